Source: an optimization exercise on an open RTL-to-GDS flow (aim: small area, a short achievable clock period and few clock cycles). Production flows keep margins and buffers that such runs may drop. Only simulation tests tie the RTL to the original design; equivalence was not proved. Order is by start time. A run may have started before the one above it ended, and the first run may already hold edits. The series may have gaps, and a smaller design here may also do less where the tests do not look.

==> design/flow/config.mk <==
export PLATFORM = sky130hd
export DESIGN_NAME = pect
export DESIGN_NICKNAME = pect
export VERILOG_FILES = /design/flow/design.v
export SDC_FILE = /design/flow/constraint.sdc
export NUM_CORES = 4
export LEC_CHECK = 0
export CAP_MARGIN = 20
export CORE_MARGIN = 2
export CORE_UTILIZATION = 40
export SLEW_MARGIN = 20
export SYNTH_MEMORY_MAX_BITS = 16384
==> design/flow/constraint.sdc <==
create_clock -name core_clock -period 18.0 [get_ports {clk}]
set_input_delay 3.6000 -clock core_clock [delete_from_list [all_inputs] [get_ports {clk}]]
set_output_delay 3.6000 -clock core_clock [all_outputs]
set_load 0.01 [all_outputs]
==> design/flow/design.v <==
module pect_asin (
  input  wire [16:0] s,
  output wire [14:0] a
);
  function [14:0] asin_tab;
    input [8:0] k;
    begin
      case (k)
      9'd0: asin_tab = 15'd0;
      9'd1: asin_tab = 15'd57;
      9'd2: asin_tab = 15'd114;
      9'd3: asin_tab = 15'd171;
      9'd4: asin_tab = 15'd229;
      9'd5: asin_tab = 15'd286;
      9'd6: asin_tab = 15'd343;
      9'd7: asin_tab = 15'd401;
      9'd8: asin_tab = 15'd458;
      9'd9: asin_tab = 15'd515;
      9'd10: asin_tab = 15'd573;
      9'd11: asin_tab = 15'd630;
      9'd12: asin_tab = 15'd687;
      9'd13: asin_tab = 15'd745;
      9'd14: asin_tab = 15'd802;
      9'd15: asin_tab = 15'd859;
      9'd16: asin_tab = 15'd917;
      9'd17: asin_tab = 15'd974;
      9'd18: asin_tab = 15'd1032;
      9'd19: asin_tab = 15'd1089;
      9'd20: asin_tab = 15'd1147;
      9'd21: asin_tab = 15'd1204;
      9'd22: asin_tab = 15'd1262;
      9'd23: asin_tab = 15'd1319;
      9'd24: asin_tab = 15'd1377;
      9'd25: asin_tab = 15'd1434;
      9'd26: asin_tab = 15'd1492;
      9'd27: asin_tab = 15'd1549;
      9'd28: asin_tab = 15'd1607;
      9'd29: asin_tab = 15'd1665;
      9'd30: asin_tab = 15'd1722;
      9'd31: asin_tab = 15'd1780;
      9'd32: asin_tab = 15'd1838;
      9'd33: asin_tab = 15'd1896;
      9'd34: asin_tab = 15'd1953;
      9'd35: asin_tab = 15'd2011;
      9'd36: asin_tab = 15'd2069;
      9'd37: asin_tab = 15'd2127;
      9'd38: asin_tab = 15'd2185;
      9'd39: asin_tab = 15'd2243;
      9'd40: asin_tab = 15'd2301;
      9'd41: asin_tab = 15'd2359;
      9'd42: asin_tab = 15'd2417;
      9'd43: asin_tab = 15'd2475;
      9'd44: asin_tab = 15'd2533;
      9'd45: asin_tab = 15'd2591;
      9'd46: asin_tab = 15'd2649;
      9'd47: asin_tab = 15'd2708;
      9'd48: asin_tab = 15'd2766;
      9'd49: asin_tab = 15'd2824;
      9'd50: asin_tab = 15'd2883;
      9'd51: asin_tab = 15'd2941;
      9'd52: asin_tab = 15'd3000;
      9'd53: asin_tab = 15'd3058;
      9'd54: asin_tab = 15'd3117;
      9'd55: asin_tab = 15'd3176;
      9'd56: asin_tab = 15'd3234;
      9'd57: asin_tab = 15'd3293;
      9'd58: asin_tab = 15'd3352;
      9'd59: asin_tab = 15'd3411;
      9'd60: asin_tab = 15'd3470;
      9'd61: asin_tab = 15'd3528;
      9'd62: asin_tab = 15'd3588;
      9'd63: asin_tab = 15'd3647;
      9'd64: asin_tab = 15'd3706;
      9'd65: asin_tab = 15'd3765;
      9'd66: asin_tab = 15'd3824;
      9'd67: asin_tab = 15'd3884;
      9'd68: asin_tab = 15'd3943;
      9'd69: asin_tab = 15'd4002;
      9'd70: asin_tab = 15'd4062;
      9'd71: asin_tab = 15'd4122;
      9'd72: asin_tab = 15'd4181;
      9'd73: asin_tab = 15'd4241;
      9'd74: asin_tab = 15'd4301;
      9'd75: asin_tab = 15'd4361;
      9'd76: asin_tab = 15'd4421;
      9'd77: asin_tab = 15'd4481;
      9'd78: asin_tab = 15'd4541;
      9'd79: asin_tab = 15'd4601;
      9'd80: asin_tab = 15'd4661;
      9'd81: asin_tab = 15'd4722;
      9'd82: asin_tab = 15'd4782;
      9'd83: asin_tab = 15'd4843;
      9'd84: asin_tab = 15'd4903;
      9'd85: asin_tab = 15'd4964;
      9'd86: asin_tab = 15'd5025;
      9'd87: asin_tab = 15'd5086;
      9'd88: asin_tab = 15'd5147;
      9'd89: asin_tab = 15'd5208;
      9'd90: asin_tab = 15'd5269;
      9'd91: asin_tab = 15'd5330;
      9'd92: asin_tab = 15'd5391;
      9'd93: asin_tab = 15'd5453;
      9'd94: asin_tab = 15'd5514;
      9'd95: asin_tab = 15'd5576;
      9'd96: asin_tab = 15'd5638;
      9'd97: asin_tab = 15'd5700;
      9'd98: asin_tab = 15'd5762;
      9'd99: asin_tab = 15'd5824;
      9'd100: asin_tab = 15'd5886;
      9'd101: asin_tab = 15'd5948;
      9'd102: asin_tab = 15'd6011;
      9'd103: asin_tab = 15'd6073;
      9'd104: asin_tab = 15'd6136;
      9'd105: asin_tab = 15'd6198;
      9'd106: asin_tab = 15'd6261;
      9'd107: asin_tab = 15'd6324;
      9'd108: asin_tab = 15'd6387;
      9'd109: asin_tab = 15'd6451;
      9'd110: asin_tab = 15'd6514;
      9'd111: asin_tab = 15'd6578;
      9'd112: asin_tab = 15'd6641;
      9'd113: asin_tab = 15'd6705;
      9'd114: asin_tab = 15'd6769;
      9'd115: asin_tab = 15'd6833;
      9'd116: asin_tab = 15'd6897;
      9'd117: asin_tab = 15'd6962;
      9'd118: asin_tab = 15'd7026;
      9'd119: asin_tab = 15'd7091;
      9'd120: asin_tab = 15'd7156;
      9'd121: asin_tab = 15'd7220;
      9'd122: asin_tab = 15'd7286;
      9'd123: asin_tab = 15'd7351;
      9'd124: asin_tab = 15'd7416;
      9'd125: asin_tab = 15'd7482;
      9'd126: asin_tab = 15'd7548;
      9'd127: asin_tab = 15'd7613;
      9'd128: asin_tab = 15'd7680;
      9'd129: asin_tab = 15'd7746;
      9'd130: asin_tab = 15'd7812;
      9'd131: asin_tab = 15'd7879;
      9'd132: asin_tab = 15'd7946;
      9'd133: asin_tab = 15'd8013;
      9'd134: asin_tab = 15'd8080;
      9'd135: asin_tab = 15'd8147;
      9'd136: asin_tab = 15'd8215;
      9'd137: asin_tab = 15'd8282;
      9'd138: asin_tab = 15'd8350;
      9'd139: asin_tab = 15'd8418;
      9'd140: asin_tab = 15'd8487;
      9'd141: asin_tab = 15'd8555;
      9'd142: asin_tab = 15'd8624;
      9'd143: asin_tab = 15'd8693;
      9'd144: asin_tab = 15'd8762;
      9'd145: asin_tab = 15'd8832;
      9'd146: asin_tab = 15'd8901;
      9'd147: asin_tab = 15'd8971;
      9'd148: asin_tab = 15'd9041;
      9'd149: asin_tab = 15'd9111;
      9'd150: asin_tab = 15'd9182;
      9'd151: asin_tab = 15'd9253;
      9'd152: asin_tab = 15'd9324;
      9'd153: asin_tab = 15'd9395;
      9'd154: asin_tab = 15'd9467;
      9'd155: asin_tab = 15'd9539;
      9'd156: asin_tab = 15'd9611;
      9'd157: asin_tab = 15'd9683;
      9'd158: asin_tab = 15'd9756;
      9'd159: asin_tab = 15'd9829;
      9'd160: asin_tab = 15'd9902;
      9'd161: asin_tab = 15'd9976;
      9'd162: asin_tab = 15'd10050;
      9'd163: asin_tab = 15'd10124;
      9'd164: asin_tab = 15'd10198;
      9'd165: asin_tab = 15'd10273;
      9'd166: asin_tab = 15'd10348;
      9'd167: asin_tab = 15'd10423;
      9'd168: asin_tab = 15'd10499;
      9'd169: asin_tab = 15'd10575;
      9'd170: asin_tab = 15'd10652;
      9'd171: asin_tab = 15'd10729;
      9'd172: asin_tab = 15'd10806;
      9'd173: asin_tab = 15'd10883;
      9'd174: asin_tab = 15'd10961;
      9'd175: asin_tab = 15'd11040;
      9'd176: asin_tab = 15'd11118;
      9'd177: asin_tab = 15'd11197;
      9'd178: asin_tab = 15'd11277;
      9'd179: asin_tab = 15'd11357;
      9'd180: asin_tab = 15'd11437;
      9'd181: asin_tab = 15'd11518;
      9'd182: asin_tab = 15'd11599;
      9'd183: asin_tab = 15'd11681;
      9'd184: asin_tab = 15'd11763;
      9'd185: asin_tab = 15'd11846;
      9'd186: asin_tab = 15'd11929;
      9'd187: asin_tab = 15'd12012;
      9'd188: asin_tab = 15'd12097;
      9'd189: asin_tab = 15'd12181;
      9'd190: asin_tab = 15'd12267;
      9'd191: asin_tab = 15'd12352;
      9'd192: asin_tab = 15'd12439;
      9'd193: asin_tab = 15'd12526;
      9'd194: asin_tab = 15'd12613;
      9'd195: asin_tab = 15'd12701;
      9'd196: asin_tab = 15'd12790;
      9'd197: asin_tab = 15'd12879;
      9'd198: asin_tab = 15'd12969;
      9'd199: asin_tab = 15'd13060;
      9'd200: asin_tab = 15'd13152;
      9'd201: asin_tab = 15'd13244;
      9'd202: asin_tab = 15'd13337;
      9'd203: asin_tab = 15'd13430;
      9'd204: asin_tab = 15'd13525;
      9'd205: asin_tab = 15'd13620;
      9'd206: asin_tab = 15'd13716;
      9'd207: asin_tab = 15'd13813;
      9'd208: asin_tab = 15'd13911;
      9'd209: asin_tab = 15'd14010;
      9'd210: asin_tab = 15'd14109;
      9'd211: asin_tab = 15'd14210;
      9'd212: asin_tab = 15'd14312;
      9'd213: asin_tab = 15'd14414;
      9'd214: asin_tab = 15'd14518;
      9'd215: asin_tab = 15'd14623;
      9'd216: asin_tab = 15'd14729;
      9'd217: asin_tab = 15'd14837;
      9'd218: asin_tab = 15'd14945;
      9'd219: asin_tab = 15'd15055;
      9'd220: asin_tab = 15'd15167;
      9'd221: asin_tab = 15'd15279;
      9'd222: asin_tab = 15'd15394;
      9'd223: asin_tab = 15'd15510;
      9'd224: asin_tab = 15'd15627;
      9'd225: asin_tab = 15'd15746;
      9'd226: asin_tab = 15'd15867;
      9'd227: asin_tab = 15'd15990;
      9'd228: asin_tab = 15'd16115;
      9'd229: asin_tab = 15'd16242;
      9'd230: asin_tab = 15'd16372;
      9'd231: asin_tab = 15'd16503;
      9'd232: asin_tab = 15'd16637;
      9'd233: asin_tab = 15'd16774;
      9'd234: asin_tab = 15'd16914;
      9'd235: asin_tab = 15'd17057;
      9'd236: asin_tab = 15'd17203;
      9'd237: asin_tab = 15'd17353;
      9'd238: asin_tab = 15'd17506;
      9'd239: asin_tab = 15'd17664;
      9'd240: asin_tab = 15'd17826;
      9'd241: asin_tab = 15'd17994;
      9'd242: asin_tab = 15'd18166;
      9'd243: asin_tab = 15'd18345;
      9'd244: asin_tab = 15'd18531;
      9'd245: asin_tab = 15'd18724;
      9'd246: asin_tab = 15'd18926;
      9'd247: asin_tab = 15'd19139;
      9'd248: asin_tab = 15'd19363;
      9'd249: asin_tab = 15'd19602;
      9'd250: asin_tab = 15'd19858;
      9'd251: asin_tab = 15'd20136;
      9'd252: asin_tab = 15'd20443;
      9'd253: asin_tab = 15'd20792;
      9'd254: asin_tab = 15'd21205;
      9'd255: asin_tab = 15'd21743;
      9'd256: asin_tab = 15'd23040;
      default: asin_tab = 15'd23040;
      endcase
    end
  endfunction
  wire [8:0]  k  = s[16:8];
  wire [7:0]  f  = s[7:0];
  wire [14:0] t0 = asin_tab(k);
  wire [14:0] t1 = asin_tab(k + 9'd1);
  wire [14:0] d  = t1 - t0;
  wire [22:0] p  = d * f;
  assign a = t0 + p[22:8];
endmodule
module pect_conv (
  input  wire               clk,
  input  wire               rst,
  input  wire               start,
  input  wire [15:0]        h,
  input  wire [15:0]        l,
  input  wire [15:0]        off,
  input  wire [15:0]        sc,
  output reg                fin,
  output reg                refused,
  output reg                clamped,
  output reg signed [15:0]  angle
);
  localparam C_IDLE = 3'd0, C_MUL1 = 3'd1, C_MUL2 = 3'd2, C_DIV = 3'd3, C_ASIN = 3'd4;
  reg [2:0]          st;
  reg [15:0]         rh, rl, roff, rsc;
  reg signed [34:0]  num;
  reg                neg;
  reg [49:0]         dvd;       
  reg [24:0]         den;
  reg [24:0]         rem;
  reg [5:0]          cnt;
  wire [16:0]        n     = {1'b0, rh} + {1'b0, rl};
  wire [32:0]        offn  = roff * n;
  wire signed [51:0] prod  = num * $signed({1'b0, rsc});
  wire [51:0]        pmag  = prod[51] ? -prod : prod;
  wire [25:0]        rsh   = {rem, dvd[49]};
  wire               ge    = rsh >= {1'b0, den};
  wire [25:0]        rsub  = rsh - {1'b0, den};
  wire               big   = dvd > 50'd65536;
  wire [16:0]        smag  = big ? 17'd65536 : dvd[16:0];
  wire [14:0]        amag;
  pect_asin u_asin (.s(smag), .a(amag));
  always @(posedge clk) begin
    if (rst) begin
      st      <= C_IDLE;
      fin     <= 1'b0;
      refused <= 1'b0;
      clamped <= 1'b0;
      angle   <= 16'sd0;
      rh      <= 16'd0;
      rl      <= 16'd0;
      roff    <= 16'd0;
      rsc     <= 16'd0;
      num     <= 35'sd0;
      neg     <= 1'b0;
      dvd     <= 50'd0;
      den     <= 25'd0;
      rem     <= 25'd0;
      cnt     <= 6'd0;
    end else begin
      fin <= 1'b0;
      case (st)
        C_IDLE: begin
          if (start) begin
            rh   <= h;
            rl   <= l;
            roff <= off;
            rsc  <= sc;
            st   <= C_MUL1;
          end
        end
        C_MUL1: begin
          if (n == 17'd0) begin
            fin     <= 1'b1;
            refused <= 1'b1;
            clamped <= 1'b0;
            st      <= C_IDLE;
          end else begin
            num <= $signed({3'b000, rh, 16'h0000}) - $signed({2'b00, offn});
            st  <= C_MUL2;
          end
        end
        C_MUL2: begin
          neg <= prod[51];
          dvd <= pmag[49:0];
          den <= {n, 8'h00};
          rem <= 25'd0;
          cnt <= 6'd50;
          st  <= C_DIV;
        end
        C_DIV: begin
          if (ge) begin
            rem <= rsub[24:0];
            dvd <= {dvd[48:0], 1'b1};
          end else begin
            rem <= rsh[24:0];
            dvd <= {dvd[48:0], 1'b0};
          end
          cnt <= cnt - 6'd1;
          if (cnt == 6'd1)
            st <= C_ASIN;
        end
        C_ASIN: begin
          fin     <= 1'b1;
          refused <= 1'b0;
          clamped <= big;
          angle   <= neg ? -$signed({1'b0, amag}) : $signed({1'b0, amag});
          st      <= C_IDLE;
        end
        default: st <= C_IDLE;
      endcase
    end
  end
endmodule
module pect_channel (
  input  wire               clk,
  input  wire               rst,
  input  wire               edge_valid,
  input  wire               edge_rise,
  input  wire [15:0]        edge_ts,
  input  wire               tick,
  input  wire               cal_we,
  input  wire [31:0]        cal_wdata,
  input  wire               diag_clr,
  input  wire               angle_we,
  input  wire signed [15:0] angle_in,
  input  wire               div0_inc,
  input  wire               clamp_inc,
  input  wire               push_we,
  input  wire signed [15:0] push_val,
  input  wire               split_we,
  input  wire signed [15:0] split_angle,
  output reg                st_state,
  output reg                st_primed,
  output reg                st_valid,
  output reg  [15:0]        rise_ts,
  output reg  [15:0]        fall_ts,
  output reg  [15:0]        dur_high,
  output reg  [15:0]        dur_low,
  output reg  [15:0]        cal_off,
  output reg  [15:0]        cal_scale,
  output reg signed [15:0]  angle,
  output reg  [15:0]        div0_cnt,
  output reg  [15:0]        clamp_cnt,
  output reg  [2:0]         wptr,
  output reg signed [15:0]  win0,
  output reg signed [15:0]  win1,
  output reg signed [15:0]  win2,
  output reg signed [15:0]  win3,
  output reg signed [15:0]  win4,
  output wire signed [15:0] mean,
  output reg signed [15:0]  high_ticks,
  output reg signed [15:0]  low_ticks,
  output reg  [6:0]         pwm_cnt,
  output reg                pwm_out
);
  wire signed [18:0] sum = win0 + win1 + win2 + win3 + win4;
  wire signed [18:0] q5  = sum / 19'sd5;
  assign mean = q5[15:0];
  wire signed [15:0] deg = split_angle / 16'sd256;
  wire signed [15:0] ht  = 16'sd50 + deg;
  wire signed [15:0] lt  = 16'sd100 - ht;
  wire [6:0]         n    = pwm_cnt + 7'd1;
  wire signed [15:0] ns   = $signed({9'b0, n});
  wire signed [15:0] per  = high_ticks + low_ticks;
  always @(posedge clk) begin
    if (rst) begin
      st_state   <= 1'b0;
      st_primed  <= 1'b0;
      st_valid   <= 1'b0;
      rise_ts    <= 16'd0;
      fall_ts    <= 16'd0;
      dur_high   <= 16'd0;
      dur_low    <= 16'd0;
      cal_off    <= 16'h8000;
      cal_scale  <= 16'h0800;
      angle      <= 16'sd0;
      div0_cnt   <= 16'd0;
      clamp_cnt  <= 16'd0;
      wptr       <= 3'd0;
      win0       <= 16'sd0;
      win1       <= 16'sd0;
      win2       <= 16'sd0;
      win3       <= 16'sd0;
      win4       <= 16'sd0;
      high_ticks <= 16'sd50;
      low_ticks  <= 16'sd50;
      pwm_cnt    <= 7'd0;
      pwm_out    <= 1'b0;
    end else begin
      if (edge_valid) begin
        if (edge_rise && !st_state) begin
          if (st_primed) begin
            dur_high <= fall_ts - rise_ts;
            dur_low  <= edge_ts - fall_ts;
            st_valid <= 1'b1;
          end
          rise_ts   <= edge_ts;
          st_primed <= 1'b1;
          st_state  <= 1'b1;
        end else if (!edge_rise && st_state) begin
          fall_ts  <= edge_ts;
          st_state <= 1'b0;
        end
      end
      if (cal_we) begin
        cal_scale <= cal_wdata[31:16];
        cal_off   <= cal_wdata[15:0];
      end
      if (angle_we)
        angle <= angle_in;
      if (diag_clr) begin
        div0_cnt  <= 16'd0;
        clamp_cnt <= 16'd0;
      end else begin
        if (div0_inc && div0_cnt != 16'hFFFF)
          div0_cnt <= div0_cnt + 16'd1;
        if (clamp_inc && clamp_cnt != 16'hFFFF)
          clamp_cnt <= clamp_cnt + 16'd1;
      end
      if (push_we) begin
        case (wptr)
          3'd0: win0 <= push_val;
          3'd1: win1 <= push_val;
          3'd2: win2 <= push_val;
          3'd3: win3 <= push_val;
          default: win4 <= push_val;
        endcase
        wptr <= (wptr == 3'd4) ? 3'd0 : wptr + 3'd1;
      end
      if (split_we) begin
        high_ticks <= ht;
        low_ticks  <= lt;
      end
      if (tick) begin
        if (ns <= high_ticks)
          pwm_out <= 1'b1;
        else if (ns < per)
          pwm_out <= 1'b0;
        if (ns >= per)
          pwm_cnt <= 7'd0;
        else
          pwm_cnt <= n;
      end
    end
  end
endmodule
module pect (
  input  wire        clk,
  input  wire        rst,
  input  wire [1:0]  edge_valid,
  input  wire [1:0]  edge_rise,
  input  wire [15:0] edge_ts0,
  input  wire [15:0] edge_ts1,
  input  wire        tick,
  input  wire        host_valid,
  input  wire        host_write,
  input  wire [8:0]  host_addr,
  input  wire [31:0] host_wdata,
  output wire        host_ready,
  output reg         host_done,
  output reg  [31:0] host_rdata,
  output wire [1:0]  arm_pol,
  output wire [1:0]  pwm_out
);
  localparam S_IDLE = 2'd0, S_CONV = 2'd1, S_PUSH = 2'd2, S_SPLIT = 2'd3;
  reg  [1:0]  state;
  reg         op_ch;
  reg         op_sample;
  reg         illegal;
  wire        acc      = host_valid && host_ready;
  wire [6:0]  widx     = host_addr[8:2];
  wire        a_cmd    = (widx == 7'd0);
  wire        a_status = (widx == 7'd1);
  wire        a_ch0    = (widx[6:5] == 2'b01);
  wire        a_ch1    = (widx[6:5] == 2'b10);
  wire [4:0]  roff     = widx[4:0];
  wire [3:0]  w_op     = host_wdata[31:28];
  wire        w_ch     = host_wdata[27];
  wire        w_rsv0   = (host_wdata[26:16] == 11'd0);
  wire        w_imm0   = (host_wdata[15:0] == 16'd0);
  wire signed [15:0] w_imm = host_wdata[15:0];
  wire        cmd_we   = acc && host_write && a_cmd;
  wire        is_nop     = w_op == 4'h0 && !w_ch && w_imm0;
  wire        is_convert = w_op == 4'h3 && w_imm0;
  wire        is_push    = w_op == 4'h4 && w_imm0;
  wire        is_pushi   = w_op == 4'h5;
  wire        is_split   = w_op == 4'h6 && w_imm0;
  wire        is_spliti  = w_op == 4'h7;
  wire        is_sample  = w_op == 4'h9 && w_imm0;
  wire        legal      = w_rsv0 && (is_nop || is_convert || is_push || is_pushi ||
                                      is_split || is_spliti || is_sample);
  wire        c_conv   = cmd_we && legal && (is_convert || is_sample);
  wire        c_push   = cmd_we && legal && (is_push || is_pushi);
  wire        c_split  = cmd_we && legal && (is_split || is_spliti);
  wire        c_ill    = cmd_we && !legal;
  wire        ch_state  [0:1];
  wire        ch_primed [0:1];
  wire        ch_valid  [0:1];
  wire [15:0] ch_rise   [0:1];
  wire [15:0] ch_fall   [0:1];
  wire [15:0] ch_dh     [0:1];
  wire [15:0] ch_dl     [0:1];
  wire [15:0] ch_off    [0:1];
  wire [15:0] ch_sc     [0:1];
  wire [15:0] ch_angle  [0:1];
  wire [15:0] ch_div0   [0:1];
  wire [15:0] ch_clamp  [0:1];
  wire [2:0]  ch_wptr   [0:1];
  wire [15:0] ch_win0   [0:1];
  wire [15:0] ch_win1   [0:1];
  wire [15:0] ch_win2   [0:1];
  wire [15:0] ch_win3   [0:1];
  wire [15:0] ch_win4   [0:1];
  wire [15:0] ch_mean   [0:1];
  wire [15:0] ch_ht     [0:1];
  wire [15:0] ch_lt     [0:1];
  wire [6:0]  ch_cnt    [0:1];
  wire        ch_pwm    [0:1];
  wire        cv_fin, cv_refused, cv_clamped;
  wire [15:0] cv_angle;
  wire        cv_ch    = host_wdata[27];
  pect_conv u_conv (
    .clk     (clk),
    .rst     (rst),
    .start   (c_conv),
    .h       (ch_dh[cv_ch]),
    .l       (ch_dl[cv_ch]),
    .off     (ch_off[cv_ch]),
    .sc      (ch_sc[cv_ch]),
    .fin     (cv_fin),
    .refused (cv_refused),
    .clamped (cv_clamped),
    .angle   (cv_angle)
  );
  genvar c;
  generate
    for (c = 0; c < 2; c = c + 1) begin : g_ch
      wire sel_acc  = acc && host_write && (c == 0 ? a_ch0 : a_ch1);
      wire cv_here  = (state == S_CONV) && cv_fin && (op_ch == c);
      wire cmd_here = (w_ch == c);
      pect_channel u_ch (
        .clk         (clk),
        .rst         (rst),
        .edge_valid  (edge_valid[c]),
        .edge_rise   (edge_rise[c]),
        .edge_ts     (c == 0 ? edge_ts0 : edge_ts1),
        .tick        (tick),
        .cal_we      (sel_acc && roff == 5'd6),
        .cal_wdata   (host_wdata),
        .diag_clr    (sel_acc && roff == 5'd15),
        .angle_we    (cv_here && !cv_refused),
        .angle_in    (cv_angle),
        .div0_inc    (cv_here && cv_refused),
        .clamp_inc   (cv_here && !cv_refused && cv_clamped),
        .push_we     ((c_push && cmd_here) || (state == S_PUSH && op_ch == c)),
        .push_val    (state == S_PUSH ? ch_angle[c] : (is_pushi ? w_imm : ch_angle[c])),
        .split_we    ((c_split && cmd_here) || (state == S_SPLIT && op_ch == c)),
        .split_angle (state == S_SPLIT ? ch_mean[c] : (is_spliti ? w_imm : ch_mean[c])),
        .st_state    (ch_state[c]),
        .st_primed   (ch_primed[c]),
        .st_valid    (ch_valid[c]),
        .rise_ts     (ch_rise[c]),
        .fall_ts     (ch_fall[c]),
        .dur_high    (ch_dh[c]),
        .dur_low     (ch_dl[c]),
        .cal_off     (ch_off[c]),
        .cal_scale   (ch_sc[c]),
        .angle       (ch_angle[c]),
        .div0_cnt    (ch_div0[c]),
        .clamp_cnt   (ch_clamp[c]),
        .wptr        (ch_wptr[c]),
        .win0        (ch_win0[c]),
        .win1        (ch_win1[c]),
        .win2        (ch_win2[c]),
        .win3        (ch_win3[c]),
        .win4        (ch_win4[c]),
        .mean        (ch_mean[c]),
        .high_ticks  (ch_ht[c]),
        .low_ticks   (ch_lt[c]),
        .pwm_cnt     (ch_cnt[c]),
        .pwm_out     (ch_pwm[c])
      );
      assign arm_pol[c] = ch_state[c];
      assign pwm_out[c] = ch_pwm[c];
    end
  endgenerate
  reg [31:0] rd;
  reg        rch;
  always @* begin
    rd  = 32'd0;
    rch = a_ch1;
    if (a_status)
      rd = {31'd0, illegal};
    else if (a_ch0 || a_ch1) begin
      case (roff)
        5'd0:  rd = {29'd0, ch_valid[rch], ch_primed[rch], ch_state[rch]};
        5'd1:  rd = {16'd0, ch_rise[rch]};
        5'd2:  rd = {16'd0, ch_fall[rch]};
        5'd3:  rd = {ch_dh[rch], ch_dl[rch]};
        5'd4:  rd = {16'd0, ch_dh[rch]};
        5'd5:  rd = {16'd0, ch_dl[rch]};
        5'd6:  rd = {ch_sc[rch], ch_off[rch]};
        5'd7:  rd = {{16{ch_angle[rch][15]}}, ch_angle[rch]};
        5'd8:  rd = {{16{ch_mean[rch][15]}}, ch_mean[rch]};
        5'd9:  rd = {29'd0, ch_wptr[rch]};
        5'd10: rd = {{16{ch_win0[rch][15]}}, ch_win0[rch]};
        5'd11: rd = {{16{ch_win1[rch][15]}}, ch_win1[rch]};
        5'd12: rd = {{16{ch_win2[rch][15]}}, ch_win2[rch]};
        5'd13: rd = {{16{ch_win3[rch][15]}}, ch_win3[rch]};
        5'd14: rd = {{16{ch_win4[rch][15]}}, ch_win4[rch]};
        5'd15: rd = {ch_clamp[rch], ch_div0[rch]};
        5'd16: rd = {ch_ht[rch], ch_lt[rch]};
        5'd17: rd = {23'd0, ch_pwm[rch], 1'b0, ch_cnt[rch]};
        default: rd = 32'd0;
      endcase
    end
  end
  assign host_ready = (state == S_IDLE);
  always @(posedge clk) begin
    if (rst) begin
      state      <= S_IDLE;
      op_ch      <= 1'b0;
      op_sample  <= 1'b0;
      illegal    <= 1'b0;
      host_done  <= 1'b0;
      host_rdata <= 32'd0;
    end else begin
      host_done <= 1'b0;
      if (c_ill)
        illegal <= 1'b1;
      else if (acc && host_write && a_status && host_wdata[0])
        illegal <= 1'b0;
      case (state)
        S_IDLE: begin
          if (acc) begin
            host_rdata <= host_write ? 32'd0 : rd;
            if (c_conv) begin
              op_ch     <= w_ch;
              op_sample <= is_sample;
              state     <= S_CONV;
            end else begin
              host_done <= 1'b1;
            end
          end
        end
        S_CONV: begin
          if (cv_fin) begin
            if (op_sample) begin
              state <= S_PUSH;
            end else begin
              host_done <= 1'b1;
              state     <= S_IDLE;
            end
          end
        end
        S_PUSH: begin
          state <= S_SPLIT;
        end
        S_SPLIT: begin
          host_done <= 1'b1;
          state     <= S_IDLE;
        end
        default: state <= S_IDLE;
      endcase
    end
  end
endmodule
==> design/flow/run.sh <==
#!/bin/bash
# synth_recipe.tcl (not shown) runs the flow's synth.tcl, then flattens the netlist and writes it again
# the make line also repeats each setting of config.mk as NAME=value (left out here)
make -C /OpenROAD-flow-scripts/flow DESIGN_CONFIG=/design/flow/config.mk WORK_HOME=/design/flow/orfs CLKGATE_MAP_FILE= SYNTH_SCRIPT=/design/flow/synth_recipe.tcl finish
==> summary.md, run 1 <==
| Metric | Value |
|---|---|
| Post-synthesis sequential area ratio | `between 15 and 20%` |
| Total track usage | `about 28%` |
| Vias per Instance | `approximately 6` |
| H-tree depth | `3` |
| Max Fanout on Critical Path | `10` |
| #FFs+latches synth | `about 800` |
| Worst Setup Path Type | `flop to flop` |
| Worst setup EP type | `flop` |
| Worst setup margin | `roughly 1.0 ns` |
| First-pass GRT wire length | `524000 um` |
| Multiplexer share of the synthesized area | `~3.2%` |
| Clk Latency, worst-skew pair | `roughly 0.75 ns` |
| CP top delay family | `compound AO/OA/AOI/OAI gates` |
| Critical path arrival | `roughly 18 ns` |
| Final period util | `a little over nine tenths` |
| Initial antenna violation count | `7` |
| Largest family of logic cells by synthesized area | `adder cells` |
| Worst hold path stage count | `2` |
| Final WL | `between 300000 and 400000 um` |
| Total Nets Final | `approximately 13000` |
| Fmax | `59.0 MHz` |
| Biggest regs | `u_conv.dvd x50, u_conv.num x34` |
| Worst path bufs/invs | `6` |
| Synth Instances | `around 12000` |
| Post-Place Worst Slack | `0.418 ns` |
| Iter 0 DRT Violations | `8332` |
| Clock skew | `about 0.071 ns` |
| ANT nets after route | `0` |
| PortBufs | `roughly 120` |
| Share of cells above drive strength 1 | `roughly 5.5%` |
| Max-Slew Margin vs Limit | `13.1%` |
| TritonCTS clock tree | `done` |
| Clock buffer depth | `3` |
| Critical path startpoint category | `flop` |
| Max-cap violations | `0` |
| Number of synthesized flops with an enable pin | `0` |
| Final core occ | `between 40% and 50%` |
| Hold Violations, Final | `0` |
| Fin area | `just over 0.1 mm^2` |
| Avg WL per Cell | `~23 um` |
| Synth area leader | `fa_1` |
| CP max stage delay | `~0.5 ns` |
| Adder-cell share of the synthesized area | `between 20% and 30%` |
| Die W | `between 400 and 500 um` |
| Largest register FFs | `50` |
| Largest net degree at the start of global routing | `202` |
| Die footprint | `0.237 mm^2` |
| Clock Sinks | `~800` |
| Drt drc | `0` |
| Slowest-stage cell, CP | `a2111o_1` |
| Register with the most flip-flops | `u_conv.dvd` |
| Req. time, crit path | `18.67 ns` |
| Placed Area | `~0.1 mm^2` |
| Status | `no timing/DRC/antenna violations` |
| Most used cell, CP | `a21oi_1` |
| Netlist cell types | `130` |
| Die H | `a little under 500 um` |
| Compound-Gate Fraction of Synth Area | `about a fifth` |
| Num rows | `roughly 180` |
| Yosys top cell area share | `about a fifth` |
| Vias in the first global route | `about 85000` |
| Syn Area/Cell | `~7.9 um^2` |
| CTS Buf Count | `92` |
| Core Area | `roughly 0.23 mm^2` |
| DR vias | `86500` |
| Gr ovfl total | `0` |
| Initial core utilization | `between 40% and 50%` |
| Final Max Tran Viols | `0` |
| Syn nets | `between 10000 and 15000` |
| CP Depth | `68` |
| Asr flop ratio synth | `0%` |
| Yosys warns | `4` |
| Fin crit period | `about 17 ns` |
| Mapped cell area | `0.0932 mm^2` |
| CTS clk-pin slew, worst paths | `about 0.06 ns` |
| 1st-pass router iterations | `8` |
| Setup violators final | `0` |
| Top FF cell, synth | `dfxtp_1` |
| Slew @ Worst Pin | `roughly 1.3 ns` |
| Placer congestion estimate | `0.998` |
| Simple-gate area share of the yosys netlist | `18.3%` |
| Synth top area cells | `fa_1 (20%), dfxtp_1 (17%), ha_1 (7.9%)` |
| Synthesis-to-finish area growth | `8.66%` |
| Clk root buf | `clkbuf_16` |
| Reg2Reg Depth | `68` |
| Hold Crit Class | `flop to flop` |
| Fillers | `around 23000` |
| DP Wirelength | `roughly 260000 um` |
| Top Ports | `120` |
| XOR/XNOR Fraction of Synth Area | `slightly above 5%` |
==> logic make-up (layout without fill, tap and decap cells) <==
logic type	count (synthesis)	in the layout
compound gates	2880	2881
mux	298	298
other cells	0	2
buf+inv	2041	1868
simple gates	3806	3806
fa+ha+maj	1500	1500
xor+xnor	534	534
flops	795	795
==> repair_timing <==
item	4_1_cts	5_1_grt
gates resized for setup	0	68
setup endpoints to repair	0	48
setup buffers	0	29
hold buffers	0	0
==> layer usage <==
layer	up-vias	part of all wire, %	GRT usage, %
met5	-	0.011	0
met2	3606	45	45.6
met3	784	7.0	3.95
met4	6	5.8	14.0
met1	42300	42	37.4
li1	39800	-	-
==> synth_stat cells, types with 174 or more instances <==
library cell	number
a21oi_1	892
and2_1	374
ha_1	589
inv_1	1318
nor2_1	1071
dfxtp_1	795
xor2_1	228
clkbuf_1	633
o21ai_0	367
nand3_1	198
mux2i_1	285
xnor2_1	303
fa_1	909
a211oi_1	362
nand2_1	1519
nor3_1	174
==> layout by cell type, fill, tap and decap left out, types with 115 or more instances in the layout <==
master	instances
nand3_1	196
o21ai_0	359
nand2_1	1513
a21oi_1	890
fa_1	909
ha_1	586
dfxtp_1	793
a211oi_1	360
and2_1	372
inv_1	1318
mux2i_1	285
xnor2_1	294
a21o_1	165
nor3_1	165
xor2_1	226
nor2_1	1059
buf_4	254
clkdlybuf4s50_1	115
==> layout make-up <==
type,instances,area [um^2],share of cell area (%)
multi-input combinational,9019,70200,69.3
sequential,795,15900,15.7
inverter,1323,4970,4.90
tap,3043,3810,3.76
timing repair buffer,378,3210,3.17
clock buffer,131,2700,2.66
clock inverter,36,546,0.538
antenna,2,5.00,0.00494
==> through the flow <==
stage          TNS, ns  std cells  hold WS (ns)
2_1_floorplan        0      11900         0.436
4_1_cts              0      14700         0.458
5_1_grt        -0.0579      14700         0.480
3_3_place_gp         0      14500         0.445
3_5_place_dp         0      14500         0.450
6_report             0      14700         0.459
==> final timing paths <==
kind                         from                         end  slack [ns]
min reg2reg        u_conv.den[20]              u_conv.den[20]        0.46
max          g_ch[1].u_ch.win1[0]  g_ch[1].u_ch.low_ticks[13]        1.05
max reg2reg  g_ch[1].u_ch.win1[0]  g_ch[1].u_ch.low_ticks[13]        1.05
min                u_conv.den[20]              u_conv.den[20]        0.46
==> worst min-delay path, delay by kind of cell (launching register included) <==
kind	cells	cell delay (ns)
compound gates	1	0.05
flops	1	0.31
simple gates	1	0.05
Testbench counts, summed over its fixed seeds: cycles 64,585.
Power of run 1 is not shown: the default activity estimate is doubtful for this run.
==> inputs of run 2 (changes only) <==
==> design/flow/design.v (replaced) <==
module pect_asin (
  input  wire [8:0]  k,
  output reg  [14:0] t,
  output reg  [10:0] d
);
  always @* begin
    case (k)
      9'd0: begin t = 15'd0; d = 11'd57; end
      9'd1: begin t = 15'd57; d = 11'd57; end
      9'd2: begin t = 15'd114; d = 11'd57; end
      9'd3: begin t = 15'd171; d = 11'd58; end
      9'd4: begin t = 15'd229; d = 11'd57; end
      9'd5: begin t = 15'd286; d = 11'd57; end
      9'd6: begin t = 15'd343; d = 11'd58; end
      9'd7: begin t = 15'd401; d = 11'd57; end
      9'd8: begin t = 15'd458; d = 11'd57; end
      9'd9: begin t = 15'd515; d = 11'd58; end
      9'd10: begin t = 15'd573; d = 11'd57; end
      9'd11: begin t = 15'd630; d = 11'd57; end
      9'd12: begin t = 15'd687; d = 11'd58; end
      9'd13: begin t = 15'd745; d = 11'd57; end
      9'd14: begin t = 15'd802; d = 11'd57; end
      9'd15: begin t = 15'd859; d = 11'd58; end
      9'd16: begin t = 15'd917; d = 11'd57; end
      9'd17: begin t = 15'd974; d = 11'd58; end
      9'd18: begin t = 15'd1032; d = 11'd57; end
      9'd19: begin t = 15'd1089; d = 11'd58; end
      9'd20: begin t = 15'd1147; d = 11'd57; end
      9'd21: begin t = 15'd1204; d = 11'd58; end
      9'd22: begin t = 15'd1262; d = 11'd57; end
      9'd23: begin t = 15'd1319; d = 11'd58; end
      9'd24: begin t = 15'd1377; d = 11'd57; end
      9'd25: begin t = 15'd1434; d = 11'd58; end
      9'd26: begin t = 15'd1492; d = 11'd57; end
      9'd27: begin t = 15'd1549; d = 11'd58; end
      9'd28: begin t = 15'd1607; d = 11'd58; end
      9'd29: begin t = 15'd1665; d = 11'd57; end
      9'd30: begin t = 15'd1722; d = 11'd58; end
      9'd31: begin t = 15'd1780; d = 11'd58; end
      9'd32: begin t = 15'd1838; d = 11'd58; end
      9'd33: begin t = 15'd1896; d = 11'd57; end
      9'd34: begin t = 15'd1953; d = 11'd58; end
      9'd35: begin t = 15'd2011; d = 11'd58; end
      9'd36: begin t = 15'd2069; d = 11'd58; end
      9'd37: begin t = 15'd2127; d = 11'd58; end
      9'd38: begin t = 15'd2185; d = 11'd58; end
      9'd39: begin t = 15'd2243; d = 11'd58; end
      9'd40: begin t = 15'd2301; d = 11'd58; end
      9'd41: begin t = 15'd2359; d = 11'd58; end
      9'd42: begin t = 15'd2417; d = 11'd58; end
      9'd43: begin t = 15'd2475; d = 11'd58; end
      9'd44: begin t = 15'd2533; d = 11'd58; end
      9'd45: begin t = 15'd2591; d = 11'd58; end
      9'd46: begin t = 15'd2649; d = 11'd59; end
      9'd47: begin t = 15'd2708; d = 11'd58; end
      9'd48: begin t = 15'd2766; d = 11'd58; end
      9'd49: begin t = 15'd2824; d = 11'd59; end
      9'd50: begin t = 15'd2883; d = 11'd58; end
      9'd51: begin t = 15'd2941; d = 11'd59; end
      9'd52: begin t = 15'd3000; d = 11'd58; end
      9'd53: begin t = 15'd3058; d = 11'd59; end
      9'd54: begin t = 15'd3117; d = 11'd59; end
      9'd55: begin t = 15'd3176; d = 11'd58; end
      9'd56: begin t = 15'd3234; d = 11'd59; end
      9'd57: begin t = 15'd3293; d = 11'd59; end
      9'd58: begin t = 15'd3352; d = 11'd59; end
      9'd59: begin t = 15'd3411; d = 11'd59; end
      9'd60: begin t = 15'd3470; d = 11'd58; end
      9'd61: begin t = 15'd3528; d = 11'd60; end
      9'd62: begin t = 15'd3588; d = 11'd59; end
      9'd63: begin t = 15'd3647; d = 11'd59; end
      9'd64: begin t = 15'd3706; d = 11'd59; end
      9'd65: begin t = 15'd3765; d = 11'd59; end
      9'd66: begin t = 15'd3824; d = 11'd60; end
      9'd67: begin t = 15'd3884; d = 11'd59; end
      9'd68: begin t = 15'd3943; d = 11'd59; end
      9'd69: begin t = 15'd4002; d = 11'd60; end
      9'd70: begin t = 15'd4062; d = 11'd60; end
      9'd71: begin t = 15'd4122; d = 11'd59; end
      9'd72: begin t = 15'd4181; d = 11'd60; end
      9'd73: begin t = 15'd4241; d = 11'd60; end
      9'd74: begin t = 15'd4301; d = 11'd60; end
      9'd75: begin t = 15'd4361; d = 11'd60; end
      9'd76: begin t = 15'd4421; d = 11'd60; end
      9'd77: begin t = 15'd4481; d = 11'd60; end
      9'd78: begin t = 15'd4541; d = 11'd60; end
      9'd79: begin t = 15'd4601; d = 11'd60; end
      9'd80: begin t = 15'd4661; d = 11'd61; end
      9'd81: begin t = 15'd4722; d = 11'd60; end
      9'd82: begin t = 15'd4782; d = 11'd61; end
      9'd83: begin t = 15'd4843; d = 11'd60; end
      9'd84: begin t = 15'd4903; d = 11'd61; end
      9'd85: begin t = 15'd4964; d = 11'd61; end
      9'd86: begin t = 15'd5025; d = 11'd61; end
      9'd87: begin t = 15'd5086; d = 11'd61; end
      9'd88: begin t = 15'd5147; d = 11'd61; end
      9'd89: begin t = 15'd5208; d = 11'd61; end
      9'd90: begin t = 15'd5269; d = 11'd61; end
      9'd91: begin t = 15'd5330; d = 11'd61; end
      9'd92: begin t = 15'd5391; d = 11'd62; end
      9'd93: begin t = 15'd5453; d = 11'd61; end
      9'd94: begin t = 15'd5514; d = 11'd62; end
      9'd95: begin t = 15'd5576; d = 11'd62; end
      9'd96: begin t = 15'd5638; d = 11'd62; end
      9'd97: begin t = 15'd5700; d = 11'd62; end
      9'd98: begin t = 15'd5762; d = 11'd62; end
      9'd99: begin t = 15'd5824; d = 11'd62; end
      9'd100: begin t = 15'd5886; d = 11'd62; end
      9'd101: begin t = 15'd5948; d = 11'd63; end
      9'd102: begin t = 15'd6011; d = 11'd62; end
      9'd103: begin t = 15'd6073; d = 11'd63; end
      9'd104: begin t = 15'd6136; d = 11'd62; end
      9'd105: begin t = 15'd6198; d = 11'd63; end
      9'd106: begin t = 15'd6261; d = 11'd63; end
      9'd107: begin t = 15'd6324; d = 11'd63; end
      9'd108: begin t = 15'd6387; d = 11'd64; end
      9'd109: begin t = 15'd6451; d = 11'd63; end
      9'd110: begin t = 15'd6514; d = 11'd64; end
      9'd111: begin t = 15'd6578; d = 11'd63; end
      9'd112: begin t = 15'd6641; d = 11'd64; end
      9'd113: begin t = 15'd6705; d = 11'd64; end
      9'd114: begin t = 15'd6769; d = 11'd64; end
      9'd115: begin t = 15'd6833; d = 11'd64; end
      9'd116: begin t = 15'd6897; d = 11'd65; end
      9'd117: begin t = 15'd6962; d = 11'd64; end
      9'd118: begin t = 15'd7026; d = 11'd65; end
      9'd119: begin t = 15'd7091; d = 11'd65; end
      9'd120: begin t = 15'd7156; d = 11'd64; end
      9'd121: begin t = 15'd7220; d = 11'd66; end
      9'd122: begin t = 15'd7286; d = 11'd65; end
      9'd123: begin t = 15'd7351; d = 11'd65; end
      9'd124: begin t = 15'd7416; d = 11'd66; end
      9'd125: begin t = 15'd7482; d = 11'd66; end
      9'd126: begin t = 15'd7548; d = 11'd65; end
      9'd127: begin t = 15'd7613; d = 11'd67; end
      9'd128: begin t = 15'd7680; d = 11'd66; end
      9'd129: begin t = 15'd7746; d = 11'd66; end
      9'd130: begin t = 15'd7812; d = 11'd67; end
      9'd131: begin t = 15'd7879; d = 11'd67; end
      9'd132: begin t = 15'd7946; d = 11'd67; end
      9'd133: begin t = 15'd8013; d = 11'd67; end
      9'd134: begin t = 15'd8080; d = 11'd67; end
      9'd135: begin t = 15'd8147; d = 11'd68; end
      9'd136: begin t = 15'd8215; d = 11'd67; end
      9'd137: begin t = 15'd8282; d = 11'd68; end
      9'd138: begin t = 15'd8350; d = 11'd68; end
      9'd139: begin t = 15'd8418; d = 11'd69; end
      9'd140: begin t = 15'd8487; d = 11'd68; end
      9'd141: begin t = 15'd8555; d = 11'd69; end
      9'd142: begin t = 15'd8624; d = 11'd69; end
      9'd143: begin t = 15'd8693; d = 11'd69; end
      9'd144: begin t = 15'd8762; d = 11'd70; end
      9'd145: begin t = 15'd8832; d = 11'd69; end
      9'd146: begin t = 15'd8901; d = 11'd70; end
      9'd147: begin t = 15'd8971; d = 11'd70; end
      9'd148: begin t = 15'd9041; d = 11'd70; end
      9'd149: begin t = 15'd9111; d = 11'd71; end
      9'd150: begin t = 15'd9182; d = 11'd71; end
      9'd151: begin t = 15'd9253; d = 11'd71; end
      9'd152: begin t = 15'd9324; d = 11'd71; end
      9'd153: begin t = 15'd9395; d = 11'd72; end
      9'd154: begin t = 15'd9467; d = 11'd72; end
      9'd155: begin t = 15'd9539; d = 11'd72; end
      9'd156: begin t = 15'd9611; d = 11'd72; end
      9'd157: begin t = 15'd9683; d = 11'd73; end
      9'd158: begin t = 15'd9756; d = 11'd73; end
      9'd159: begin t = 15'd9829; d = 11'd73; end
      9'd160: begin t = 15'd9902; d = 11'd74; end
      9'd161: begin t = 15'd9976; d = 11'd74; end
      9'd162: begin t = 15'd10050; d = 11'd74; end
      9'd163: begin t = 15'd10124; d = 11'd74; end
      9'd164: begin t = 15'd10198; d = 11'd75; end
      9'd165: begin t = 15'd10273; d = 11'd75; end
      9'd166: begin t = 15'd10348; d = 11'd75; end
      9'd167: begin t = 15'd10423; d = 11'd76; end
      9'd168: begin t = 15'd10499; d = 11'd76; end
      9'd169: begin t = 15'd10575; d = 11'd77; end
      9'd170: begin t = 15'd10652; d = 11'd77; end
      9'd171: begin t = 15'd10729; d = 11'd77; end
      9'd172: begin t = 15'd10806; d = 11'd77; end
      9'd173: begin t = 15'd10883; d = 11'd78; end
      9'd174: begin t = 15'd10961; d = 11'd79; end
      9'd175: begin t = 15'd11040; d = 11'd78; end
      9'd176: begin t = 15'd11118; d = 11'd79; end
      9'd177: begin t = 15'd11197; d = 11'd80; end
      9'd178: begin t = 15'd11277; d = 11'd80; end
      9'd179: begin t = 15'd11357; d = 11'd80; end
      9'd180: begin t = 15'd11437; d = 11'd81; end
      9'd181: begin t = 15'd11518; d = 11'd81; end
      9'd182: begin t = 15'd11599; d = 11'd82; end
      9'd183: begin t = 15'd11681; d = 11'd82; end
      9'd184: begin t = 15'd11763; d = 11'd83; end
      9'd185: begin t = 15'd11846; d = 11'd83; end
      9'd186: begin t = 15'd11929; d = 11'd83; end
      9'd187: begin t = 15'd12012; d = 11'd85; end
      9'd188: begin t = 15'd12097; d = 11'd84; end
      9'd189: begin t = 15'd12181; d = 11'd86; end
      9'd190: begin t = 15'd12267; d = 11'd85; end
      9'd191: begin t = 15'd12352; d = 11'd87; end
      9'd192: begin t = 15'd12439; d = 11'd87; end
      9'd193: begin t = 15'd12526; d = 11'd87; end
      9'd194: begin t = 15'd12613; d = 11'd88; end
      9'd195: begin t = 15'd12701; d = 11'd89; end
      9'd196: begin t = 15'd12790; d = 11'd89; end
      9'd197: begin t = 15'd12879; d = 11'd90; end
      9'd198: begin t = 15'd12969; d = 11'd91; end
      9'd199: begin t = 15'd13060; d = 11'd92; end
      9'd200: begin t = 15'd13152; d = 11'd92; end
      9'd201: begin t = 15'd13244; d = 11'd93; end
      9'd202: begin t = 15'd13337; d = 11'd93; end
      9'd203: begin t = 15'd13430; d = 11'd95; end
      9'd204: begin t = 15'd13525; d = 11'd95; end
      9'd205: begin t = 15'd13620; d = 11'd96; end
      9'd206: begin t = 15'd13716; d = 11'd97; end
      9'd207: begin t = 15'd13813; d = 11'd98; end
      9'd208: begin t = 15'd13911; d = 11'd99; end
      9'd209: begin t = 15'd14010; d = 11'd99; end
      9'd210: begin t = 15'd14109; d = 11'd101; end
      9'd211: begin t = 15'd14210; d = 11'd102; end
      9'd212: begin t = 15'd14312; d = 11'd102; end
      9'd213: begin t = 15'd14414; d = 11'd104; end
      9'd214: begin t = 15'd14518; d = 11'd105; end
      9'd215: begin t = 15'd14623; d = 11'd106; end
      9'd216: begin t = 15'd14729; d = 11'd108; end
      9'd217: begin t = 15'd14837; d = 11'd108; end
      9'd218: begin t = 15'd14945; d = 11'd110; end
      9'd219: begin t = 15'd15055; d = 11'd112; end
      9'd220: begin t = 15'd15167; d = 11'd112; end
      9'd221: begin t = 15'd15279; d = 11'd115; end
      9'd222: begin t = 15'd15394; d = 11'd116; end
      9'd223: begin t = 15'd15510; d = 11'd117; end
      9'd224: begin t = 15'd15627; d = 11'd119; end
      9'd225: begin t = 15'd15746; d = 11'd121; end
      9'd226: begin t = 15'd15867; d = 11'd123; end
      9'd227: begin t = 15'd15990; d = 11'd125; end
      9'd228: begin t = 15'd16115; d = 11'd127; end
      9'd229: begin t = 15'd16242; d = 11'd130; end
      9'd230: begin t = 15'd16372; d = 11'd131; end
      9'd231: begin t = 15'd16503; d = 11'd134; end
      9'd232: begin t = 15'd16637; d = 11'd137; end
      9'd233: begin t = 15'd16774; d = 11'd140; end
      9'd234: begin t = 15'd16914; d = 11'd143; end
      9'd235: begin t = 15'd17057; d = 11'd146; end
      9'd236: begin t = 15'd17203; d = 11'd150; end
      9'd237: begin t = 15'd17353; d = 11'd153; end
      9'd238: begin t = 15'd17506; d = 11'd158; end
      9'd239: begin t = 15'd17664; d = 11'd162; end
      9'd240: begin t = 15'd17826; d = 11'd168; end
      9'd241: begin t = 15'd17994; d = 11'd172; end
      9'd242: begin t = 15'd18166; d = 11'd179; end
      9'd243: begin t = 15'd18345; d = 11'd186; end
      9'd244: begin t = 15'd18531; d = 11'd193; end
      9'd245: begin t = 15'd18724; d = 11'd202; end
      9'd246: begin t = 15'd18926; d = 11'd213; end
      9'd247: begin t = 15'd19139; d = 11'd224; end
      9'd248: begin t = 15'd19363; d = 11'd239; end
      9'd249: begin t = 15'd19602; d = 11'd256; end
      9'd250: begin t = 15'd19858; d = 11'd278; end
      9'd251: begin t = 15'd20136; d = 11'd307; end
      9'd252: begin t = 15'd20443; d = 11'd349; end
      9'd253: begin t = 15'd20792; d = 11'd413; end
      9'd254: begin t = 15'd21205; d = 11'd538; end
      9'd255: begin t = 15'd21743; d = 11'd1297; end
      9'd256: begin t = 15'd23040; d = 11'd0; end
      default: begin t = 15'd23040; d = 11'd0; end
    endcase
  end
endmodule
module pect_conv (
  input  wire               clk,
  input  wire               rst,
  input  wire               start,
  input  wire               sch,
  output wire               cch,      
  input  wire [15:0]        h,
  input  wire [15:0]        l,
  input  wire [15:0]        off,
  input  wire [15:0]        sc,
  output reg                ov,
  output reg                och,
  output reg                oref,
  output reg                oclamp,
  output reg  [15:0]        oang,
  output wire               busy0,
  output wire               busy1
);
  reg         busy;
  reg         ch;
  reg  [3:0]  ph;
  reg  [16:0] nn;
  reg  [50:0] acc;
  reg  [16:0] rem;
  reg  [16:0] dq;
  reg         neg;
  reg         ovf;
  assign cch   = start ? sch : ch;
  assign busy0 = (busy && !ch) || (ov && !och);
  assign busy1 = (busy && ch) || (ov && och);
  reg  signed [17:0] ma;
  reg  signed [16:0] mb;
  reg  signed [50:0] madd;
  always @* begin
    case (ph)
      4'd1: begin    
        ma   = $signed({1'b0, nn});
        mb   = $signed({1'b0, off});
        madd = -$signed({19'd0, h, 16'd0});
      end
      4'd2: begin    
        ma   = $signed(acc[34:17]);
        mb   = $signed({1'b0, sc});
        madd = 51'sd0;
      end
      default: begin  
        ma   = $signed({1'b0, acc[16:0]});
        mb   = $signed({1'b0, sc});
        madd = $signed({acc[50:17], 17'd0});
      end
    endcase
  end
  wire signed [50:0] mout = madd + ma * mb;
  wire [49:0] pabs = acc[50] ? -acc[49:0] : acc[49:0];
  wire [24:0] r0   = pabs[49:25];
  wire        ov0  = r0 >= {8'd0, nn};
  function [17:0] dstep;    
    input [16:0] r;
    input        b;
    input [16:0] d;
    reg   [17:0] t;
    begin
      t = {r, b} - {1'b0, d};
      dstep = t[17] ? {1'b0, r[15:0], b} : {1'b1, t[16:0]};
    end
  endfunction
  wire [17:0] d1   = dstep(rem, dq[16], nn);
  wire [17:0] d2   = dstep(d1[16:0], dq[15], nn);
  wire [17:0] d3   = dstep(d2[16:0], dq[14], nn);
  wire        big  = ovf || (dq > 17'd65536);
  wire [16:0] smag = big ? 17'd65536 : dq;
  wire [14:0] tk;
  wire [10:0] dk;
  pect_asin u_asin (.k(smag[16:8]), .t(tk), .d(dk));
  wire [18:0] ip   = acc[18:8] * acc[7:0];
  wire [14:0] amag = acc[33:19] + {4'd0, ip[18:8]};
  always @(posedge clk) begin
    if (rst) begin
      busy   <= 1'b0;
      ch     <= 1'b0;
      ph     <= 4'd0;
      ov     <= 1'b0;
      och    <= 1'b0;
      oref   <= 1'b0;
      oclamp <= 1'b0;
      oang   <= 16'd0;
    end else begin
      ov <= 1'b0;
      if (start) begin
        busy <= 1'b1;
        ch   <= sch;
        ph   <= 4'd1;
        nn   <= {1'b0, h} + {1'b0, l};
      end else if (busy) begin
        ph <= ph + 4'd1;
        case (ph)
          4'd1: begin
            acc <= mout;
            if (nn == 17'd0) begin
              busy <= 1'b0;
              ov   <= 1'b1;
              och  <= ch;
              oref <= 1'b1;
            end
          end
          4'd2: acc <= {mout[33:0], acc[16:0]};
          4'd3: acc <= mout;
          4'd4: begin
            neg <= !acc[50];
            ovf <= ov0;
            rem <= r0[16:0];
            dq  <= pabs[24:8];
          end
          4'd5: begin
            rem <= d2[16:0];
            dq  <= {dq[14:0], d1[17], d2[17]};
          end
          4'd6, 4'd7, 4'd8, 4'd9, 4'd10: begin
            rem <= d3[16:0];
            dq  <= {dq[13:0], d1[17], d2[17], d3[17]};
          end
          4'd11: begin
            oclamp <= big;
            acc[33:19] <= tk;
            acc[18:8]  <= dk;
            acc[7:0]   <= smag[7:0];
          end
          default: begin
            busy   <= 1'b0;
            ov     <= 1'b1;
            och    <= ch;
            oref   <= 1'b0;
            oang   <= neg ? -{1'b0, amag} : {1'b0, amag};
          end
        endcase
      end
    end
  end
endmodule
module pect_channel (
  input  wire               clk,
  input  wire               rst,
  input  wire               edge_valid,
  input  wire               edge_rise,
  input  wire [15:0]        edge_ts,
  input  wire               tick,
  input  wire               res_we,
  input  wire               res_ref_in,
  input  wire               res_clamp_in,
  input  wire [15:0]        res_ang_in,
  input  wire               cal_we,
  input  wire [31:0]        cal_wdata,
  input  wire               diag_clr,
  input  wire               conv_ex,      
  input  wire               push_ex,      
  input  wire               push_imm,     
  input  wire               push_ang,     
  input  wire               split_ex,     
  input  wire               split_nx,     
  input  wire               split_imm,    
  input  wire [15:0]        imm,
  input  wire               xs_imm,       
  input  wire               xs_ang,       
  output wire               chg,
  output wire               settled,
  output reg                ang_eq_pv,
  output reg                st_state,
  output reg                st_primed,
  output reg                st_valid,
  output reg  [15:0]        rise_ts,
  output reg  [15:0]        fall_ts,
  output reg  [15:0]        dur_high,
  output reg  [15:0]        dur_low,
  output reg  [15:0]        cal_off,
  output reg  [15:0]        cal_scale,
  output reg  [15:0]        angle,
  output reg  [15:0]        div0_cnt,
  output reg  [15:0]        clamp_cnt,
  output reg  [2:0]         wptr,
  output reg  [15:0]        win0,
  output reg  [15:0]        win1,
  output reg  [15:0]        win2,
  output reg  [15:0]        win3,
  output reg  [15:0]        win4,
  output reg  [15:0]        mean,
  output reg  [8:0]         ht,
  output reg  [6:0]         pwm_cnt,
  output reg                pwm_out
);
  reg                res_ref, res_clamp;
  reg  [15:0]        res_ang;
  reg  [18:0]        smx;
  reg  [15:0]        mean_nx;
  reg  [1:0]         unset;
  wire cap_rise = edge_valid && edge_rise && !st_state;
  wire cap_fall = edge_valid && !edge_rise && st_state;
  assign chg     = (cap_rise && st_primed) || cal_we;
  assign settled = (unset == 2'd0);
  wire [15:0] pv = res_ref ? angle : res_ang;
  reg  [15:0] wsel;
  always @* begin
    case (wptr)
      3'd0: wsel = win0;
      3'd1: wsel = win1;
      3'd2: wsel = win2;
      3'd3: wsel = win3;
      default: wsel = win4;
    endcase
  end
  wire signed [18:0] wsum = $signed(win0) + $signed(win1) + $signed(win2) +
                            $signed(win3) + $signed(win4);
  wire signed [18:0] smx_d = wsum - $signed(wsel);
  wire [15:0] xv = xs_imm ? imm : (xs_ang ? angle : pv);
  wire signed [18:0] s2  = $signed(smx) + $signed(xv);
  wire        [18:0] u   = s2 + (s2[18] ? 19'sd163844 : 19'sd163840);
  wire        [41:0] uq  = u * 23'd838861;
  wire        [15:0] q5  = uq[37:22];
  wire        [15:0] mnx_d = {~q5[15], q5[14:0]};
  wire [15:0] sm = split_nx ? mean_nx : (split_imm ? imm : mean);
  wire [7:0]  dq = sm[15:8] + {7'd0, sm[15] && (sm[7:0] != 8'd0)};
  wire [8:0]  ht_d = {dq[7], dq} + 9'd50;
  wire [15:0] pval = push_imm ? imm : (push_ang ? angle : pv);
  wire [6:0]  n    = pwm_cnt + 7'd1;
  wire        n_le = $signed({2'b00, n}) <= $signed(ht);
  wire        n_ge = n >= 7'd100;
  always @(posedge clk) begin
    if (rst) begin
      st_state   <= 1'b0;
      st_primed  <= 1'b0;
      st_valid   <= 1'b0;
      rise_ts    <= 16'd0;
      fall_ts    <= 16'd0;
      dur_high   <= 16'd0;
      dur_low    <= 16'd0;
      cal_off    <= 16'h8000;
      cal_scale  <= 16'h0800;
      angle      <= 16'd0;
      div0_cnt   <= 16'd0;
      clamp_cnt  <= 16'd0;
      wptr       <= 3'd0;
      win0       <= 16'd0;
      win1       <= 16'd0;
      win2       <= 16'd0;
      win3       <= 16'd0;
      win4       <= 16'd0;
      mean       <= 16'd0;
      ht         <= 9'd50;
      pwm_cnt    <= 7'd0;
      pwm_out    <= 1'b0;
      res_ref    <= 1'b1;
      res_clamp  <= 1'b0;
      res_ang    <= 16'd0;
      smx        <= 19'd0;
      mean_nx    <= 16'd0;
      unset      <= 2'd0;
      ang_eq_pv  <= 1'b1;
    end else begin
      if (cap_rise) begin
        if (st_primed) begin
          dur_high <= fall_ts - rise_ts;
          dur_low  <= edge_ts - fall_ts;
          st_valid <= 1'b1;
        end
        rise_ts   <= edge_ts;
        st_primed <= 1'b1;
        st_state  <= 1'b1;
      end else if (cap_fall) begin
        fall_ts  <= edge_ts;
        st_state <= 1'b0;
      end
      if (cal_we) begin
        cal_scale <= cal_wdata[31:16];
        cal_off   <= cal_wdata[15:0];
      end
      if (res_we) begin
        res_ref   <= res_ref_in;
        res_clamp <= res_clamp_in;
        res_ang   <= res_ang_in;
      end
      if (conv_ex && !res_ref)
        angle <= res_ang;
      if (diag_clr) begin
        div0_cnt  <= 16'd0;
        clamp_cnt <= 16'd0;
      end else if (conv_ex) begin
        if (res_ref && div0_cnt != 16'hFFFF)
          div0_cnt <= div0_cnt + 16'd1;
        if (!res_ref && res_clamp && clamp_cnt != 16'hFFFF)
          clamp_cnt <= clamp_cnt + 16'd1;
      end
      if (conv_ex)
        ang_eq_pv <= 1'b1;
      else if (res_we)
        ang_eq_pv <= 1'b0;
      if (push_ex) begin
        case (wptr)
          3'd0: win0 <= pval;
          3'd1: win1 <= pval;
          3'd2: win2 <= pval;
          3'd3: win3 <= pval;
          default: win4 <= pval;
        endcase
        wptr <= (wptr == 3'd4) ? 3'd0 : wptr + 3'd1;
        mean <= mean_nx;
      end
      smx     <= smx_d;
      mean_nx <= mnx_d;
      if (push_ex)
        unset <= 2'd2;
      else if (res_we)
        unset <= 2'd1;
      else if (unset != 2'd0)
        unset <= unset - 2'd1;
      if (split_ex)
        ht <= ht_d;
      if (tick) begin
        if (n_le)
          pwm_out <= 1'b1;
        else if (!n_ge)
          pwm_out <= 1'b0;
        pwm_cnt <= n_ge ? 7'd0 : n;
      end
    end
  end
endmodule
module pect (
  input  wire        clk,
  input  wire        rst,
  input  wire [1:0]  edge_valid,
  input  wire [1:0]  edge_rise,
  input  wire [15:0] edge_ts0,
  input  wire [15:0] edge_ts1,
  input  wire        tick,
  input  wire        host_valid,
  input  wire        host_write,
  input  wire [8:0]  host_addr,
  input  wire [31:0] host_wdata,
  output wire        host_ready,
  output reg         host_done,
  output reg  [31:0] host_rdata,
  output wire [1:0]  arm_pol,
  output wire [1:0]  pwm_out
);
  localparam S_IDLE = 1'b0, S_EXEC = 1'b1;
  reg         state;
  reg         xcnt;         
  reg         illegal;
  reg  [6:0]  op_widx;
  reg  [31:0] op_wdata;
  wire        acc      = host_valid && host_ready;
  wire [6:0]  widx     = host_addr[8:2];
  wire        a_ch0    = (widx[6:5] == 2'b01);
  wire        a_ch1    = (widx[6:5] == 2'b10);
  wire [4:0]  roff     = widx[4:0];
  function [7:0] dec;        
    input [31:0] w;
    reg r0, i0, ch;
    reg [3:0] op;
    begin
      op = w[31:28]; ch = w[27];
      r0 = (w[26:16] == 11'd0); i0 = (w[15:0] == 16'd0);
      dec[6] = op == 4'h0 && !ch && i0;
      dec[5] = op == 4'h3 && i0;
      dec[4] = op == 4'h9 && i0;
      dec[3] = op == 4'h4 && i0;
      dec[2] = op == 4'h5;
      dec[1] = op == 4'h6 && i0;
      dec[0] = op == 4'h7;
      dec[7] = r0 && (dec[6:0] != 7'd0);
    end
  endfunction
  wire [7:0]  fd       = dec(host_wdata);
  wire        f_ch     = host_wdata[27];
  wire        f_cmd    = acc && host_write && (widx == 7'd0) && fd[7];
  wire [7:0]  sd       = dec(op_wdata);
  wire        s_ch     = op_wdata[27];
  wire        s_on     = (state == S_EXEC);
  wire        s_cmd    = s_on && (op_widx == 7'd0);
  wire        s_a_ch0  = (op_widx[6:5] == 2'b01);
  wire        s_a_ch1  = (op_widx[6:5] == 2'b10);
  wire        ch_state  [0:1];
  wire        ch_primed [0:1];
  wire        ch_valid  [0:1];
  wire [15:0] ch_rise   [0:1];
  wire [15:0] ch_fall   [0:1];
  wire [15:0] ch_dh     [0:1];
  wire [15:0] ch_dl     [0:1];
  wire [15:0] ch_off    [0:1];
  wire [15:0] ch_sc     [0:1];
  wire [15:0] ch_angle  [0:1];
  wire [15:0] ch_div0   [0:1];
  wire [15:0] ch_clamp  [0:1];
  wire [2:0]  ch_wptr   [0:1];
  wire [15:0] ch_win0   [0:1];
  wire [15:0] ch_win1   [0:1];
  wire [15:0] ch_win2   [0:1];
  wire [15:0] ch_win3   [0:1];
  wire [15:0] ch_win4   [0:1];
  wire [15:0] ch_mean   [0:1];
  wire [8:0]  ch_ht     [0:1];
  wire [6:0]  ch_cnt    [0:1];
  wire        ch_pwm    [0:1];
  wire        ch_chg    [0:1];
  wire        ch_settled[0:1];
  wire        ch_aeq    [0:1];
  reg         pend0, pend1;
  wire        cv_busy0, cv_busy1;
  wire        cv_ov, cv_och, cv_oref, cv_oclamp;
  wire [15:0] cv_oang;
  wire        cv_cch;
  wire        go0   = pend0 && !cv_busy1;
  wire        go1   = pend1 && !go0 && !cv_busy0;
  wire        gch   = !go0;
  wire        rdy0  = !pend0 && !cv_busy0;
  wire        rdy1  = !pend1 && !cv_busy1;
  pect_conv u_conv (
    .clk    (clk),
    .rst    (rst),
    .start  (go0 || go1),
    .sch    (gch),
    .cch    (cv_cch),
    .h      (ch_dh[cv_cch]),
    .l      (ch_dl[cv_cch]),
    .off    (ch_off[cv_cch]),
    .sc     (ch_sc[cv_cch]),
    .ov     (cv_ov),
    .och    (cv_och),
    .oref   (cv_oref),
    .oclamp (cv_oclamp),
    .oang   (cv_oang),
    .busy0  (cv_busy0),
    .busy1  (cv_busy1)
  );
  always @(posedge clk) begin
    if (rst) begin
      pend0 <= 1'b0;
      pend1 <= 1'b0;
    end else begin
      pend0 <= ch_chg[0] || (pend0 && !go0);
      pend1 <= ch_chg[1] || (pend1 && !go1);
    end
  end
  wire        rdy   [0:1];
  assign rdy[0] = rdy0;
  assign rdy[1] = rdy1;
  wire        f_ok  = fd[6] || fd[1] ||
                      (fd[5] && rdy[f_ch]) ||
                      (fd[4] && rdy[f_ch] && ch_settled[f_ch]) ||
                      (fd[3] && ch_aeq[f_ch] && ch_settled[f_ch]);
  wire        f_go  = f_cmd && f_ok;
  wire        s_ok  = !sd[7] || sd[6] || sd[1] || sd[0] ||
                      (sd[5] && rdy[s_ch]) ||
                      (sd[4] && rdy[s_ch] && ch_settled[s_ch]) ||
                      ((sd[3] || sd[2]) && xcnt && ch_settled[s_ch]);
  wire        s_go  = s_cmd && s_ok;
  wire        s_fin = s_on && (op_widx != 7'd0 || s_ok);
  genvar c;
  generate
    for (c = 0; c < 2; c = c + 1) begin : g_ch
      wire f_here = f_go && (f_ch == c);
      wire s_here = s_go && sd[7] && (s_ch == c);
      wire s_reg  = s_on && (c == 0 ? s_a_ch0 : s_a_ch1);
      pect_channel u_ch (
        .clk          (clk),
        .rst          (rst),
        .edge_valid   (edge_valid[c]),
        .edge_rise    (edge_rise[c]),
        .edge_ts      (c == 0 ? edge_ts0 : edge_ts1),
        .tick         (tick),
        .res_we       (cv_ov && (cv_och == c)),
        .res_ref_in   (cv_oref),
        .res_clamp_in (cv_oclamp),
        .res_ang_in   (cv_oang),
        .cal_we       (s_reg && op_widx[4:0] == 5'd6),
        .cal_wdata    (op_wdata),
        .diag_clr     (s_reg && op_widx[4:0] == 5'd15),
        .conv_ex      ((f_here && (fd[5] || fd[4])) || (s_here && (sd[5] || sd[4]))),
        .push_ex      ((f_here && (fd[4] || fd[3])) || (s_here && (sd[4] || sd[3] || sd[2]))),
        .push_imm     (s_on && sd[2]),
        .push_ang     (s_on && sd[3]),
        .split_ex     ((f_here && (fd[4] || fd[1])) || (s_here && (sd[4] || sd[1] || sd[0]))),
        .split_nx     (s_on ? sd[4] : fd[4]),
        .split_imm    (s_on && sd[0]),
        .imm          (op_wdata[15:0]),
        .xs_imm       (s_cmd && sd[2] && (s_ch == c)),
        .xs_ang       (s_cmd && sd[3] && (s_ch == c)),
        .chg          (ch_chg[c]),
        .settled      (ch_settled[c]),
        .ang_eq_pv    (ch_aeq[c]),
        .st_state     (ch_state[c]),
        .st_primed    (ch_primed[c]),
        .st_valid     (ch_valid[c]),
        .rise_ts      (ch_rise[c]),
        .fall_ts      (ch_fall[c]),
        .dur_high     (ch_dh[c]),
        .dur_low      (ch_dl[c]),
        .cal_off      (ch_off[c]),
        .cal_scale    (ch_sc[c]),
        .angle        (ch_angle[c]),
        .div0_cnt     (ch_div0[c]),
        .clamp_cnt    (ch_clamp[c]),
        .wptr         (ch_wptr[c]),
        .win0         (ch_win0[c]),
        .win1         (ch_win1[c]),
        .win2         (ch_win2[c]),
        .win3         (ch_win3[c]),
        .win4         (ch_win4[c]),
        .mean         (ch_mean[c]),
        .ht           (ch_ht[c]),
        .pwm_cnt      (ch_cnt[c]),
        .pwm_out      (ch_pwm[c])
      );
      assign arm_pol[c] = ch_state[c];
      assign pwm_out[c] = ch_pwm[c];
    end
  endgenerate
  reg [31:0] rd;
  reg        rch;
  reg [15:0] lt;
  always @* begin
    rd  = 32'd0;
    rch = a_ch1;
    lt  = 16'd100 - {{7{ch_ht[rch][8]}}, ch_ht[rch]};
    if (widx == 7'd1)
      rd = {31'd0, illegal};
    else if (a_ch0 || a_ch1) begin
      case (roff)
        5'd0:  rd = {29'd0, ch_valid[rch], ch_primed[rch], ch_state[rch]};
        5'd1:  rd = {16'd0, ch_rise[rch]};
        5'd2:  rd = {16'd0, ch_fall[rch]};
        5'd3:  rd = {ch_dh[rch], ch_dl[rch]};
        5'd4:  rd = {16'd0, ch_dh[rch]};
        5'd5:  rd = {16'd0, ch_dl[rch]};
        5'd6:  rd = {ch_sc[rch], ch_off[rch]};
        5'd7:  rd = {{16{ch_angle[rch][15]}}, ch_angle[rch]};
        5'd8:  rd = {{16{ch_mean[rch][15]}}, ch_mean[rch]};
        5'd9:  rd = {29'd0, ch_wptr[rch]};
        5'd10: rd = {{16{ch_win0[rch][15]}}, ch_win0[rch]};
        5'd11: rd = {{16{ch_win1[rch][15]}}, ch_win1[rch]};
        5'd12: rd = {{16{ch_win2[rch][15]}}, ch_win2[rch]};
        5'd13: rd = {{16{ch_win3[rch][15]}}, ch_win3[rch]};
        5'd14: rd = {{16{ch_win4[rch][15]}}, ch_win4[rch]};
        5'd15: rd = {ch_clamp[rch], ch_div0[rch]};
        5'd16: rd = {{7{ch_ht[rch][8]}}, ch_ht[rch], lt};
        5'd17: rd = {23'd0, ch_pwm[rch], 1'b0, ch_cnt[rch]};
        default: rd = 32'd0;
      endcase
    end
  end
  assign host_ready = (state == S_IDLE);
  always @(posedge clk) begin
    if (rst) begin
      state      <= S_IDLE;
      xcnt       <= 1'b0;
      illegal    <= 1'b0;
      op_widx    <= 7'd0;
      op_wdata   <= 32'd0;
      host_done  <= 1'b0;
      host_rdata <= 32'd0;
    end else begin
      host_done <= 1'b0;
      if (s_cmd && !sd[7])
        illegal <= 1'b1;
      else if (s_on && op_widx == 7'd1 && op_wdata[0])
        illegal <= 1'b0;
      if (state == S_IDLE) begin
        xcnt <= 1'b0;
        if (acc) begin
          host_rdata <= rd;
          op_widx    <= widx;
          op_wdata   <= host_wdata;
          if (!host_write || f_go)
            host_done <= 1'b1;
          else
            state <= S_EXEC;
        end
      end else begin
        xcnt <= 1'b1;
        if (s_fin) begin
          host_done <= 1'b1;
          state     <= S_IDLE;
        end
      end
    end
  end
endmodule
--- a/design/flow/config.mk
+++ b/design/flow/config.mk
@@ -7,2 +7,3 @@
 export LEC_CHECK = 0
+export ABC_CLOCK_PERIOD_IN_PS = 5000
 export CAP_MARGIN = 20
==> summary.md, run 2 <==
| Metric | Value |
|---|---|
| Vias in the first global route | `77900 (was 85100)` |
| Fillers | `21500 (was 23300)` |
| Req. time, crit path | `18.64 ns (was 18.67 ns)` |
| 1st-pass router iterations | `9 (was 8)` |
| DP Wirelength | `271000 um (was 262000 um)` |
| Synthesis-to-finish area growth | `8.60% (was 8.66%)` |
| Count leader, synth | `nand2_1 (unchanged)` |
| TritonCTS clock tree | `done (unchanged)` |
| Largest register FFs | `51 (was 50)` |
| Die footprint | `0.218 mm^2 (was 0.237 mm^2)` |
| Slowest-stage cell, CP | `nor3_1 (was a2111o_1)` |
| Fin crit period | `13.62 ns (was 16.95 ns)` |
| Most used cell, CP | `o21ai_0 (was a21oi_1)` |
| Reg2Reg Depth | `51 (was 68)` |
| Initial antenna violation count | `9 (was 7)` |
| Register with the most flip-flops | `u_conv.acc (was u_conv.dvd)` |
| CTS clk-pin slew, worst paths | `0.07 ns (was 0.06 ns)` |
| #FFs+latches synth | `845 (was 795)` |
| Vias per Instance | `5.96 (was 5.87)` |
| Worst setup margin | `4.38 ns (was 1.05 ns)` |
| PortBufs | `117 (unchanged)` |
| Core Area | `0.214 mm^2 (was 0.232 mm^2)` |
| Clock Sinks | `845 (was 795)` |
| First-pass GRT wire length | `510000 um (was 524000 um)` |
| Clock buffer depth | `3 (unchanged)` |
| Syn Area/Cell | `7.91 um^2 (was 7.87 um^2)` |
| Initial core utilization | `40.1% (was 40.2%)` |
| Setup violators final | `0 (unchanged)` |
| Resize count post-CTS | `0 (unchanged)` |
| Fmax | `73.4 MHz (was 59.0 MHz)` |
| Synth area leader | `dfxtp_1 (was fa_1)` |
| Cts hold-fix bufs | `0 (unchanged)` |
| Die W | `467 um (was 487 um)` |
| Buffers inserted by post-CTS timing repair | `0 (unchanged)` |
| Synth top area cells | `dfxtp_1 (17%), fa_1 (15%), ha_1 (11%) (was fa_1 (20%), dfxtp_1 (17%), ha_1 (7.9%))` |
| DR vias | `80900 (was 86500)` |
| Max Fanout on Critical Path | `15 (was 10)` |
| Top Ports | `120 (unchanged)` |
| Sum Neg Setup Slack | `0 ns (unchanged)` |
| Final WL | `348000 um (was 344000 um)` |
| Status | `no timing/DRC/antenna violations (unchanged)` |
| Yosys warns | `4 (unchanged)` |
| Clock skew | `0.0802 ns (was 0.0709 ns)` |
| RSZ-0062 raised after global routing | `no` |
| Yosys top cell area share | `17.3% (was 19.5%)` |
| Iter 0 DRT Violations | `9370 (was 8332)` |
| Placer congestion estimate | `1.02 (was 0.998)` |
| Biggest regs | `u_conv.acc x51, g_ch.u_ch.smx x38 (was u_conv.dvd x50, u_conv.num x34)` |
| Final Max Tran Viols | `0 (unchanged)` |
| Largest net degree at the start of global routing | `198 (was 202)` |
| Gr ovfl total | `0 (unchanged)` |
| Die H | `467 um (was 487 um)` |
| Netlist cell types | `108 (was 130)` |
| Critical path startpoint category | `flop (unchanged)` |
| Drt drc | `0 (unchanged)` |
| Number of synthesized flops with an enable pin | `104 (was 0)` |
| Critical path arrival | `14.26 ns (was 17.62 ns)` |
| Commonest non-fill, non-tap cell in the layout | `nand2_1 (unchanged)` |
| Post-Place Worst Slack | `4.41 ns (was 0.418 ns)` |
| Total track usage | `31.1% (was 28.4%)` |
| Clk root buf | `clkbuf_16 (unchanged)` |
| Worst setup EP type | `flop (unchanged)` |
| Syn nets | `12300 (was 13400)` |
| Worst hold path stage count | `2 (unchanged)` |
| Total Nets Final | `12100 (was 13200)` |
| Clk Latency, worst-skew pair | `0.79 ns (was 0.75 ns)` |
| Num rows | `170 (was 177)` |
| Max-Slew Margin vs Limit | `17.7% (was 13.1%)` |
| H-tree depth | `3 (unchanged)` |
| Hold Crit Class | `flop to flop (unchanged)` |
| Asr flop ratio synth | `0% (unchanged)` |
| ANT nets after route | `0 (unchanged)` |
| Avg WL per Cell | `25.6 um (was 23.3 um)` |
| Post-synthesis sequential area ratio | `20.9% (was 17.1%)` |
| Commonest cells after routing, fill and taps aside | `nand2_1 (1772), inv_1 (1178), a21oi_1 (943) (was nand2_1 (1513), inv_1 (1318), nor2_1 (1059))` |
| Share of cells above drive strength 1 | `4.50% (was 5.52%)` |
| Max-cap violations | `0 (unchanged)` |
| Worst Setup Path Type | `flop to flop (unchanged)` |
| CP max stage delay | `0.79 ns (was 0.49 ns)` |
| Most frequent cells after synthesis | `nand2_1 (1776), inv_1 (1180), a21oi_1 (946) (was nand2_1 (1519), inv_1 (1318), nor2_1 (1071))` |
| Mapped cell area | `0.0858 mm^2 (was 0.0932 mm^2)` |
| Top FF cell, synth | `dfxtp_1 (unchanged)` |
| Hold Violations, Final | `0 (unchanged)` |
| Final period util | `75.7% (was 94.2%)` |
| Synth Instances | `10800 (was 11900)` |
| Slew @ Worst Pin | `1.23 ns (was 1.29 ns)` |
| Hold Slack | `0.429 ns (was 0.459 ns)` |
| CTS Buf Count | `97 (was 92)` |
-- run 2: per-layer routing --
layer  share of wire, %  global-route usage (%)  vias up
met3                9.5                    7.20      975
li1                   -                       -    36400
met4                7.0                    18.4       14
met5              0.052                   0.439        -
met2                 44                    48.5     4161
met1                 39                    39.1    39300
-- run 2: kinds of logic (layout without fill, tap and decap cells) --
group,after synthesis,count (layout),synth area share [%]
muxes,282,282,3.47
xor gates and xnor gates,446,446,4.55
other,0,8,0
AOI/OAI and AO/OA,2532,2532,18.4
buffers and inverters,1750,1625,7.74
adders and majority gates,1418,1418,26.5
and+or+nand+nor,3575,3575,18.4
DFF,845,845,20.9
-- run 2: final timing paths --
path	from	end	slack, ns
setup / recovery	op_wdata[0]	g_ch[1].u_ch.mean_nx[15]	4.38
hold / removal	g_ch[0].u_ch.mean_nx[3]	g_ch[0].u_ch.mean[3]	0.43
setup reg to reg	op_wdata[0]	g_ch[1].u_ch.mean_nx[15]	4.38
hold reg to reg	g_ch[0].u_ch.mean_nx[3]	g_ch[0].u_ch.mean[3]	0.43
-- run 2: worst max-delay path: cells and delay by family, from the launching register on --
kind / cells / cell delay, ns
compound gates: 19 / 4.84
mux: 1 / 0.25
buf+inv: 5 / 0.53
simple gates: 13 / 3.16
flops: 1 / 0.55
fa+ha+maj: 10 / 3.57
xor+xnor: 3 / 0.60
-- run 2: final cells by class --
class | count | area (um^2) | area share, %
multi-input cells | 8253 | 61500 | 66.0
inverters | 1181 | 4430 | 4.76
well taps | 2838 | 3550 | 3.81
repair buffers | 265 | 2330 | 2.50
diodes | 8 | 20.0 | 0.0215
clock inverters | 51 | 679 | 0.729
flip-flops and latches | 845 | 18000 | 19.3
clock buffers | 128 | 2760 | 2.96
-- run 2: metrics by stage --
stage	cell area, um^2	utilization, %	instances
after floorplan	85800	-	10800
after detailed placement	89700	41.9	13400
after CTS	93100	43.5	13600
final	93200	43.6	13600
after global placement	89700	41.9	13400
after global routing	93200	43.6	13600
Testbench counts for the RTL of run 2, summed over its fixed seeds: cycles 19,337.
Power of run 2 is not shown: the default activity estimate is doubtful for this run.
==> inputs of run 3 (changes only) <==
--- a/design/flow/design.v
+++ b/design/flow/design.v
@@ -271,135 +271,252 @@
   input  wire               rst,
-  input  wire               start,
-  input  wire               sch,
-  output wire               cch,      
-  input  wire [15:0]        h,
-  input  wire [15:0]        l,
-  input  wire [15:0]        off,
-  input  wire [15:0]        sc,
-  output reg                ov,
-  output reg                och,
-  output reg                oref,
-  output reg                oclamp,
-  output reg  [15:0]        oang,
-  output wire               busy0,
-  output wire               busy1
+  input  wire [1:0]         start,
+  input  wire [15:0]        h0,
+  input  wire [15:0]        l0,
+  input  wire [15:0]        off0,
+  input  wire [15:0]        sc0,
+  input  wire [15:0]        h1,
+  input  wire [15:0]        l1,
+  input  wire [15:0]        off1,
+  input  wire [15:0]        sc1,
+  output wire [1:0]         busy,
+  output wire [1:0]         res_we,
+  output reg  [1:0]         res_ref,
+  output reg  [1:0]         res_clamp,
+  output reg  [15:0]        res_ang0,
+  output reg  [15:0]        res_ang1
 );
-  reg         busy;
-  reg         ch;
-  reg  [3:0]  ph;
-  reg  [16:0] nn;
-  reg  [50:0] acc;
-  reg  [16:0] rem;
-  reg  [16:0] dq;
-  reg         neg;
-  reg         ovf;
-  assign cch   = start ? sch : ch;
-  assign busy0 = (busy && !ch) || (ov && !och);
-  assign busy1 = (busy && ch) || (ov && och);
-  reg  signed [17:0] ma;
-  reg  signed [16:0] mb;
-  reg  signed [50:0] madd;
+  wire        bz0, bz1;
+  wire [3:0]  ph0, ph1;
+  wire [16:0] nn0, nn1;
+  wire [49:0] acc0, acc1;
+  wire [15:0] dq0, dq1;
+  wire        neg0, neg1, ovf0, ovf1, q160, q161;
+  assign busy = {bz1, bz0};
+  reg  [2:0] mo0, mo1;
+  wire need_m0 = |mo0;
+  wire need_m1 = |mo1;
+  reg  need_t0, need_t1, need_i0, need_i1;
+  wire gm = !need_m0;                   
+  wire gt = !need_t0;                   
+  wire gi = !need_i0;                   
+  wire run0 = bz0;
+  wire run1 = bz1 && !(need_m1 && need_m0) && !(need_t1 && need_t0) && !(need_i1 && need_i0);
+  function [2:0] mo_next;
+    input       st, rn;
+    input [3:0] p;
+    input [2:0] cur;
+    begin
+      if (st)
+        mo_next = 3'b001;
+      else if (rn)
+        mo_next = (p == 4'd2) ? 3'b010 : (p == 4'd3) ? 3'b100 : 3'b000;
+      else
+        mo_next = cur;
+    end
+  endfunction
+  always @(posedge clk) begin
+    if (rst) begin
+      mo0 <= 3'b000;
+      mo1 <= 3'b000;
+      need_t0 <= 1'b0;
+      need_t1 <= 1'b0;
+      need_i0 <= 1'b0;
+      need_i1 <= 1'b0;
+    end else begin
+      mo0 <= mo_next(start[0], run0, ph0, mo0);
+      mo1 <= mo_next(start[1], run1, ph1, mo1);
+      need_t0 <= !start[0] && (run0 ? ph0 == 4'd7 : need_t0);
+      need_t1 <= !start[1] && (run1 ? ph1 == 4'd7 : need_t1);
+      need_i0 <= !start[0] && (run0 ? ph0 == 4'd9 : need_i0);
+      need_i1 <= !start[1] && (run1 ? ph1 == 4'd9 : need_i1);
+    end
+  end
+  wire [2:0]  mop  = gm ? mo1 : mo0;
+  wire [16:0] mnn  = gm ? nn1 : nn0;
+  wire [49:0] macc = gm ? acc1 : acc0;
+  wire [15:0] moff = gm ? off1 : off0;
+  wire [15:0] msc  = gm ? sc1 : sc0;
+  reg  [16:0] ma;
+  reg  [15:0] mb;
   always @* begin
-    case (ph)
-      4'd1: begin    
-        ma   = $signed({1'b0, nn});
-        mb   = $signed({1'b0, off});
-        madd = -$signed({19'd0, h, 16'd0});
-      end
-      4'd2: begin    
-        ma   = $signed(acc[34:17]);
-        mb   = $signed({1'b0, sc});
-        madd = 51'sd0;
+    if (mop[0]) begin           
+      ma = mnn;
+      mb = moff;
+    end else if (mop[1]) begin  
+      ma = macc[33:17];
+      mb = msc;
+    end else begin              
+      ma = macc[16:0];
+      mb = msc;
+    end
+  end
+  wire [24:0] mpl = ma * mb[7:0];
+  wire [24:0] mph = ma * mb[15:8];
+  reg  [24:0] rpl, rph;
+  reg  [2:0]  rop;
+  reg         rctx;
+  always @(posedge clk) begin
+    if (rst)
+      rop <= 3'b000;
+    else
+      rop <= (need_m0 || need_m1) ? mop : 3'b000;
+    rpl  <= mpl;
+    rph  <= mph;
+    rctx <= gm;
+  end
+  wire [15:0] mh2   = rctx ? h1 : h0;
+  wire [49:0] macc2 = rctx ? acc1 : acc0;
+  wire [32:0] mprod = {8'd0, rpl} + {rph, 8'd0};
+  wire [49:0] mout  = {17'd0, mprod} + (rop[2] ? {macc2[49:17], 17'd0} : 50'd0);
+  wire [34:0] wpos  = {2'b00, mprod} - {3'b000, mh2, 16'd0};
+  wire [34:0] wneg  = {3'b000, mh2, 16'd0} - {2'b00, mprod};
+  wire        wsgn  = wpos[34];                     
+  wire [33:0] wabs  = wsgn ? wneg[33:0] : wpos[33:0];
+  wire [1:0]  m2w   = rop[0] ? {rctx, !rctx} : 2'b00;
+  wire [1:0]  m2t   = rop[1] ? {rctx, !rctx} : 2'b00;
+  wire [1:0]  m2p   = rop[2] ? {rctx, !rctx} : 2'b00;
+  wire [15:0] tdq  = gt ? dq1 : dq0;        
+  wire        tbig = gt ? ovf1 : ovf0;      
+  wire        tk16 = gt ? q161 : q160;      
+  wire [8:0]  tk   = tk16 ? 9'd256 : {1'b0, tdq[7:0]};
+  wire        tneg = gt ? neg1 : neg0;
+  wire [14:0] tt;
+  wire [10:0] td;
+  pect_asin u_asin (.k(tk), .t(tt), .d(td));
+  wire [15:0] tts  = tneg ? -{1'b0, tt} : {1'b0, tt};
+  wire [11:0] tds  = tneg ? -{1'b0, td} : {1'b0, td};
+  wire [49:0] tab  = {tbig, tneg, 4'd0, tts, tds, 16'd0};
+  wire [49:0] iacc = gi ? acc1 : acc0;
+  wire [15:0] idq  = gi ? dq1 : dq0;        
+  wire signed [24:0] iz = $signed({iacc[43:28], 8'd0}) + $signed(iacc[27:16]) * $signed({1'b0, idq[7:0]}) +
+                          $signed({17'd0, {8{iacc[48]}}});
+  wire [15:0] ang  = iz[23:8];
+  wire        iclamp = iacc[49];
+  wire fref0, fok0, fref1, fok1;
+  pect_ctx u_c0 (
+    .clk(clk), .rst(rst), .start(start[0]), .run(run0), .h(h0), .l(l0),
+    .m2w(m2w[0]), .m2t(m2t[0]), .m2p(m2p[0]), .mout(mout), .wabs(wabs), .wsgn(wsgn),
+    .tab(tab), .bz(bz0), .ph(ph0), .nn(nn0), .acc(acc0), .dq(dq0),
+    .neg(neg0), .ovf(ovf0), .q16(q160), .fin_ref(fref0), .fin_ok(fok0));
+  pect_ctx u_c1 (
+    .clk(clk), .rst(rst), .start(start[1]), .run(run1), .h(h1), .l(l1),
+    .m2w(m2w[1]), .m2t(m2t[1]), .m2p(m2p[1]), .mout(mout), .wabs(wabs), .wsgn(wsgn),
+    .tab(tab), .bz(bz1), .ph(ph1), .nn(nn1), .acc(acc1), .dq(dq1),
+    .neg(neg1), .ovf(ovf1), .q16(q161), .fin_ref(fref1), .fin_ok(fok1));
+  assign res_we = {fref1 || fok1, fref0 || fok0};
+  always @(posedge clk) begin
+    if (rst) begin
+      res_ref   <= 2'b11;
+      res_clamp <= 2'b00;
+      res_ang0  <= 16'd0;
+      res_ang1  <= 16'd0;
+    end else begin
+      if (res_we[0])
+        res_ref[0] <= fref0;
+      if (fok0) begin
+        res_clamp[0] <= iclamp;
+        res_ang0     <= ang;
       end
-      default: begin  
-        ma   = $signed({1'b0, acc[16:0]});
-        mb   = $signed({1'b0, sc});
-        madd = $signed({acc[50:17], 17'd0});
+      if (res_we[1])
+        res_ref[1] <= fref1;
+      if (fok1) begin
+        res_clamp[1] <= iclamp;
+        res_ang1     <= ang;
       end
-    endcase
+    end
   end
-  wire signed [50:0] mout = madd + ma * mb;
-  wire [49:0] pabs = acc[50] ? -acc[49:0] : acc[49:0];
-  wire [24:0] r0   = pabs[49:25];
-  wire        ov0  = r0 >= {8'd0, nn};
-  function [17:0] dstep;    
+endmodule
+module pect_ctx (
+  input  wire        clk,
+  input  wire        rst,
+  input  wire        start,
+  input  wire        run,
+  input  wire [15:0] h,
+  input  wire [15:0] l,
+  input  wire        m2w,       
+  input  wire        m2t,       
+  input  wire        m2p,
+  input  wire [49:0] mout,
+  input  wire [33:0] wabs,
+  input  wire        wsgn,
+  input  wire [49:0] tab,
+  output reg         bz,
+  output reg  [3:0]  ph,
+  output reg  [16:0] nn,
+  output reg  [49:0] acc,
+  output reg  [15:0] dq,
+  output reg         neg,
+  output reg         ovf,       
+  output reg         q16,       
+  output wire        fin_ref,
+  output wire        fin_ok
+);
+  reg  [16:0] rem;
+  reg  [18:0] n3;
+  assign fin_ref = run && !start && ph == 4'd1 && nn == 17'd0;
+  assign fin_ok  = run && !start && ph == 4'd10;
+  function [18:0] dig;      
     input [16:0] r;
-    input        b;
-    input [16:0] d;
-    reg   [17:0] t;
+    input [1:0]  b;
+    input [16:0] n;
+    input [18:0] n3v;
+    reg   [18:0] x;
+    reg   [19:0] s1, s2, s3;
     begin
-      t = {r, b} - {1'b0, d};
-      dstep = t[17] ? {1'b0, r[15:0], b} : {1'b1, t[16:0]};
+      x  = {r, b};
+      s1 = {1'b0, x} - {3'b0, n};
+      s2 = {1'b0, x} - {2'b0, n, 1'b0};
+      s3 = {1'b0, x} - {1'b0, n3v};
+      if (!s3[19])      dig = {2'd3, s3[16:0]};
+      else if (!s2[19]) dig = {2'd2, s2[16:0]};
+      else if (!s1[19]) dig = {2'd1, s1[16:0]};
+      else              dig = {2'd0, x[16:0]};
     end
   endfunction
-  wire [17:0] d1   = dstep(rem, dq[16], nn);
-  wire [17:0] d2   = dstep(d1[16:0], dq[15], nn);
-  wire [17:0] d3   = dstep(d2[16:0], dq[14], nn);
-  wire        big  = ovf || (dq > 17'd65536);
-  wire [16:0] smag = big ? 17'd65536 : dq;
-  wire [14:0] tk;
-  wire [10:0] dk;
-  pect_asin u_asin (.k(smag[16:8]), .t(tk), .d(dk));
-  wire [18:0] ip   = acc[18:8] * acc[7:0];
-  wire [14:0] amag = acc[33:19] + {4'd0, ip[18:8]};
+  wire [25:0] r0    = acc[49:24];
+  wire        ge    = r0 >= {9'd0, nn};
+  wire [25:0] rd    = r0 - {9'd0, nn};
+  wire        gt_   = (rd[25:1] != 25'd0) || ({rd[0], acc[23:8]} >= nn);
+  wire [18:0] g1    = dig(rem, dq[15:14], nn, n3);
+  wire [18:0] g2    = dig(g1[16:0], dq[13:12], nn, n3);
   always @(posedge clk) begin
+    if (m2w) begin
+      acc[33:0] <= wabs;
+      neg       <= !wsgn;
+    end
+    if (m2t)
+      acc[49:17] <= mout[32:0];
+    if (m2p) begin
+      acc <= mout;
+      rem <= mout[40:24];
+      dq  <= mout[23:8];
+    end
     if (rst) begin
-      busy   <= 1'b0;
-      ch     <= 1'b0;
-      ph     <= 4'd0;
-      ov     <= 1'b0;
-      och    <= 1'b0;
-      oref   <= 1'b0;
-      oclamp <= 1'b0;
-      oang   <= 16'd0;
-    end else begin
-      ov <= 1'b0;
-      if (start) begin
-        busy <= 1'b1;
-        ch   <= sch;
-        ph   <= 4'd1;
-        nn   <= {1'b0, h} + {1'b0, l};
-      end else if (busy) begin
-        ph <= ph + 4'd1;
-        case (ph)
-          4'd1: begin
-            acc <= mout;
-            if (nn == 17'd0) begin
-              busy <= 1'b0;
-              ov   <= 1'b1;
-              och  <= ch;
-              oref <= 1'b1;
-            end
-          end
-          4'd2: acc <= {mout[33:0], acc[16:0]};
-          4'd3: acc <= mout;
-          4'd4: begin
-            neg <= !acc[50];
-            ovf <= ov0;
-            rem <= r0[16:0];
-            dq  <= pabs[24:8];
-          end
-          4'd5: begin
-            rem <= d2[16:0];
-            dq  <= {dq[14:0], d1[17], d2[17]};
-          end
-          4'd6, 4'd7, 4'd8, 4'd9, 4'd10: begin
-            rem <= d3[16:0];
-            dq  <= {dq[13:0], d1[17], d2[17], d3[17]};
-          end
-          4'd11: begin
-            oclamp <= big;
-            acc[33:19] <= tk;
-            acc[18:8]  <= dk;
-            acc[7:0]   <= smag[7:0];
-          end
-          default: begin
-            busy   <= 1'b0;
-            ov     <= 1'b1;
-            och    <= ch;
-            oref   <= 1'b0;
-            oang   <= neg ? -{1'b0, amag} : {1'b0, amag};
+      bz <= 1'b0;
+      ph <= 4'd0;
+    end else if (start) begin
+      bz <= 1'b1;
+      ph <= 4'd1;
+      nn <= {1'b0, h} + {1'b0, l};
+    end else if (run) begin
+      ph <= ph + 4'd1;
+      case (ph)
+        4'd1: begin
+          n3 <= {2'b0, nn} + {1'b0, nn, 1'b0};
+          if (nn == 17'd0)
+            bz <= 1'b0;
+        end
+        4'd6, 4'd7, 4'd8, 4'd9: begin
+          if (ph == 4'd6) begin
+            q16 <= ge;
+            ovf <= ge && gt_;
           end
-        endcase
-      end
+          rem <= g2[16:0];
+          dq  <= {dq[11:0], g1[18:17], g2[18:17]};
+          if (ph == 4'd8)
+            acc <= tab;
+        end
+        4'd10: bz <= 1'b0;
+        default: ;
+      endcase
     end
@@ -414,6 +531,8 @@
   input  wire               tick,
-  input  wire               res_we,
-  input  wire               res_ref_in,
-  input  wire               res_clamp_in,
-  input  wire [15:0]        res_ang_in,
+  input  wire               res_new,
+  input  wire               res_ref,
+  input  wire               res_clamp,
+  input  wire [15:0]        res_ang,
+  input  wire               mean_we,
+  input  wire [15:0]        mean_in,
   input  wire               cal_we,
@@ -426,3 +545,2 @@
   input  wire               split_ex,     
-  input  wire               split_nx,     
   input  wire               split_imm,    
@@ -431,2 +549,3 @@
   input  wire               xs_ang,       
+  input  wire               xs_sum,       
   output wire               chg,
@@ -434,2 +553,4 @@
   output reg                ang_eq_pv,
+  output reg                mdirty,
+  output reg  [18:0]        sum,
   output reg                st_state,
@@ -457,7 +578,5 @@
 );
-  reg                res_ref, res_clamp;
-  reg  [15:0]        res_ang;
-  reg  [18:0]        smx;
-  reg  [15:0]        mean_nx;
-  reg  [1:0]         unset;
+  reg  [18:0] s2;
+  reg         unset;
+  reg  [2:0]  xs_r;
   wire cap_rise = edge_valid && edge_rise && !st_state;
@@ -465,3 +584,3 @@
   assign chg     = (cap_rise && st_primed) || cal_we;
-  assign settled = (unset == 2'd0);
+  assign settled = !unset && ({xs_imm, xs_ang, xs_sum} == xs_r);
   wire [15:0] pv = res_ref ? angle : res_ang;
@@ -477,14 +596,10 @@
   end
-  wire signed [18:0] wsum = $signed(win0) + $signed(win1) + $signed(win2) +
-                            $signed(win3) + $signed(win4);
-  wire signed [18:0] smx_d = wsum - $signed(wsel);
-  wire [15:0] xv = xs_imm ? imm : (xs_ang ? angle : pv);
-  wire signed [18:0] s2  = $signed(smx) + $signed(xv);
-  wire        [18:0] u   = s2 + (s2[18] ? 19'sd163844 : 19'sd163840);
-  wire        [41:0] uq  = u * 23'd838861;
-  wire        [15:0] q5  = uq[37:22];
-  wire        [15:0] mnx_d = {~q5[15], q5[14:0]};
-  wire [15:0] sm = split_nx ? mean_nx : (split_imm ? imm : mean);
-  wire [7:0]  dq = sm[15:8] + {7'd0, sm[15] && (sm[7:0] != 8'd0)};
-  wire [8:0]  ht_d = {dq[7], dq} + 9'd50;
+  wire [15:0] xv   = xs_imm ? imm : xs_ang ? angle : xs_sum ? wsel : pv;
+  wire [18:0] s2_d = sum - {{3{wsel[15]}}, wsel} + {{3{xv[15]}}, xv};
+  wire [18:0] fx   = s2;
+  wire [10:0] fw   = fx[18:8] + 11'd640 + (fx[18] ? {10'd2, fx[7:0] != 8'd0} : 11'd0);
+  wire [21:0] fq   = fw * 11'd1639 + 22'd3555328;
+  wire [8:0]  ht_s = fq[21:13];
+  wire [7:0]  dq   = imm[15:8] + {7'd0, imm[15] && (imm[7:0] != 8'd0)};
+  wire [8:0]  ht_i = {dq[7], dq} + 9'd50;
   wire [15:0] pval = push_imm ? imm : (push_ang ? angle : pv);
@@ -517,8 +632,7 @@
       pwm_out    <= 1'b0;
-      res_ref    <= 1'b1;
-      res_clamp  <= 1'b0;
-      res_ang    <= 16'd0;
-      smx        <= 19'd0;
-      mean_nx    <= 16'd0;
-      unset      <= 2'd0;
+      sum        <= 19'd0;
+      s2         <= 19'd0;
+      unset      <= 1'b0;
+      xs_r       <= 3'b000;
+      mdirty     <= 1'b0;
       ang_eq_pv  <= 1'b1;
@@ -542,7 +656,2 @@
       end
-      if (res_we) begin
-        res_ref   <= res_ref_in;
-        res_clamp <= res_clamp_in;
-        res_ang   <= res_ang_in;
-      end
       if (conv_ex && !res_ref)
@@ -560,3 +669,3 @@
         ang_eq_pv <= 1'b1;
-      else if (res_we)
+      else if (res_new)
         ang_eq_pv <= 1'b0;
@@ -571,14 +680,15 @@
         wptr <= (wptr == 3'd4) ? 3'd0 : wptr + 3'd1;
-        mean <= mean_nx;
+        sum  <= s2;
       end
-      smx     <= smx_d;
-      mean_nx <= mnx_d;
+      s2    <= s2_d;
+      xs_r  <= {xs_imm, xs_ang, xs_sum};
+      unset <= push_ex || res_new;
       if (push_ex)
-        unset <= 2'd2;
-      else if (res_we)
-        unset <= 2'd1;
-      else if (unset != 2'd0)
-        unset <= unset - 2'd1;
+        mdirty <= 1'b1;
+      else if (mean_we)
+        mdirty <= 1'b0;
+      if (mean_we)
+        mean <= mean_in;
       if (split_ex)
-        ht <= ht_d;
+        ht <= split_imm ? ht_i : ht_s;
       if (tick) begin
@@ -611,4 +721,4 @@
 );
-  localparam S_IDLE = 1'b0, S_EXEC = 1'b1;
-  reg         state;
+  localparam S_IDLE = 2'd0, S_EXEC = 2'd1, S_RDW = 2'd2;
+  reg  [1:0]  state;
   reg         xcnt;         
@@ -642,6 +752,7 @@
   wire        f_cmd    = acc && host_write && (widx == 7'd0) && fd[7];
-  wire [7:0]  sd       = dec(op_wdata);
+  reg  [7:0]  sd;                    
+  reg         op_cmd;                
   wire        s_ch     = op_wdata[27];
   wire        s_on     = (state == S_EXEC);
-  wire        s_cmd    = s_on && (op_widx == 7'd0);
+  wire        s_cmd    = s_on && op_cmd;
   wire        s_a_ch0  = (op_widx[6:5] == 2'b01);
@@ -673,39 +784,38 @@
   wire        ch_aeq    [0:1];
-  reg         pend0, pend1;
-  wire        cv_busy0, cv_busy1;
-  wire        cv_ov, cv_och, cv_oref, cv_oclamp;
-  wire [15:0] cv_oang;
-  wire        cv_cch;
-  wire        go0   = pend0 && !cv_busy1;
-  wire        go1   = pend1 && !go0 && !cv_busy0;
-  wire        gch   = !go0;
-  wire        rdy0  = !pend0 && !cv_busy0;
-  wire        rdy1  = !pend1 && !cv_busy1;
+  reg  [1:0]  pend;
+  wire [1:0]  cv_busy, cv_we, cv_ref, cv_clamp;
+  wire [15:0] cv_ang0, cv_ang1;
+  wire        rdy0  = !pend[0] && !cv_busy[0];
+  wire        rdy1  = !pend[1] && !cv_busy[1];
   pect_conv u_conv (
-    .clk    (clk),
-    .rst    (rst),
-    .start  (go0 || go1),
-    .sch    (gch),
-    .cch    (cv_cch),
-    .h      (ch_dh[cv_cch]),
-    .l      (ch_dl[cv_cch]),
-    .off    (ch_off[cv_cch]),
-    .sc     (ch_sc[cv_cch]),
-    .ov     (cv_ov),
-    .och    (cv_och),
-    .oref   (cv_oref),
-    .oclamp (cv_oclamp),
-    .oang   (cv_oang),
-    .busy0  (cv_busy0),
-    .busy1  (cv_busy1)
+    .clk       (clk),
+    .rst       (rst),
+    .start     (pend),
+    .h0        (ch_dh[0]),
+    .l0        (ch_dl[0]),
+    .off0      (ch_off[0]),
+    .sc0       (ch_sc[0]),
+    .h1        (ch_dh[1]),
+    .l1        (ch_dl[1]),
+    .off1      (ch_off[1]),
+    .sc1       (ch_sc[1]),
+    .busy      (cv_busy),
+    .res_we    (cv_we),
+    .res_ref   (cv_ref),
+    .res_clamp (cv_clamp),
+    .res_ang0  (cv_ang0),
+    .res_ang1  (cv_ang1)
   );
   always @(posedge clk) begin
-    if (rst) begin
-      pend0 <= 1'b0;
-      pend1 <= 1'b0;
-    end else begin
-      pend0 <= ch_chg[0] || (pend0 && !go0);
-      pend1 <= ch_chg[1] || (pend1 && !go1);
-    end
+    if (rst)
+      pend <= 2'b00;
+    else
+      pend <= {ch_chg[1], ch_chg[0]};
   end
+  wire        ch_md  [0:1];
+  wire [18:0] ch_sum [0:1];
+  wire        msel  = !ch_md[0];
+  wire [18:0] msum  = ch_sum[msel];
+  wire [36:0] mprod = msum[17:0] * 19'd52429 + {msum[18] ? 15'd13108 : 15'd0, 18'd0};
+  wire [15:0] mq    = mprod[33:18];
   wire        rdy   [0:1];
@@ -713,3 +823,3 @@
   assign rdy[1] = rdy1;
-  wire        f_ok  = fd[6] || fd[1] ||
+  wire        f_ok  = fd[6] ||
                       (fd[5] && rdy[f_ch]) ||
@@ -718,3 +828,4 @@
   wire        f_go  = f_cmd && f_ok;
-  wire        s_ok  = !sd[7] || sd[6] || sd[1] || sd[0] ||
+  wire        s_ok  = !sd[7] || sd[6] || sd[0] ||
+                      (sd[1] && xcnt && ch_settled[s_ch]) ||
                       (sd[5] && rdy[s_ch]) ||
@@ -723,3 +834,3 @@
   wire        s_go  = s_cmd && s_ok;
-  wire        s_fin = s_on && (op_widx != 7'd0 || s_ok);
+  wire        s_fin = s_on && (!op_cmd || s_ok);
   genvar c;
@@ -737,6 +848,8 @@
         .tick         (tick),
-        .res_we       (cv_ov && (cv_och == c)),
-        .res_ref_in   (cv_oref),
-        .res_clamp_in (cv_oclamp),
-        .res_ang_in   (cv_oang),
+        .res_new      (cv_we[c]),
+        .res_ref      (cv_ref[c]),
+        .res_clamp    (cv_clamp[c]),
+        .res_ang      (c == 0 ? cv_ang0 : cv_ang1),
+        .mean_we      (ch_md[c] && (msel == c)),
+        .mean_in      (mq),
         .cal_we       (s_reg && op_widx[4:0] == 5'd6),
@@ -748,4 +861,3 @@
         .push_ang     (s_on && sd[3]),
-        .split_ex     ((f_here && (fd[4] || fd[1])) || (s_here && (sd[4] || sd[1] || sd[0]))),
-        .split_nx     (s_on ? sd[4] : fd[4]),
+        .split_ex     ((f_here && fd[4]) || (s_here && (sd[4] || sd[1] || sd[0]))),
         .split_imm    (s_on && sd[0]),
@@ -754,2 +866,3 @@
         .xs_ang       (s_cmd && sd[3] && (s_ch == c)),
+        .xs_sum       (s_cmd && sd[1] && (s_ch == c)),
         .chg          (ch_chg[c]),
@@ -757,2 +870,4 @@
         .ang_eq_pv    (ch_aeq[c]),
+        .mdirty       (ch_md[c]),
+        .sum          (ch_sum[c]),
         .st_state     (ch_state[c]),
@@ -818,2 +933,3 @@
   assign host_ready = (state == S_IDLE);
+  wire   rd_wait    = !host_write && (a_ch0 || a_ch1) && (roff == 5'd8) && ch_md[a_ch1];
   always @(posedge clk) begin
@@ -825,2 +941,4 @@
       op_wdata   <= 32'd0;
+      op_cmd     <= 1'b0;
+      sd         <= 8'd0;
       host_done  <= 1'b0;
@@ -839,3 +957,7 @@
           op_wdata   <= host_wdata;
-          if (!host_write || f_go)
+          op_cmd     <= (widx == 7'd0);
+          sd         <= fd;
+          if (rd_wait)
+            state <= S_RDW;
+          else if (!host_write || f_go)
             host_done <= 1'b1;
@@ -844,2 +966,8 @@
         end
+      end else if (state == S_RDW) begin
+        if (!ch_md[op_widx[6]]) begin
+          host_rdata <= {{16{ch_mean[op_widx[6]][15]}}, ch_mean[op_widx[6]]};
+          host_done  <= 1'b1;
+          state      <= S_IDLE;
+        end
       end else begin
--- a/design/flow/config.mk
+++ b/design/flow/config.mk
@@ -7,3 +7,3 @@
 export LEC_CHECK = 0
-export ABC_CLOCK_PERIOD_IN_PS = 5000
+export ABC_CLOCK_PERIOD_IN_PS = 3500
 export CAP_MARGIN = 20
==> summary.md, run 3 <==
| Metric | Value |
|---|---|
| Setup violators final | `0 (unchanged)` |
| Compound-Gate Fraction of Synth Area | `21.2% (was 18.4%)` |
| Buffers inserted by post-CTS timing repair | `0 (unchanged)` |
| Slew @ Worst Pin | `1.36 ns (was 1.23 ns)` |
| Synth area leader | `dfxtp_1 (unchanged)` |
| Fmax | `113 MHz (was 73.4 MHz)` |
| Commonest cells after routing, fill and taps aside | `nand2_1 (1706), inv_1 (1189), nor2_1 (1043) (was nand2_1 (1772), inv_1 (1178), a21oi_1 (943))` |
| Multiplexer share of the synthesized area | `4.31% (was 3.47%)` |
| H-tree depth | `4 (was 3)` |
| Cts hold-fix bufs | `0 (unchanged)` |
| Resize count post-CTS | `0 (unchanged)` |
| Max Fanout on Critical Path | `17 (was 15)` |
| Critical path arrival | `9.50 ns (was 14.26 ns)` |
| PortBufs | `117 (unchanged)` |
| Total Nets Final | `14800 (was 12100)` |
| Num rows | `187 (was 170)` |
| Most frequent cells after synthesis | `nand2_1 (1709), inv_1 (1190), nor2_1 (1053) (was nand2_1 (1776), inv_1 (1180), a21oi_1 (946))` |
| Simple-gate area share of the yosys netlist | `19.4% (was 18.4%)` |
| Final Max Tran Viols | `0 (unchanged)` |
| Syn nets | `15000 (was 12300)` |
| Largest family of logic cells by synthesized area | `adder cells (unchanged)` |
| Drt drc | `0 (unchanged)` |
| Placer congestion estimate | `1.07 (was 1.02)` |
| DP Wirelength | `342000 um (was 271000 um)` |
| Fillers | `26400 (was 21500)` |
| Top Ports | `120 (unchanged)` |
| GRT busiest layer | `met2 (unchanged)` |
| Final period util | `49.3% (was 75.7%)` |
| Yosys warns | `5 (was 4)` |
| Critical path startpoint category | `flop (unchanged)` |
| Global routing usage on met2 | `47.8% (was 48.5%)` |
| Avg WL per Cell | `26.5 um (was 25.6 um)` |
| Total track usage | `32.6% (was 31.1%)` |
| Synth top area cells | `dfxtp_1 (19%), ha_1 (13%), fa_1 (9.8%) (was dfxtp_1 (17%), fa_1 (15%), ha_1 (11%))` |
| Post-synthesis sequential area ratio | `21.1% (was 20.9%)` |
| Fin area | `0.113 mm^2 (was 0.0932 mm^2)` |
| Adder-cell share of the synthesized area | `22.3% (was 26.5%)` |
| Grt met1 use | `43.2% (was 39.1%)` |
| Max-cap violations | `0 (unchanged)` |
| Die H | `513 um (was 467 um)` |
| DR vias | `100000 (was 80900)` |
| Hold Violations, Final | `0 (unchanged)` |
| Clock buffer depth | `3 (unchanged)` |
| Die W | `513 um (was 467 um)` |
| Sum Neg Setup Slack | `0 ns (unchanged)` |
| Status | `no timing/DRC/antenna violations (unchanged)` |
| Asr flop ratio synth | `0% (unchanged)` |
| Clock skew | `0.0496 ns (was 0.0802 ns)` |
| Share of cells above drive strength 1 | `5.58% (was 4.50%)` |
| Die footprint | `0.264 mm^2 (was 0.218 mm^2)` |
| RSZ-0062 raised after global routing | `no (unchanged)` |
| Max-Slew Margin vs Limit | `8.39% (was 17.7%)` |
| Core Area | `0.259 mm^2 (was 0.214 mm^2)` |
| Synth Instances | `13300 (was 10800)` |
| TritonCTS clock tree | `done (unchanged)` |
| Top FF cell, synth | `dfxtp_1 (unchanged)` |
| Clk Latency, worst-skew pair | `0.84 ns (was 0.79 ns)` |
| Iter 0 DRT Violations | `11700 (was 9370)` |
| ANT nets after route | `0 (unchanged)` |
| Clock Sinks | `1055 (was 845)` |
| Worst setup EP type | `flop (unchanged)` |
| Final WL | `443000 um (was 348000 um)` |
| Req. time, crit path | `18.62 ns (was 18.64 ns)` |
| Netlist cell types | `122 (was 108)` |
| First-pass GRT wire length | `641000 um (was 510000 um)` |
| Fin crit period | `8.88 ns (was 13.62 ns)` |
| #FFs+latches synth | `1055 (was 845)` |
| M3 GR Usage | `8.43% (was 7.20%)` |
| Clk root buf | `clkbuf_16 (unchanged)` |
| Syn Area/Cell | `7.78 um^2 (was 7.91 um^2)` |
| Gr ovfl total | `0 (unchanged)` |
| CTS clk-pin slew, worst paths | `0.06 ns (was 0.07 ns)` |
| Placed cells | `16500 (was 13400)` |
| Yosys top cell area share | `18.8% (was 17.3%)` |
| Vias in the first global route | `93500 (was 77900)` |
| Worst Setup Path Type | `flop to flop (unchanged)` |
| Commonest non-fill, non-tap cell in the layout | `nand2_1 (unchanged)` |
| Initial core utilization | `40.1% (about the same)` |
| Final cell count without fillers | `16700 (was 13600)` |
| Largest net degree at the start of global routing | `102 (was 198)` |
| Placed Area | `0.109 mm^2 (was 0.0897 mm^2)` |
| Synthesis-to-finish area growth | `9.31% (was 8.60%)` |
| Hold Crit Class | `flop to flop (unchanged)` |
| 1st-pass router iterations | `7 (was 9)` |
| Mapped cell area | `0.104 mm^2 (was 0.0858 mm^2)` |
| Number of synthesized flops with an enable pin | `78 (was 104)` |
| Biggest regs | `u_conv.u_c0.acc x50, u_conv.u_c1.acc x50 (was u_conv.acc x51, g_ch.u_ch.smx x38)` |
| Initial antenna violation count | `28 (was 9)` |
| Count leader, synth | `nand2_1 (unchanged)` |
| XOR/XNOR Fraction of Synth Area | `4.67% (was 4.55%)` |
| Vias per Instance | `6.01 (was 5.96)` |
| CTS Buf Count | `134 (was 97)` |
| Hold Slack | `0.451 ns (was 0.429 ns)` |
[run 3: path summary, 6_finish.rpt]
path,from,endpoint,slack (ns),cells after the start
max,u_conv.u_c1.nn[2],u_conv.u_c1.rem[12],9.12,22
min,g_ch[1].u_ch.sum[3],g_ch[1].u_ch.sum[3],0.45,2
max reg2reg,u_conv.u_c1.nn[2],u_conv.u_c1.rem[12],9.12,22
min reg2reg,g_ch[1].u_ch.sum[3],g_ch[1].u_ch.sum[3],0.45,2
[run 3: layer usage]
metal,share of wire (%),routed length (um),vias up
met1,41,184000,48100
met2,41,183000,4996
met4,6.7,29500,22
li1,-,-,46300
met5,0.034,151,-
met3,11,47100,1105
[run 3: cell type report]
class	instances	area [um^2]	share of cell area, %
clock buffers	188	3780	3.33
clock inverters	56	806	0.710
inverters	1203	4520	3.98
diodes	11	27.5	0.0243
multi-input cells	10400	74900	66.0
repair buffers	397	3280	2.89
flip-flops and latches	1055	21900	19.3
well taps	3402	4260	3.75
[run 3: kinds of logic after synthesis]
logic type / after synthesis
flops: 1055
xor+xnor: 553
fa+ha+maj: 1548
mux: 431
simple gates: 4374
buf+inv: 1886
compound gates: 3491
[run 3: stage by stage]
step	setup WS [ns]	utilization [%]
global placement	8.91	42.1
floorplan	11.16	-
detailed placement	8.82	42.1
global route	8.78	43.8
CTS	9.41	43.8
finish	9.12	43.8
[run 3: worst max-delay path, cell delays in order (launching register included)]
cell,delay [ns]
edfxtp_1,0.86
inv_1,0.45
ha_1,0.50
o2111ai_1,0.18
nand3_1,0.32
nand4b_1,0.16
a21boi_0,0.69
nor2_1,0.08
buf_4,0.24
mux2_2,0.24
o21ai_0,0.06
o21ai_0,0.56
ha_1,0.38
a21o_1,0.20
a21oi_1,0.27
o211ai_1,0.20
a21oi_1,0.30
or3_1,0.18
a41oi_1,0.11
nor2_1,0.51
nand4bb_1,0.80
nor2_1,1.13
a221oi_1,0.22
Testbench counts for the RTL of run 3, summed over its fixed seeds: cycles 12,620.
Power of run 3 is not shown: the default activity estimate is doubtful for this run.
==> inputs of run 4 (changes only) <==
--- a/design/flow/design.v
+++ b/design/flow/design.v
@@ -273,3 +273,3 @@
   input  wire [15:0]        h0,
-  input  wire [15:0]        l0,
+  input  wire [16:0]        n0,
   input  wire [15:0]        off0,
@@ -277,3 +277,3 @@
   input  wire [15:0]        h1,
-  input  wire [15:0]        l1,
+  input  wire [16:0]        n1,
   input  wire [15:0]        off1,
@@ -292,3 +292,3 @@
   wire [15:0] dq0, dq1;
-  wire        neg0, neg1, ovf0, ovf1, q160, q161;
+  wire        neg0, neg1, ovf0, ovf1, q160, q161, ws0, ws1;
   assign busy = {bz1, bz0};
@@ -367,9 +367,11 @@
   wire [15:0] mh2   = rctx ? h1 : h0;
+  wire [15:0] msc2  = rctx ? sc1 : sc0;
+  wire        mws2  = rctx ? ws1 : ws0;
   wire [49:0] macc2 = rctx ? acc1 : acc0;
-  wire [32:0] mprod = {8'd0, rpl} + {rph, 8'd0};
-  wire [49:0] mout  = {17'd0, mprod} + (rop[2] ? {macc2[49:17], 17'd0} : 50'd0);
-  wire [34:0] wpos  = {2'b00, mprod} - {3'b000, mh2, 16'd0};
-  wire [34:0] wneg  = {3'b000, mh2, 16'd0} - {2'b00, mprod};
-  wire        wsgn  = wpos[34];                     
-  wire [33:0] wabs  = wsgn ? wneg[33:0] : wpos[33:0];
+  wire [49:0] madd  = rop[0] ? -{18'd0, mh2, 16'd0} :
+                      rop[2] ? {macc2[49:17], 17'd0} : 50'd0;
+  wire [49:0] mout  = {25'd0, rpl} + {17'd0, rph, 8'd0} + madd +
+                      {34'd0, (rop[2] && mws2) ? msc2 : 16'd0};
+  wire        wsgn  = mout[34];                     
+  wire [33:0] wv    = mout[33:0] ^ {34{wsgn}};
   wire [1:0]  m2w   = rop[0] ? {rctx, !rctx} : 2'b00;
@@ -396,4 +398,4 @@
   pect_ctx u_c0 (
-    .clk(clk), .rst(rst), .start(start[0]), .run(run0), .h(h0), .l(l0),
-    .m2w(m2w[0]), .m2t(m2t[0]), .m2p(m2p[0]), .mout(mout), .wabs(wabs), .wsgn(wsgn),
+    .clk(clk), .rst(rst), .start(start[0]), .run(run0), .n(n0),
+    .m2w(m2w[0]), .m2t(m2t[0]), .m2p(m2p[0]), .mout(mout), .wv(wv), .wsgn(wsgn), .ws(ws0),
     .tab(tab), .bz(bz0), .ph(ph0), .nn(nn0), .acc(acc0), .dq(dq0),
@@ -401,4 +403,4 @@
   pect_ctx u_c1 (
-    .clk(clk), .rst(rst), .start(start[1]), .run(run1), .h(h1), .l(l1),
-    .m2w(m2w[1]), .m2t(m2t[1]), .m2p(m2p[1]), .mout(mout), .wabs(wabs), .wsgn(wsgn),
+    .clk(clk), .rst(rst), .start(start[1]), .run(run1), .n(n1),
+    .m2w(m2w[1]), .m2t(m2t[1]), .m2p(m2p[1]), .mout(mout), .wv(wv), .wsgn(wsgn), .ws(ws1),
     .tab(tab), .bz(bz1), .ph(ph1), .nn(nn1), .acc(acc1), .dq(dq1),
@@ -433,4 +435,3 @@
   input  wire        run,
-  input  wire [15:0] h,
-  input  wire [15:0] l,
+  input  wire [16:0] n,         
   input  wire        m2w,       
@@ -439,3 +440,3 @@
   input  wire [49:0] mout,
-  input  wire [33:0] wabs,
+  input  wire [33:0] wv,
   input  wire        wsgn,
@@ -444,3 +445,3 @@
   output reg  [3:0]  ph,
-  output reg  [16:0] nn,
+  output wire [16:0] nn,
   output reg  [49:0] acc,
@@ -448,2 +449,3 @@
   output reg         neg,
+  output reg         ws,        
   output reg         ovf,       
@@ -455,2 +457,3 @@
   reg  [18:0] n3;
+  assign nn      = n;
   assign fin_ref = run && !start && ph == 4'd1 && nn == 17'd0;
@@ -482,41 +485,51 @@
   always @(posedge clk) begin
-    if (m2w) begin
-      acc[33:0] <= wabs;
-      neg       <= !wsgn;
-    end
-    if (m2t)
-      acc[49:17] <= mout[32:0];
-    if (m2p) begin
-      acc <= mout;
-      rem <= mout[40:24];
-      dq  <= mout[23:8];
-    end
     if (rst) begin
-      bz <= 1'b0;
-      ph <= 4'd0;
-    end else if (start) begin
-      bz <= 1'b1;
-      ph <= 4'd1;
-      nn <= {1'b0, h} + {1'b0, l};
-    end else if (run) begin
-      ph <= ph + 4'd1;
-      case (ph)
-        4'd1: begin
-          n3 <= {2'b0, nn} + {1'b0, nn, 1'b0};
-          if (nn == 17'd0)
-            bz <= 1'b0;
-        end
-        4'd6, 4'd7, 4'd8, 4'd9: begin
-          if (ph == 4'd6) begin
-            q16 <= ge;
-            ovf <= ge && gt_;
+      bz  <= 1'b0;
+      ph  <= 4'd0;
+      acc <= 50'd0;
+      rem <= 17'd0;
+      dq  <= 16'd0;
+      n3  <= 19'd0;
+      neg <= 1'b0;
+      ws  <= 1'b0;
+      ovf <= 1'b0;
+      q16 <= 1'b0;
+    end else begin
+      if (m2w) begin
+        acc[33:0] <= wv;
+        ws        <= wsgn;
+        neg       <= !wsgn;
+      end
+      if (m2t)
+        acc[49:17] <= mout[32:0];
+      if (m2p) begin
+        acc <= mout;
+        rem <= mout[40:24];
+        dq  <= mout[23:8];
+      end
+      if (start) begin
+        bz <= 1'b1;
+        ph <= 4'd1;
+      end else if (run) begin
+        ph <= ph + 4'd1;
+        case (ph)
+          4'd1: begin
+            n3 <= {2'b0, nn} + {1'b0, nn, 1'b0};
+            if (nn == 17'd0)
+              bz <= 1'b0;
           end
-          rem <= g2[16:0];
-          dq  <= {dq[11:0], g1[18:17], g2[18:17]};
-          if (ph == 4'd8)
-            acc <= tab;
-        end
-        4'd10: bz <= 1'b0;
-        default: ;
-      endcase
+          4'd6, 4'd7, 4'd8, 4'd9: begin
+            if (ph == 4'd6) begin
+              q16 <= ge;
+              ovf <= ge && gt_;
+            end
+            rem <= g2[16:0];
+            dq  <= {dq[11:0], g1[18:17], g2[18:17]};
+            if (ph == 4'd8)
+              acc <= tab;
+          end
+          4'd10: bz <= 1'b0;
+          default: ;
+        endcase
+      end
     end
@@ -562,2 +575,3 @@
   output reg  [15:0]        dur_low,
+  output reg  [16:0]        nsum,         
   output reg  [15:0]        cal_off,
@@ -582,2 +596,4 @@
   wire cap_rise = edge_valid && edge_rise && !st_state;
+  wire [15:0] dh_d   = fall_ts - rise_ts;
+  wire [15:0] nlo_d  = edge_ts - rise_ts;
   wire cap_fall = edge_valid && !edge_rise && st_state;
@@ -617,2 +633,3 @@
       dur_low    <= 16'd0;
+      nsum       <= 17'd0;
       cal_off    <= 16'h8000;
@@ -641,4 +658,5 @@
         if (st_primed) begin
-          dur_high <= fall_ts - rise_ts;
+          dur_high <= dh_d;
           dur_low  <= edge_ts - fall_ts;
+          nsum     <= {nlo_d < dh_d, nlo_d};
           st_valid <= 1'b1;
@@ -725,4 +743,5 @@
   reg         illegal;
-  reg  [6:0]  op_widx;
-  reg  [31:0] op_wdata;
+  reg         op_rch;       
+  reg  [15:0] op_imm;       
+  reg         op_ch;
   wire        acc      = host_valid && host_ready;
@@ -753,8 +772,5 @@
   reg  [7:0]  sd;                    
-  reg         op_cmd;                
-  wire        s_ch     = op_wdata[27];
+  wire        s_ch     = op_ch;
   wire        s_on     = (state == S_EXEC);
-  wire        s_cmd    = s_on && op_cmd;
-  wire        s_a_ch0  = (op_widx[6:5] == 2'b01);
-  wire        s_a_ch1  = (op_widx[6:5] == 2'b10);
+  wire        s_cmd    = s_on;
   wire        ch_state  [0:1];
@@ -766,2 +782,3 @@
   wire [15:0] ch_dl     [0:1];
+  wire [16:0] ch_n      [0:1];
   wire [15:0] ch_off    [0:1];
@@ -784,7 +801,6 @@
   wire        ch_aeq    [0:1];
-  reg  [1:0]  pend;
   wire [1:0]  cv_busy, cv_we, cv_ref, cv_clamp;
   wire [15:0] cv_ang0, cv_ang1;
-  wire        rdy0  = !pend[0] && !cv_busy[0];
-  wire        rdy1  = !pend[1] && !cv_busy[1];
+  wire        rdy0  = !cv_busy[0];
+  wire        rdy1  = !cv_busy[1];
   pect_conv u_conv (
@@ -792,5 +808,5 @@
     .rst       (rst),
-    .start     (pend),
+    .start     ({ch_chg[1], ch_chg[0]}),
     .h0        (ch_dh[0]),
-    .l0        (ch_dl[0]),
+    .n0        (ch_n[0]),
     .off0      (ch_off[0]),
@@ -798,3 +814,3 @@
     .h1        (ch_dh[1]),
-    .l1        (ch_dl[1]),
+    .n1        (ch_n[1]),
     .off1      (ch_off[1]),
@@ -808,8 +824,2 @@
   );
-  always @(posedge clk) begin
-    if (rst)
-      pend <= 2'b00;
-    else
-      pend <= {ch_chg[1], ch_chg[0]};
-  end
   wire        ch_md  [0:1];
@@ -834,3 +844,4 @@
   wire        s_go  = s_cmd && s_ok;
-  wire        s_fin = s_on && (!op_cmd || s_ok);
+  wire        s_fin = s_on && s_ok;
+  wire        w_acc = acc && host_write;
   genvar c;
@@ -840,3 +851,3 @@
       wire s_here = s_go && sd[7] && (s_ch == c);
-      wire s_reg  = s_on && (c == 0 ? s_a_ch0 : s_a_ch1);
+      wire w_reg  = w_acc && (c == 0 ? a_ch0 : a_ch1);
       pect_channel u_ch (
@@ -854,5 +865,5 @@
         .mean_in      (mq),
-        .cal_we       (s_reg && op_widx[4:0] == 5'd6),
-        .cal_wdata    (op_wdata),
-        .diag_clr     (s_reg && op_widx[4:0] == 5'd15),
+        .cal_we       (w_reg && roff == 5'd6),
+        .cal_wdata    (host_wdata),
+        .diag_clr     (w_reg && roff == 5'd15),
         .conv_ex      ((f_here && (fd[5] || fd[4])) || (s_here && (sd[5] || sd[4]))),
@@ -863,3 +874,3 @@
         .split_imm    (s_on && sd[0]),
-        .imm          (op_wdata[15:0]),
+        .imm          (op_imm),
         .xs_imm       (s_cmd && sd[2] && (s_ch == c)),
@@ -879,2 +890,3 @@
         .dur_low      (ch_dl[c]),
+        .nsum         (ch_n[c]),
         .cal_off      (ch_off[c]),
@@ -899,34 +911,37 @@
   endgenerate
+  wire [31:0] rv [0:35];             
+  wire [35:0] hit;
+  genvar k;
+  generate
+    for (c = 0; c < 2; c = c + 1) begin : g_rv
+      wire [8:0] lt9 = 9'd100 - ch_ht[c];
+      assign rv[c*18+0]  = {29'd0, ch_valid[c], ch_primed[c], ch_state[c]};
+      assign rv[c*18+1]  = {16'd0, ch_rise[c]};
+      assign rv[c*18+2]  = {16'd0, ch_fall[c]};
+      assign rv[c*18+3]  = {ch_dh[c], ch_dl[c]};
+      assign rv[c*18+4]  = {16'd0, ch_dh[c]};
+      assign rv[c*18+5]  = {16'd0, ch_dl[c]};
+      assign rv[c*18+6]  = {ch_sc[c], ch_off[c]};
+      assign rv[c*18+7]  = {{16{ch_angle[c][15]}}, ch_angle[c]};
+      assign rv[c*18+8]  = {{16{ch_mean[c][15]}}, ch_mean[c]};
+      assign rv[c*18+9]  = {29'd0, ch_wptr[c]};
+      assign rv[c*18+10] = {{16{ch_win0[c][15]}}, ch_win0[c]};
+      assign rv[c*18+11] = {{16{ch_win1[c][15]}}, ch_win1[c]};
+      assign rv[c*18+12] = {{16{ch_win2[c][15]}}, ch_win2[c]};
+      assign rv[c*18+13] = {{16{ch_win3[c][15]}}, ch_win3[c]};
+      assign rv[c*18+14] = {{16{ch_win4[c][15]}}, ch_win4[c]};
+      assign rv[c*18+15] = {ch_clamp[c], ch_div0[c]};
+      assign rv[c*18+16] = {{7{ch_ht[c][8]}}, ch_ht[c], {7{lt9[8]}}, lt9};
+      assign rv[c*18+17] = {23'd0, ch_pwm[c], 1'b0, ch_cnt[c]};
+      for (k = 0; k < 18; k = k + 1) begin : g_hit
+        assign hit[c*18+k] = (widx == 7'd32 + 7'd32 * c + k);
+      end
+    end
+  endgenerate
   reg [31:0] rd;
-  reg        rch;
-  reg [15:0] lt;
+  integer j;
   always @* begin
-    rd  = 32'd0;
-    rch = a_ch1;
-    lt  = 16'd100 - {{7{ch_ht[rch][8]}}, ch_ht[rch]};
-    if (widx == 7'd1)
-      rd = {31'd0, illegal};
-    else if (a_ch0 || a_ch1) begin
-      case (roff)
-        5'd0:  rd = {29'd0, ch_valid[rch], ch_primed[rch], ch_state[rch]};
-        5'd1:  rd = {16'd0, ch_rise[rch]};
-        5'd2:  rd = {16'd0, ch_fall[rch]};
-        5'd3:  rd = {ch_dh[rch], ch_dl[rch]};
-        5'd4:  rd = {16'd0, ch_dh[rch]};
-        5'd5:  rd = {16'd0, ch_dl[rch]};
-        5'd6:  rd = {ch_sc[rch], ch_off[rch]};
-        5'd7:  rd = {{16{ch_angle[rch][15]}}, ch_angle[rch]};
-        5'd8:  rd = {{16{ch_mean[rch][15]}}, ch_mean[rch]};
-        5'd9:  rd = {29'd0, ch_wptr[rch]};
-        5'd10: rd = {{16{ch_win0[rch][15]}}, ch_win0[rch]};
-        5'd11: rd = {{16{ch_win1[rch][15]}}, ch_win1[rch]};
-        5'd12: rd = {{16{ch_win2[rch][15]}}, ch_win2[rch]};
-        5'd13: rd = {{16{ch_win3[rch][15]}}, ch_win3[rch]};
-        5'd14: rd = {{16{ch_win4[rch][15]}}, ch_win4[rch]};
-        5'd15: rd = {ch_clamp[rch], ch_div0[rch]};
-        5'd16: rd = {{7{ch_ht[rch][8]}}, ch_ht[rch], lt};
-        5'd17: rd = {23'd0, ch_pwm[rch], 1'b0, ch_cnt[rch]};
-        default: rd = 32'd0;
-      endcase
-    end
+    rd = {31'd0, (widx == 7'd1) && illegal};
+    for (j = 0; j < 36; j = j + 1)
+      rd = rd | (rv[j] & {32{hit[j]}});
   end
@@ -939,5 +954,5 @@
       illegal    <= 1'b0;
-      op_widx    <= 7'd0;
-      op_wdata   <= 32'd0;
-      op_cmd     <= 1'b0;
+      op_rch     <= 1'b0;
+      op_imm     <= 16'd0;
+      op_ch      <= 1'b0;
       sd         <= 8'd0;
@@ -949,3 +964,3 @@
         illegal <= 1'b1;
-      else if (s_on && op_widx == 7'd1 && op_wdata[0])
+      else if (w_acc && widx == 7'd1 && host_wdata[0])
         illegal <= 1'b0;
@@ -955,5 +970,5 @@
           host_rdata <= rd;
-          op_widx    <= widx;
-          op_wdata   <= host_wdata;
-          op_cmd     <= (widx == 7'd0);
+          op_rch     <= a_ch1;
+          op_imm     <= host_wdata[15:0];
+          op_ch      <= host_wdata[27];
           sd         <= fd;
@@ -961,3 +976,3 @@
             state <= S_RDW;
-          else if (!host_write || f_go)
+          else if (!host_write || widx != 7'd0 || f_go)
             host_done <= 1'b1;
@@ -967,4 +982,4 @@
       end else if (state == S_RDW) begin
-        if (!ch_md[op_widx[6]]) begin
-          host_rdata <= {{16{ch_mean[op_widx[6]][15]}}, ch_mean[op_widx[6]]};
+        if (!ch_md[op_rch]) begin
+          host_rdata <= {{16{ch_mean[op_rch][15]}}, ch_mean[op_rch]};
           host_done  <= 1'b1;
--- a/design/flow/config.mk
+++ b/design/flow/config.mk
@@ -8,6 +8,6 @@
 export ABC_CLOCK_PERIOD_IN_PS = 3500
-export CAP_MARGIN = 20
+export CAP_MARGIN = 30
 export CORE_MARGIN = 2
 export CORE_UTILIZATION = 40
-export SLEW_MARGIN = 20
+export SLEW_MARGIN = 30
 export SYNTH_MEMORY_MAX_BITS = 16384
==> summary.md, run 4 <==
| Metric | Value |
|---|---|
| Placer congestion estimate | `1.07 (about the same)` |
| Grt met1 use | `43.5% (was 43.2%)` |
| Synth top area cells | `dfxtp_1 (20%), ha_1 (13%), fa_1 (10%) (was dfxtp_1 (19%), ha_1 (13%), fa_1 (9.8%))` |
| Asr flop ratio synth | `0% (unchanged)` |
| Share of cells above drive strength 1 | `6.18% (was 5.58%)` |
| Commonest non-fill, non-tap cell in the layout | `nand2_1 (unchanged)` |
| Hold Violations, Final | `0 (unchanged)` |
| Hold Slack | `0.452 ns (was 0.451 ns)` |
| Cts hold-fix bufs | `0 (unchanged)` |
| Reg-to-Reg Start | `u_conv.mo0[1] (was u_conv.u_c1.nn[2])` |
| Clk root buf | `clkbuf_16 (unchanged)` |
| Final WL | `463000 um (was 443000 um)` |
| DR vias | `101000 (was 100000)` |
| M3 GR Usage | `9.29% (was 8.43%)` |
| Slew @ Worst Pin | `1.17 ns (was 1.36 ns)` |
| Biggest regs | `u_conv.u_c0.acc x50, u_conv.u_c1.acc x50 (unchanged)` |
| Commonest cells after routing, fill and taps aside | `nand2_1 (1708), nor2_1 (1129), inv_1 (1111) (was nand2_1 (1706), inv_1 (1189), nor2_1 (1043))` |
| Die footprint | `0.260 mm^2 (was 0.264 mm^2)` |
| Sum Neg Setup Slack | `0 ns (unchanged)` |
| Setup violators final | `0 (unchanged)` |
| Clock skew | `0.0451 ns (was 0.0496 ns)` |
| Final period util | `46.7% (was 49.3%)` |
| Drt drc | `0 (unchanged)` |
| Req. time, crit path | `18.75 ns (was 18.62 ns)` |
| Slowest-stage cell, CP | `a21oi_1 (was nor2_1)` |
| PortBufs | `117 (unchanged)` |
| H-tree depth | `3 (was 4)` |
| Max-cap violations | `0 (unchanged)` |
| Fin crit period | `8.41 ns (was 8.88 ns)` |
| Fmax | `119 MHz (was 113 MHz)` |
| Hold EP | `g_ch[1].u_ch.dur_low[9] (was g_ch[1].u_ch.sum[3])` |
| Hold Startpoint | `g_ch[1].u_ch.dur_low[9] (was g_ch[1].u_ch.sum[3])` |
| Worst hold path stage count | `2 (unchanged)` |
| Count leader, synth | `nand2_1 (unchanged)` |
| Vias per Instance | `6.14 (was 6.01)` |
| Max Fanout on Critical Path | `39 (was 17)` |
| Top Ports | `120 (unchanged)` |
| Clk Latency, worst-skew pair | `0.84 ns (about the same)` |
| Worst setup EP type | `flop (unchanged)` |
| #FFs+latches synth | `1033 (was 1055)` |
| R2R Path End | `u_conv.rpl[23] (was u_conv.u_c1.rem[12])` |
| Final Max Tran Viols | `0 (unchanged)` |
| Most frequent cells after synthesis | `nand2_1 (1713), nor2_1 (1146), inv_1 (1112) (was nand2_1 (1709), inv_1 (1190), nor2_1 (1053))` |
| DP Wirelength | `363000 um (was 342000 um)` |
| Gr ovfl total | `0 (unchanged)` |
| Core Area | `0.254 mm^2 (was 0.259 mm^2)` |
| Worst setup startpoint | `u_conv.mo0[1] (was u_conv.u_c1.nn[2])` |
| Reg2reg setup slack | `9.59 ns (was 9.12 ns)` |
| Yosys top cell area share | `20.2% (was 18.8%)` |
| Die H | `510 um (was 513 um)` |
| Resize count post-CTS | `0 (unchanged)` |
| Reg2Reg Depth | `28 (was 22)` |
| Total track usage | `34.5% (was 32.6%)` |
| Netlist cell types | `112 (was 122)` |
| Mapped cell area | `0.102 mm^2 (was 0.104 mm^2)` |
| CTS clk-pin slew, worst paths | `0.06 ns (about the same)` |
| GRT busiest layer | `met2 (unchanged)` |
| Top FF cell, synth | `dfxtp_1 (unchanged)` |
| RSZ-0062 raised after global routing | `no (unchanged)` |
| CTS Buf Count | `120 (was 134)` |
| Synthesis-to-finish area growth | `9.65% (was 9.31%)` |
| Fillers | `25900 (was 26400)` |
| Buffers inserted by post-CTS timing repair | `0 (unchanged)` |
| Critical path startpoint category | `flop (unchanged)` |
| Avg WL per Cell | `28.1 um (was 26.5 um)` |
| Global routing usage on met2 | `51.4% (was 47.8%)` |
| CP max stage delay | `0.71 ns (was 1.13 ns)` |
| Clock buffer depth | `3 (unchanged)` |
| Initial core utilization | `40.3% (was 40.1%)` |
| Post-synthesis sequential area ratio | `20.2% (was 21.1%)` |
| Hold Crit Class | `flop to flop (unchanged)` |
| Syn nets | `14800 (was 15000)` |
| Iter 0 DRT Violations | `13200 (was 11700)` |
| 1st-pass router iterations | `9 (was 7)` |
| Number of synthesized flops with an enable pin | `0 (was 78)` |
| Synth Instances | `13200 (was 13300)` |
| Yosys warns | `5 (unchanged)` |
| Largest net degree at the start of global routing | `179 (was 102)` |
| Max-Slew Margin vs Limit | `21.4% (was 8.39%)` |
| Clock Sinks | `1033 (was 1055)` |
| TritonCTS clock tree | `done (unchanged)` |
| Synth area leader | `dfxtp_1 (unchanged)` |
| Worst Setup Path Type | `flop to flop (unchanged)` |
| Die W | `510 um (was 513 um)` |
| Initial antenna violation count | `45 (was 28)` |
| Total Nets Final | `14700 (was 14800)` |
| Syn Area/Cell | `7.78 um^2 (about the same)` |
| ANT nets after route | `0 (unchanged)` |
| Status | `no timing/DRC/antenna violations (unchanged)` |
| First-pass GRT wire length | `661000 um (was 641000 um)` |
| Num rows | `185 (was 187)` |
| Critical path arrival | `9.16 ns (was 9.50 ns)` |
| Vias in the first global route | `94300 (was 93500)` |
run 4: cell types whose count changed after synthesis, sizes merged, moves of 78 or more:
cell / before / now
o21ai: 852 / 678
nand2b: 272 / 125
nor2: 1054 / 1149
inv: 1198 / 1114
mux2i: 343 / 260
edfxtp: 78 / 0
run 4: stage by stage:
step | cell area (um^2) | util [%] | setup WS (ns) | instances
after global placement | 108000 | 42.3 | 9.47 | 16300
final | 112000 | 44.1 | 9.59 | 16500
after floorplan | 102000 | - | 10.76 | 13200
after global routing | 112000 | 44.1 | 9.24 | 16500
after CTS | 112000 | 44.1 | 9.65 | 16500
after detailed placement | 108000 | 42.4 | 9.53 | 16300
run 4: cells by family (layout without fill, tap and decap cells):
family | count (synthesis) | count (layout) | synth area share [%]
AOI/OAI and AO/OA | 3509 | 3509 | 22.4
xor gates and xnor gates | 575 | 575 | 4.93
adders and majority gates | 1604 | 1604 | 23.4
buffers and inverters | 1803 | 1768 | 6.87
DFF | 1033 | 1033 | 20.2
muxes | 337 | 337 | 3.40
other | 0 | 16 | 0
and+or+nand+nor | 4289 | 4289 | 18.8
run 4: worst max-delay path: cells and delay by family (launching register included):
| kind | cells | cell delay (ns) |
|---|---|---|
| adder cells (fa/ha/maj) | 5 | 2.22 |
| multiplexers | 1 | 0.26 |
| AO/OA/AOI/OAI | 12 | 3.51 |
| flip-flops | 1 | 0.31 |
| buffers and inverters | 5 | 1.06 |
| AND/OR/NAND/NOR | 5 | 0.93 |
run 4: area by class of cell:
| cell class | count | area, um^2 | area share, % |
|---|---|---|---|
| Clock buffer | 166 | 3460 | 3.08 |
| Sequential cell | 1033 | 20700 | 18.4 |
| Clock inverter | 55 | 907 | 0.809 |
| Antenna cell | 16 | 40.0 | 0.0357 |
| Timing Repair Buffer | 430 | 3530 | 3.15 |
| Multi-Input combinational cell | 10300 | 75200 | 67.0 |
| Tap cell | 3366 | 4210 | 3.75 |
| Inverter | 1117 | 4200 | 3.74 |
run 4: layer usage:
layer	share of wire, %	up-vias
li1	-	46100
met2	42	5441
met5	0.061	-
met4	8.4	40
met1	39	48200
met3	11	1487
run 4: how the worst max path moves through the flow:
stage                                  endpoint  slack (ns)
after floorplan              u_conv.u_c1.acc[9]       10.76
after global placement    g_ch[0].u_ch.win3[13]        9.47
after detailed placement   g_ch[0].u_ch.win4[8]        9.53
after CTS                        u_conv.rpl[23]        9.65
after global routing             u_conv.rpl[23]        9.24
final                            u_conv.rpl[23]        9.59
Testbench counts for the RTL of run 4, summed over its fixed seeds: cycles 12,124.
Power of run 4 is not shown: the default activity estimate is doubtful for this run.
==> inputs of run 5 (changes only) <==
--- a/design/flow/design.v
+++ b/design/flow/design.v
@@ -567,2 +567,3 @@
   output reg                mdirty,
+  output reg                pushed,       
   output reg  [18:0]        sum,
@@ -654,2 +655,3 @@
       mdirty     <= 1'b0;
+      pushed     <= 1'b0;
       ang_eq_pv  <= 1'b1;
@@ -703,2 +705,3 @@
       unset <= push_ex || res_new;
+      pushed <= push_ex;
       if (push_ex)
@@ -801,2 +804,3 @@
   wire        ch_aeq    [0:1];
+  wire        ch_pushed [0:1];
   wire [1:0]  cv_busy, cv_we, cv_ref, cv_clamp;
@@ -834,2 +838,3 @@
   wire        f_ok  = fd[6] ||
+                      (fd[1] && ch_pushed[f_ch]) ||
                       (fd[5] && rdy[f_ch]) ||
@@ -872,3 +877,3 @@
         .push_ang     (s_on && sd[3]),
-        .split_ex     ((f_here && fd[4]) || (s_here && (sd[4] || sd[1] || sd[0]))),
+        .split_ex     ((f_here && (fd[4] || fd[1])) || (s_here && (sd[4] || sd[1] || sd[0]))),
         .split_imm    (s_on && sd[0]),
@@ -882,2 +887,3 @@
         .mdirty       (ch_md[c]),
+        .pushed       (ch_pushed[c]),
         .sum          (ch_sum[c]),
==> summary.md, run 5 <==
| Metric | Value |
|---|---|
| Slew @ Worst Pin | `1.19 ns (was 1.17 ns)` |
| Commonest non-fill, non-tap cell in the layout | `nand2_1 (unchanged)` |
| Reg-to-Reg Start | `u_conv.mo0[1] (unchanged)` |
| Post-synthesis sequential area ratio | `20.0% (was 20.2%)` |
| Clock buffer depth | `3 (unchanged)` |
| Gr ovfl total | `0 (unchanged)` |
| Setup violators final | `0 (unchanged)` |
| Initial core utilization | `40.3% (about the same)` |
| TritonCTS clock tree | `done (unchanged)` |
| RSZ-0062 raised after global routing | `no (unchanged)` |
| ANT nets after route | `0 (unchanged)` |
| Commonest cells after routing, fill and taps aside | `nand2_1 (1566), nor2_1 (1209), ha_1 (1095) (was nand2_1 (1708), nor2_1 (1129), inv_1 (1111))` |
| Reg2reg setup slack | `9.79 ns (was 9.59 ns)` |
| Worst setup startpoint | `u_conv.mo0[1] (unchanged)` |
| Die W | `513 um (was 510 um)` |
| First-pass GRT wire length | `695000 um (was 661000 um)` |
| Final Max Tran Viols | `0 (unchanged)` |
| Total track usage | `36.1% (was 34.5%)` |
| Die H | `513 um (was 510 um)` |
| Asr flop ratio synth | `0% (unchanged)` |
| DR vias | `104000 (was 101000)` |
| Top FF cell, synth | `dfxtp_1 (unchanged)` |
| Total Nets Final | `14900 (was 14700)` |
| Final WL | `489000 um (was 463000 um)` |
| CTS Buf Count | `121 (was 120)` |
| Share of cells above drive strength 1 | `6.34% (was 6.18%)` |
| Max-cap violations | `0 (unchanged)` |
| CP top delay family | `compound AO/OA/AOI/OAI gates (unchanged)` |
| Synthesis-to-finish area growth | `9.84% (was 9.65%)` |
| Die footprint | `0.263 mm^2 (was 0.260 mm^2)` |
| Critical path startpoint category | `flop (unchanged)` |
| Hold Violations, Final | `0 (unchanged)` |
| Fmax | `122 MHz (was 119 MHz)` |
| DP Wirelength | `381000 um (was 363000 um)` |
| Hold Startpoint | `u_conv.u_c0.n3[12] (was g_ch[1].u_ch.dur_low[9])` |
| Synth Instances | `13300 (was 13200)` |
| Fin area | `0.114 mm^2 (was 0.112 mm^2)` |
| Num rows | `186 (was 185)` |
| #FFs+latches synth | `1034 (was 1033)` |
| Max-Slew Margin vs Limit | `19.8% (was 21.4%)` |
| Avg WL per Cell | `29.2 um (was 28.1 um)` |
| Clock Sinks | `1034 (was 1033)` |
| Status | `no timing/DRC/antenna violations (unchanged)` |
| Clk root buf | `clkbuf_16 (unchanged)` |
| Drt drc | `0 (unchanged)` |
| Mapped cell area | `0.103 mm^2 (was 0.102 mm^2)` |
| Count leader, synth | `nand2_1 (unchanged)` |
| Clk Latency, worst-skew pair | `0.88 ns (was 0.84 ns)` |
| Sum Neg Setup Slack | `0 ns (unchanged)` |
| Final period util | `45.6% (was 46.7%)` |
| Worst setup EP type | `flop (unchanged)` |
| Clock skew | `0.0887 ns (was 0.0451 ns)` |
| Hold Slack | `0.454 ns (was 0.452 ns)` |
| Core Area | `0.257 mm^2 (was 0.254 mm^2)` |
| Buffers inserted by post-CTS timing repair | `0 (unchanged)` |
| Req. time, crit path | `18.68 ns (was 18.75 ns)` |
| Hold Crit Class | `flop to flop (unchanged)` |
| Syn nets | `15000 (was 14800)` |
| Vias in the first global route | `95500 (was 94300)` |
| Max Fanout on Critical Path | `39 (unchanged)` |
| Worst Setup Path Type | `flop to flop (unchanged)` |
| Placer congestion estimate | `1.07 (about the same)` |
| Most used cell, CP | `fa_1` |
| Cts hold-fix bufs | `0 (unchanged)` |
| Yosys warns | `5 (unchanged)` |
| Netlist cell types | `115 (was 112)` |
| Number of synthesized flops with an enable pin | `0 (unchanged)` |
| Placed Area | `0.109 mm^2 (was 0.108 mm^2)` |
| Fillers | `26300 (was 25900)` |
| Iter 0 DRT Violations | `13500 (was 13200)` |
| Most frequent cells after synthesis | `nand2_1 (1579), nor2_1 (1225), ha_1 (1095), inv_1 (1095), a21oi_1 (1040) (was nand2_1 (1713), nor2_1 (1146), inv_1 (1112))` |
| Slowest-stage cell, CP | `a21oi_1 (unchanged)` |
| PortBufs | `117 (unchanged)` |
| Vias per Instance | `6.20 (was 6.14)` |
| Resize count post-CTS | `0 (unchanged)` |
| Biggest regs | `u_conv.u_c0.acc x50, u_conv.u_c1.acc x50 (unchanged)` |
| H-tree depth | `3 (unchanged)` |
| Yosys top cell area share | `20.0% (was 20.2%)` |
| Worst path bufs/invs | `5 (unchanged)` |
| CP max stage delay | `0.58 ns (was 0.71 ns)` |
| CTS clk-pin slew, worst paths | `0.08 ns (was 0.06 ns)` |
| Syn Area/Cell | `7.76 um^2 (was 7.78 um^2)` |
| Synth area leader | `dfxtp_1 (unchanged)` |
| Top Ports | `120 (unchanged)` |
| Critical path arrival | `8.89 ns (was 9.16 ns)` |
| Synth top area cells | `dfxtp_1 (20%), ha_1 (13%), fa_1 (9.9%) (was dfxtp_1 (20%), ha_1 (13%), fa_1 (10%))` |
| Fin crit period | `8.21 ns (was 8.41 ns)` |
| Largest net degree at the start of global routing | `110 (was 179)` |
| 1st-pass router iterations | `9 (unchanged)` |
| Initial antenna violation count | `64 (was 45)` |
[run 5: changes by cell type after synthesis, moves of 38 or more]
cell	previous run	this run
o21ai_0	644	720
nor2_1	1146	1225
a31oi_1	153	92
nor3_1	223	302
nand3b_1	20	58
nand2_1	1713	1579
a22oi_1	179	239
nand2b_1	125	171
[run 5: logic make-up (layout without fill, tap and decap cells)]
family	after synthesis	count (layout)	share of synthesized area [%]
AOI/OAI and AO/OA	3622	3622	22.8
xor gates and xnor gates	604	604	5.11
adders and majority gates	1604	1604	23.1
buffers and inverters	1787	1768	6.64
DFF	1034	1034	20.0
muxes	297	297	2.97
other	0	26	0
and+or+nand+nor	4390	4390	19.4
[run 5: path summary, 6_finish.rpt]
check                                           to  depth (start not counted)
worst max-delay path                u_conv.rpl[23]                         26
worst min-delay path            u_conv.u_c0.n3[12]                          2
worst max register to register      u_conv.rpl[23]                         26
worst min register to register  u_conv.u_c0.n3[12]                          2
[run 5: cell type report]
type | count | area, um^2 | area share (%)
multi-input cells | 10500 | 76600 | 67.4
flip-flops and latches | 1034 | 20700 | 18.2
well taps | 3384 | 4230 | 3.73
inverters | 1102 | 4140 | 3.64
repair buffers | 440 | 3620 | 3.19
clock buffers | 165 | 3430 | 3.02
clock inverters | 61 | 862 | 0.759
diodes | 26 | 65.1 | 0.0573
[run 5: tightest hold or removal path: stages, from the launching register on]
cell and delay [ns]:
dfxtp_1 0.31, nand2_1 0.05, a21oi_1 0.05
[run 5: layer usage]
metal	track usage, %	routed length, um	vias up	share of wire (%)
met1	46.8	195000	49600	40
met4	24.6	40400	30	8.3
met2	52.4	200000	5809	41
met3	9.08	53700	1353	11
li1	-	-	46900	-
met5	0	184	-	0.038
[run 5: through the flow]
| step | worst slack [ns] | std cells | utilization [%] |
|---|---|---|---|
| after detailed placement | 9.48 | 16500 | 42.5 |
| after CTS | 9.89 | 16700 | 44.1 |
| after global placement | 9.50 | 16500 | 42.4 |
| final | 9.79 | 16700 | 44.2 |
| after global routing | 9.37 | 16700 | 44.2 |
| after floorplan | 10.06 | 13300 | - |
Testbench counts for the RTL of run 5, summed over its fixed seeds: cycles 11,978.
Power of run 5 is not shown: the default activity estimate is doubtful for this run.
==> inputs of run 6 (changes only) <==
--- a/design/flow/design.v
+++ b/design/flow/design.v
@@ -738,3 +738,3 @@
   output reg         host_done,
-  output reg  [31:0] host_rdata,
+  output wire [31:0] host_rdata,
   output wire [1:0]  arm_pol,
@@ -742,3 +742,3 @@
 );
-  localparam S_IDLE = 2'd0, S_EXEC = 2'd1, S_RDW = 2'd2;
+  localparam S_IDLE = 2'd0, S_EXEC = 2'd1;
   reg  [1:0]  state;
@@ -746,3 +746,3 @@
   reg         illegal;
-  reg         op_rch;       
+  reg  [6:0]  rd_widx;      
   reg  [15:0] op_imm;       
@@ -942,3 +942,3 @@
       for (k = 0; k < 18; k = k + 1) begin : g_hit
-        assign hit[c*18+k] = (widx == 7'd32 + 7'd32 * c + k);
+        assign hit[c*18+k] = (rd_widx == 7'd32 + 7'd32 * c + k);
       end
@@ -949,3 +949,3 @@
   always @* begin
-    rd = {31'd0, (widx == 7'd1) && illegal};
+    rd = {31'd0, (rd_widx == 7'd1) && illegal};
     for (j = 0; j < 36; j = j + 1)
@@ -954,3 +954,3 @@
   assign host_ready = (state == S_IDLE);
-  wire   rd_wait    = !host_write && (a_ch0 || a_ch1) && (roff == 5'd8) && ch_md[a_ch1];
+  assign host_rdata = rd;
   always @(posedge clk) begin
@@ -960,3 +960,3 @@
       illegal    <= 1'b0;
-      op_rch     <= 1'b0;
+      rd_widx    <= 7'd0;
       op_imm     <= 16'd0;
@@ -965,3 +965,2 @@
       host_done  <= 1'b0;
-      host_rdata <= 32'd0;
     end else begin
@@ -975,4 +974,4 @@
         if (acc) begin
-          host_rdata <= rd;
-          op_rch     <= a_ch1;
+          if (!host_write)
+            rd_widx  <= widx;
           op_imm     <= host_wdata[15:0];
@@ -980,5 +979,3 @@
           sd         <= fd;
-          if (rd_wait)
-            state <= S_RDW;
-          else if (!host_write || widx != 7'd0 || f_go)
+          if (!host_write || widx != 7'd0 || f_go)
             host_done <= 1'b1;
@@ -987,8 +984,2 @@
         end
-      end else if (state == S_RDW) begin
-        if (!ch_md[op_rch]) begin
-          host_rdata <= {{16{ch_mean[op_rch][15]}}, ch_mean[op_rch]};
-          host_done  <= 1'b1;
-          state      <= S_IDLE;
-        end
       end else begin
==> summary.md, run 6 <==
| Metric | Value |
|---|---|
| Worst Setup Path Type | `flop to output port (was flop to flop)` |
| Die H | `508 um (was 513 um)` |
| Critical path startpoint category | `flop (unchanged)` |
| Slew @ Worst Pin | `1.16 ns (was 1.19 ns)` |
| Initial core utilization | `40.1% (was 40.3%)` |
| Number of synthesized flops with an enable pin | `0 (unchanged)` |
| Max-cap violations | `0 (unchanged)` |
| RSZ-0062 raised after global routing | `no (unchanged)` |
| Fin crit period | `8.92 ns (was 8.21 ns)` |
| Top FF cell, synth | `dfxtp_1 (unchanged)` |
| Yosys warns | `5 (unchanged)` |
| First-pass GRT wire length | `653000 um (was 695000 um)` |
| H-tree depth | `3 (unchanged)` |
| Initial antenna violation count | `36 (was 64)` |
| Req. time, crit path | `14.40 ns (was 18.68 ns)` |
| Clk Latency, worst-skew pair | `0.86 ns (was 0.88 ns)` |
| Die footprint | `0.258 mm^2 (was 0.263 mm^2)` |
| Final WL | `456000 um (was 489000 um)` |
| Hold Violations, Final | `0 (unchanged)` |
| Clock Sinks | `1007 (was 1034)` |
| Hold Crit Class | `flop to flop (unchanged)` |
| Die W | `508 um (was 513 um)` |
| Reg2Reg Depth | `23 (was 26)` |
| Final Max Tran Viols | `0 (unchanged)` |
| CTS Buf Count | `121 (unchanged)` |
| Sum Neg Setup Slack | `0 ns (unchanged)` |
| Commonest non-fill, non-tap cell in the layout | `nand2_1 (unchanged)` |
| DR vias | `102000 (was 104000)` |
| Biggest regs | `u_conv.u_c0.acc x50, u_conv.u_c1.acc x50 (unchanged)` |
| Worst hold path stage count | `2 (unchanged)` |
| Iter 0 DRT Violations | `13800 (was 13500)` |
| Worst setup EP type | `output port (was flop)` |
| Mapped cell area | `0.102 mm^2 (was 0.103 mm^2)` |
| Setup violators final | `0 (unchanged)` |
| Clock skew | `0.0727 ns (was 0.0887 ns)` |
| TritonCTS clock tree | `done (unchanged)` |
| Commonest cells after routing, fill and taps aside | `nand2_1 (1726), nor2_1 (1207), a21oi_1 (1161) (was nand2_1 (1566), nor2_1 (1209), ha_1 (1095))` |
| Netlist cell types | `111 (was 115)` |
| Clk root buf | `clkbuf_16 (unchanged)` |
| Buffers inserted by post-CTS timing repair | `0 (unchanged)` |
| Total track usage | `34.0% (was 36.1%)` |
| Share of cells above drive strength 1 | `6.22% (was 6.34%)` |
| R2R Path End | `u_conv.u_c0.rem[11] (was u_conv.rpl[23])` |
| Top Ports | `120 (unchanged)` |
| Fmax | `112 MHz (was 122 MHz)` |
| ANT nets after route | `0 (unchanged)` |
| Yosys top cell area share | `19.8% (was 20.0%)` |
| Max Fanout on Critical Path | `16 (was 39)` |
| Cts hold-fix bufs | `0 (unchanged)` |
| Reg-to-Reg Start | `g_ch[0].u_ch.nsum[2] (was u_conv.mo0[1])` |
| Syn Area/Cell | `7.73 um^2 (was 7.76 um^2)` |
| Num rows | `185 (was 186)` |
| Hold EP | `u_conv.u_c0.n3[12] (unchanged)` |
| Max-Slew Margin vs Limit | `22.5% (was 19.8%)` |
| Synth Instances | `13200 (was 13300)` |
| Most frequent cells after synthesis | `nand2_1 (1730), nor2_1 (1220), a21oi_1 (1168) (was nand2_1 (1579), nor2_1 (1225), ha_1 (1095), inv_1 (1095), a21oi_1 (1040))` |
| Avg WL per Cell | `27.6 um (was 29.2 um)` |
| Synth area leader | `dfxtp_1 (unchanged)` |
| Final period util | `49.6% (was 45.6%)` |
| #FFs+latches synth | `1007 (was 1034)` |
| Gr ovfl total | `0 (unchanged)` |
| Resize count post-CTS | `0 (unchanged)` |
| Hold Startpoint | `u_conv.u_c0.n3[12] (unchanged)` |
| Vias in the first global route | `93200 (was 95500)` |
| Syn nets | `14800 (was 15000)` |
| Status | `no timing/DRC/antenna violations (unchanged)` |
| DP Wirelength | `353000 um (was 381000 um)` |
| Drt drc | `0 (unchanged)` |
| Clock buffer depth | `3 (unchanged)` |
| Core Area | `0.253 mm^2 (was 0.257 mm^2)` |
| Largest net degree at the start of global routing | `191 (was 110)` |
| Asr flop ratio synth | `0% (unchanged)` |
| Total Nets Final | `14700 (was 14900)` |
| Count leader, synth | `nand2_1 (unchanged)` |
| CTS clk-pin slew, worst paths | `0.06 ns (was 0.08 ns)` |
| Post-synthesis sequential area ratio | `19.8% (was 20.0%)` |
| Critical path arrival | `5.32 ns (was 8.89 ns)` |
| Reg2reg setup slack | `9.75 ns (was 9.79 ns)` |
| Synth top area cells | `dfxtp_1 (20%), ha_1 (13%), fa_1 (10%) (was dfxtp_1 (20%), ha_1 (13%), fa_1 (9.9%))` |
| Vias per Instance | `6.16 (was 6.20)` |
| 1st-pass router iterations | `8 (was 9)` |
| Synthesis-to-finish area growth | `9.86% (was 9.84%)` |
| Placer congestion estimate | `1.09 (was 1.07)` |
| PortBufs | `117 (unchanged)` |
## run 6: cell types whose count changed after synthesis, moves of 27 or more
| cell | delta |
|---|---|
| o21ai_0 | -175 |
| nand2_1 | +151 |
| a21oi_1 | +128 |
| nand3_1 | -58 |
| a31oi_1 | +56 |
| nor3_1 | -44 |
| nand3b_1 | -32 |
| o21ai_1 | -30 |
| a21o_1 | +28 |
| mux2i_1 | +28 |
| xor2_1 | -28 |
| dfxtp_1 | -27 |
## run 6: how the worst max path moves through the flow
| stage | start | end | slack [ns] | cells after the start |
|---|---|---|---|---|
| final | rd_widx[0] | host_rdata[31] | 9.08 | 12 |
| after global routing | rd_widx[0] | host_rdata[31] | 9.11 | 12 |
| after CTS | rd_widx[0] | host_rdata[31] | 9.32 | 12 |
| after detailed placement | host_wdata[0] | g_ch[0].u_ch.win4[4] | 9.33 | 12 |
| after global placement | host_wdata[0] | g_ch[0].u_ch.win2[2] | 9.33 | 12 |
| after floorplan | u_conv.mo0[0] | u_conv.rpl[24] | 11.02 | 26 |
## run 6: through the flow
stage               utilization (%)  instance area, um^2  instances  hold slack (ns)  worst slack [ns]
finish                         44.1               112000      16500            0.449              9.08
global route                   44.1               112000      16500            0.471              9.11
CTS                            44.1               112000      16500            0.452              9.32
detailed placement             42.4               107000      16300            0.444              9.33
global placement               42.3               107000      16300            0.440              9.33
floorplan                         -               102000      13200            0.430             11.02
## run 6: critical path: stages, from the launching register on
cell and delay (ns):
dfxtp_1 0.69, nand2b_1 0.48, nor2_1 0.10, buf_4 0.26, a22o_1 0.24, a221o_1 0.27, a221oi_1 0.30, nand4_1 0.15
buf_4 0.24, a221oi_1 0.50, buf_2 0.29, nand3_1 0.29, clkdlybuf4s50_1 0.63
## run 6: cell families after synthesis
family | count (synthesis) | synth area share [%]
AO/OA/AOI/OAI | 3507 | 22.4
XOR/XNOR | 595 | 5.15
adder cells (fa/ha/maj) | 1603 | 23.5
buffers and inverters | 1754 | 6.62
flip-flops | 1007 | 19.8
multiplexers | 334 | 3.41
AND/OR/NAND/NOR | 4361 | 19.2
## run 6: layer usage
metal  part of all wire, %  GRT usage [%]
met4                   7.3           20.4
met3                    13           10.5
met5                 0.058          0.185
met2                    39           47.2
met1                    41           45.8
## run 6: final cells by class
type,instances,area (um^2)
fillers,26000,142000
repair buffers,442,3620
clock inverters,56,816
flip-flops and latches,1007,20200
multi-input cells,10400,75400
well taps,3366,4210
diodes,10,25.0
inverters,1082,4060
clock buffers,170,3460
Testbench counts for the RTL of run 6, summed over its fixed seeds: cycles 11,978.
Power of run 6 is not shown: the default activity estimate is doubtful for this run.
==> inputs of run 7 (changes only) <==
--- a/design/flow/design.v
+++ b/design/flow/design.v
@@ -298,5 +298,3 @@
   reg  need_t0, need_t1, need_i0, need_i1;
-  wire gm = !need_m0;                   
   wire gt = !need_t0;                   
-  wire gi = !need_i0;                   
   wire run0 = bz0;
@@ -316,2 +314,4 @@
   endfunction
+  wire [2:0]  mo0_d = mo_next(start[0], run0, ph0, mo0);
+  wire [2:0]  mo1_d = mo_next(start[1], run1, ph1, mo1);
   always @(posedge clk) begin
@@ -325,4 +325,4 @@
     end else begin
-      mo0 <= mo_next(start[0], run0, ph0, mo0);
-      mo1 <= mo_next(start[1], run1, ph1, mo1);
+      mo0 <= mo0_d;
+      mo1 <= mo1_d;
       need_t0 <= !start[0] && (run0 ? ph0 == 4'd7 : need_t0);
@@ -333,21 +333,7 @@
   end
-  wire [2:0]  mop  = gm ? mo1 : mo0;
-  wire [16:0] mnn  = gm ? nn1 : nn0;
-  wire [49:0] macc = gm ? acc1 : acc0;
-  wire [15:0] moff = gm ? off1 : off0;
-  wire [15:0] msc  = gm ? sc1 : sc0;
-  reg  [16:0] ma;
-  reg  [15:0] mb;
-  always @* begin
-    if (mop[0]) begin           
-      ma = mnn;
-      mb = moff;
-    end else if (mop[1]) begin  
-      ma = macc[33:17];
-      mb = msc;
-    end else begin              
-      ma = macc[16:0];
-      mb = msc;
-    end
-  end
+  reg  [2:0]  ms0, ms1;
+  wire [16:0] ma = ({17{ms0[0]}} & nn0) | ({17{ms0[1]}} & acc0[33:17]) | ({17{ms0[2]}} & acc0[16:0]) |
+                   ({17{ms1[0]}} & nn1) | ({17{ms1[1]}} & acc1[33:17]) | ({17{ms1[2]}} & acc1[16:0]);
+  wire [15:0] mb = ({16{ms0[0]}} & off0) | ({16{ms0[1] | ms0[2]}} & sc0) |
+                   ({16{ms1[0]}} & off1) | ({16{ms1[1] | ms1[2]}} & sc1);
   wire [24:0] mpl = ma * mb[7:0];
@@ -355,26 +341,27 @@
   reg  [24:0] rpl, rph;
-  reg  [2:0]  rop;
-  reg         rctx;
+  reg  [2:0]  rs0, rs1;      
   always @(posedge clk) begin
-    if (rst)
-      rop <= 3'b000;
-    else
-      rop <= (need_m0 || need_m1) ? mop : 3'b000;
+    if (rst) begin
+      rs0 <= 3'b000;
+      rs1 <= 3'b000;
+      ms0 <= 3'b000;
+      ms1 <= 3'b000;
+    end else begin
+      rs0 <= ms0;
+      rs1 <= ms1;
+      ms0 <= mo0_d;
+      ms1 <= (mo0_d != 3'b000) ? 3'b000 : mo1_d;
+    end
     rpl  <= mpl;
     rph  <= mph;
-    rctx <= gm;
   end
-  wire [15:0] mh2   = rctx ? h1 : h0;
-  wire [15:0] msc2  = rctx ? sc1 : sc0;
-  wire        mws2  = rctx ? ws1 : ws0;
-  wire [49:0] macc2 = rctx ? acc1 : acc0;
-  wire [49:0] madd  = rop[0] ? -{18'd0, mh2, 16'd0} :
-                      rop[2] ? {macc2[49:17], 17'd0} : 50'd0;
-  wire [49:0] mout  = {25'd0, rpl} + {17'd0, rph, 8'd0} + madd +
-                      {34'd0, (rop[2] && mws2) ? msc2 : 16'd0};
+  wire [49:0] madd  = ({50{rs0[0]}} & -{18'd0, h0, 16'd0}) | ({50{rs1[0]}} & -{18'd0, h1, 16'd0}) |
+                      ({50{rs0[2]}} & {acc0[49:17], 17'd0}) | ({50{rs1[2]}} & {acc1[49:17], 17'd0});
+  wire [15:0] msadd = ({16{rs0[2] & ws0}} & sc0) | ({16{rs1[2] & ws1}} & sc1);
+  wire [49:0] mout  = {25'd0, rpl} + {17'd0, rph, 8'd0} + madd + {34'd0, msadd};
   wire        wsgn  = mout[34];                     
   wire [33:0] wv    = mout[33:0] ^ {34{wsgn}};
-  wire [1:0]  m2w   = rop[0] ? {rctx, !rctx} : 2'b00;
-  wire [1:0]  m2t   = rop[1] ? {rctx, !rctx} : 2'b00;
-  wire [1:0]  m2p   = rop[2] ? {rctx, !rctx} : 2'b00;
+  wire [1:0]  m2w   = {rs1[0], rs0[0]};
+  wire [1:0]  m2t   = {rs1[1], rs0[1]};
+  wire [1:0]  m2p   = {rs1[2], rs0[2]};
   wire [15:0] tdq  = gt ? dq1 : dq0;        
@@ -390,4 +377,5 @@
   wire [49:0] tab  = {tbig, tneg, 4'd0, tts, tds, 16'd0};
-  wire [49:0] iacc = gi ? acc1 : acc0;
-  wire [15:0] idq  = gi ? dq1 : dq0;        
+  wire        is1  = need_i1 && !need_i0;
+  wire [49:0] iacc = ({50{need_i0}} & acc0) | ({50{is1}} & acc1);
+  wire [15:0] idq  = ({16{need_i0}} & dq0) | ({16{is1}} & dq1);    
   wire signed [24:0] iz = $signed({iacc[43:28], 8'd0}) + $signed(iacc[27:16]) * $signed({1'b0, idq[7:0]}) +
@@ -457,2 +445,3 @@
   reg  [18:0] n3;
+  reg  [16:0] nd;            
   assign nn      = n;
@@ -479,7 +468,7 @@
   wire [25:0] r0    = acc[49:24];
-  wire        ge    = r0 >= {9'd0, nn};
-  wire [25:0] rd    = r0 - {9'd0, nn};
-  wire        gt_   = (rd[25:1] != 25'd0) || ({rd[0], acc[23:8]} >= nn);
-  wire [18:0] g1    = dig(rem, dq[15:14], nn, n3);
-  wire [18:0] g2    = dig(g1[16:0], dq[13:12], nn, n3);
+  wire        ge    = r0 >= {9'd0, nd};
+  wire [25:0] rd    = r0 - {9'd0, nd};
+  wire        gt_   = (rd[25:1] != 25'd0) || ({rd[0], acc[23:8]} >= nd);
+  wire [18:0] g1    = dig(rem, dq[15:14], nd, n3);
+  wire [18:0] g2    = dig(g1[16:0], dq[13:12], nd, n3);
   always @(posedge clk) begin
@@ -492,2 +481,3 @@
       n3  <= 19'd0;
+      nd  <= 17'd0;
       neg <= 1'b0;
@@ -517,2 +507,3 @@
             n3 <= {2'b0, nn} + {1'b0, nn, 1'b0};
+            nd <= nn;
             if (nn == 17'd0)
@@ -738,3 +729,3 @@
   output reg         host_done,
-  output wire [31:0] host_rdata,
+  output reg  [31:0] host_rdata,
   output wire [1:0]  arm_pol,
@@ -742,3 +733,3 @@
 );
-  localparam S_IDLE = 2'd0, S_EXEC = 2'd1;
+  localparam S_IDLE = 2'd0, S_EXEC = 2'd1, S_RDW = 2'd2;
   reg  [1:0]  state;
@@ -746,3 +737,3 @@
   reg         illegal;
-  reg  [6:0]  rd_widx;      
+  reg         op_rch;       
   reg  [15:0] op_imm;       
@@ -942,3 +933,3 @@
       for (k = 0; k < 18; k = k + 1) begin : g_hit
-        assign hit[c*18+k] = (rd_widx == 7'd32 + 7'd32 * c + k);
+        assign hit[c*18+k] = (widx == 7'd32 + 7'd32 * c + k);
       end
@@ -949,3 +940,3 @@
   always @* begin
-    rd = {31'd0, (rd_widx == 7'd1) && illegal};
+    rd = {31'd0, (widx == 7'd1) && illegal};
     for (j = 0; j < 36; j = j + 1)
@@ -954,3 +945,3 @@
   assign host_ready = (state == S_IDLE);
-  assign host_rdata = rd;
+  wire   rd_wait    = !host_write && (a_ch0 || a_ch1) && (roff == 5'd8) && ch_md[a_ch1];
   always @(posedge clk) begin
@@ -960,3 +951,3 @@
       illegal    <= 1'b0;
-      rd_widx    <= 7'd0;
+      op_rch     <= 1'b0;
       op_imm     <= 16'd0;
@@ -965,2 +956,3 @@
       host_done  <= 1'b0;
+      host_rdata <= 32'd0;
     end else begin
@@ -974,4 +966,4 @@
         if (acc) begin
-          if (!host_write)
-            rd_widx  <= widx;
+          host_rdata <= rd;
+          op_rch     <= a_ch1;
           op_imm     <= host_wdata[15:0];
@@ -979,3 +971,5 @@
           sd         <= fd;
-          if (!host_write || widx != 7'd0 || f_go)
+          if (rd_wait)
+            state <= S_RDW;
+          else if (!host_write || widx != 7'd0 || f_go)
             host_done <= 1'b1;
@@ -984,2 +978,8 @@
         end
+      end else if (state == S_RDW) begin
+        if (!ch_md[op_rch]) begin
+          host_rdata <= {{16{ch_mean[op_rch][15]}}, ch_mean[op_rch]};
+          host_done  <= 1'b1;
+          state      <= S_IDLE;
+        end
       end else begin
==> summary.md, run 7 <==
| Metric | Value |
|---|---|
| Drt drc | `0 (unchanged)` |
| Mapped cell area | `0.105 mm^2 (was 0.102 mm^2)` |
| DP Wirelength | `366000 um (was 353000 um)` |
| Max Fanout on Critical Path | `17 (was 16)` |
| H-tree depth | `4 (was 3)` |
| Yosys top cell area share | `20.4% (was 19.8%)` |
| Synthesis-to-finish area growth | `9.81% (was 9.86%)` |
| Synth Instances | `13500 (was 13200)` |
| Syn Area/Cell | `7.78 um^2 (was 7.73 um^2)` |
| Compound-Gate Fraction of Synth Area | `24.6% (was 22.4%)` |
| Syn nets | `15200 (was 14800)` |
| Vias in the first global route | `97400 (was 93200)` |
| Initial core utilization | `40.1% (about the same)` |
| Commonest cells after routing, fill and taps aside | `nand2_1 (1699), inv_1 (1149), ha_1 (1094) (was nand2_1 (1726), nor2_1 (1207), a21oi_1 (1161))` |
| Die H | `516 um (was 508 um)` |
| Synth area leader | `dfxtp_1 (unchanged)` |
| RSZ-0062 raised after global routing | `no (unchanged)` |
| Commonest non-fill, non-tap cell in the layout | `nand2_1 (unchanged)` |
| R2R Path End | `u_conv.u_c1.dq[0] (was u_conv.u_c0.rem[11])` |
| Iter 0 DRT Violations | `13400 (was 13800)` |
| Count leader, synth | `nand2_1 (unchanged)` |
| Post-synthesis sequential area ratio | `20.4% (was 19.8%)` |
| Share of cells above drive strength 1 | `6.17% (was 6.22%)` |
| TritonCTS clock tree | `done (unchanged)` |
| Reg2reg setup slack | `9.94 ns (was 9.75 ns)` |
| Adder-cell share of the synthesized area | `22.8% (was 23.5%)` |
| Asr flop ratio synth | `0% (unchanged)` |
| Top Ports | `120 (unchanged)` |
| Gr ovfl total | `0 (unchanged)` |
| Clk root buf | `clkbuf_16 (unchanged)` |
| #FFs+latches synth | `1071 (was 1007)` |
| Max-Slew Margin vs Limit | `25.0% (was 22.5%)` |
| Status | `no timing/DRC/antenna violations (unchanged)` |
| Clock buffer depth | `3 (unchanged)` |
| Largest family of logic cells by synthesized area | `compound AO/OA/AOI/OAI gates (was adder cells)` |
| Total Nets Final | `15000 (was 14700)` |
| Number of synthesized flops with an enable pin | `0 (unchanged)` |
| Buffers inserted by post-CTS timing repair | `0 (unchanged)` |
| Fin crit period | `8.06 ns (was 8.92 ns)` |
| Netlist cell types | `121 (was 111)` |
| Critical path arrival | `8.76 ns (was 5.32 ns)` |
| Yosys warns | `5 (unchanged)` |
| PortBufs | `117 (unchanged)` |
| Core Area | `0.262 mm^2 (was 0.253 mm^2)` |
| Most frequent cells after synthesis | `nand2_1 (1703), inv_1 (1151), ha_1 (1094) (was nand2_1 (1730), nor2_1 (1220), a21oi_1 (1168))` |
| Synth top area cells | `dfxtp_1 (20%), ha_1 (13%), fa_1 (9.7%) (was dfxtp_1 (20%), ha_1 (13%), fa_1 (10%))` |
| Top FF cell, synth | `dfxtp_1 (unchanged)` |
| Multiplexer share of the synthesized area | `1.95% (was 3.41%)` |
| Biggest regs | `u_conv.u_c0.acc x50, u_conv.u_c1.acc x50 (unchanged)` |
| Max-cap violations | `0 (unchanged)` |
| Hold EP | `g_ch[1].u_ch.sum[9] (was u_conv.u_c0.n3[12])` |
| Slew @ Worst Pin | `1.12 ns (was 1.16 ns)` |
| 1st-pass router iterations | `10 (was 8)` |
| Clk Latency, worst-skew pair | `0.86 ns (about the same)` |
| Reg2Reg Depth | `23 (unchanged)` |
| Clock skew | `0.0455 ns (was 0.0727 ns)` |
| Die footprint | `0.266 mm^2 (was 0.258 mm^2)` |
| Largest net degree at the start of global routing | `85 (was 191)` |
| Hold Startpoint | `g_ch[1].u_ch.sum[9] (was u_conv.u_c0.n3[12])` |
| Final period util | `44.8% (was 49.6%)` |
| Critical path startpoint category | `flop (unchanged)` |
| Avg WL per Cell | `28.2 um (was 27.6 um)` |
| Hold Crit Class | `flop to flop (unchanged)` |
| Die W | `516 um (was 508 um)` |
| Worst hold path stage count | `2 (unchanged)` |
| Fmax | `124 MHz (was 112 MHz)` |
| Vias per Instance | `6.19 (was 6.16)` |
| XOR/XNOR Fraction of Synth Area | `4.83% (was 5.15%)` |
| Initial antenna violation count | `36 (unchanged)` |
| Simple-gate area share of the yosys netlist | `18.3% (was 19.2%)` |
| Req. time, crit path | `18.70 ns (was 14.40 ns)` |
| CTS clk-pin slew, worst paths | `0.06 ns (about the same)` |
| Sum Neg Setup Slack | `0 ns (unchanged)` |
| First-pass GRT wire length | `684000 um (was 653000 um)` |
| ANT nets after route | `0 (unchanged)` |
| Total track usage | `34.8% (was 34.0%)` |
| Placer congestion estimate | `1.05 (was 1.09)` |
| Setup violators final | `0 (unchanged)` |
| Resize count post-CTS | `0 (unchanged)` |
| CTS Buf Count | `138 (was 121)` |
| Final Max Tran Viols | `0 (unchanged)` |
| Worst setup EP type | `flop (was output port)` |
| Worst Setup Path Type | `flop to flop (was flop to output port)` |
| Num rows | `188 (was 185)` |
| Clock Sinks | `1071 (was 1007)` |
| Reg-to-Reg Start | `u_conv.u_c1.n3[0] (was g_ch[0].u_ch.nsum[2])` |
| Cts hold-fix bufs | `0 (unchanged)` |
| DR vias | `105000 (was 102000)` |
| Final WL | `479000 um (was 456000 um)` |
| Hold Violations, Final | `0 (unchanged)` |
-- run 7: cell types whose count changed in the layout (fill, tap and decap cells not counted), moves of 38 or more --
| cell | before | now |
|---|---|---|
| o21ai_0 | 535 | 726 |
| a21oi_1 | 1161 | 1068 |
| nor2_1 | 1207 | 1025 |
| dfxtp_1 | 1002 | 1064 |
| mux2i_1 | 245 | 163 |
| mux2_2 | 78 | 29 |
| o21a_1 | 114 | 152 |
| and3_1 | 90 | 138 |
| a22o_1 | 64 | 102 |
| inv_1 | 1078 | 1149 |
| a22oi_1 | 229 | 299 |
| nand3_1 | 283 | 348 |
-- run 7: cell type report --
cell class | instances | area [um^2]
Antenna cell | 14 | 35.0
Clock buffer | 182 | 3820
Clock inverter | 66 | 921
Fill cell | 26800 | 146000
Inverter | 1162 | 4370
Multi-Input combinational cell | 10500 | 76600
Sequential cell | 1071 | 21500
Tap cell | 3515 | 4400
Timing Repair Buffer | 448 | 3650
-- run 7: stage by stage --
| stage | cells | instance area, um^2 | utilization, % | setup slack, ns | hold WS [ns] |
|---|---|---|---|---|---|
| CTS | 17000 | 115000 | 44.0 | 10.08 | 0.451 |
| detailed placement | 16700 | 110000 | 42.2 | 9.46 | 0.445 |
| finish | 17000 | 115000 | 44.1 | 9.94 | 0.447 |
| global placement | 16700 | 110000 | 42.1 | 9.42 | 0.439 |
| global route | 17000 | 115000 | 44.1 | 9.45 | 0.467 |
| floorplan | 13500 | 105000 | - | 11.37 | 0.431 |
-- run 7: logic make-up after synthesis --
kind of cell | after synthesis
xor+xnor | 572
flops | 1071
fa+ha+maj | 1603
simple gates | 4238
compound gates | 3905
mux | 198
buf+inv | 1902
-- run 7: worst max path at each step --
| stage | start | endpoint | cells past startpoint |
|---|---|---|---|
| floorplan | edge_ts1[1] | g_ch[1].u_ch.nsum[16] | 15 |
| global placement | host_addr[5] | u_conv.u_c1.rem[8] | 12 |
| detailed placement | host_addr[5] | u_conv.u_c0.acc[33] | 10 |
| CTS | u_conv.u_c1.n3[0] | u_conv.u_c1.dq[0] | 23 |
| global route | u_conv.u_c1.n3[0] | u_conv.u_c1.dq[0] | 23 |
| finish | u_conv.u_c1.n3[0] | u_conv.u_c1.dq[0] | 23 |
-- run 7: worst max-delay path, cell delays in order, from the launching register on --
cell       delay, ns
dfxtp_1         0.64
ha_1            0.25
inv_1           0.05
fa_1            0.42
a211oi_1        0.33
o21ai_0         0.21
nand3_1         0.13
a21oi_1         0.10
a221o_1         0.37
a41o_1          0.51
nor2_1          0.20
a21oi_1         0.06
o21ai_0         0.61
ha_1            0.41
a2111oi_0       0.68
nand2_1         0.19
o211ai_1        0.25
a311oi_1        0.20
nor2_1          0.13
nor4bb_1        0.36
a21o_1          0.46
nand2_1         0.54
a21oi_1         0.70
a211oi_1        0.10
-- run 7: metal layers --
| layer | part of all wire [%] | track usage [%] | up-vias | routed length (um) |
|---|---|---|---|---|
| met5 | 0.049 | 0 | - | 237 |
| li1 | - | - | 47700 | - |
| met4 | 8.9 | 26.1 | 34 | 42700 |
| met2 | 42 | 52.0 | 5659 | 201000 |
| met1 | 39 | 43.3 | 50100 | 186000 |
| met3 | 10 | 8.61 | 1532 | 49300 |
Testbench counts for the RTL of run 7, summed over its fixed seeds: cycles 11,978.
Power of run 7 is not shown: the default activity estimate is doubtful for this run.
==> inputs of run 8 (changes only) <==
--- a/design/flow/design.v
+++ b/design/flow/design.v
@@ -764,3 +764,2 @@
   wire        f_ch     = host_wdata[27];
-  wire        f_cmd    = acc && host_write && (widx == 7'd0) && fd[7];
   reg  [7:0]  sd;                    
@@ -828,8 +827,18 @@
   assign rdy[1] = rdy1;
-  wire        f_ok  = fd[6] ||
-                      (fd[1] && ch_pushed[f_ch]) ||
-                      (fd[5] && rdy[f_ch]) ||
-                      (fd[4] && rdy[f_ch] && ch_settled[f_ch]) ||
-                      (fd[3] && ch_aeq[f_ch] && ch_settled[f_ch]);
-  wire        f_go  = f_cmd && f_ok;
+  wire        f_base = acc && host_write && (widx == 7'd0) && (host_wdata[26:0] == 27'd0);
+  wire [3:0]  f_op   = host_wdata[31:28];
+  wire        f_nop  = f_base && f_op == 4'h0 && !f_ch;
+  wire [1:0]  f_conv, f_push, f_split;
+  genvar fc;
+  generate
+    for (fc = 0; fc < 2; fc = fc + 1) begin : g_fast
+      wire on = f_base && (f_ch == fc);
+      wire r  = (fc == 0) ? rdy0 : rdy1;
+      wire s  = ch_settled[fc];
+      assign f_conv[fc]  = on && r && (f_op == 4'h3 || (f_op == 4'h9 && s));
+      assign f_push[fc]  = on && s && ((f_op == 4'h9 && r) || (f_op == 4'h4 && ch_aeq[fc]));
+      assign f_split[fc] = on && ((f_op == 4'h9 && r && s) || (f_op == 4'h6 && ch_pushed[fc]));
+    end
+  endgenerate
+  wire        f_go  = f_nop || (f_conv != 2'b00) || (f_push != 2'b00) || (f_split != 2'b00);
   wire        s_ok  = !sd[7] || sd[6] || sd[0] ||
@@ -845,3 +854,2 @@
     for (c = 0; c < 2; c = c + 1) begin : g_ch
-      wire f_here = f_go && (f_ch == c);
       wire s_here = s_go && sd[7] && (s_ch == c);
@@ -864,7 +872,7 @@
         .diag_clr     (w_reg && roff == 5'd15),
-        .conv_ex      ((f_here && (fd[5] || fd[4])) || (s_here && (sd[5] || sd[4]))),
-        .push_ex      ((f_here && (fd[4] || fd[3])) || (s_here && (sd[4] || sd[3] || sd[2]))),
+        .conv_ex      (f_conv[c] || (s_here && (sd[5] || sd[4]))),
+        .push_ex      (f_push[c] || (s_here && (sd[4] || sd[3] || sd[2]))),
         .push_imm     (s_on && sd[2]),
         .push_ang     (s_on && sd[3]),
-        .split_ex     ((f_here && (fd[4] || fd[1])) || (s_here && (sd[4] || sd[1] || sd[0]))),
+        .split_ex     (f_split[c] || (s_here && (sd[4] || sd[1] || sd[0]))),
         .split_imm    (s_on && sd[0]),
==> summary.md, run 8 <==
| Metric | Value |
|---|---|
| Status | `no timing/DRC/antenna violations (unchanged)` |
| TritonCTS clock tree | `done (unchanged)` |
| Clk root buf | `clkbuf_16 (unchanged)` |
| Hold Crit Class | `flop to flop (unchanged)` |
| CTS Buf Count | `137 (was 138)` |
| Reg2Reg Depth | `26 (was 23)` |
| Clock Sinks | `1071 (unchanged)` |
| Initial antenna violation count | `37 (was 36)` |
| Worst setup startpoint | `u_conv.rpl[9] (was u_conv.u_c1.n3[0])` |
| Fin area | `0.114 mm^2 (was 0.115 mm^2)` |
| CP top delay family | `compound AO/OA/AOI/OAI gates (unchanged)` |
| Syn nets | `15000 (was 15200)` |
| Synthesis-to-finish area growth | `9.75% (was 9.81%)` |
| Commonest cells after routing, fill and taps aside | `nand2_1 (1637), nor2_1 (1210), a21oi_1 (1158) (was nand2_1 (1699), inv_1 (1149), ha_1 (1094))` |
| Buffers inserted by post-CTS timing repair | `0 (unchanged)` |
| Iter 0 DRT Violations | `14200 (was 13400)` |
| Placer congestion estimate | `1.08 (was 1.05)` |
| Max-cap violations | `0 (unchanged)` |
| Hold Violations, Final | `0 (unchanged)` |
| Final WL | `477000 um (was 479000 um)` |
| Final Max Tran Viols | `0 (unchanged)` |
| Avg WL per Cell | `28.6 um (was 28.2 um)` |
| Critical path arrival | `9.96 ns (was 8.76 ns)` |
| Vias in the first global route | `94800 (was 97400)` |
| Req. time, crit path | `18.73 ns (was 18.70 ns)` |
| Fin crit period | `9.22 ns (was 8.06 ns)` |
| Worst Setup Path Type | `flop to flop (unchanged)` |
| DR vias | `104000 (was 105000)` |
| Clk Latency, worst-skew pair | `0.85 ns (was 0.86 ns)` |
| Core Area | `0.257 mm^2 (was 0.262 mm^2)` |
| PortBufs | `117 (unchanged)` |
| Top FF cell, synth | `dfxtp_1 (unchanged)` |
| Yosys warns | `5 (unchanged)` |
| Syn Area/Cell | `7.79 um^2 (was 7.78 um^2)` |
| 1st-pass router iterations | `8 (was 10)` |
| Setup violators final | `0 (unchanged)` |
| Crit path capture | `u_conv.u_c0.acc[19] (was u_conv.u_c1.dq[0])` |
| ANT nets after route | `0 (unchanged)` |
| Biggest regs | `u_conv.u_c0.acc x50, u_conv.u_c1.acc x50 (unchanged)` |
| Number of synthesized flops with an enable pin | `0 (unchanged)` |
| Synth top area cells | `dfxtp_1 (21%), ha_1 (13%), fa_1 (9.8%) (was dfxtp_1 (20%), ha_1 (13%), fa_1 (9.7%))` |
| Most frequent cells after synthesis | `nand2_1 (1644), nor2_1 (1227), a21oi_1 (1159) (was nand2_1 (1703), inv_1 (1151), ha_1 (1094))` |
| Cts hold-fix bufs | `0 (unchanged)` |
| Count leader, synth | `nand2_1 (unchanged)` |
| Sum Neg Setup Slack | `0 ns (unchanged)` |
| Worst path bufs/invs | `1 (unchanged)` |
| Commonest non-fill, non-tap cell in the layout | `nand2_1 (unchanged)` |
| Most used cell, CP | `a21oi_1 (unchanged)` |
| Slowest-stage cell, CP | `nand2_1 (was a21oi_1)` |
| Fmax | `108 MHz (was 124 MHz)` |
| Mapped cell area | `0.104 mm^2 (was 0.105 mm^2)` |
| Die H | `513 um (was 516 um)` |
| Asr flop ratio synth | `0% (unchanged)` |
| DP Wirelength | `368000 um (was 366000 um)` |
| Worst setup EP type | `flop (unchanged)` |
| Clock buffer depth | `3 (unchanged)` |
| Synth area leader | `dfxtp_1 (unchanged)` |
| Drt drc | `0 (unchanged)` |
| CP Depth | `26 (was 23)` |
| Initial core utilization | `40.3% (was 40.1%)` |
| #FFs+latches synth | `1071 (unchanged)` |
| Reg-to-Reg Start | `u_conv.rpl[9] (was u_conv.u_c1.n3[0])` |
| RSZ-0062 raised after global routing | `no (unchanged)` |
| Max-Slew Margin vs Limit | `21.8% (was 25.0%)` |
| Total Nets Final | `14800 (was 15000)` |
| Reg2reg setup slack | `8.78 ns (was 9.94 ns)` |
| CTS clk-pin slew, worst paths | `0.06 ns (about the same)` |
| First-pass GRT wire length | `676000 um (was 684000 um)` |
| Largest net degree at the start of global routing | `166 (was 85)` |
| Critical path startpoint category | `flop (unchanged)` |
| Top Ports | `120 (unchanged)` |
| Final core occ | `44.2% (was 44.1%)` |
| Share of cells above drive strength 1 | `5.93% (was 6.17%)` |
| Max Fanout on Critical Path | `26 (was 17)` |
| Placed Area | `0.109 mm^2 (was 0.110 mm^2)` |
| R2R Path End | `u_conv.u_c0.acc[19] (was u_conv.u_c1.dq[0])` |
| Num rows | `186 (was 188)` |
| Synth Instances | `13300 (was 13500)` |
| Gr ovfl total | `0 (unchanged)` |
| Netlist cell types | `134 (was 121)` |
| Final period util | `51.2% (was 44.8%)` |
| Yosys top cell area share | `20.7% (was 20.4%)` |
| Total track usage | `35.0% (was 34.8%)` |
| CP max stage delay | `0.75 ns (was 0.70 ns)` |
| Hold Startpoint | `u_conv.u_c0.nd[16] (was g_ch[1].u_ch.sum[9])` |
| Clock skew | `0.0595 ns (was 0.0455 ns)` |
| Die footprint | `0.263 mm^2 (was 0.266 mm^2)` |
| Resize count post-CTS | `0 (unchanged)` |
| Worst hold path stage count | `2 (unchanged)` |
| Post-synthesis sequential area ratio | `20.7% (was 20.4%)` |
| Vias per Instance | `6.22 (was 6.19)` |
| Slew @ Worst Pin | `1.17 ns (was 1.12 ns)` |
| Die W | `513 um (was 516 um)` |
| H-tree depth | `4 (unchanged)` |
## run 8: routing by layer
metal / up-vias / share of wire, % / global-route usage [%]
met5: - / 0.086 / 0.840
met4: 18 / 7.5 / 21.7
met3: 1405 / 13 / 12.3
met2: 6244 / 39 / 48.0
met1: 49500 / 40 / 46.2
li1: 46500 / - / -
## run 8: how the worst min path moves through the flow
stage	slack, ns	endpoint
2_1_floorplan	0.43	u_conv.need_t1
3_3_place_gp	0.44	u_conv.u_c0.n3[7]
3_5_place_dp	0.45	u_conv.u_c1.nd[12]
4_1_cts	0.45	u_conv.u_c0.nd[12]
5_1_grt	0.47	u_conv.u_c0.nd[12]
6_report	0.45	u_conv.u_c0.nd[16]
## run 8: worst min-delay path: cells and delay by family (launching register included)
family	cells	cell delay (ns)
flip-flops	1	0.30
AND/OR/NAND/NOR	1	0.05
AO/OA/AOI/OAI	1	0.05
## run 8: layout make-up
cell class | instances | area [um^2]
repair buffers | 395 | 3280
diodes | 27 | 67.6
fillers | 26100 | 143000
flip-flops and latches | 1071 | 21500
multi-input cells | 10400 | 75500
well taps | 3384 | 4230
clock buffers | 182 | 3880
clock inverters | 63 | 891
inverters | 1158 | 4350
## run 8: per-stage QoR
| stage | setup slack [ns] | std cells | hold WS, ns |
|---|---|---|---|
| after detailed placement | 9.35 | 16400 | 0.447 |
| after floorplan | 11.14 | 13300 | 0.431 |
| after global routing | 8.63 | 16700 | 0.472 |
| after global placement | 9.29 | 16400 | 0.440 |
| after CTS | 9.28 | 16700 | 0.454 |
| final | 8.78 | 16700 | 0.451 |
## run 8: logic make-up after synthesis
family	synth area share [%]
multiplexers	2.46
adder cells (fa/ha/maj)	23.0
XOR/XNOR	4.94
buffers and inverters	6.89
AND/OR/NAND/NOR	19.0
flip-flops	20.7
AO/OA/AOI/OAI	23.0
Testbench counts for the RTL of run 8, summed over its fixed seeds: cycles 11,978.
Power of run 8 is not shown: the default activity estimate is doubtful for this run.
==> inputs of run 9 (changes only) <==
--- a/design/flow/design.v
+++ b/design/flow/design.v
@@ -334,8 +334,11 @@
   reg  [2:0]  ms0, ms1;
-  wire [16:0] ma = ({17{ms0[0]}} & nn0) | ({17{ms0[1]}} & acc0[33:17]) | ({17{ms0[2]}} & acc0[16:0]) |
-                   ({17{ms1[0]}} & nn1) | ({17{ms1[1]}} & acc1[33:17]) | ({17{ms1[2]}} & acc1[16:0]);
+  wire [33:0] v0 = acc0[33:0] ^ {34{ws0}};
+  wire [33:0] v1 = acc1[33:0] ^ {34{ws1}};
+  wire [16:0] ma = ({17{ms0[0]}} & nn0) | ({17{ms0[1]}} & v0[33:17]) | ({17{ms0[2]}} & v0[16:0]) |
+                   ({17{ms1[0]}} & nn1) | ({17{ms1[1]}} & v1[33:17]) | ({17{ms1[2]}} & v1[16:0]);
   wire [15:0] mb = ({16{ms0[0]}} & off0) | ({16{ms0[1] | ms0[2]}} & sc0) |
                    ({16{ms1[0]}} & off1) | ({16{ms1[1] | ms1[2]}} & sc1);
-  wire [24:0] mpl = ma * mb[7:0];
-  wire [24:0] mph = ma * mb[15:8];
+  wire        mws = (ms0[2] && ws0) || (ms1[2] && ws1);
+  wire [24:0] mpl = ma * mb[7:0] + (mws ? {17'd0, mb[7:0]} : 25'd0);
+  wire [24:0] mph = ma * mb[15:8] + (mws ? {17'd0, mb[15:8]} : 25'd0);
   reg  [24:0] rpl, rph;
@@ -359,6 +362,5 @@
                       ({50{rs0[2]}} & {acc0[49:17], 17'd0}) | ({50{rs1[2]}} & {acc1[49:17], 17'd0});
-  wire [15:0] msadd = ({16{rs0[2] & ws0}} & sc0) | ({16{rs1[2] & ws1}} & sc1);
-  wire [49:0] mout  = {25'd0, rpl} + {17'd0, rph, 8'd0} + madd + {34'd0, msadd};
+  wire [49:0] mout  = {25'd0, rpl} + {17'd0, rph, 8'd0} + madd;
   wire        wsgn  = mout[34];                     
-  wire [33:0] wv    = mout[33:0] ^ {34{wsgn}};
+  wire [33:0] wv    = mout[33:0];
   wire [1:0]  m2w   = {rs1[0], rs0[0]};
==> summary.md, run 9 <==
| Metric | Value |
|---|---|
| Reg-to-Reg Start | `u_conv.ms1[2] (was u_conv.rpl[9])` |
| TritonCTS clock tree | `done (unchanged)` |
| Worst path bufs/invs | `5 (was 1)` |
| Slowest-stage cell, CP | `dfxtp_1 (was nand2_1)` |
| Yosys top cell area share | `20.4% (was 20.7%)` |
| Worst setup startpoint | `u_conv.ms1[2] (was u_conv.rpl[9])` |
| Cts hold-fix bufs | `0 (unchanged)` |
| RSZ-0062 raised after global routing | `no (unchanged)` |
| Setup violators final | `0 (unchanged)` |
| Synthesis-to-finish area growth | `9.82% (was 9.75%)` |
| Clock skew | `0.0777 ns (was 0.0595 ns)` |
| Sum Neg Setup Slack | `0 ns (unchanged)` |
| Top Ports | `120 (unchanged)` |
| Biggest regs | `u_conv.u_c0.acc x50, u_conv.u_c1.acc x50 (unchanged)` |
| Resize count post-CTS | `0 (unchanged)` |
| CP top delay family | `compound AO/OA/AOI/OAI gates (unchanged)` |
| Synth Instances | `13500 (was 13300)` |
| Largest net degree at the start of global routing | `135 (was 166)` |
| Count leader, synth | `nand2_1 (unchanged)` |
| Top FF cell, synth | `dfxtp_1 (unchanged)` |
| Post-synthesis sequential area ratio | `20.4% (was 20.7%)` |
| Die W | `517 um (was 513 um)` |
| CTS clk-pin slew, worst paths | `0.06 ns (about the same)` |
| Worst hold path stage count | `2 (unchanged)` |
| Critical path arrival | `9.27 ns (was 9.96 ns)` |
| Commonest non-fill, non-tap cell in the layout | `nand2_1 (unchanged)` |
| Initial core utilization | `40.1% (was 40.3%)` |
| Die H | `517 um (was 513 um)` |
| Clk root buf | `clkbuf_16 (unchanged)` |
| Max-cap violations | `0 (unchanged)` |
| Reg2reg setup slack | `9.46 ns (was 8.78 ns)` |
| Critical path startpoint category | `flop (unchanged)` |
| ANT nets after route | `0 (unchanged)` |
| GRT busiest layer | `met2 (unchanged)` |
| Syn Area/Cell | `7.81 um^2 (was 7.79 um^2)` |
| Syn nets | `15100 (was 15000)` |
| R2R Path End | `u_conv.rph[21] (was u_conv.u_c0.acc[19])` |
| PortBufs | `117 (unchanged)` |
| Hold Crit Class | `flop to flop (unchanged)` |
| Number of synthesized flops with an enable pin | `0 (unchanged)` |
| Drt drc | `0 (unchanged)` |
| Netlist cell types | `127 (was 134)` |
| Status | `no timing/DRC/antenna violations (unchanged)` |
| Gr ovfl total | `0 (unchanged)` |
| CP max stage delay | `0.86 ns (was 0.75 ns)` |
| Share of cells above drive strength 1 | `6.36% (was 5.93%)` |
| Slew @ Worst Pin | `1.19 ns (was 1.17 ns)` |
| Most frequent cells after synthesis | `nand2_1 (1699), inv_1 (1213), a21oi_1 (1144) (was nand2_1 (1644), nor2_1 (1227), a21oi_1 (1159))` |
| Max Fanout on Critical Path | `21 (was 26)` |
| Vias in the first global route | `95600 (was 94800)` |
| Hold Startpoint | `u_conv.u_c1.n3[10] (was u_conv.u_c0.nd[16])` |
| First-pass GRT wire length | `671000 um (was 676000 um)` |
| Final Max Tran Viols | `0 (unchanged)` |
| Most used cell, CP | `nand2_1 (was a21oi_1)` |
| DP Wirelength | `363000 um (was 368000 um)` |
| Total Nets Final | `15000 (was 14800)` |
| Yosys warns | `5 (unchanged)` |
| Worst Setup Path Type | `flop to flop (unchanged)` |
| Hold Violations, Final | `0 (unchanged)` |
| Placer congestion estimate | `1.08 (about the same)` |
| Max-Slew Margin vs Limit | `20.4% (was 21.8%)` |
| Worst setup EP type | `flop (unchanged)` |
| CTS Buf Count | `133 (was 137)` |
| Grt met1 use | `44.5% (was 46.2%)` |
| Synth top area cells | `dfxtp_1 (20%), ha_1 (13%), fa_1 (10%) (was dfxtp_1 (21%), ha_1 (13%), fa_1 (9.8%))` |
| Avg WL per Cell | `27.7 um (was 28.6 um)` |
| Clock Sinks | `1071 (unchanged)` |
| Final WL | `471000 um (was 477000 um)` |
| Req. time, crit path | `18.73 ns (about the same)` |
| Asr flop ratio synth | `0% (unchanged)` |
| 1st-pass router iterations | `11 (was 8)` |
| Initial antenna violation count | `38 (was 37)` |
| Vias per Instance | `6.18 (was 6.22)` |
| Clock buffer depth | `3 (unchanged)` |
| Reg2Reg Depth | `24 (was 26)` |
| Hold EP | `u_conv.u_c1.n3[10] (was u_conv.u_c0.nd[16])` |
| Mapped cell area | `0.105 mm^2 (was 0.104 mm^2)` |
| Global routing usage on met2 | `48.3% (was 48.0%)` |
| Total track usage | `34.1% (was 35.0%)` |
| DR vias | `105000 (was 104000)` |
| Synth area leader | `dfxtp_1 (unchanged)` |
| Fin crit period | `8.54 ns (was 9.22 ns)` |
| Buffers inserted by post-CTS timing repair | `0 (unchanged)` |
| Clk Latency, worst-skew pair | `0.85 ns (about the same)` |
| H-tree depth | `4 (unchanged)` |
| Num rows | `188 (was 186)` |
| Core Area | `0.262 mm^2 (was 0.257 mm^2)` |
| #FFs+latches synth | `1071 (unchanged)` |
| Fmax | `117 MHz (was 108 MHz)` |
| Iter 0 DRT Violations | `14100 (was 14200)` |
| M3 GR Usage | `10.6% (was 12.3%)` |
| Die footprint | `0.267 mm^2 (was 0.263 mm^2)` |
| Final period util | `47.5% (was 51.2%)` |
| Crit path cell chain | `clkinv_1 -> nand2_1 -> buf_4 -> nand2_1 -> nand2_1 -> nand2_1 -> fa_1 -> inv_1 -> fa_1 -> ha_1 -> inv_1 -> fa_1 -> inv_1 -> ha_1 -> nor2b_1 -> o21ai_0 -> a21boi_0 -> o21ai_0 -> a211oi_1 -> o41ai_1 -> o21ai_0 -> a41oi_1 -> nor2b_1 -> xnor2_1` |
| Commonest cells after routing, fill and taps aside | `nand2_1 (1694), inv_1 (1212), a21oi_1 (1140) (was nand2_1 (1637), nor2_1 (1210), a21oi_1 (1158))` |
==> run 9: cell count changes after synthesis, moves of 55 or more <==
cell / previous run / this run
a22oi_1: 335 / 278
inv_1: 1149 / 1213
mux2i_1: 214 / 275
nand2_1: 1644 / 1699
nand3_1: 346 / 279
nor2_1: 1227 / 1130
nor3_1: 237 / 297
o21ai_0: 587 / 518
==> run 9: area by class of cell <==
type | instances | area (um^2)
sequential | 1071 | 21500
inverter | 1221 | 4590
fill | 26800 | 147000
antenna | 28 | 70.1
timing repair buffer | 429 | 3540
clock inverter | 52 | 840
multi-input combinational | 10500 | 76800
clock buffer | 190 | 3840
tap | 3515 | 4400
==> run 9: tightest hold or removal path, cell delays in order (launching register included) <==
cell and delay, ns:
dfxtp_1 0.31, nand2_1 0.05, a21oi_1 0.05
==> run 9: cells by family after synthesis <==
family | count (synthesis) | synth area share (%)
xor+xnor | 543 | 4.53
flops | 1071 | 20.4
simple gates | 4373 | 19.1
compound gates | 3619 | 22.9
mux | 337 | 3.29
buf+inv | 1934 | 7.19
fa+ha+maj | 1586 | 22.6
==> run 9: metal layers <==
metal	share of wire [%]	up-vias
met1	40	49900
li1	-	47200
met4	7.7	14
met2	40	6201
met5	0.032	-
met3	12	1495
==> run 9: worst max-delay path by stage <==
stage                                end  slack (ns)  cells past startpoint
global route              u_conv.rph[21]        9.08                     24
detailed placement   u_conv.u_c1.acc[26]        9.60                     11
global placement    g_ch[0].u_ch.win0[9]        9.53                     11
finish                    u_conv.rph[21]        9.46                     24
CTS                       u_conv.rph[21]        9.75                     24
floorplan           g_ch[0].u_ch.mean[9]       10.93                     25
==> run 9: per-stage QoR <==
| step | utilization [%] | cell area, um^2 | instances | hold WS, ns | setup slack [ns] |
|---|---|---|---|---|---|
| after global routing | 44.1 | 116000 | 17000 | 0.463 | 9.08 |
| final | 44.1 | 116000 | 17000 | 0.451 | 9.46 |
| after floorplan | - | 105000 | 13500 | 0.431 | 10.93 |
| after CTS | 44.0 | 115000 | 16900 | 0.451 | 9.75 |
| after detailed placement | 42.2 | 111000 | 16700 | 0.445 | 9.60 |
| after global placement | 42.2 | 111000 | 16700 | 0.441 | 9.53 |
Testbench counts for the RTL of run 9, summed over its fixed seeds: cycles 11,978.
Power of run 9 is not shown: the default activity estimate is doubtful for this run.

==> what the ideal ports hide <==
No port has a modelled driver above. Below, the same layouts with a new extraction and two added sets of constraints.
Step 1 (the two cells are an assumption about what drives the block):
set clk [get_ports {clk}]
set_driving_cell -lib_cell sky130_fd_sc_hd__clkbuf_16 $clk
set_driving_cell -lib_cell sky130_fd_sc_hd__buf_2 [delete_from_list [all_inputs] $clk]
Step 2 adds t to the input delays and takes it off the output delays; t is the mean of the earliest and latest rising clock arrival at the registers after step 1. Input paths then give back, and output paths get back, about the clock's delay inside the block.
a / b / c = ideal ports / drivers / drivers and shift; a / b = the first two.
run | t (ns) | setup WS [ns] | latest minus earliest clock arrival (ns)
run 1 | 0.801 | 1.048 / 1.048 / 1.048 | 0.075 / 0.075
run 2 | 0.841 | 4.376 / 4.376 / 4.376 | 0.085 / 0.084
run 3 | 0.917 | 9.119 / 9.119 / 8.608 | 0.050 / 0.050
run 4 | 0.917 | 9.588 / 9.588 / 8.822 | 0.046 / 0.045
run 5 | 0.927 | 9.790 / 9.790 / 9.168 | 0.094 / 0.094
run 6 | 0.916 | 9.080 / 8.982 / 9.175 | 0.075 / 0.075
run 7 | 0.942 | 9.937 / 9.937 / 9.201 | 0.049 / 0.049
run 8 | 0.922 | 8.775 / 8.775 / 8.775 | 0.059 / 0.059
run 9 | 0.911 | 9.455 / 9.455 / 9.455 | 0.080 / 0.080
After both steps setup and hold are still met in every run listed. For run 4, which loses most, drivers alone change the setup slack by 0.000 ns; drivers and shift together by -0.766 ns.
